This is an optimization exercise on Yosys and OpenROAD, whose aim is small area, a short achievable clock period and few clock cycles, not a production implementation. At most, simulation tests tie the RTL to the original design; equivalence was not proved. The runs stand in the order in which they began. Some may have run side by side, so a run need not build on the results above it, and the first need not be the original design. Not every run is shown, and edits may drop behaviour that the tests do not exercise. Only the layout flow was run in runs 2 to 11 and 14 to 24; the RTL was not checked for function there. Power figures rest on the tool's default switching activity, not on a simulated workload.

**run.sh**
```bash
#!/bin/bash
# synth_recipe.tcl (not shown) runs the flow's synth.tcl, then flattens the netlist and writes it again
# the make line also repeats each setting of config.mk as NAME=value (left out here)
make -C /OpenROAD-flow-scripts/flow DESIGN_CONFIG=/design/flow/config.mk WORK_HOME=/design/flow/orfs CLKGATE_MAP_FILE= SYNTH_SCRIPT=/design/flow/synth_recipe.tcl finish
```
**config.mk**
```make
export PLATFORM = sky130hd
export DESIGN_NAME = msr_ring
export DESIGN_NICKNAME = msr_ring
export VERILOG_FILES = /design/flow/design.v
export SDC_FILE = /design/flow/constraint.sdc
export NUM_CORES = 4
export LEC_CHECK = 0
export CAP_MARGIN = 20
export CORE_MARGIN = 2
export CORE_UTILIZATION = 40
export SLEW_MARGIN = 20
```
**constraint.sdc**
```tcl
create_clock -name core_clock -period 8.0 [get_ports {clk}]
set_input_delay 1.6000 -clock core_clock [delete_from_list [all_inputs] [get_ports {clk}]]
set_output_delay 1.6000 -clock core_clock [all_outputs]
set_load 0.01 [all_outputs]
```
**design.v**
```verilog
module msr_ring (
    input  wire        clk,
    input  wire        rst,
    input  wire        cmd_valid,
    output wire        cmd_ready,
    input  wire [1:0]  cmd_op,
    input  wire [15:0] cmd_arg,
    output reg         rsp_valid,
    output reg  [15:0] rsp_data
);
    localparam RING_CAP = 32;
    localparam R        = 2;             
    localparam NSTEP    = 16 / R;
    localparam OP_PUSH  = 2'd0;
    localparam OP_AVG   = 2'd1;
    localparam OP_SLOT  = 2'd2;
    localparam OP_CUR   = 2'd3;
    reg [15:0]   sr [0:RING_CAP-1];      
    reg [4:0]    cur;
    reg          full;                   
    reg [20:0]   sum;                    
    reg          v1;
    reg [1:0]    op1;
    reg [15:0]   arg1;
    reg          ready;
    assign cmd_ready = ready;
    wire accept = cmd_valid & ready & ~rst;
    reg          busy;
    reg [4:0]    rem;
    reg [15:0]   quo;                    
    reg [4:0]    dsr;
    reg [3:0]    step;
    integer i;
    wire push = v1 & (op1 == OP_PUSH) & (arg1 != 16'd0);
    wire avg_div = v1 & (op1 == OP_AVG) & ~full;
    wire [4:0]  pos      = cur - 5'd1 - arg1[4:0];
    wire        slot_ok  = full | (arg1[4:0] < cur);
    wire [15:0] slot_val = slot_ok ? sr[pos] : 16'd0;
    wire [15:0] old = full ? sr[RING_CAP-1] : 16'd0;
    reg [4:0]  drem;
    reg [15:0] dquo;
    reg [5:0]  dt;
    integer s;
    always @* begin
        drem = rem;
        dquo = quo;
        for (s = 0; s < R; s = s + 1) begin
            dt   = {drem, dquo[15]};
            dquo = {dquo[14:0], 1'b0};
            if (dt >= {1'b0, dsr}) begin
                drem    = dt[4:0] - dsr;
                dquo[0] = 1'b1;
            end else begin
                drem    = dt[4:0];
            end
        end
    end
    wire [4:0] cur_nx  = cur + {4'd0, push};
    wire       full_nx = full | (push & (cur == 5'd31));
    always @(posedge clk) begin
        if (push) begin
            for (i = RING_CAP - 1; i > 0; i = i - 1)
                sr[i] <= sr[i-1];
            sr[0] <= arg1;
        end
    end
    always @(posedge clk) begin
        arg1 <= cmd_arg;
        op1  <= cmd_op;
        if (rst) begin
            v1        <= 1'b0;
            ready     <= 1'b1;
            cur       <= 5'd0;
            full      <= 1'b0;
            sum       <= 21'd0;
            busy      <= 1'b0;
            rsp_valid <= 1'b0;
            rsp_data  <= 16'd0;
            rem       <= 5'd0;
            quo       <= 16'd0;
            dsr       <= 5'd0;
            step      <= 4'd0;
        end else begin
            v1 <= accept;
            if (accept & (cmd_op == OP_AVG) & ~full_nx)
                ready <= 1'b0;
            if (push) begin
                cur  <= cur_nx;
                full <= full_nx;
                sum  <= sum + {5'd0, arg1} - {5'd0, old};
            end
            rsp_valid <= 1'b0;
            if (v1) begin
                if (avg_div) begin
                    if (cur == 5'd0) begin
                        rsp_valid <= 1'b1;
                        rsp_data  <= 16'd0;
                        ready     <= 1'b1;
                    end else begin
                        busy <= 1'b1;
                        rem  <= sum[20:16];
                        quo  <= sum[15:0];
                        dsr  <= cur;
                        step <= 4'd0;
                    end
                end else begin
                    rsp_valid <= 1'b1;
                    case (op1)
                        OP_PUSH: rsp_data <= 16'd0;
                        OP_AVG:  rsp_data <= sum[20:5];
                        OP_SLOT: rsp_data <= slot_val;
                        default: rsp_data <= {11'd0, cur};
                    endcase
                end
            end
            if (busy) begin
                rem  <= drem;
                quo  <= dquo;
                step <= step + 4'd1;
                if (step == NSTEP - 2)
                    ready <= 1'b1;
                if (step == NSTEP - 1) begin
                    busy      <= 1'b0;
                    rsp_valid <= 1'b1;
                    rsp_data  <= dquo;
                end
            end
        end
    end
endmodule
```
==> results of run 1 <==
## report_power, final
| group | total, uW | switching, uW | internal [uW] | leakage, uW |
|---|---|---|---|---|
| clock network | 2790 | 1220 | 1570 | 0.000919 |
| registers | 3500 | 45.0 | 3460 | 0.00542 |
| logic | 384 | 257 | 127 | 0.00327 |
| total | 6680 | 1530 | 5150 | 0.00961 |
## stage by stage
step	util [%]	cells	cell area (um^2)	power (uW)
after floorplan	-	1856	25700	3800
after global placement	43.0	2706	27200	3930
after detailed placement	43.1	2709	27300	3940
after CTS	46.1	2821	29200	6690
after global routing	46.1	2821	29200	6860
final	46.1	2821	29200	6680
## synth_stat cells, types with 6 or more instances
cell type    n  area (um^2)
nand2b_1     7         43.8
a22o_1      30          263
nor2b_1     13         81.3
nor3_2       8         80.1
a32o_1       8         80.1
buf_4        8         60.1
inv_1       89          334
nor4_1      16          100
nand4_1     29          181
buf_2       19         95.1
nor3_1      22          110
dfxtp_1     95         1900
a31oi_1     10         62.6
o211ai_1    14          105
buf_6        6         67.6
o21a_1      15          113
mux2_2      13          146
or3_1        8         50.1
o311ai_0     6         52.6
a221oi_1    35          307
nor2_1     115          432
a32oi_1     13          114
a221o_1     11          110
edfxtp_1   512        15400
and3_1      17          106
a211oi_1    16          120
a21o_1      17          128
clkbuf_1    47          176
a21oi_1    109          546
ha_1        43          538
nand2_1    120          450
nand3_1     47          235
a22oi_1     93          698
fa_1        19          380
xnor2_1     11         96.3
mux2i_1     16          160
and2_1      22          138
o21ai_0     39          195
a222oi_1    12          120
a2111oi_0   14          123
## metal layers
layer	share of wire, %	up-vias
li1	-	7454
met3	12	192
met1	40	9006
met2	45	1174
met5	0.015	-
met4	3.9	2
## cell type report
type	count	area, um^2	area share [%]
multi-input cells	1075	7770	26.6
flip-flops and latches	607	17300	59.2
clock buffers	78	1640	5.63
repair buffers	91	817	2.80
inverters	90	345	1.18
clock inverters	34	262	0.896
well taps	846	1060	3.63
## kinds of logic (layout without fill, tap and decap cells)
family,count (synthesis),after routing,synth area share [%]
fa+ha+maj,62,62,3.57
buf+inv,174,293,2.97
mux,29,29,1.19
xor+xnor,19,19,0.778
simple gates,455,455,9.03
flops,607,607,67.2
compound gates,510,510,15.3
## worst min-delay path by stage
stage | start | endpoint | cells past startpoint | slack [ns]
floorplan | sr[22][15] | sr[23][15] | 0 | 0.42
detailed placement | sr[5][9] | sr[6][9] | 0 | 0.43
finish | sr[2][0] | sr[3][0] | 0 | 0.44
global route | sr[21][10] | sr[22][10] | 0 | 0.45
CTS | sr[21][10] | sr[22][10] | 0 | 0.44
global placement | sr[4][3] | sr[5][3] | 0 | 0.42
## registers in the layout, summed over array words and instances (netlist names)
register,cells
step,4
cur,5
dsr,5
ready,1
op1,2
arg1,16
rsp_valid,1
full,1
sr,512
rsp_data,16
busy,1
v1,1
quo,16
sum,21
rem,5
## critical path: cells and delay by family, from the launching register on
family / cells / cell delay (ns)
multiplexers: 1 / 0.43
AND/OR/NAND/NOR: 5 / 1.09
buffers and inverters: 1 / 0.06
adder cells (fa/ha/maj): 3 / 0.89
AO/OA/AOI/OAI: 7 / 2.05
flip-flops: 1 / 0.37
## cells in the final DEF, fill, tap and decap left out, types with 47 or more instances in the layout
cell and n:
nand2_1 120, buf_4 47, edfxtp_1 512, inv_1 88, a21oi_1 108, nand3_1 47
a22oi_1 93, clkbuf_16 63, dfxtp_1 95, nor2_1 115
==> reports/qor.txt, run 1 <==
Main flop type after synthesis - edfxtp_1
CP endpoint kind - flip-flop
Place WS - 3.01 ns
Syn Nets - 1939
Worst path required time - 8.51 ns
PD cells - 229 mW/mm^2
Grt ovf - 0
Hold WS - 0.442 ns
Worst setup slack after layout - 2.95 ns
Clk latency of the worst-skew pair - 0.64 ns
Synthesized flop and latch total - 607
Share of post-route cells with drive strength above 1 - 10.5%
Post-cts resize count - 0
Core area - 0.0633 mm^2
Clock root cell - clkbuf_16
Via Count - 17828
GRT met3 Usage - 6.40%
Synth cell types - 94
Avg Synthesized Cell Area - 13.9 um^2
Drt drc - 0
Antenna violations before repair - 3
Placer Congestion - 0.945
DR pass1 iterations - 6
Startpoint types - flip-flop
Num Clock Sinks - 607
Grt peak-use layer - met2
Slowest stage delay, CP - 0.79 ns
Detailed-route vias per instance - 6.32
Hold Fails Final Rpt - 0
Post-DR wirelength/cell - 30.0 um
Worst-path fanout max - 10
Total leakage power - 0.00961 uW
Reg2reg start - dsr[0]
Clock buffer depth - 3
Io pins - 39
Crit path kind - reg -> reg
Largest net degree at the start of global routing - 187
Worst setup endpoint - rsp_data[0]
Number of enable flip-flop cells after synthesis - 512
First-pass GRT wire length - 120000 um
Initial DRC Count - 2622
Max-Cap Viols - 0
Clk_skew - 0.0246 ns
Post-Route WL - 84700 um
Total negative setup slack - 0 ns
Crit path launch - dsr[0]
Reg2Reg Depth - 17
Antenna-violating nets left - 0
Clock buffer count from CTS - 61
Ys Warns - 2
Minimum clock period - 5.05 ns
Grt met1 use - 34.7%
Met2 GRT Util - 37.7%
Post-synthesis sequential area ratio - 67.2%
# diodes - 0
Detailed placement HPWL - 57600 um
Final setup fails - 0
Total GRT Usage - 24.9%
Starting density of the core - 40.6%
Vias in the first global route - 16624
Layout overhead on the synthesized area - 13.4%
Synth async-reset ratio - 0%
Crit-path cells - ha_1, inv_1, fa_1, a21o_1, a21oi_1, nor2_1, nor2_1, mux2_2, ha_1, nor2b_1, o21ai_0, nand2b_1, a41o_1, a211oi_2, a21oi_1, a32oi_1, nand2_1
Final Max Tran Viols - 0
Max H-tree Level - 2
Die X - 258 um
Highest clock rate - 198 MHz
Synthesized cell area - 0.0257 mm^2
Port Buffers - 38
Setup repair after global routing missed its margin - false
Hold WC Path Type - reg -> reg
CP max-delay cell - a211oi_2
Status - timing/DRC/antenna clean
CTS tree - built
Die Y-Extent - 258 um
Layout fillers - 5666
Max IR drop VDD - 0.172 mV
CTS Hold Bufs - 0
CTS clk-pin slew, worst paths - 0.07 ns
Die area - 0.0663 mm^2
Nets - 2009
Worst Tran Pin Value - 1.35 ns
Max-slew headroom - 10.2%
Mapped Cells - 1856
FP Rows - 92
Final Cycle Share - 63.1%
R2R Path End - rsp_data[0]
Total setup buffers inserted after CTS - 0
R2R Setup Slk - 2.95 ns
CP Data Arrival Time - 5.55 ns
Testbench counts, summed over its fixed seeds: cycles 8,333.
==> run 2: changes to the inputs <==
==> design.v (replaced) <==
module msr_ring (
    input  wire        clk,
    input  wire        rst,
    input  wire        cmd_valid,
    output wire        cmd_ready,
    input  wire [1:0]  cmd_op,
    input  wire [15:0] cmd_arg,
    output reg         rsp_valid,
    output reg  [15:0] rsp_data
);
    localparam RING_CAP = 32;
    localparam R        = 2;             
    localparam NSTEP    = 16 / R;
    localparam OP_PUSH  = 2'd0;
    localparam OP_AVG   = 2'd1;
    localparam OP_SLOT  = 2'd2;
    localparam OP_CUR   = 2'd3;
    reg [15:0]   sr [0:RING_CAP-1];      
    reg [4:0]    cur;
    reg          full;                   
    reg [20:0]   sum;                    
    reg          v1;
    reg [1:0]    op1;
    reg [15:0]   arg1;
    reg          ready;
    assign cmd_ready = ready;
    wire accept = cmd_valid & ready & ~rst;
    reg          busy;
    reg [4:0]    rem;
    reg [2:0]    step;
    integer i;
    wire push = v1 & (op1 == OP_PUSH) & (arg1 != 16'd0);
    wire [4:0]  pos      = cur + ~arg1[4:0];             
    wire        slot_ok  = full | (arg1[4:0] < cur);
    wire [15:0] slot_val = slot_ok ? sr[pos] : 16'd0;
    wire [15:0] old = full ? sr[RING_CAP-1] : 16'd0;
    wire [4:0]  cur_nx  = cur + {4'd0, push};
    wire        full_nx = full | (push & (cur == 5'd31));
    wire [20:0] sum_nx  = push ? sum + {5'd0, arg1} - {5'd0, old} : sum;
    wire [15:0] dsrc = (step == 3'd0) ? sum[15:0] : rsp_data;
    wire [4:0]  drem_w [0:R];
    wire [15:0] dquo_w [0:R];
    assign drem_w[0] = rem;
    assign dquo_w[0] = dsrc;
    genvar g;
    generate
        for (g = 0; g < R; g = g + 1) begin : dstep
            wire [5:0] t  = {drem_w[g], dquo_w[g][15]};
            wire       ge = t >= {1'b0, cur};
            assign drem_w[g+1] = ge ? t[4:0] - cur : t[4:0];
            assign dquo_w[g+1] = {dquo_w[g][14:0], ge};
        end
    endgenerate
    wire [4:0]  drem = drem_w[R];
    wire [15:0] dquo = dquo_w[R];
    always @(posedge clk) begin
        if (push) begin
            for (i = RING_CAP - 1; i > 0; i = i - 1)
                sr[i] <= sr[i-1];
            sr[0] <= arg1;
        end
    end
    wire start_div = accept & (cmd_op == OP_AVG) & ~full_nx & (cur_nx != 5'd0);
    always @(posedge clk) begin
        arg1 <= cmd_arg;
        op1  <= cmd_op;
        if (start_div)
            rem <= sum_nx[20:16];
        else if (busy)
            rem <= drem;
        if (start_div)
            step <= 3'd0;
        else
            step <= step + 3'd1;
        if (busy)
            rsp_data <= dquo;
        else if (v1)
            case (op1)
                OP_PUSH: rsp_data <= 16'd0;
                OP_AVG:  rsp_data <= full ? sum[20:5] : 16'd0;
                OP_SLOT: rsp_data <= slot_val;
                default: rsp_data <= {11'd0, cur};
            endcase
        if (rst) begin
            v1        <= 1'b0;
            ready     <= 1'b1;
            cur       <= 5'd0;
            full      <= 1'b0;
            sum       <= 21'd0;
            busy      <= 1'b0;
            rsp_valid <= 1'b0;
        end else begin
            v1   <= accept;
            cur  <= cur_nx;
            full <= full_nx;
            sum  <= sum_nx;
            if (busy && step == NSTEP - 2)
                ready <= 1'b1;
            if (busy && step == NSTEP - 1)
                busy <= 1'b0;
            if (start_div) begin
                busy  <= 1'b1;
                ready <= 1'b0;
            end
            rsp_valid <= busy ? (step == NSTEP - 1) : v1;
        end
    end
endmodule
--- a/config.mk
+++ b/config.mk
@@ -5,7 +5,9 @@
 export SDC_FILE = /design/flow/constraint.sdc
 export NUM_CORES = 4
 export LEC_CHECK = 0
+export ABC_AREA = 1
 export CAP_MARGIN = 20
 export CORE_MARGIN = 2
 export CORE_UTILIZATION = 40
+export SETUP_SLACK_MARGIN = 5
 export SLEW_MARGIN = 20
==> run 2 against run 1 <==
Critical path depth increased by 3. Clock skew shrank 0.0039 ns. Power increased by 5.1%. First-iteration DRC count grew 25%. Combinational power grew 130%. Via count grew 12%. Still clean on timing, DRC and antenna.
==> reports/qor.txt, run 2 <==
Total leakage power - 0.0129 uW (+34%)
Initial DRC Count - 3273 (+25%)
CP endpoint kind - flip-flop
Synthesized flop and latch total - 585 (-3.6%)
Leading area contributor after synthesis - edfxtp_1
Number of enable flip-flop cells after synthesis - 533 (+4.1%)
R2R Setup Slk - 4.26 ns (+1.31 ns)
CTS tree - built
Antenna violations before repair - 1 (-2)
Worst Tran Pin Value - 0.795 ns (-0.551 ns)
Die Y-Extent - 258 um (+0.35%)
Crit path kind - reg -> reg
FP Rows - 93 (+1.1%)
Share of post-route cells with drive strength above 1 - 21.0% (+11 points)
Clk latency of the worst-skew pair - 0.64 ns (about the same)
Detailed placement HPWL - 43900 um (-24%)
Top post-synthesis cells by count - 533 x edfxtp_1, 531 x nand2_1, 427 x nand3_1, 196 x nor2_1, 168 x inv_1
Total negative setup slack - 0 ns (unchanged)
Worst path required time - 8.39 ns (-0.12 ns)
Die X - 258 um (+0.35%)
Port Buffers - 38 (unchanged)
Clk_skew - 0.0207 ns (-0.00391 ns)
Clock buffer count from CTS - 61 (unchanged)
Layout overhead on the synthesized area - 26.2%
Nets - 2660 (+32%)
Area of the multi-input gates - 0.00872 mm^2 (+12%)
Hold WC Path Type - reg -> reg
Worst-path fanout max - 7 (-3)
Clock root cell - clkbuf_16
Io pins - 39 (unchanged)
Synthesized cell area - 0.0259 mm^2 (+0.72%)
Final setup fails - 0 (unchanged)
Placer Congestion - 0.904 (-4.3%)
Max H-tree Level - 2 (unchanged)
Core area - 0.0642 mm^2 (+1.5%)
Avg Synthesized Cell Area - 11.0 um^2 (-21%)
Grt ovf - 0 (unchanged)
Syn Nets - 2442 (+26%)
PD cells - 215 mW/mm^2 (-6.2%)
Final Cycle Share - 46.7% (-16 points)
Reg with most FFs - sr
Die area - 0.0668 mm^2 (+0.71%)
Antenna-violating nets left - 0 (unchanged)
Startpoint types - flip-flop
Largest net degree at the start of global routing - 212 (+13%)
Minimum clock period - 3.74 ns (-1.31 ns)
Regs by FF count - sr x512, sum x21
Num Clock Sinks - 585 (-3.6%)
Status - timing/DRC/antenna clean
Worst setup slack after layout - 4.26 ns (+1.31 ns)
Max IR drop VDD - 0.180 mV (+4.6%)
Most frequent cells in the layout - 533 x edfxtp_1, 484 x nand2_1, 399 x nand3_1, 173 x nor2_1, 150 x inv_1
CTS Hold Bufs - 0 (unchanged)
Vias in the first global route - 18772 (+13%)
CTS clk-pin slew, worst paths - 0.07 ns (about the same)
Via Count - 19955 (+12%)
Highest clock rate - 268 MHz (+35%)
First-pass GRT wire length - 119000 um (-0.40%)
Reg area - 0.0171 mm^2 (-1.2%)
Post-synthesis sequential area ratio - 65.8% (-1.4 points)
Synth cell types - 47 (-50%)
Main flop type after synthesis - edfxtp_1
Most common cell in the netlist - edfxtp_1
Total GRT Usage - 23.8% (-1.1 points)
Place WS - 3.42 ns (+0.414 ns)
Detailed-route vias per instance - 5.74 (-9.2%)
DR pass1 iterations - 7 (+1)
Starting density of the core - 40.3% (-0.29 points)
Most common library cell in the layout ignoring fill and taps - edfxtp_1
Top cell type's share of synthesized area - 61.8% (+2.0 points)
Largest register FFs - 512 (unchanged)
Max-slew headroom - 46.9% (+37 points)
Area contributors post-synth - edfxtp_1 62%, nand3_1 8.3%, nand2_1 7.7%
CP Data Arrival Time - 4.12 ns (-1.43 ns)
Post-Route WL - 85400 um (+0.91%)
Drt drc - 0 (unchanged)
Max-Cap Viols - 0 (unchanged)
Layout fillers - 5492 (-3.1%)
Ys Warns - 2 (unchanged)
Hold Fails Final Rpt - 0 (unchanged)
Post-DR wirelength/cell - 24.6 um (-18%)
Final Max Tran Viols - 0 (unchanged)
Mapped Cells - 2357 (+27%)
Setup repair after global routing missed its margin - true
Clock buffer depth - 3 (unchanged)
Synth async-reset ratio - 0% (unchanged)
-- run 2: worst paths after layout --
| kind | startpoint | endpoint | cells past startpoint |
|---|---|---|---|
| worst min register to register | sr[10][1] | sr[11][1] | 0 |
| worst max register to register | step[0] | rem[2] | 20 |
| worst min-delay path | sr[10][1] | sr[11][1] | 0 |
| worst max-delay path | step[0] | rem[2] | 20 |
-- run 2: per-layer routing --
metal	routed length (um)	global-route usage (%)	part of all wire, %	vias to the layer above
met2	39000	37.1	46	1331
met4	3460	8.73	4.0	0
met1	32600	33.3	38	9786
li1	-	-	-	8634
met5	0	0	0	-
met3	10300	4.24	12	204
-- run 2: final cells by class --
class	instances	area share, %
clock inverter	21	0.413
inverter	171	2.06
timing repair buffer	253	10.1
multi-input combinational	1503	26.7
sequential	585	52.2
tap	855	3.27
antenna	1	0.00766
clock buffer	87	5.24
-- run 2: worst max-delay path, cell delays in order (launching register included) --
cell and delay (ns):
dfxtp_2 0.33, inv_2 0.05, ha_4 0.17, nand2_8 0.08, inv_8 0.04, o21ai_4 0.18
ha_2 0.20, inv_2 0.04, fa_2 0.38, a21oi_2 0.18, nor2_2 0.08, o21ai_2 0.21
nand2_4 0.13, mux2i_4 0.24, fa_2 0.38, nand3_2 0.08, nand3_2 0.08, a21oi_4 0.20
nand3_4 0.13, o211ai_1 0.20, o21ai_1 0.09
-- run 2: power by group --
part / total [uW] / internal (uW) / leakage (uW) / switching, uW
sequential: 3430 / 3380 / 0.00528 / 50.0
clock: 2690 / 1480 / 0.000912 / 1210
combinational: 894 / 351 / 0.00668 / 543
total: 7020 / 5210 / 0.0129 / 1800
-- run 2: cell families (layout without fill, tap and decap cells) --
logic type / count (synthesis) / in the layout / share of synthesized area [%]
simple gates: 1222 / 1230 / 21.0
flops: 585 / 585 / 65.8
buf+inv: 277 / 532 / 4.70
compound gates: 183 / 183 / 3.85
fa+ha+maj: 64 / 64 / 3.64
xor+xnor: 24 / 24 / 0.884
mux: 2 / 2 / 0.0773
other cells: 0 / 1 / 0
-- run 2: timing repair --
item,in CTS,in global routing
setup buffers,109,52
endpoints found under the setup margin,281,130
pin swaps,74,105
gates resized for setup,213,160
cloned,20,18
-- run 2: through the flow --
| step | cell area, um^2 | power, uW | utilization (%) | hold WS [ns] | std cells |
|---|---|---|---|---|---|
| after global placement | 27200 | 4060 | 42.3 | 0.418 | 3167 |
| after CTS | 31100 | 6910 | 48.5 | 0.435 | 3404 |
| after detailed placement | 27200 | 4070 | 42.3 | 0.432 | 3167 |
| final | 32700 | 7020 | 50.9 | 0.443 | 3476 |
| after global routing | 32700 | 7220 | 50.9 | 0.443 | 3475 |
| after floorplan | 26100 | 3860 | - | 0.406 | 2357 |
==> run 3: changes to the inputs <==
--- a/config.mk
+++ b/config.mk
@@ -5,7 +5,7 @@
 export SDC_FILE = /design/flow/constraint.sdc
 export NUM_CORES = 4
 export LEC_CHECK = 0
-export ABC_AREA = 1
+export ABC_CLOCK_PERIOD_IN_PS = 3000
 export CAP_MARGIN = 20
 export CORE_MARGIN = 2
 export CORE_UTILIZATION = 40
==> run 3 against run 2 <==
Critical path depth increased by 1. Highest routed layer is now met5. First-iteration DRC count increased by 0.12%. Still clean. Largest power group unchanged. Sequential share of layout area increased by 0.53 points. Die area decreased by 4.3%. Maximum frequency decreased by 7.9%. Clock-buffer cell count decreased by 13. Sequential power about the same.
==> reports/qor.txt, run 3 <==
PD cells - 220 mW/mm^2 (+2.7%)
Highest clock rate - 247 MHz (-7.9%)
Clk_skew - 0.0243 ns (+0.00363 ns)
Max-slew headroom - 21.2% (-26 points)
Io pins - 39 (unchanged)
Worst setup slack after layout - 3.95 ns (-0.318 ns)
Crit path kind - reg -> reg
Post-synthesis sequential area ratio - 68.8% (+3.0 points)
Top cell type's share of synthesized area - 64.6% (+2.8 points)
Total GRT Usage - 27.1% (+3.4 points)
Die X - 253 um (-2.2%)
CTS clk-pin slew, worst paths - 0.06 ns (about the same)
Detailed-route vias per instance - 6.46 (+12%)
Clk latency of the worst-skew pair - 0.64 ns (about the same)
Place WS - 3.49 ns (+0.0663 ns)
Synthesized flop and latch total - 585 (unchanged)
Vias in the first global route - 17233 (-8.2%)
CTS tree - built
Ys Warns - 2 (unchanged)
Initial DRC Count - 3277 (+0.12%)
Minimum clock period - 4.05 ns (+0.318 ns)
Worst Tran Pin Value - 1.17 ns (+0.374 ns)
Drt drc - 0 (unchanged)
Clock buffer count from CTS - 59 (-3.3%)
Hold WC Path Type - reg -> reg
Port Buffers - 38 (unchanged)
Placer Congestion - 0.893 (-1.2%)
Final Cycle Share - 50.7% (+4.0 points)
Post-Route WL - 93900 um (+9.9%)
Reg with most FFs - sr
Largest register FFs - 512 (unchanged)
Startpoint types - flip-flop
Clock root cell - clkbuf_16
Num Clock Sinks - 585 (unchanged)
CP endpoint kind - flip-flop
Share of post-route cells with drive strength above 1 - 30.7% (+9.7 points)
Core area - 0.0615 mm^2 (-4.3%)
Max-Cap Viols - 0 (unchanged)
Most frequent cells in the layout - 533 x edfxtp_1, 214 x buf_4, 124 x nand2_1, 81 x a21oi_1
Avg Synthesized Cell Area - 14.0 um^2 (+28%)
Clock buffer depth - 3 (unchanged)
CTS Hold Bufs - 0 (unchanged)
Total negative setup slack - 0 ns (unchanged)
Hold WS - 0.446 ns (+0.00382 ns)
Main flop type after synthesis - edfxtp_1
Status - timing/DRC/antenna clean
First-pass GRT wire length - 124000 um (+3.9%)
Hold Fails Final Rpt - 0 (unchanged)
Design Area, Final - 0.0324 mm^2 (-1.0%)
Syn Nets - 1849 (-24%)
Mapped Cells - 1764 (-25%)
Leading area contributor after synthesis - edfxtp_1
Setup repair after global routing missed its margin - true
Most common cell in the netlist - edfxtp_1
Number of enable flip-flop cells after synthesis - 533 (unchanged)
Regs by FF count - sr x512, sum x21
CP Data Arrival Time - 4.43 ns (+0.31 ns)
Worst-path fanout max - 4 (-3)
Area post-placement - 0.0266 mm^2 (-2.1%)
Top post-synthesis cells by count - 533 x edfxtp_1, 135 x nand2_1, 100 x a21oi_1, 99 x nor2_1, 86 x a22oi_1
Max H-tree Level - 2 (unchanged)
Worst path required time - 8.37 ns (-0.02 ns)
Area contributors post-synth - edfxtp_1 65%, dfxtp_1 4.2%, a22oi_1 2.6%
Most common library cell in the layout ignoring fill and taps - edfxtp_1
Total leakage power - 0.0111 uW (-14%)
Synthesized cell area - 0.0248 mm^2 (-4.3%)
Reg2Reg Depth - 21 (+5.0%)
Die Y-Extent - 253 um (-2.2%)
Starting density of the core - 40.3% (about the same)
DR pass1 iterations - 8 (+1)
Largest net degree at the start of global routing - 189 (-11%)
Post-DR wirelength/cell - 32.0 um (+30%)
Via Count - 18933 (-5.1%)
Antenna-violating nets left - 0 (unchanged)
Nets - 2175 (-18%)
Max IR drop VDD - 0.154 mV (-14%)
FP Rows - 91 (-2.2%)
Detailed placement HPWL - 54700 um (+25%)
Layout overhead on the synthesized area - 30.6%
Antenna violations before repair - 7 (+6)
Grt ovf - 0 (unchanged)
Final Max Tran Viols - 0 (unchanged)
Final setup fails - 0 (unchanged)
Synth cell types - 79 (+68%)
Die area - 0.0640 mm^2 (-4.3%)
Synth async-reset ratio - 0% (unchanged)
Hold path depth - 0 (unchanged)
run 3: changes by cell type after synthesis, moves of 22 or more:
| cell | before | now |
|---|---|---|
| nand3_1 | 427 | 47 |
| mux2i_1 | 2 | 24 |
| nand2_1 | 531 | 135 |
| a22oi_1 | 1 | 86 |
| a32oi_1 | 0 | 30 |
| inv_1 | 168 | 85 |
| nor2_1 | 196 | 99 |
run 3: critical path, stage by stage (launching register included):
cell and delay (ns):
dfxtp_2 0.34, inv_2 0.05, ha_4 0.16, nand2b_4 0.09, nor2_2 0.04, a21oi_2 0.14, ha_2 0.20, inv_2 0.04
fa_2 0.33, a21o_1 0.16, a21o_1 0.19, a21oi_4 0.20, mux2_4 0.34, ha_4 0.22, a21o_1 0.19, a21oi_2 0.18
nand2_2 0.10, a211oi_4 0.26, buf_4 0.16, mux2_4 0.29, nand2_2 0.06, o21ai_2 0.05
run 3: layout make-up:
| cell class | count | area (um^2) |
|---|---|---|
| Antenna cell | 4 | 10.0 |
| Clock buffer | 74 | 1570 |
| Clock inverter | 35 | 330 |
| Fill cell | 4996 | 29100 |
| Inverter | 85 | 349 |
| Multi-Input combinational cell | 1016 | 8500 |
| Sequential cell | 585 | 17100 |
| Tap cell | 790 | 988 |
| Timing Repair Buffer | 340 | 3500 |
| Timing Repair inverter | 3 | 33.8 |
run 3: kinds of logic after synthesis:
family,after synthesis,synth area share [%]
compound gates,474,13.9
xor+xnor,21,0.772
flops,585,68.8
fa+ha+maj,64,3.81
buf+inv,168,2.95
simple gates,416,8.27
mux,36,1.51
run 3: what timing repair did:
item | CTS | global route
pin swaps | 56 | 98
setup buffers | 106 | 138
endpoints found under the hold margin | 0 | 0
setup endpoints to repair | 508 | 52
gates resized for setup | 180 | 183
gates cloned | 9 | 15
run 3: worst paths after layout:
path / startpoint / endpoint / slack, ns
worst max-delay path: step[0] / rem[2] / 3.95
worst min-delay path: sr[8][11] / sr[9][11] / 0.45
worst max register to register: step[0] / rem[2] / 3.95
worst min register to register: sr[8][11] / sr[9][11] / 0.45
run 3: per-stage QoR:
step / power, uW / std cells / util (%)
2_1_floorplan: 3870 / 1764 / -
3_3_place_gp: 4070 / 2550 / 43.3
3_5_place_dp: 4080 / 2550 / 43.3
4_1_cts: 6950 / 2774 / 48.9
5_1_grt: 7290 / 2931 / 52.6
6_report: 7140 / 2932 / 52.6
run 3: per-layer routing:
| layer | up-vias | part of all wire [%] | global-route usage, % |
|---|---|---|---|
| met5 | - | 0.083 | 0 |
| met4 | 6 | 6.7 | 14.4 |
| met3 | 396 | 15 | 8.54 |
| met1 | 9299 | 36 | 36.1 |
| met2 | 1632 | 43 | 39.7 |
| li1 | 7600 | - | - |
run 3: where the power goes:
group | internal, uW | total (uW) | leakage, uW | switching [uW]
logic | 390 | 905 | 0.00486 | 515
registers | 3380 | 3440 | 0.00528 | 62.8
clock network | 1560 | 2790 | 0.000927 | 1230
==> run 4: changes to the inputs <==
--- a/design.v
+++ b/design.v
@@ -28,6 +28,8 @@
     reg          busy;
     reg [4:0]    rem;
     reg [2:0]    step;
+    reg          first;                  
+    reg [6:0]    cur3;                   
     integer i;
     wire push = v1 & (op1 == OP_PUSH) & (arg1 != 16'd0);
     wire [4:0]  pos      = cur + ~arg1[4:0];             
@@ -37,22 +39,15 @@
     wire [4:0]  cur_nx  = cur + {4'd0, push};
     wire        full_nx = full | (push & (cur == 5'd31));
     wire [20:0] sum_nx  = push ? sum + {5'd0, arg1} - {5'd0, old} : sum;
-    wire [15:0] dsrc = (step == 3'd0) ? sum[15:0] : rsp_data;
-    wire [4:0]  drem_w [0:R];
-    wire [15:0] dquo_w [0:R];
-    assign drem_w[0] = rem;
-    assign dquo_w[0] = dsrc;
-    genvar g;
-    generate
-        for (g = 0; g < R; g = g + 1) begin : dstep
-            wire [5:0] t  = {drem_w[g], dquo_w[g][15]};
-            wire       ge = t >= {1'b0, cur};
-            assign drem_w[g+1] = ge ? t[4:0] - cur : t[4:0];
-            assign dquo_w[g+1] = {dquo_w[g][14:0], ge};
-        end
-    endgenerate
-    wire [4:0]  drem = drem_w[R];
-    wire [15:0] dquo = dquo_w[R];
+    wire [6:0]  t  = {first ? sum[20:16] : rem, sum[15:14]};
+    wire [7:0]  e1 = {1'b0, t} - {3'b0, cur};
+    wire [7:0]  e2 = {1'b0, t} - {2'b0, cur, 1'b0};
+    wire [7:0]  e3 = {1'b0, t} - {1'b0, cur3};
+    wire        g1 = ~e1[7];
+    wire        g2 = ~e2[7];
+    wire        g3 = ~e3[7];
+    wire [4:0]  drem = g3 ? e3[4:0] : g2 ? e2[4:0] : g1 ? e1[4:0] : t[4:0];
+    wire [1:0]  dq   = {g2, g3 | (g1 & ~g2)};
     always @(posedge clk) begin
         if (push) begin
             for (i = RING_CAP - 1; i > 0; i = i - 1)
@@ -64,17 +59,12 @@
     always @(posedge clk) begin
         arg1 <= cmd_arg;
         op1  <= cmd_op;
-        if (start_div)
-            rem <= sum_nx[20:16];
-        else if (busy)
-            rem <= drem;
-        if (start_div)
-            step <= 3'd0;
+        rem  <= drem;
+        first <= start_div;
+        step <= start_div ? 3'd0 : step + 3'd1;
+        if (busy)
+            rsp_data <= {rsp_data[15-R:0], dq};
         else
-            step <= step + 3'd1;
-        if (busy)
-            rsp_data <= dquo;
-        else if (v1)
             case (op1)
                 OP_PUSH: rsp_data <= 16'd0;
                 OP_AVG:  rsp_data <= full ? sum[20:5] : 16'd0;
@@ -85,6 +75,7 @@
             v1        <= 1'b0;
             ready     <= 1'b1;
             cur       <= 5'd0;
+            cur3      <= 7'd0;
             full      <= 1'b0;
             sum       <= 21'd0;
             busy      <= 1'b0;
@@ -92,8 +83,13 @@
         end else begin
             v1   <= accept;
             cur  <= cur_nx;
+            if (push)
+                cur3 <= cur3 + 7'd3;
             full <= full_nx;
-            sum  <= sum_nx;
+            if (busy)
+                sum <= {sum[20:16], sum[15-R:0], sum[15:16-R]};
+            else
+                sum <= sum_nx;
             if (busy && step == NSTEP - 2)
                 ready <= 1'b1;
             if (busy && step == NSTEP - 1)
==> run 4 against run 3 <==
Clock skew increased by 0.020 ns. Via count decreased by 3.2%. Power decreased by 0.23%. First-iteration DRC count decreased by 5.2%. Combinational power decreased by 5.9%. Global-route usage decreased by 0.83 points. Synthesized area decreased by 1.6%. Setup slack improved by 0.61 ns. Core utilization increased by 0.44 points.
==> reports/qor.txt, run 4 <==
Area post-placement - 0.0261 mm^2 (-2.1%)
Synthesized flop and latch total - 593 (+1.4%)
Startpoint types - flip-flop
Synth async-reset ratio - 0% (unchanged)
Hold WC Path Type - reg -> reg
Most common library cell in the layout ignoring fill and taps - edfxtp_1
DR pass1 iterations - 8 (unchanged)
CP max-delay cell - nor3_2
Share of post-route cells with drive strength above 1 - 30.0% (-0.73 points)
Core area - 0.0604 mm^2 (-1.8%)
Setup repair after global routing missed its margin - true
Layout overhead on the synthesized area - 31.4%
Max IR drop VDD - 0.198 mV (+28%)
CTS Hold Bufs - 0 (unchanged)
Worst path required time - 8.59 ns (+0.22 ns)
Crit path kind - reg -> reg
Antenna violations before repair - 3 (-4)
Dpl cells - 2510 (-1.6%)
Status - timing/DRC/antenna clean
Crit-path cells - inv_4, ha_4, inv_4, fa_2, nor2b_4, o21a_4, o21a_4, buf_4, nor3_2, nand2_1, a211oi_2, nor3_2, nand4_1, a2bb2oi_2
PD cells - 222 mW/mm^2 (+0.79%)
Area contributors post-synth - edfxtp_1 63%, dfxtp_1 6.7%, a22oi_1 3.4%
Initial DRC Count - 3105 (-5.2%)
Hold path depth - 0 (unchanged)
Reg with most FFs - sr
Largest net degree at the start of global routing - 185 (-2.1%)
Ys Warns - 2 (unchanged)
Vias in the first global route - 17225 (-0.046%)
Final Max Tran Viols - 0 (unchanged)
Most frequent cells in the layout - 512 x edfxtp_1, 194 x buf_4, 103 x a22oi_1, 99 x nand2_1, 85 x inv_1
CP endpoint kind - flip-flop
Largest register FFs - 512 (unchanged)
Via Count - 18327 (-3.2%)
Die Y-Extent - 251 um (-0.80%)
Port Buffers - 38 (unchanged)
Reg2Reg Depth - 14 (-33%)
First-pass GRT wire length - 120000 um (-3.3%)
CTS clk-pin slew, worst paths - 0.07 ns (about the same)
Hold Fails Final Rpt - 0 (unchanged)
Worst Path Buf+Inv - 3 (unchanged)
Worst Tran Pin Value - 1.07 ns (-0.0964 ns)
CTS tree - built
Post-route total power - 7120 uW (-0.23%)
Synth cell types - 77 (-2.5%)
Minimum clock period - 3.44 ns (-0.613 ns)
Nets - 2151 (-1.1%)
Post-DR wirelength/cell - 30.1 um (-6.0%)
Mapped Cells - 1721 (-2.4%)
Detailed placement HPWL - 51800 um (-5.4%)
Post-Layout Cell Count - 2892 (-1.4%)
Place WS - 3.30 ns (-0.190 ns)
Main flop type after synthesis - edfxtp_1
Top cell type's share of synthesized area - 63.1% (-1.5 points)
FP Rows - 90 (-1.1%)
Grt ovf - 0 (unchanged)
Clock buffer count from CTS - 60 (+1.7%)
Synthesized cell area - 0.0244 mm^2 (-1.6%)
Antenna-violating nets left - 0 (unchanged)
Clock buffer depth - 3 (unchanged)
Starting density of the core - 40.4% (+0.085 points)
Top post-synthesis cells by count - 512 x edfxtp_1, 110 x nand2_1, 109 x a22oi_1, 96 x inv_1, 95 x nor2_1
Design Area, Final - 0.0320 mm^2 (-1.0%)
Number of enable flip-flop cells after synthesis - 512 (-3.9%)
Clk latency of the worst-skew pair - 0.67 ns (+0.03 ns)
Detailed-route vias per instance - 6.34 (-1.9%)
Avg Synthesized Cell Area - 14.2 um^2 (+0.83%)
Post-synthesis sequential area ratio - 69.7% (+0.93 points)
Final setup fails - 0 (unchanged)
Clk_skew - 0.0448 ns (+0.0205 ns)
Layout fillers - 4791 (-4.1%)
Max H-tree Level - 2 (unchanged)
Total GRT Usage - 26.3% (-0.83 points)
Highest clock rate - 291 MHz (+18%)
Crit. path cell count - 14 (-33%)
CP Data Arrival Time - 4.03 ns (-0.40 ns)
Max-slew headroom - 28.4% (+7.3 points)
Total negative setup slack - 0 ns (unchanged)
Placer Congestion - 0.933 (+4.4%)
Clock root cell - clkbuf_16
Syn Nets - 1814 (-1.9%)
Top cell family by delay on the critical path - compound AO/OA/AOI/OAI gates
Most common cell in the netlist - edfxtp_1
Post-Route WL - 87000 um (-7.3%)
Die area - 0.0629 mm^2 (-1.6%)
Drt drc - 0 (unchanged)
Total leakage power - 0.0113 uW (+1.8%)
Max-Cap Viols - 0 (unchanged)
Regs by FF count - sr x512, sum x21
Slowest stage delay, CP - 0.66 ns (+0.32 ns)
Die X - 251 um (-0.80%)
Final Cycle Share - 43.0% (-7.7 points)
Worst setup slack after layout - 4.56 ns (+0.613 ns)
Num Clock Sinks - 593 (+1.4%)
Worst-path fanout max - 5 (+1)
Leading area contributor after synthesis - edfxtp_1
Io pins - 39 (unchanged)
-- run 4: cell types whose count changed after synthesis, sizes merged, moves of 16 or more --
cell	previous run	this run
a32oi	30	8
edfxtp	533	512
nand3	48	28
a21oi	101	66
dfxtp	52	81
nand2	135	110
a22oi	86	109
buf	38	22
-- run 4: final cells by class --
class                      count  area (um^2)  share of cell area [%]
antenna                        3         7.51                  0.0234
clock buffer                  75         1570                    4.89
clock inverter                36          350                    1.09
inverter                      96          403                    1.26
multi-input combinational    960         8090                    25.3
sequential                   593        17000                    53.2
tap                          782          978                    3.05
timing repair buffer         344         3560                    11.1
timing repair inverter         3         31.3                  0.0976
-- run 4: path summary, 6_finish.rpt --
kind | from | endpoint | slack, ns
max | arg1[0] | rsp_data[11] | 4.56
min | sr[6][9] | sr[7][9] | 0.42
max reg2reg | arg1[0] | rsp_data[11] | 4.56
min reg2reg | sr[6][9] | sr[7][9] | 0.42
-- run 4: worst reg2reg max path, cell delays in order, from the launching register on --
cell       delay, ns
dfxtp_4         0.35
inv_4           0.04
ha_4            0.16
inv_4           0.05
fa_2            0.26
nor2b_4         0.08
o21a_4          0.22
o21a_4          0.25
buf_4           0.17
nor3_2          0.66
nand2_1         0.22
a211oi_2        0.58
nor3_2          0.08
nand4_1         0.13
a2bb2oi_2       0.15
-- run 4: cell families (layout without fill, tap and decap cells) --
group	Yosys count	in the layout	synth area share [%]
muxes	25	25	1.08
and+or+nand+nor	377	381	7.52
xor gates and xnor gates	30	30	1.08
DFF	593	593	69.7
other	0	3	0
buffers and inverters	172	554	2.81
adders and majority gates	72	72	4.31
AOI/OAI and AO/OA	452	452	13.5
-- run 4: metrics by stage --
| stage | hold slack (ns) | utilization (%) |
|---|---|---|
| 2_1_floorplan | 0.417 | - |
| 3_3_place_gp | 0.426 | 43.2 |
| 3_5_place_dp | 0.433 | 43.2 |
| 4_1_cts | 0.431 | 51.0 |
| 5_1_grt | 0.430 | 53.1 |
| 6_report | 0.422 | 53.1 |
-- run 4: metal layers --
layer | global-route usage (%) | wire length, um | share of wire, % | vias to the layer above
li1 | - | - | - | 7397
met1 | 34.7 | 31800 | 37 | 9081
met2 | 38.9 | 37800 | 43 | 1520
met3 | 7.77 | 12000 | 14 | 325
met4 | 14.6 | 5370 | 6.2 | 4
met5 | 0.927 | 94 | 0.11 | -
-- run 4: report_power, final --
group          internal [uW]  switching, uW  total (uW)
combinational            387            465         852
clock                   1560           1240        2800
sequential              3410           61.9        3470
total                   5350           1770        7120
-- run 4: timing repair --
item / CTS / global route
pin swaps: 111 / 116
resized for setup: 292 / 110
gates cloned: 8 / 5
setup buffers: 168 / 87
endpoints found under the setup margin: 449 / 37
==> run 5: changes to the inputs <==
--- a/config.mk
+++ b/config.mk
@@ -8,6 +8,7 @@
 export ABC_CLOCK_PERIOD_IN_PS = 3000
 export CAP_MARGIN = 20
 export CORE_MARGIN = 2
-export CORE_UTILIZATION = 40
+export CORE_UTILIZATION = 60
+export CTS_BUF_LIST = sky130_fd_sc_hd__clkbuf_8
 export SETUP_SLACK_MARGIN = 5
 export SLEW_MARGIN = 20
==> run 5 against run 4 <==
Global-route usage up 15 points. Sequential power about the same. Maximum frequency down 1.9%. Register-to-register slack worse by 0.07 ns. Combinational power up 2%. Non-clock buffer count down 19. Clock-buffer cell count up 31. Largest cell class unchanged. Highest routed layer unchanged.
==> reports/qor.txt, run 5 <==
Starting density of the core - 61.1% (+21 points)
Synth async-reset ratio - 0% (unchanged)
Grt ovf - 0 (unchanged)
PD cells - 220 mW/mm^2 (-1.1%)
FP Rows - 73 (-19%)
Layout overhead on the synthesized area - 28.2%
Clk_skew - 0.0532 ns (+0.00842 ns)
R2R Setup Slk - 4.49 ns (-0.07 ns)
Drt drc - 0 (unchanged)
Io pins - 39 (unchanged)
Reg with most FFs - sr
Nets - 2166 (+0.70%)
Total leakage power - 0.0112 uW (-0.75%)
Post-route total power - 6870 uW (-3.5%)
Worst Tran Pin Value - 1.09 ns (+0.0174 ns)
Antenna violations before repair - 4 (+1)
Status - timing/DRC/antenna clean
Post-synthesis sequential area ratio - 69.7% (unchanged)
Max-slew headroom - 27.3% (-1.2 points)
Share of post-route cells with drive strength above 1 - 30.1% (+0.070 points)
CTS tree - built
Avg Synthesized Cell Area - 14.2 um^2 (unchanged)
Clock root cell - clkbuf_8
Crit path kind - reg -> reg
Most frequent cells in the layout - 512 x edfxtp_1, 187 x buf_4, 116 x inv_1, 106 x clkbuf_8, 102 x a22oi_1
Final setup fails - 0 (unchanged)
Number of enable flip-flop cells after synthesis - 512 (unchanged)
Hold Fails Final Rpt - 0 (unchanged)
Highest clock rate - 285 MHz (-1.9%)
Startpoint types - flip-flop
Core area - 0.0399 mm^2 (-34%)
Ys Warns - 2 (unchanged)
Worst-path fanout max - 16 (+11)
Num Clock Sinks - 593 (unchanged)
Vias in the first global route - 17765 (+3.1%)
Setup repair after global routing missed its margin - true
Minimum clock period - 3.51 ns (+0.0682 ns)
Final Max Tran Viols - 0 (unchanged)
Placer Congestion - 0.928 (-0.54%)
Most common library cell in the layout ignoring fill and taps - edfxtp_1
Regs by FF count - sr x512, sum x21
Synthesized flop and latch total - 593 (unchanged)
First-pass GRT wire length - 121000 um (+0.63%)
CP Data Arrival Time - 4.05 ns (+0.02 ns)
Most common cell in the netlist - edfxtp_1
Reg2Reg Depth - 14 (unchanged)
Die Y-Extent - 206 um (-18%)
Hold path depth - 0 (unchanged)
Post-Route WL - 86900 um (-0.22%)
Top cell type's share of synthesized area - 63.1% (unchanged)
Final Cycle Share - 43.9% (+0.85 points)
CP endpoint kind - flip-flop
Synth cell types - 77 (unchanged)
Core Util, Final - 78.3% (+25 points)
Reg2reg start - cur[1]
Clk latency of the worst-skew pair - 0.71 ns (+0.04 ns)
Detailed placement HPWL - 49200 um (-4.9%)
CTS clk-pin slew, worst paths - 0.07 ns (about the same)
Top post-synthesis cells by count - 512 x edfxtp_1, 110 x nand2_1, 109 x a22oi_1, 96 x inv_1, 95 x nor2_1
Worst hold start - sr[13][6]
DR pass1 iterations - 9 (+1)
Mapped Cells - 1721 (unchanged)
Worst path required time - 8.54 ns (-0.05 ns)
Port Buffers - 38 (unchanged)
Initial DRC Count - 3209 (+3.3%)
Leading area contributor after synthesis - edfxtp_1
Hold WC Path Type - reg -> reg
Syn Nets - 1814 (unchanged)
Antenna-violating nets left - 0 (unchanged)
Max IR drop VDD - 0.192 mV (-3.2%)
R2R Path End - rsp_data[12]
Max H-tree Level - 3 (+1)
Area contributors post-synth - edfxtp_1 63%, dfxtp_1 6.7%, a22oi_1 3.4%
Die area - 0.0423 mm^2 (-33%)
CTS Hold Bufs - 0 (unchanged)
Worst setup slack after layout - 4.49 ns (-0.0682 ns)
Total negative setup slack - 0 ns (unchanged)
Largest net degree at the start of global routing - 90 (-51%)
Detailed-route vias per instance - 6.97 (+10%)
Worst hold endpoint - sr[14][6]
Clock buffer depth - 3 (unchanged)
Total GRT Usage - 40.9% (+15 points)
Post-DR wirelength/cell - 32.4 um (+7.5%)
Clock buffer count from CTS - 93 (+55%)
Die X - 206 um (-18%)
Place WS - 3.31 ns (+0.0109 ns)
Largest register FFs - 512 (unchanged)
Via Count - 18702 (+2.0%)
Main flop type after synthesis - edfxtp_1
Max-Cap Viols - 0 (unchanged)
Synthesized cell area - 0.0244 mm^2 (unchanged)
## run 5: worst max-delay path by stage
stage / from / to / slack (ns) / cells past startpoint
4_1_cts: arg1[0] / rsp_data[12] / 4.67 / 14
6_report: cur[1] / rsp_data[12] / 4.49 / 14
5_1_grt: cur[1] / rsp_data[12] / 4.49 / 14
3_5_place_dp: cur[0] / rsp_data[12] / 3.31 / 12
2_1_floorplan: arg1[1] / busy / 4.49 / 14
3_3_place_gp: cur[0] / rsp_data[12] / 3.46 / 12
## run 5: critical path, stage by stage, from the launching register on
cell	delay, ns
dfxtp_4	0.37
clkinvlp_4	0.12
buf_6	0.14
fa_2	0.48
nor2b_4	0.19
o21a_4	0.20
or3_4	0.24
buf_12	0.15
nand2_8	0.06
nand2_2	0.17
buf_4	0.36
o21ai_0	0.22
a221o_1	0.37
nor4_4	0.18
o21ai_1	0.12
## run 5: power by group
group / switching, uW / internal (uW) / total (uW) / leakage, uW
logic: 477 / 390 / 867 / 0.00479
clock network: 1250 / 1280 / 2530 / 0.00106
registers: 61.2 / 3410 / 3470 / 0.00533
total: 1790 / 5080 / 6870 / 0.0112
## run 5: area by class of cell
| class | instances | area (um^2) |
|---|---|---|
| well taps | 525 | 657 |
| inverters | 96 | 395 |
| fillers | 2219 | 8650 |
| repair buffers | 325 | 3250 |
| clock inverters | 68 | 348 |
| multi-input cells | 961 | 8070 |
| clock buffers | 106 | 1460 |
| flip-flops and latches | 593 | 17000 |
| diodes | 6 | 15.0 |
| repair inverters | 3 | 31.3 |
## run 5: what timing repair did
action                                  4_1_cts  5_1_grt
endpoints found under the setup margin      447       41
gates resized for setup                     302       81
pin swaps                                   126       90
gates cloned                                 10        2
setup buffers                               183       52
## run 5: cell families after synthesis
logic type	Yosys count	synth area share [%]
AND/OR/NAND/NOR	377	7.52
flip-flops	593	69.7
multiplexers	25	1.08
adder cells (fa/ha/maj)	72	4.31
buffers and inverters	172	2.81
XOR/XNOR	30	1.08
AO/OA/AOI/OAI	452	13.5
## run 5: through the flow
step / std cells / area (um^2) / hold WS (ns)
CTS: 2622 / 30400 / 0.444
global route: 2677 / 31300 / 0.448
finish: 2683 / 31300 / 0.431
global placement: 2255 / 25700 / 0.425
floorplan: 1721 / 24700 / 0.417
detailed placement: 2255 / 25700 / 0.433
## run 5: layer usage
layer,track usage (%),share of wire (%),wire length [um],vias up
met3,14.4,15,13300,437
met4,24.7,7.8,6740,4
li1,-,-,-,7467
met2,59.2,43,37100,1787
met1,53.4,34,29700,9007
met5,0,0.074,64,-
==> run 6: changes to the inputs <==
--- a/design.v
+++ b/design.v
@@ -32,13 +32,14 @@
     reg [6:0]    cur3;                   
     integer i;
     wire push = v1 & (op1 == OP_PUSH) & (arg1 != 16'd0);
-    wire [4:0]  pos      = cur + ~arg1[4:0];             
-    wire        slot_ok  = full | (arg1[4:0] < cur);
+    reg  [4:0]  pos;                                     
+    reg         slot_ok;
     wire [15:0] slot_val = slot_ok ? sr[pos] : 16'd0;
-    wire [15:0] old = full ? sr[RING_CAP-1] : 16'd0;
+    reg  [16:0] delta;
     wire [4:0]  cur_nx  = cur + {4'd0, push};
     wire        full_nx = full | (push & (cur == 5'd31));
-    wire [20:0] sum_nx  = push ? sum + {5'd0, arg1} - {5'd0, old} : sum;
+    wire [20:0] sum_nx  = push ? sum + {{4{delta[16]}}, delta} : sum;
+    wire [15:0] old_nx  = ~full_nx ? 16'd0 : push ? sr[RING_CAP-2] : sr[RING_CAP-1];
     wire [6:0]  t  = {first ? sum[20:16] : rem, sum[15:14]};
     wire [7:0]  e1 = {1'b0, t} - {3'b0, cur};
     wire [7:0]  e2 = {1'b0, t} - {2'b0, cur, 1'b0};
@@ -58,6 +59,9 @@
     wire start_div = accept & (cmd_op == OP_AVG) & ~full_nx & (cur_nx != 5'd0);
     always @(posedge clk) begin
         arg1 <= cmd_arg;
+        delta <= {1'b0, cmd_arg} - {1'b0, old_nx};
+        pos     <= cur_nx + ~cmd_arg[4:0];
+        slot_ok <= full_nx | (cmd_arg[4:0] < cur_nx);
         op1  <= cmd_op;
         rem  <= drem;
         first <= start_div;
--- a/config.mk
+++ b/config.mk
@@ -8,7 +8,6 @@
 export ABC_CLOCK_PERIOD_IN_PS = 3000
 export CAP_MARGIN = 20
 export CORE_MARGIN = 2
-export CORE_UTILIZATION = 60
-export CTS_BUF_LIST = sky130_fd_sc_hd__clkbuf_8
+export CORE_UTILIZATION = 40
 export SETUP_SLACK_MARGIN = 5
 export SLEW_MARGIN = 20
==> run 6 against run 5 <==
Maximum frequency increased by 7.7%. Synthesized cell count increased by 4.6%. Clock-buffer cell count decreased by 28. Setup slack improved by 0.25 ns. Largest cell class unchanged.
==> reports/qor.txt, run 6 <==
Area contributors post-synth - edfxtp_1 60%, dfxtp_1 9.6%, a22oi_1 5.5%
Grt met1 use - 33.9% (-19 points)
CTS tree - built
Reg area - 0.0173 mm^2 (+1.5%)
Final Max Tran Viols - 0 (unchanged)
Ys Warns - 2 (unchanged)
Detailed-route vias per instance - 6.03 (-13%)
FP Rows - 91 (+25%)
Layout fillers - 5432 (+140%)
Minimum clock period - 3.26 ns (-0.250 ns)
Most common cell in the netlist - edfxtp_1
Max-slew headroom - 22.2% (-5.1 points)
Main flop type after synthesis - edfxtp_1
R2R Setup Slk - 4.77 ns (+0.28 ns)
Int Power - 5620 uW (+11%)
Worst-path fanout max - 5 (-11)
GRT met3 Usage - 5.81% (-8.6 points)
Synthesized cell area - 0.0250 mm^2 (+2.4%)
Reg2reg start - arg1[12]
R2R Path End - delta[16]
DR pass1 iterations - 6 (-3)
Worst Tran Pin Value - 1.16 ns (+0.0736 ns)
Mapped Cells - 1800 (+4.6%)
Status - timing/DRC/antenna clean
Reg with most FFs - sr
Hold WC Path Type - reg -> reg
Worst path required time - 8.54 ns (about the same)
Worst Path Buf+Inv - 1 (-3)
Clock root cell - clkbuf_16
Port Buffers - 38 (unchanged)
PD cells - 252 mW/mm^2 (+14%)
Hold path depth - 0 (unchanged)
Logic pwr share - 10.1% (-2.5 points)
Top post-synthesis cells by count - 496 x edfxtp_1, 182 x a22oi_1, 134 x nand2_1, 120 x dfxtp_1, 93 x nor2_1
CP Data Arrival Time - 3.80 ns (-0.25 ns)
Highest clock rate - 307 MHz (+7.7%)
Clock buffer depth - 3 (unchanged)
Max-Cap Viols - 0 (unchanged)
Share of post-route cells with drive strength above 1 - 15.6% (-14 points)
Max H-tree Level - 3 (unchanged)
Synth async-reset ratio - 0% (unchanged)
Register share of total power - 48.5% (-2.0 points)
Crit path kind - in -> reg
Most common library cell in the layout ignoring fill and taps - edfxtp_1
CTS clk-pin slew, worst paths - 0.07 ns (about the same)
Post-synthesis sequential area ratio - 69.3% (-0.45 points)
Leading area contributor after synthesis - edfxtp_1
Total leakage power - 0.0102 uW (-8.5%)
Drt drc - 0 (unchanged)
Final setup fails - 0 (unchanged)
Post-route total power - 7460 uW (+8.6%)
Total GRT Usage - 23.9% (-17 points)
Sw power - 1840 uW (+2.8%)
Core Util, Final - 48.0% (-30 points)
Synth cell types - 81 (+5.2%)
Die area - 0.0644 mm^2 (+52%)
Max IR drop VDD - 0.149 mV (-22%)
Post-DR wirelength/cell - 27.5 um (-15%)
Top cell type's share of synthesized area - 59.6% (-3.4 points)
Clock buffer count from CTS - 66 (-29%)
Sw Share - 24.7% (-1.4 points)
Detailed placement HPWL - 49100 um (-0.30%)
Placer Congestion - 0.905 (-2.4%)
Synthesized flop and latch total - 616 (+3.9%)
Hold Fails Final Rpt - 0 (unchanged)
Core area - 0.0617 mm^2 (+55%)
Grt peak-use layer - met2
Io pins - 39 (unchanged)
Worst hold start - sr[4][7]
Top cell family by delay on the critical path - simple AND/OR/NAND/NOR gates
Area of the multi-input gates - 0.00765 mm^2 (-5.2%)
Starting density of the core - 40.5% (-21 points)
Crit-path cells - clkdlybuf4s50_1, ha_1, nor2_1, nand2_1, o211ai_1, a21o_1, a31oi_4, or4_1, nand4_1
Largest register FFs - 512 (unchanged)
Antenna-violating nets left - 0 (unchanged)
Number of enable flip-flop cells after synthesis - 496 (-3.1%)
Clk_skew - 0.0348 ns (-0.0184 ns)
First-pass GRT wire length - 111000 um (-7.7%)
Setup repair after global routing missed its margin - true
Clock power share - 41.3% (+4.4 points)
Grt ovf - 0 (unchanged)
Vias in the first global route - 16358 (-7.9%)
Final Cycle Share - 40.7% (-3.1 points)
Worst hold endpoint - sr[5][7]
Most frequent cells in the layout - 496 x edfxtp_1, 182 x a22oi_1, 130 x nand2_1, 115 x dfxtp_1, 75 x nor2_1
# diodes - 0 (-6)
Largest net degree at the start of global routing - 102 (+13%)
CP max-delay cell - clkdlybuf4s50_1
Startpoint types - input pin
Reg2Reg Depth - 19 (+5)
Post-Route WL - 77300 um (-11%)
Num Clock Sinks - 616 (+3.9%)
Initial DRC Count - 2337 (-27%)
Antenna violations before repair - 3 (-1)
Die X - 254 um (+23%)
Syn Nets - 1895 (+4.5%)
Via Count - 16959 (-9.3%)
Slowest stage delay, CP - 0.49 ns (about the same)
Nets - 2015 (-7.0%)
Layout overhead on the synthesized area - 18.7%
CP endpoint kind - flip-flop
Avg Synthesized Cell Area - 13.9 um^2 (-2.1%)
Regs by FF count - sr x512, sum x21, delta x17
Die Y-Extent - 254 um (+23%)
Met2 GRT Util - 36.0% (-23 points)
Clk latency of the worst-skew pair - 0.62 ns (-0.09 ns)
Total negative setup slack - 0 ns (unchanged)
run 6: kinds of logic after synthesis:
kind of cell | Yosys count | share of synthesized area (%)
AOI/OAI and AO/OA | 456 | 13.0
xor gates and xnor gates | 39 | 1.37
adders and majority gates | 74 | 3.89
buffers and inverters | 132 | 2.31
DFF | 616 | 69.3
muxes | 18 | 0.782
and+or+nand+nor | 465 | 9.36
run 6: routing by layer:
| layer | vias up | share of wire (%) |
|---|---|---|
| met4 | 2 | 3.3 |
| met1 | 8498 | 42 |
| li1 | 7282 | - |
| met2 | 1021 | 44 |
| met5 | - | 0.016 |
| met3 | 156 | 11 |
run 6: what timing repair did:
item | CTS | global route
hold buffers | 0 | 0
resized for setup | 77 | 35
setup buffers | 34 | 9
pin swaps | 22 | 19
setup endpoints to repair | 72 | 30
cloned | 7 | 0
run 6: final cells by class:
class                           instances  area share (%)
Clock buffer                           78            5.90
Clock inverter                         44            1.41
Inverter                               54           0.794
Multi-Input combinational cell       1052            25.8
Sequential cell                       616            58.4
Tap cell                              837            3.53
Timing Repair Buffer                  126            4.06
Timing Repair inverter                  4           0.118
run 6: worst register-to-register path: stages (launching register included):
cell,delay [ns]
dfxtp_2,0.33
nor4_4,0.29
nand4_1,0.20
nand3_4,0.12
buf_12,0.15
inv_16,0.05
mux2i_1,0.15
inv_1,0.08
nand2_2,0.11
buf_6,0.10
buf_6,0.08
inv_2,0.03
fa_2,0.33
nor2b_1,0.14
o21ai_2,0.09
a21o_1,0.17
a31oi_2,0.18
a41o_1,0.25
o41ai_4,0.09
o21a_1,0.18
run 6: how the worst max path moves through the flow:
stage	startpoint	end	slack [ns]	cells after the start
6_report	cmd_arg[5]	delta[15]	4.74	9
5_1_grt	arg1[12]	delta[16]	4.63	19
4_1_cts	arg1[8]	delta[15]	4.71	16
3_5_place_dp	arg1[3]	delta[15]	3.82	16
3_3_place_gp	arg1[3]	delta[14]	3.87	15
2_1_floorplan	arg1[0]	pos[4]	4.71	13
run 6: through the flow:
stage	worst slack, ns	instance area, um^2	hold slack [ns]	instances
floorplan	4.71	25100	0.409	1800
global placement	3.87	26600	0.415	2639
detailed placement	3.82	26600	0.418	2639
CTS	4.71	29400	0.431	2802
global route	4.63	29600	0.446	2811
finish	4.74	29600	0.430	2811
run 6: power by group through the flow:
stage / Combinational, uW / Clock (uW) / Sequential (uW)
6_report: 754 / 3080 / 3620
5_1_grt: 817 / 3240 / 3630
4_1_cts: 699 / 3120 / 3620
3_5_place_dp: 665 / 0 / 3680
3_3_place_gp: 655 / 0 / 3680
2_1_floorplan: 451 / 0 / 3640
==> run 7: changes to the inputs <==
--- a/config.mk
+++ b/config.mk
@@ -9,5 +9,4 @@
 export CAP_MARGIN = 20
 export CORE_MARGIN = 2
 export CORE_UTILIZATION = 40
-export SETUP_SLACK_MARGIN = 5
 export SLEW_MARGIN = 20
==> run 7 against run 6 <==
Still clean on timing, DRC and antenna. Via count decreased by 0.26%. Combinational power decreased by about 10%. Hold slack improved by 0.00075 ns. Sequential cell count unchanged. Die area unchanged. Setup slack got worse by 1.3 ns. Synthesized area unchanged. Critical path depth increased by 3. Global-route usage decreased by 0.36 points. Clock-buffer cell count increased by 7. Critical path type is now reg -> reg. Critical endpoint is now delta[14].
==> reports/qor.txt, run 7 <==
Hold path depth - 0 (unchanged)
Minimum clock period - 4.55 ns (+1.29 ns)
Io pins - 39 (unchanged)
Worst Path Buf+Inv - 4 (+3)
First-pass GRT wire length - 110000 um (-1.4%)
Highest clock rate - 220 MHz (-28%)
Total setup buffers inserted after CTS - 0 (-100%)
Hold WC Path Type - reg -> reg
Area contributors post-synth - edfxtp_1 60%, dfxtp_1 9.6%, a22oi_1 5.5%
Startpoint types - flip-flop
Slowest stage delay, CP - 0.71 ns (+0.22 ns)
CP most frequent cell - nand2_1
R2R Setup Slk - 3.45 ns (-1.32 ns)
Detailed-route vias per instance - 6.12 (+1.4%)
Status - timing/DRC/antenna clean
Initial DRC Count - 2396 (+2.5%)
FP Rows - 91 (unchanged)
Post-Route WL - 76400 um (-1.3%)
CP endpoint kind - flip-flop
Top cell family by delay on the critical path - buffers and inverters
Most common library cell in the layout ignoring fill and taps - edfxtp_1
Antenna-violating nets left - 0 (unchanged)
Reg2Reg Depth - 12 (-7)
Starting density of the core - 40.5% (unchanged)
Worst hold start - arg1[3]
Worst path required time - 8.45 ns (-0.09 ns)
Area of the multi-input gates - 0.00715 mm^2 (-6.5%)
Clock buffer count from CTS - 66 (unchanged)
DR pass1 iterations - 6 (unchanged)
Max IR drop VDD - 0.137 mV (-8.3%)
Reg area - 0.0173 mm^2 (about the same)
Reg2reg start - op1[1]
Total leakage power - 0.00978 uW (-4.3%)
Core Util, Final - 46.5% (-1.6 points)
Synth cell types - 81 (unchanged)
CTS Hold Bufs - 0 (unchanged)
Max-Cap Viols - 0 (unchanged)
Total negative setup slack - 0 ns (unchanged)
Final Max Tran Viols - 0 (unchanged)
Drt drc - 0 (unchanged)
PD cells - 260 mW/mm^2 (+3.3%)
Num Clock Sinks - 616 (unchanged)
Vias in the first global route - 16270 (-0.54%)
Port Buffers - 38 (unchanged)
Worst-path fanout max - 92 (+87)
Max H-tree Level - 3 (unchanged)
Max-slew headroom - 16.2% (-6.0 points)
Layout overhead on the synthesized area - 14.8%
Post-synthesis sequential area ratio - 69.3% (unchanged)
Die area - 0.0644 mm^2 (unchanged)
Final setup fails - 0 (unchanged)
Post-cts resize count - 0 (-100%)
Regs by FF count - sr x512, sum x21, delta x17
Ys Warns - 2 (unchanged)
Main flop type after synthesis - edfxtp_1
Placer Congestion - 0.923 (+1.9%)
Largest register FFs - 512 (unchanged)
Clock root cell - clkbuf_16
Top cell type's share of synthesized area - 59.6% (unchanged)
Clk latency of the worst-skew pair - 0.62 ns (about the same)
Post-DR wirelength/cell - 27.6 um (+0.36%)
Reg with most FFs - sr
Largest net degree at the start of global routing - 93 (-8.8%)
Number of enable flip-flop cells after synthesis - 496 (unchanged)
Top post-synthesis cells by count - 496 x edfxtp_1, 182 x a22oi_1, 134 x nand2_1, 120 x dfxtp_1, 93 x nor2_1
Die X - 254 um (unchanged)
Setup repair after global routing missed its margin - false
Core area - 0.0617 mm^2 (unchanged)
CP Data Arrival Time - 5.00 ns (+1.20 ns)
Die Y-Extent - 254 um (unchanged)
Crit-path cells - nor2_1, nand3_2, buf_4, inv_8, buf_4, buf_6, nand2_1, nand2_1, nand2_1, ha_1, o41ai_1, xnor2_1
# diodes - 0 (unchanged)
Synth async-reset ratio - 0% (unchanged)
Avg Synthesized Cell Area - 13.9 um^2 (unchanged)
Antenna violations before repair - 5 (+2)
Detailed placement HPWL - 50000 um (+2.0%)
Synthesized cell area - 0.0250 mm^2 (unchanged)
Final Cycle Share - 56.9% (+16 points)
Nets - 1973 (-2.1%)
Most common cell in the netlist - edfxtp_1
CTS clk-pin slew, worst paths - 0.06 ns (about the same)
Crit path kind - reg -> reg
R2R Path End - delta[14]
Share of post-route cells with drive strength above 1 - 9.85% (-5.7 points)
Via Count - 16915 (-0.26%)
Synthesized flop and latch total - 616 (unchanged)
Hold Fails Final Rpt - 0 (unchanged)
Clock buffer depth - 3 (unchanged)
Mapped Cells - 1800 (unchanged)
Worst hold endpoint - sr[0][3]
Layout fillers - 5479 (+0.87%)
Clk_skew - 0.0359 ns (+0.00116 ns)
Total GRT Usage - 23.5% (-0.36 points)
Most frequent cells in the layout - 496 x edfxtp_1, 182 x a22oi_1, 134 x nand2_1, 120 x dfxtp_1, 88 x nor2_1
CTS tree - built
Syn Nets - 1895 (unchanged)
Leading area contributor after synthesis - edfxtp_1
Worst Tran Pin Value - 1.25 ns (+0.0812 ns)
Grt ovf - 0 (unchanged)
Hold WS - 0.430 ns (+0.000754 ns)
Post-route total power - 7450 uW (about the same)
CP max-delay cell - buf_6
==> run 7: cell type report <==
| class | instances | share of cell area, % |
|---|---|---|
| clock buffers | 85 | 6.16 |
| clock inverters | 33 | 1.48 |
| inverters | 54 | 0.733 |
| multi-input cells | 1052 | 24.9 |
| flip-flops and latches | 616 | 60.3 |
| well taps | 837 | 3.65 |
| repair buffers | 88 | 2.72 |
==> run 7: kinds of logic (layout without fill, tap and decap cells) <==
| group | Yosys count | count (layout) | share of synthesized area (%) |
|---|---|---|---|
| flip-flops | 616 | 616 | 69.3 |
| AND/OR/NAND/NOR | 465 | 465 | 9.36 |
| AO/OA/AOI/OAI | 456 | 456 | 13.0 |
| buffers and inverters | 132 | 260 | 2.31 |
| adder cells (fa/ha/maj) | 74 | 74 | 3.89 |
| XOR/XNOR | 39 | 39 | 1.37 |
| multiplexers | 18 | 18 | 0.782 |
==> run 7: metal layers <==
metal	global-route usage, %	share of wire, %
met5	0	0.033
met4	7.48	3.3
met3	5.66	11
met2	35.6	44
met1	33.4	41
==> run 7: where the power goes <==
group	internal, uW	switching, uW	leakage (uW)	total [uW]
Combinational	253	423	0.00322	676
Clock	1860	1290	0.00106	3160
Sequential	3540	80.1	0.00550	3620
Total	5650	1800	0.00978	7450
==> run 7: worst reg2reg max path, cell delays in order, from the launching register on <==
cell and delay, ns:
dfxtp_1 0.42, nor2_1 0.20, nand3_2 0.09, buf_4 0.28, inv_8 0.51, buf_4 0.76
buf_6 0.72, nand2_1 0.21, nand2_1 0.12, nand2_1 0.07, ha_1 0.26, o41ai_1 0.61
xnor2_1 0.16
==> run 7: worst max-delay path by stage <==
stage            start         to  slack (ns)  cells after the start
6_report        op1[1]  delta[14]        3.45                     12
5_1_grt         op1[1]  delta[14]        3.16                     12
4_1_cts         op1[1]  sr[17][9]        3.29                      7
3_5_place_dp    op1[1]  sr[17][9]        3.32                      7
3_3_place_gp    op1[1]  sr[13][9]        3.42                      7
2_1_floorplan  arg1[2]      ready        2.14                     11
==> run 7: through the flow <==
step,cells,worst slack (ns),cell area [um^2]
after global routing,2765,3.16,28700
after global placement,2646,3.42,26400
after CTS,2764,3.29,28600
after floorplan,1800,2.14,25000
final,2765,3.45,28700
after detailed placement,2646,3.32,26500
==> run 8: changes to the inputs <==
--- a/design.v
+++ b/design.v
@@ -22,6 +22,7 @@
     reg          v1;
     reg [1:0]    op1;
     reg [15:0]   arg1;
+    reg          nz1;                    
     reg          ready;
     assign cmd_ready = ready;
     wire accept = cmd_valid & ready & ~rst;
@@ -31,7 +32,7 @@
     reg          first;                  
     reg [6:0]    cur3;                   
     integer i;
-    wire push = v1 & (op1 == OP_PUSH) & (arg1 != 16'd0);
+    wire push = v1 & (op1 == OP_PUSH) & nz1;
     reg  [4:0]  pos;                                     
     reg         slot_ok;
     wire [15:0] slot_val = slot_ok ? sr[pos] : 16'd0;
@@ -59,6 +60,7 @@
     wire start_div = accept & (cmd_op == OP_AVG) & ~full_nx & (cur_nx != 5'd0);
     always @(posedge clk) begin
         arg1 <= cmd_arg;
+        nz1  <= cmd_arg != 16'd0;
         delta <= {1'b0, cmd_arg} - {1'b0, old_nx};
         pos     <= cur_nx + ~cmd_arg[4:0];
         slot_ok <= full_nx | (cmd_arg[4:0] < cur_nx);
==> flow/run.sh (new file) <==
#!/bin/bash
# Layout flow: the standard flow (standard synthesis included), with the
# port buffers made plain buffers (buf_4) instead of the delay cells that
# buffer_ports otherwise picks. Each step's log stays in orfs/logs; make's
# own output goes to make_flow.log here.
set -euo pipefail
export BUFFER_PORTS_ARGS="-buffer_cell sky130_fd_sc_hd__buf_4"
bash standard.sh > make_flow.log 2>&1
==> standard.sh (new file) <==
#!/bin/bash
# synth_recipe.tcl (not shown) runs the flow's synth.tcl, then flattens the netlist and writes it again
# the make line also repeats each setting of config.mk as NAME=value (left out here)
make -C /OpenROAD-flow-scripts/flow DESIGN_CONFIG=/design/flow/config.mk WORK_HOME=/design/flow/orfs CLKGATE_MAP_FILE= SYNTH_SCRIPT=/design/flow/synth_recipe.tcl "${@:-finish}"
--- a/config.mk
+++ b/config.mk
@@ -9,4 +9,5 @@
 export CAP_MARGIN = 20
 export CORE_MARGIN = 2
 export CORE_UTILIZATION = 40
+export SETUP_SLACK_MARGIN = 5
 export SLEW_MARGIN = 20
removed: run.sh
==> run 8 against run 7 <==
Hold slack got worse by 0.026 ns. Die area fell by 0.71%. First-iteration DRC count fell by 5.2%. Routed wire length fell by 1.8%. Maximum frequency rose by 51%. Critical path type is now in -> reg. Still clean. Via count fell by 1.2%. Power fell by 4.1%. Synthesized cell count fell by 0.78%.
==> reports/qor.txt, run 8 <==
Port Buffers - 38 (unchanged)
Startpoint types - input pin
Top cell type's share of synthesized area - 60.1% (+0.43 points)
Number of enable flip-flop cells after synthesis - 496 (unchanged)
Largest register FFs - 512 (unchanged)
Antenna-violating nets left - 0 (unchanged)
Worst Tran Pin Value - 1.08 ns (-0.165 ns)
Synth cell types - 77 (-4.9%)
Simple-gate portion of the synthesized area - 8.68% (-0.68 points)
DR pass1 iterations - 6 (unchanged)
First-pass GRT wire length - 108000 um (-1.6%)
Hold Fails Final Rpt - 0 (unchanged)
CP most frequent cell - o21ai_2
CP Data Arrival Time - 3.58 ns (-1.42 ns)
Worst-path fanout max - 3 (-97%)
Setup repair after global routing missed its margin - true
Compound-Gate Fraction of Synth Area - 13.0% (-0.026 points)
Post-DR wirelength/cell - 27.4 um (-0.77%)
Starting density of the core - 40.3% (-0.14 points)
# diodes - 0 (unchanged)
Layout overhead on the synthesized area - 16.4%
Detailed placement HPWL - 46200 um (-7.7%)
Ys Warns - 2 (unchanged)
Max-slew headroom - 27.9% (+12 points)
Avg Synthesized Cell Area - 13.9 um^2 (about the same)
Mux cell area share after synthesis - 0.979% (+0.20 points)
Minimum clock period - 3.01 ns (-1.54 ns)
Die Y-Extent - 253 um (-0.35%)
Worst setup slack after layout - 4.99 ns (+1.54 ns)
CP max-delay cell - o41ai_2
Core area - 0.0615 mm^2 (-0.37%)
Highest clock rate - 332 MHz (+51%)
Worst hold start - arg1[8]
Final setup fails - 0 (unchanged)
Max H-tree Level - 2 (-1)
Clock root cell - clkbuf_16
Most common library cell in the layout ignoring fill and taps - edfxtp_1
Layout fillers - 5377 (-1.9%)
Dpl cells - 2576 (-2.6%)
Crit-path cells - buf_4, inv_2, ha_4, fa_2, nor2b_1, o21ai_2, a21boi_2, o41ai_4, o21ai_2, o41ai_2, o21ai_1, a31oi_1
Regs by FF count - sr x512, sum x21, delta x17
Clk latency of the worst-skew pair - 0.65 ns (+0.03 ns)
Slowest stage delay, CP - 0.35 ns (-0.36 ns)
Via Count - 16716 (-1.2%)
Synth async-reset ratio - 0% (unchanged)
Hold WC Path Type - reg -> reg
Hold path depth - 0 (unchanged)
Syn Nets - 1880 (-0.79%)
Synthesized cell area - 0.0248 mm^2 (-0.72%)
Max IR drop VDD - 0.190 mV (+39%)
Total leakage power - 0.00999 uW (+2.1%)
Reg2Reg Depth - 15 (+3)
XOR/XNOR Fraction of Synth Area - 1.48% (+0.12 points)
Most frequent cells in the layout - 496 x edfxtp_1, 205 x a22oi_1, 152 x nand2_1, 117 x dfxtp_1, 103 x buf_4
Status - timing/DRC/antenna clean
Post-Route WL - 75000 um (-1.8%)
Top post-synthesis cells by count - 496 x edfxtp_1, 205 x a22oi_1, 155 x nand2_1, 121 x dfxtp_1, 93 x nor2_1
Antenna violations before repair - 0 (-5)
Area of the multi-input gates - 0.00728 mm^2 (+1.8%)
FP Rows - 91 (unchanged)
Total negative setup slack - 0 ns (unchanged)
Max-Cap Viols - 0 (unchanged)
CTS clk-pin slew, worst paths - 0.06 ns (about the same)
Clk_skew - 0.0334 ns (-0.00258 ns)
Leading area contributor after synthesis - edfxtp_1
Crit path launch - cmd_arg[0]
Post-synthesis sequential area ratio - 69.8% (+0.58 points)
Final Max Tran Viols - 0 (unchanged)
Reg2reg start - op1[1]
Main flop type after synthesis - edfxtp_1
Nets - 1990 (+0.86%)
Largest net degree at the start of global routing - 99 (+6.5%)
Synthesized flop and latch total - 617 (+0.16%)
Core Util, Final - 46.9% (+0.48 points)
Final Cycle Share - 37.6% (-19 points)
Most common cell in the netlist - edfxtp_1
Clock buffer depth - 3 (unchanged)
Worst path required time - 8.57 ns (+0.12 ns)
Die X - 253 um (-0.35%)
PD cells - 248 mW/mm^2 (-4.7%)
Num Clock Sinks - 617 (+0.16%)
Vias in the first global route - 16103 (-1.0%)
Area contributors post-synth - edfxtp_1 60%, dfxtp_1 9.8%, a22oi_1 6.2%
Io pins - 39 (unchanged)
CTS Hold Bufs - 0 (unchanged)
CP endpoint kind - flip-flop
Grt ovf - 0 (unchanged)
Adder-cell share of the synthesized area - 3.87% (-0.022 points)
Main combinational cell family by area after synthesis - compound AO/OA/AOI/OAI gates
Total GRT Usage - 23.1% (-0.44 points)
Crit path kind - in -> reg
Place WS - 3.58 ns (+0.259 ns)
Placer Congestion - 0.877 (-5.0%)
Detailed-route vias per instance - 6.11 (-0.13%)
Reg area - 0.0173 mm^2 (+0.17%)
CTS tree - built
Share of post-route cells with drive strength above 1 - 15.1% (+5.2 points)
Reg with most FFs - sr
Hold WS - 0.404 ns (-0.0264 ns)
Clock buffer count from CTS - 60 (-9.1%)
Die area - 0.0640 mm^2 (-0.71%)
Mapped Cells - 1786 (-0.78%)
Initial DRC Count - 2272 (-5.2%)
Drt drc - 0 (unchanged)
Post-Layout Cell Count - 2736 (-1.0%)
==> run 8: changes by cell type after synthesis, sizes merged, moves of 10 or more <==
cell	delta
a22oi	+23
buf	-23
nand2	+20
clkbuf	+19
a2111oi	-13
and3	-25
nand3	-10
==> run 8: worst max-delay path: cells and delay by family <==
kind | cells | cell delay, ns
AO/OA/AOI/OAI | 7 | 1.36
adder cells (fa/ha/maj) | 2 | 0.35
buffers and inverters | 2 | 0.21
AND/OR/NAND/NOR | 1 | 0.05
==> run 8: final cells by class <==
| class | instances | area share (%) |
|---|---|---|
| Multi-Input combinational cell | 1043 | 25.2 |
| Inverter | 51 | 0.733 |
| Tap cell | 790 | 3.42 |
| Clock inverter | 36 | 1.28 |
| Sequential cell | 617 | 60.0 |
| Clock buffer | 76 | 5.55 |
| Timing Repair Buffer | 119 | 3.63 |
| Timing Repair inverter | 4 | 0.130 |
==> run 8: per-stage QoR <==
step	total power, uW	cell area, um^2
2_1_floorplan	4070	24900
3_3_place_gp	4270	26100
3_5_place_dp	4280	26100
4_1_cts	7160	28600
5_1_grt	7350	28900
6_report	7150	28900
==> run 8: metal layers <==
metal	vias to the layer above	part of all wire, %	global-route usage [%]	wire length [um]
met2	945	45	35.8	34000
li1	7172	-	-	-
met4	0	3.4	8.54	2530
met5	-	0	0	0
met1	8444	41	32.6	30900
met3	155	10	3.93	7520
==> run 8: path summary, 6_finish.rpt <==
kind                                  end  slack (ns)
worst max-delay path            delta[16]        4.99
worst min-delay path             sr[0][8]        0.40
worst max register to register  delta[16]        5.01
worst min register to register   sr[0][8]        0.40
==> run 8: report_power, final <==
group          internal [uW]  switching (uW)
clock network           1620            1270
logic                    253             394
registers               3540            70.5
total                   5420            1730
==> run 8: what timing repair did <==
| item | in CTS | in global routing |
|---|---|---|
| gates cloned | 6 | 0 |
| setup endpoints to repair | 129 | 104 |
| pin swaps | 15 | 12 |
| setup buffers | 23 | 19 |
| gates resized for setup | 34 | 27 |
==> run 8: cell families after synthesis <==
group           Yosys count
buf+inv                 126
fa+ha+maj                73
xor+xnor                 42
flops                   617
simple gates            443
mux                      23
compound gates          462
==> run 9: changes to the inputs <==
==> flow/run.sh (replaced) <==
#!/bin/bash
# Layout flow: the standard flow (standard synthesis included), with the
# port buffers made plain buffers (buf_4) instead of the delay cells that
# buffer_ports otherwise picks, and timing repair aimed at a tighter setup
# margin. Each step's log stays in orfs/logs; make's own output goes to
# make_flow.log here.
set -euo pipefail
export BUFFER_PORTS_ARGS="-buffer_cell sky130_fd_sc_hd__buf_4"
export SETUP_SLACK_MARGIN=5.4
bash standard.sh > make_flow.log 2>&1
--- a/config.mk
+++ b/config.mk
@@ -9,5 +9,4 @@
 export CAP_MARGIN = 20
 export CORE_MARGIN = 2
 export CORE_UTILIZATION = 40
-export SETUP_SLACK_MARGIN = 5
 export SLEW_MARGIN = 20
==> run 9 against run 8 <==
Die area stayed put. Design area is 4.9% higher. Largest cell class unchanged. Critical endpoint is now delta[10]. Still clean on timing, DRC and antenna. Register-to-register slack worse by 0.095 ns. Critical path type is now reg -> reg.
==> reports/qor.txt, run 9 <==
Hold WC Path Type - reg -> reg
Reg2reg start - op1[1]
Max-Cap Viols - 0 (unchanged)
Final Cycle Share - 38.6% (+0.94 points)
Synth async-reset ratio - 0% (unchanged)
Status - timing/DRC/antenna clean
Share of post-route cells with drive strength above 1 - 22.6% (+7.6 points)
Post-Layout Cell Count - 2811 (+2.7%)
Regs by FF count - sr x512, sum x21, delta x17
Layout fillers - 5239 (-2.6%)
Num Clock Sinks - 617 (unchanged)
Antenna-violating nets left - 0 (unchanged)
Detailed placement HPWL - 47300 um (+2.3%)
Hold WS - 0.403 ns (-0.00144 ns)
Grt ovf - 0 (unchanged)
Main flop type after synthesis - edfxtp_1
Placer Congestion - 0.867 (-1.1%)
Hold Fails Final Rpt - 0 (unchanged)
Avg Synthesized Cell Area - 13.9 um^2 (unchanged)
Top post-synthesis cells by count - 496 x edfxtp_1, 205 x a22oi_1, 155 x nand2_1, 121 x dfxtp_1, 93 x nor2_1
Worst path required time - 8.55 ns (-0.02 ns)
Clk latency of the worst-skew pair - 0.66 ns (about the same)
Max H-tree Level - 2 (unchanged)
Initial DRC Count - 2315 (+1.9%)
CTS tree - built
Crit-path cells - nand4bb_4, buf_12, inv_16, buf_4, mux2i_1, inv_1, nand2_2, inv_2, fa_2, nor2b_1, o21ai_2, a21boi_2, o41ai_4, o21ai_2, buf_4, buf_4, buf_4, buf_4, nor2_2, xnor2_1
Hold path depth - 0 (unchanged)
Area of the multi-input gates - 0.00767 mm^2 (+5.3%)
Dpl cells - 2576 (unchanged)
Number of enable flip-flop cells after synthesis - 496 (unchanged)
Io pins - 39 (unchanged)
Post-DR wirelength/cell - 27.9 um (+2.0%)
Drt drc - 0 (unchanged)
First-pass GRT wire length - 111000 um (+3.3%)
Detailed-route vias per instance - 6.13 (+0.37%)
Layout overhead on the synthesized area - 22.2%
CP max-delay cell - dfxtp_4
Total GRT Usage - 24.0% (+0.86 points)
Area contributors post-synth - edfxtp_1 60%, dfxtp_1 9.8%, a22oi_1 6.2%
R2R Setup Slk - 4.91 ns (-0.10 ns)
Worst hold endpoint - sr[0][13]
Synth cell types - 77 (unchanged)
Post-Route WL - 78600 um (+4.8%)
Top cell type's share of synthesized area - 60.1% (unchanged)
Worst hold start - arg1[13]
Post-synthesis sequential area ratio - 69.8% (unchanged)
Reg2Reg Depth - 20 (+5)
Clock buffer depth - 3 (unchanged)
Clock root cell - clkbuf_16
Minimum clock period - 3.09 ns (+0.0750 ns)
Startpoint types - flip-flop
R2R Path End - delta[10]
Starting density of the core - 40.3% (unchanged)
Die Y-Extent - 253 um (unchanged)
Die area - 0.0640 mm^2 (unchanged)
Max IR drop VDD - 0.187 mV (-1.7%)
Most frequent cells in the layout - 496 x edfxtp_1, 203 x a22oi_1, 142 x nand2_1, 132 x buf_4, 91 x dfxtp_1
Highest clock rate - 324 MHz (-2.4%)
Crit path kind - reg -> reg
Syn Nets - 1880 (unchanged)
Antenna violations before repair - 4 (+4)
Leading area contributor after synthesis - edfxtp_1
Max-slew headroom - 40.5% (+13 points)
Nets - 2063 (+3.7%)
CTS Hold Bufs - 0 (unchanged)
Slowest stage delay, CP - 0.34 ns (about the same)
Clk_skew - 0.0499 ns (+0.0165 ns)
DR pass1 iterations - 6 (unchanged)
Total leakage power - 0.0106 uW (+6.3%)
Largest register FFs - 512 (unchanged)
Mapped Cells - 1786 (unchanged)
Synthesized cell area - 0.0248 mm^2 (unchanged)
Worst Tran Pin Value - 0.893 ns (-0.188 ns)
Worst-path fanout max - 5 (+2)
Core area - 0.0615 mm^2 (unchanged)
FP Rows - 91 (unchanged)
Most common library cell in the layout ignoring fill and taps - edfxtp_1
Final setup fails - 0 (unchanged)
Reg with most FFs - sr
Ys Warns - 2 (unchanged)
Final Max Tran Viols - 0 (unchanged)
Clock buffer count from CTS - 61 (+1.7%)
CP most frequent cell - buf_4
PD cells - 246 mW/mm^2 (-0.63%)
Vias in the first global route - 16551 (+2.8%)
Total negative setup slack - 0 ns (unchanged)
Port Buffers - 38 (unchanged)
Reg area - 0.0174 mm^2 (+0.30%)
CP Data Arrival Time - 3.64 ns (+0.06 ns)
CTS clk-pin slew, worst paths - 0.06 ns (about the same)
Synthesized flop and latch total - 617 (unchanged)
Most common cell in the netlist - edfxtp_1
Via Count - 17238 (+3.1%)
Post-route total power - 7450 uW (+4.3%)
Largest net degree at the start of global routing - 93 (-6.1%)
CP endpoint kind - flip-flop
Setup repair after global routing missed its margin - true
Die X - 253 um (unchanged)
[run 9: final cells by class]
| cell class | instances | area share (%) |
|---|---|---|
| Clock buffer | 79 | 5.46 |
| Inverter | 51 | 0.706 |
| Timing Repair inverter | 4 | 0.116 |
| Timing Repair Buffer | 191 | 6.05 |
| Antenna cell | 1 | 0.00826 |
| Clock inverter | 35 | 1.69 |
| Multi-Input combinational cell | 1043 | 25.3 |
| Tap cell | 790 | 3.26 |
| Sequential cell | 617 | 57.4 |
[run 9: what timing repair did]
item / CTS / global route
hold endpoints to repair: 0 / 0
setup buffers: 94 / 17
pin swaps: 52 / 26
gates cloned: 6 / 3
setup endpoints to repair: 400 / 96
resized for setup: 166 / 56
[run 9: logic make-up (layout without fill, tap and decap cells)]
group	Yosys count	count (layout)	synth area share, %
DFF	617	617	69.8
AOI/OAI and AO/OA	462	462	13.0
and+or+nand+nor	443	443	8.68
buffers and inverters	126	360	2.14
adders and majority gates	73	73	3.87
xor gates and xnor gates	42	42	1.48
muxes	23	23	0.979
other	0	1	0
[run 9: how the worst max path moves through the flow]
stage | startpoint | slack, ns | endpoint | depth (start not counted)
4_1_cts | op1[1] | 5.03 | delta[14] | 15
3_3_place_gp | op1[0] | 3.82 | delta[14] | 14
2_1_floorplan | op1[1] | 3.69 | delta[14] | 18
5_1_grt | op1[1] | 4.73 | delta[10] | 20
6_report | op1[1] | 4.91 | delta[10] | 20
3_5_place_dp | op1[0] | 3.69 | delta[14] | 14
[run 9: worst max-delay path: cells and delay by family (launching register included)]
family / cells / cell delay, ns
flops: 1 / 0.34
xor+xnor: 1 / 0.11
compound gates: 4 / 0.63
simple gates: 4 / 0.55
fa+ha+maj: 1 / 0.34
mux: 1 / 0.19
buf+inv: 9 / 0.86
[run 9: report_power, final]
group	leakage [uW]	switching, uW	internal, uW
sequential	0.00552	78.7	3540
clock	0.00106	1280	1820
combinational	0.00404	428	305
total	0.0106	1780	5670
[run 9: per-stage QoR]
step	utilization (%)	area, um^2	worst slack (ns)
after floorplan	-	24900	3.69
after global placement	42.6	26200	3.82
after detailed placement	42.6	26200	3.69
after CTS	48.6	29900	5.03
after global routing	49.3	30300	4.73
final	49.3	30300	4.91
[run 9: metal layers]
layer | global-route usage (%) | part of all wire, % | routed length, um
met1 | 32.3 | 39 | 30900
met2 | 38.1 | 46 | 36400
met4 | 9.26 | 3.8 | 3010
met5 | 0 | 0.043 | 34
met3 | 4.91 | 10 | 8140
==> run 10: changes to the inputs <==
--- a/design.v
+++ b/design.v
@@ -29,19 +29,31 @@
     reg          busy;
     reg [4:0]    rem;
     reg [2:0]    step;
-    reg          first;                  
     reg [6:0]    cur3;                   
     integer i;
     wire push = v1 & (op1 == OP_PUSH) & nz1;
-    reg  [4:0]  pos;                                     
-    reg         slot_ok;
-    wire [15:0] slot_val = slot_ok ? sr[pos] : 16'd0;
-    reg  [16:0] delta;
     wire [4:0]  cur_nx  = cur + {4'd0, push};
     wire        full_nx = full | (push & (cur == 5'd31));
+    reg  [3:0]  pos_lo;
+    reg  [7:0]  pos_hi;
+    reg         slot_ok;
+    wire [4:0]  pos_nx = cur_nx + ~cmd_arg[4:0];
+    reg  [15:0] slot_val;
+    integer j, k;
+    always @* begin
+        slot_val = 16'd0;
+        for (j = 0; j < 8; j = j + 1)
+            for (k = 0; k < 4; k = k + 1)
+                slot_val = slot_val | ({16{pos_hi[j] & pos_lo[k]}} & sr[4*j+k]);
+        slot_val = slot_ok ? slot_val : 16'd0;
+    end
+    reg  [16:0] delta;
     wire [20:0] sum_nx  = push ? sum + {{4{delta[16]}}, delta} : sum;
-    wire [15:0] old_nx  = ~full_nx ? 16'd0 : push ? sr[RING_CAP-2] : sr[RING_CAP-1];
-    wire [6:0]  t  = {first ? sum[20:16] : rem, sum[15:14]};
+    wire [15:0] old_p   = (full | (cur == 5'd31)) ? sr[RING_CAP-2] : 16'd0;
+    wire [15:0] old_n   = full ? sr[RING_CAP-1] : 16'd0;
+    wire [16:0] delta_p = {1'b0, cmd_arg} - {1'b0, old_p};
+    wire [16:0] delta_n = {1'b0, cmd_arg} - {1'b0, old_n};
+    wire [6:0]  t  = {rem, sum[15:14]};
     wire [7:0]  e1 = {1'b0, t} - {3'b0, cur};
     wire [7:0]  e2 = {1'b0, t} - {2'b0, cur, 1'b0};
     wire [7:0]  e3 = {1'b0, t} - {1'b0, cur3};
@@ -61,12 +73,12 @@
     always @(posedge clk) begin
         arg1 <= cmd_arg;
         nz1  <= cmd_arg != 16'd0;
-        delta <= {1'b0, cmd_arg} - {1'b0, old_nx};
-        pos     <= cur_nx + ~cmd_arg[4:0];
+        delta <= push ? delta_p : delta_n;
+        pos_lo  <= 4'd1 << pos_nx[1:0];
+        pos_hi  <= 8'd1 << pos_nx[4:2];
         slot_ok <= full_nx | (cmd_arg[4:0] < cur_nx);
         op1  <= cmd_op;
-        rem  <= drem;
-        first <= start_div;
+        rem  <= start_div ? sum_nx[20:16] : drem;
         step <= start_div ? 3'd0 : step + 3'd1;
         if (busy)
             rsp_data <= {rsp_data[15-R:0], dq};
==> flow/run.sh (replaced) <==
#!/bin/bash
# Layout flow: the standard flow (standard synthesis included), with the
# port buffers made plain buffers (buf_4) instead of the delay cells that
# buffer_ports otherwise picks. Each step's log stays in orfs/logs; make's
# own output goes to make_flow.log here.
set -euo pipefail
export BUFFER_PORTS_ARGS="-buffer_cell sky130_fd_sc_hd__buf_4"
bash standard.sh > make_flow.log 2>&1
--- a/config.mk
+++ b/config.mk
@@ -9,4 +9,5 @@
 export CAP_MARGIN = 20
 export CORE_MARGIN = 2
 export CORE_UTILIZATION = 40
+export SETUP_SLACK_MARGIN = 5
 export SLEW_MARGIN = 20
==> run 10 against run 9 <==
Design area decreased by 5.4%. Sequential power about the same. Clock skew decreased by 0.032 ns. Power decreased by 4.1%. Clock-buffer cell count unchanged. Clock power decreased by 7.7%. First-iteration DRC count increased by 13%. Routed wire length decreased by 7.5%. Sequential cell count increased by 6. Via count decreased by 7.2%. Critical path type is now in -> reg. Largest power group unchanged.
==> reports/qor.txt, run 10 <==
Post-route total power - 7150 uW (-4.1%)
Status - timing/DRC/antenna clean
Largest register FFs - 512 (unchanged)
Max-slew headroom - 29.8% (-11 points)
Place WS - 4.09 ns (+0.404 ns)
Worst hold endpoint - sr[0][0]
Final Cycle Share - 37.9% (-0.69 points)
CP most frequent cell - o21ai_2
Clk latency of the worst-skew pair - 0.64 ns (-0.02 ns)
Reg area - 0.0176 mm^2 (+1.4%)
CP endpoint kind - flip-flop
Core Util, Final - 46.7% (-2.6 points)
Top cell type's share of synthesized area - 62.2% (+2.1 points)
PD cells - 249 mW/mm^2 (+1.4%)
Ys Warns - 2 (unchanged)
Setup repair after global routing missed its margin - true
Hold Fails Final Rpt - 0 (unchanged)
Area of the multi-input gates - 0.00699 mm^2 (-8.9%)
CTS tree - built
FP Rows - 91 (unchanged)
Synthesized flop and latch total - 623 (+0.97%)
Main flop type after synthesis - edfxtp_1
Crit path kind - in -> reg
R2R Path End - rsp_data[1]
Largest net degree at the start of global routing - 86 (-7.5%)
Area contributors post-synth - edfxtp_1 62%, dfxtp_1 9.0%, a22oi_1 3.6%
Top cell family by delay on the critical path - compound AO/OA/AOI/OAI gates
Number of enable flip-flop cells after synthesis - 512 (+3.2%)
Most common library cell in the layout ignoring fill and taps - edfxtp_1
Max IR drop VDD - 0.188 mV (+0.93%)
Post-Route WL - 72700 um (-7.5%)
Clk_skew - 0.0182 ns (-0.0317 ns)
Synthesized cell area - 0.0247 mm^2 (-0.27%)
Worst setup slack after layout - 4.97 ns (+0.0553 ns)
Worst-path fanout max - 3 (-2)
Total GRT Usage - 22.5% (-1.5 points)
Via Count - 16005 (-7.2%)
Nets - 1855 (-10%)
R2R Setup Slk - 5.02 ns (+0.11 ns)
Max-Cap Viols - 0 (unchanged)
Total leakage power - 0.00961 uW (-9.5%)
Regs by FF count - sr x512, sum x21, delta x17
Die Y-Extent - 253 um (-0.13%)
Crit-path cells - buf_6, inv_12, ha_4, fa_2, nor2b_4, o21ai_2, nand2b_4, a21oi_4, o21ai_2, a41o_1, o21ba_4, a311o_1, xor2_1
Die area - 0.0638 mm^2 (-0.27%)
Placer Congestion - 0.861 (-0.69%)
CTS clk-pin slew, worst paths - 0.06 ns (about the same)
Die X - 253 um (-0.13%)
Minimum clock period - 3.03 ns (-0.0553 ns)
CP max-delay cell - a311o_1
Reg2Reg Depth - 10 (-50%)
Drt drc - 0 (unchanged)
Clock buffer depth - 3 (unchanged)
Slowest stage delay, CP - 0.30 ns (-0.04 ns)
Syn Nets - 1770 (-5.9%)
Total negative setup slack - 0 ns (unchanged)
Grt ovf - 0 (unchanged)
Post-synthesis sequential area ratio - 71.2% (+1.3 points)
Dpl cells - 2458 (-4.6%)
Final setup fails - 0 (unchanged)
Max H-tree Level - 2 (unchanged)
Detailed-route vias per instance - 6.15 (+0.34%)
Reg with most FFs - sr
# diodes - 0 (-1)
Synth cell types - 71 (-7.8%)
Io pins - 39 (unchanged)
Num Clock Sinks - 623 (+0.97%)
Layout overhead on the synthesized area - 15.8%
Antenna violations before repair - 2 (-2)
Most frequent cells in the layout - 512 x edfxtp_1, 116 x a22oi_1, 102 x dfxtp_1, 100 x buf_4, 77 x nor2_1
Most common cell in the netlist - edfxtp_1
Top post-synthesis cells by count - 512 x edfxtp_1, 119 x a22oi_1, 111 x dfxtp_1, 82 x nor2_1, 72 x nand2_1
CP Data Arrival Time - 3.54 ns (-0.10 ns)
Reg2reg start - pos_hi[3]
Antenna-violating nets left - 0 (unchanged)
Hold WC Path Type - reg -> reg
Worst path required time - 8.51 ns (-0.04 ns)
DR pass1 iterations - 7 (+1)
Share of post-route cells with drive strength above 1 - 15.6% (-7.0 points)
Leading area contributor after synthesis - edfxtp_1
Detailed placement HPWL - 45300 um (-4.1%)
Post-Layout Cell Count - 2601 (-7.5%)
Clock root cell - clkbuf_16
Startpoint types - input pin
Post-DR wirelength/cell - 27.9 um (about the same)
Avg Synthesized Cell Area - 14.8 um^2 (+6.3%)
Worst hold start - arg1[0]
Final Max Tran Viols - 0 (unchanged)
Vias in the first global route - 15454 (-6.6%)
Worst Tran Pin Value - 1.05 ns (+0.160 ns)
Layout fillers - 5261 (+0.42%)
Starting density of the core - 40.3% (about the same)
Mapped Cells - 1676 (-6.2%)
Core area - 0.0614 mm^2 (-0.19%)
Clock buffer count from CTS - 60 (-1.6%)
Initial DRC Count - 2620 (+13%)
Port Buffers - 38 (unchanged)
Highest clock rate - 330 MHz (+1.8%)
Hold path depth - 0 (unchanged)
First-pass GRT wire length - 104000 um (-6.7%)
Worst Path Buf+Inv - 2 (-7)
Synth async-reset ratio - 0% (unchanged)
==> run 10: worst max path at each step <==
stage | from | end | cells after the start
2_1_floorplan | op1[1] | pos_hi[0] | 16
3_3_place_gp | op1[1] | delta[14] | 16
3_5_place_dp | op1[1] | delta[14] | 16
4_1_cts | op1[0] | delta[16] | 16
5_1_grt | op1[0] | delta[16] | 16
6_report | cmd_arg[0] | delta[14] | 13
==> run 10: metrics by stage <==
step / cell area [um^2] / hold WS (ns)
floorplan: 24900 / 0.386
global placement: 26100 / 0.386
detailed placement: 26100 / 0.390
CTS: 28400 / 0.400
global route: 28600 / 0.410
finish: 28600 / 0.396
==> run 10: power breakdown <==
group | internal [uW] | switching (uW) | total, uW
Clock | 1620 | 1250 | 2860
Combinational | 248 | 390 | 638
Sequential | 3570 | 73.0 | 3650
==> run 10: area by class of cell <==
cell class,count,area share (%)
Timing Repair inverter,1,0.0306
Tap cell,790,3.45
Timing Repair Buffer,108,3.04
Sequential cell,623,61.5
Clock buffer,79,5.63
Multi-Input combinational cell,920,24.4
Inverter,47,0.717
Clock inverter,33,1.22
==> run 10: repair_timing <==
action,4_1_cts,5_1_grt
hold buffers,0,0
pin swaps,14,23
cloned,2,0
resized for setup,48,29
setup buffers,17,12
endpoints found under the setup margin,238,25
==> run 10: cell families (layout without fill, tap and decap cells) <==
group | Yosys count | after routing | synth area share, %
compound gates | 482 | 482 | 14.6
xor+xnor | 51 | 51 | 1.81
fa+ha+maj | 73 | 73 | 3.88
buf+inv | 133 | 268 | 2.11
flops | 623 | 623 | 71.2
mux | 12 | 12 | 0.496
simple gates | 302 | 302 | 5.94
==> run 10: worst register-to-register path: cells and delay by family, from the launching register on <==
| family | cells | cell delay, ns |
|---|---|---|
| buf+inv | 2 | 0.57 |
| mux | 1 | 0.13 |
| simple gates | 4 | 1.32 |
| compound gates | 3 | 0.51 |
| flops | 1 | 0.30 |
==> run 10: per-layer routing <==
layer	wire length (um)	up-vias	global-route usage (%)
met3	8960	149	6.79
li1	-	6824	-
met2	31800	1035	33.5
met5	29	-	0
met4	2600	4	7.84
met1	29300	7993	31.2
==> run 11: changes to the inputs <==
--- a/config.mk
+++ b/config.mk
@@ -9,5 +9,7 @@
 export CAP_MARGIN = 20
 export CORE_MARGIN = 2
 export CORE_UTILIZATION = 40
+export CTS_CLUSTER_DIAMETER = 150
+export CTS_CLUSTER_SIZE = 30
 export SETUP_SLACK_MARGIN = 5
 export SLEW_MARGIN = 20
==> run 11 against run 10 <==
Clock-buffer cell count down 37. Synthesized area unchanged. First-iteration DRC count down 5.5%. Clock skew up 0.0055 ns. Global-route usage down 0.61 points. Hold slack better by 0.021 ns. Largest power group unchanged. Highest routed layer is now met4.
==> reports/qor.txt, run 11 <==
Status - timing/DRC/antenna clean
Clk_skew - 0.0237 ns (+0.00551 ns)
Top cell type's share of synthesized area - 62.2% (unchanged)
Slowest stage delay, CP - 0.38 ns (+0.08 ns)
Minimum clock period - 3.03 ns (-0.000320 ns)
Drt drc - 0 (unchanged)
Syn Nets - 1770 (unchanged)
Grt ovf - 0 (unchanged)
Worst-path fanout max - 5 (+2)
Share of post-route cells with drive strength above 1 - 12.9% (-2.7 points)
Via Count - 15812 (-1.2%)
Post-Route WL - 71200 um (-2.1%)
Core area - 0.0614 mm^2 (unchanged)
Most frequent cells in the layout - 512 x edfxtp_1, 116 x a22oi_1, 103 x buf_4, 100 x dfxtp_1, 77 x nor2_1
Total negative setup slack - 0 ns (unchanged)
CP Data Arrival Time - 3.56 ns (+0.02 ns)
CP most frequent cell - o21ai_2
Largest register FFs - 512 (unchanged)
Port Buffers - 38 (unchanged)
Reg with most FFs - sr
CTS Hold Bufs - 0 (unchanged)
Total GRT Usage - 21.9% (-0.61 points)
Number of enable flip-flop cells after synthesis - 512 (unchanged)
Die X - 253 um (unchanged)
Layout overhead on the synthesized area - 10.8%
Final setup fails - 0 (unchanged)
Mapped Cells - 1676 (unchanged)
Startpoint types - flip-flop
DR pass1 iterations - 6 (-1)
Die Y-Extent - 253 um (unchanged)
Total leakage power - 0.00900 uW (-6.3%)
Leading area contributor after synthesis - edfxtp_1
CP endpoint kind - flip-flop
Num Clock Sinks - 623 (unchanged)
Final Max Tran Viols - 0 (unchanged)
Final Cycle Share - 37.9% (about the same)
Ys Warns - 2 (unchanged)
Largest net degree at the start of global routing - 86 (unchanged)
# diodes - 0 (unchanged)
Nets - 1822 (-1.8%)
Crit path launch - op1[0]
Max-slew headroom - 31.0% (+1.2 points)
Avg Synthesized Cell Area - 14.8 um^2 (unchanged)
First-pass GRT wire length - 102000 um (-1.7%)
Initial DRC Count - 2476 (-5.5%)
Highest clock rate - 330 MHz (about the same)
Worst setup endpoint - delta[14]
Area contributors post-synth - edfxtp_1 62%, dfxtp_1 9.0%, a22oi_1 3.6%
Reg2reg start - op1[0]
CTS clk-pin slew, worst paths - 0.12 ns (+0.06 ns)
Reg2Reg Depth - 16 (+6)
Synth async-reset ratio - 0% (unchanged)
Worst Tran Pin Value - 1.04 ns (-0.0182 ns)
Die area - 0.0638 mm^2 (unchanged)
CTS tree - built
Detailed-route vias per instance - 6.24 (+1.4%)
Antenna violations before repair - 0 (-2)
Main flop type after synthesis - edfxtp_1
CP max-delay cell - dfxtp_4
Clock buffer count from CTS - 24 (-60%)
Most common library cell in the layout ignoring fill and taps - edfxtp_1
R2R Setup Slk - 4.97 ns (-0.05 ns)
Placer Congestion - 0.861 (unchanged)
Synth cell types - 71 (unchanged)
Max H-tree Level - 1 (-1)
Crit path kind - reg -> reg
Antenna-violating nets left - 0 (unchanged)
Crit-path cells - nor2_4, nand3_2, buf_12, and2_4, a22o_1, ha_4, fa_2, nor2b_4, o21ai_2, nand2b_4, a21oi_4, o21ai_2, a41o_1, o21ba_4, a311o_1, xor2_1
Hold WC Path Type - reg -> reg
Post-synthesis sequential area ratio - 71.2% (unchanged)
Synthesized flop and latch total - 623 (unchanged)
Top post-synthesis cells by count - 512 x edfxtp_1, 119 x a22oi_1, 111 x dfxtp_1, 82 x nor2_1, 72 x nand2_1
Hold WS - 0.416 ns (+0.0206 ns)
PD cells - 213 mW/mm^2 (-15%)
Clk latency of the worst-skew pair - 0.60 ns (-0.04 ns)
Vias in the first global route - 15094 (-2.3%)
Clock root cell - clkbuf_16
Starting density of the core - 40.3% (unchanged)
Max-Cap Viols - 0 (unchanged)
Setup repair after global routing missed its margin - true
FP Rows - 91 (unchanged)
Post-DR wirelength/cell - 28.1 um (+0.44%)
Io pins - 39 (unchanged)
Max IR drop VDD - 0.163 mV (-14%)
Clock buffer depth - 3 (unchanged)
Hold Fails Final Rpt - 0 (unchanged)
Worst path required time - 8.53 ns (+0.02 ns)
Regs by FF count - sr x512, sum x21, delta x17
Detailed placement HPWL - 45300 um (unchanged)
Most common cell in the netlist - edfxtp_1
R2R Path End - delta[14]
Synthesized cell area - 0.0247 mm^2 (unchanged)
run 11: cell types whose count changed in the layout (fill, tap and decap cells not counted), moves of 2 or more:
cell,previous run,this run
inv_6,4,2
clkbuf_16,60,25
clkbuf_8,4,0
buf_4,100,103
dfxtp_2,6,8
clkbuf_1,15,17
clkinv_1,8,0
clkinvlp_4,3,0
dfxtp_1,102,100
bufinv_16,6,0
clkinv_2,12,0
run 11: how the worst min path moves through the flow:
stage / depth (start not counted) / start / slack, ns / endpoint
after detailed placement: 0 / arg1[7] / 0.39 / sr[0][7]
after floorplan: 0 / arg1[0] / 0.39 / sr[0][0]
after global placement: 0 / arg1[13] / 0.39 / sr[0][13]
after global routing: 0 / arg1[12] / 0.42 / sr[0][12]
final: 0 / arg1[12] / 0.42 / sr[0][12]
after CTS: 0 / arg1[7] / 0.42 / sr[0][7]
run 11: logic make-up after synthesis:
logic type,synth area share (%)
AOI/OAI and AO/OA,14.6
xor gates and xnor gates,1.81
adders and majority gates,3.88
buffers and inverters,2.11
DFF,71.2
muxes,0.496
and+or+nand+nor,5.94
run 11: cell type report:
class,count,area [um^2]
Clock buffer,42,689
Timing Repair Buffer,111,893
Tap cell,790,988
Fill cell,5380,34000
Inverter,47,205
Sequential cell,623,17600
Clock inverter,1,8.76
Timing Repair inverter,1,8.76
Multi-Input combinational cell,920,6980
run 11: metal layers:
metal	wire, um	track usage [%]
met5	0	0
met4	2100	5.22
met3	7650	4.37
met2	31600	33.8
met1	29800	31.8
run 11: timing repair:
action | in CTS | in global routing
setup buffers | 16 | 16
cloned | 2 | 0
gates resized for setup | 47 | 31
pin swaps | 14 | 24
setup endpoints to repair | 238 | 29
run 11: through the flow:
stage	instances	cell area (um^2)	total power, uW	setup slack, ns	util, %
after global routing	2535	27400	6000	4.81	44.6
final	2535	27400	5830	4.97	44.6
after detailed placement	2458	26100	4310	4.09	42.5
after global placement	2458	26100	4290	4.17	42.5
after floorplan	1676	24900	4080	4.33	-
after CTS	2519	27100	5830	4.88	44.2
run 11: critical path, delay by kind of cell (launching register included):
family	cells	cell delay, ns
compound gates	7	1.11
simple gates	5	0.60
fa+ha+maj	2	0.53
flops	1	0.38
buf+inv	1	0.17
xor+xnor	1	0.15
run 11: power breakdown:
group          switching, uW  internal (uW)  total [uW]
clock network            958            599        1560
logic                    387            248         634
registers               73.2           3570        3640
==> run 12: changes to the inputs <==
--- a/design.v
+++ b/design.v
@@ -22,7 +22,7 @@
     reg          v1;
     reg [1:0]    op1;
     reg [15:0]   arg1;
-    reg          nz1;                    
+    reg          push;                   
     reg          ready;
     assign cmd_ready = ready;
     wire accept = cmd_valid & ready & ~rst;
@@ -31,7 +31,6 @@
     reg [2:0]    step;
     reg [6:0]    cur3;                   
     integer i;
-    wire push = v1 & (op1 == OP_PUSH) & nz1;
     wire [4:0]  cur_nx  = cur + {4'd0, push};
     wire        full_nx = full | (push & (cur == 5'd31));
     reg  [3:0]  pos_lo;
@@ -72,7 +71,6 @@
     wire start_div = accept & (cmd_op == OP_AVG) & ~full_nx & (cur_nx != 5'd0);
     always @(posedge clk) begin
         arg1 <= cmd_arg;
-        nz1  <= cmd_arg != 16'd0;
         delta <= push ? delta_p : delta_n;
         pos_lo  <= 4'd1 << pos_nx[1:0];
         pos_hi  <= 8'd1 << pos_nx[4:2];
@@ -91,6 +89,7 @@
             endcase
         if (rst) begin
             v1        <= 1'b0;
+            push      <= 1'b0;
             ready     <= 1'b1;
             cur       <= 5'd0;
             cur3      <= 7'd0;
@@ -100,6 +99,7 @@
             rsp_valid <= 1'b0;
         end else begin
             v1   <= accept;
+            push <= accept & (cmd_op == OP_PUSH) & (cmd_arg != 16'd0);
             cur  <= cur_nx;
             if (push)
                 cur3 <= cur3 + 7'd3;
--- a/config.mk
+++ b/config.mk
@@ -9,7 +9,7 @@
 export CAP_MARGIN = 20
 export CORE_MARGIN = 2
 export CORE_UTILIZATION = 40
-export CTS_CLUSTER_DIAMETER = 150
+export CTS_CLUSTER_DIAMETER = 100
 export CTS_CLUSTER_SIZE = 30
 export SETUP_SLACK_MARGIN = 5
 export SLEW_MARGIN = 20
==> run 12 against run 11 <==
Global-route usage is 2.5 points lower. Non-clock buffer count fell by 38. Synthesized cell count grew 4.2%. Core utilization shrank 0.26 points. Setup slack improved by 0.090 ns. Register-to-register slack better by 0.09 ns. Sequential share of layout area is 0.16 points lower. Sequential cell count stayed put. Design area is 0.34% higher. Power increased by 2.9%.
==> reports/qor.txt, run 12 <==
Setup repair after global routing missed its margin - true
Core area - 0.0619 mm^2 (+0.93%)
Reg with most FFs - sr
Worst setup slack after layout - 5.06 ns (+0.0905 ns)
Vias in the first global route - 15078 (-0.11%)
Max H-tree Level - 1 (unchanged)
Reg2reg start - cur[4]
CP endpoint kind - flip-flop
Leading area contributor after synthesis - edfxtp_1
Main flop type after synthesis - edfxtp_1
Worst hold endpoint - sr[0][15]
Total GRT Usage - 19.4% (-2.5 points)
Regs by FF count - sr x512, sum x21, delta x17
Nets - 1836 (+0.77%)
Post-synthesis sequential area ratio - 69.9% (-1.2 points)
Sw power - 1520 uW (+6.9%)
Number of enable flip-flop cells after synthesis - 512 (unchanged)
Detailed-route vias per instance - 5.98 (-4.2%)
Most common cell in the netlist - edfxtp_1
Clock power share - 26.6% (about the same)
Hold Fails Final Rpt - 0 (unchanged)
Detailed placement HPWL - 40100 um (-12%)
Hold path depth - 0 (unchanged)
Worst path required time - 8.47 ns (-0.06 ns)
R2R Setup Slk - 5.06 ns (+0.09 ns)
Most frequent cells in the layout - 512 x edfxtp_1, 117 x a22oi_1, 92 x nand2_1, 92 x dfxtp_1, 66 x buf_4
Drt drc - 0 (unchanged)
Crit path kind - reg -> reg
First-pass GRT wire length - 95700 um (-6.4%)
PD cells - 218 mW/mm^2 (+2.5%)
Area contributors post-synth - edfxtp_1 61%, dfxtp_1 8.8%, a22oi_1 3.7%
Syn Nets - 1840 (+4.0%)
Max IR drop VDD - 0.186 mV (+14%)
Int Power - 4490 uW (+1.6%)
Worst hold start - arg1[15]
Crit-path cells - and3_1, a31oi_4, nor2_4, buf_12, a22o_4, ha_4, fa_2, nor2b_2, o31a_1, o21ai_2, a22oi_2, nand4_1, nand2_1, a31oi_1
Minimum clock period - 2.94 ns (-0.0905 ns)
Layout fillers - 5602 (+4.1%)
Clock root cell - clkbuf_16
CP max-delay cell - dfxtp_4
Slowest stage delay, CP - 0.38 ns (about the same)
Highest clock rate - 340 MHz (+3.1%)
FP Rows - 91 (unchanged)
Port Buffers - 38 (unchanged)
Top post-synthesis cells by count - 512 x edfxtp_1, 123 x a22oi_1, 111 x dfxtp_1, 92 x nand2_1, 76 x clkbuf_1
Clk latency of the worst-skew pair - 0.60 ns (about the same)
CP Data Arrival Time - 3.41 ns (-0.15 ns)
Clock buffer depth - 3 (unchanged)
Startpoint types - flip-flop
Post-Route WL - 63900 um (-10%)
Status - timing/DRC/antenna clean
Synthesized flop and latch total - 623 (unchanged)
Antenna violations before repair - 2 (+2)
Reg area - 0.0176 mm^2 (about the same)
R2R Path End - delta[16]
CTS tree - built
Max-slew headroom - 33.8% (+2.8 points)
Post-DR wirelength/cell - 24.6 um (-12%)
Hold WC Path Type - reg -> reg
Largest net degree at the start of global routing - 214 (+150%)
Sw Share - 25.2% (+0.94 points)
Area of the multi-input gates - 0.00719 mm^2 (+3.0%)
# diodes - 0 (unchanged)
Avg Synthesized Cell Area - 14.4 um^2 (-2.3%)
Synth cell types - 77 (+8.5%)
Initial DRC Count - 1790 (-28%)
Grt ovf - 0 (unchanged)
Layout overhead on the synthesized area - 9.22%
Ys Warns - 2 (unchanged)
Worst Tran Pin Value - 0.994 ns (-0.0414 ns)
Logic pwr share - 12.2% (+1.3 points)
Worst-path fanout max - 11 (+6)
DR pass1 iterations - 7 (+1)
Top cell type's share of synthesized area - 61.1% (-1.1 points)
Total negative setup slack - 0 ns (unchanged)
Register share of total power - 61.2% (-1.2 points)
Io pins - 39 (unchanged)
Final setup fails - 0 (unchanged)
Synth async-reset ratio - 0% (unchanged)
Clk_skew - 0.0178 ns (-0.00588 ns)
Reg2Reg Depth - 14 (-2)
Die Y-Extent - 255 um (+0.87%)
Mapped Cells - 1746 (+4.2%)
Max-Cap Viols - 0 (unchanged)
CTS Hold Bufs - 0 (unchanged)
Total leakage power - 0.00897 uW (-0.32%)
Most common library cell in the layout ignoring fill and taps - edfxtp_1
Share of post-route cells with drive strength above 1 - 10.7% (-2.2 points)
Placer Congestion - 0.856 (-0.65%)
Starting density of the core - 40.6% (+0.34 points)
Antenna-violating nets left - 0 (unchanged)
Clock buffer count from CTS - 25 (+4.2%)
Final Cycle Share - 36.7% (-1.1 points)
Die area - 0.0649 mm^2 (+1.8%)
Place WS - 4.22 ns (+0.123 ns)
Synthesized cell area - 0.0252 mm^2 (+1.8%)
Largest register FFs - 512 (unchanged)
Num Clock Sinks - 623 (unchanged)
CTS clk-pin slew, worst paths - 0.11 ns (about the same)
Die X - 255 um (+0.87%)
Via Count - 15513 (-1.9%)
Final Max Tran Viols - 0 (unchanged)
run 12: cell types whose count changed in the layout (fill, tap and decap cells not counted), moves of 9 or more:
cell      before  now
a21o_1        10   19
a221oi_1      43   20
a222oi_1      35   49
a31oi_1        8   20
a32oi_1        6   18
and2_1        23    4
buf_4        103   66
inv_1         42   51
nand2_1       72   92
nand3_1       27   56
nand4_1       22    9
nor2_1        77   49
xnor2_1       35   25
run 12: repair_timing:
action                     CTS  global route
pin swaps                    2             7
setup buffers                9             4
setup endpoints to repair   48            24
resized for setup           19            18
run 12: final cells by class:
class / instances / area share [%]
flip-flops and latches: 623 / 64.2
clock buffers: 39 / 2.56
clock inverters: 5 / 0.168
well taps: 837 / 3.81
repair buffers: 73 / 2.36
inverters: 55 / 0.797
multi-input cells: 964 / 26.1
run 12: metrics by stage:
stage,power (uW),instance area [um^2],hold slack [ns],util (%),cells
detailed placement,4460,26400,0.389,42.7,2538
CTS,6030,27400,0.417,44.2,2591
global route,6230,27500,0.423,44.4,2596
finish,6000,27500,0.417,44.4,2596
global placement,4450,26400,0.387,42.6,2538
floorplan,4220,25400,0.386,-,1746
run 12: logic make-up (layout without fill, tap and decap cells):
kind of cell    count (synthesis)  in the layout  synth area share, %
buf+inv                       159            172                 2.51
simple gates                  315            315                 6.21
compound gates                525            525                 15.7
mux                             6              6                0.249
flops                         623            623                 69.9
xor+xnor                       45             45                 1.57
fa+ha+maj                      73             73                 3.81
run 12: critical path, delay by kind of cell (launching register included):
family,cells,cell delay (ns)
compound gates,6,1.11
simple gates,5,0.64
fa+ha+maj,2,0.54
buf+inv,1,0.15
flops,1,0.38
run 12: per-layer routing:
layer | vias up | track usage (%) | wire (um)
li1 | 6954 | - | -
met1 | 7855 | 29.3 | 29300
met2 | 626 | 29.7 | 28600
met3 | 76 | 2.60 | 4420
met4 | 2 | 4.54 | 1570
met5 | - | 0 | 13
run 12: how the worst max path moves through the flow:
| stage | slack (ns) | from | end | cells past startpoint |
|---|---|---|---|---|
| global placement | 4.20 | push | delta[15] | 9 |
| finish | 5.06 | cur[4] | delta[16] | 14 |
| floorplan | 1.96 | push | delta[13] | 12 |
| global route | 4.99 | cur[4] | delta[16] | 14 |
| CTS | 5.00 | cur[0] | delta[16] | 14 |
| detailed placement | 4.22 | push | rem[2] | 9 |
run 12: power by group through the flow:
stage          clock [uW]  combinational (uW)  sequential (uW)
2_1_floorplan           0                 512             3710
3_3_place_gp            0                 701             3750
3_5_place_dp            0                 711             3750
4_1_cts              1640                 721             3670
5_1_grt              1740                 805             3680
6_report             1600                 729             3670
Testbench counts for the RTL of run 12, summed over its fixed seeds: cycles 8,189.
==> run 13: changes to the inputs <==
--- a/config.mk
+++ b/config.mk
@@ -9,7 +9,7 @@
 export CAP_MARGIN = 20
 export CORE_MARGIN = 2
 export CORE_UTILIZATION = 40
-export CTS_CLUSTER_DIAMETER = 100
-export CTS_CLUSTER_SIZE = 30
+export CTS_CLUSTER_DIAMETER = 120
+export CTS_CLUSTER_SIZE = 24
 export SETUP_SLACK_MARGIN = 5
 export SLEW_MARGIN = 20
==> run 13 against run 12 <==
Hold slack worse by 0.0047 ns. Die area unchanged. Setup slack better by 0.0088 ns. Synthesized area unchanged. Highest routed layer unchanged. Non-clock buffer count up 1. Routed wire length up 0.16%. Register-to-register slack about the same. Sequential power about the same.
==> reports/qor.txt, run 13 <==
Total leakage power - 0.00902 uW (+0.49%)
Synth cell types - 77 (unchanged)
Worst-path fanout max - 12 (+1)
Core area - 0.0619 mm^2 (unchanged)
# diodes - 0 (unchanged)
Grt ovf - 0 (unchanged)
Place WS - 4.22 ns (unchanged)
Detailed-route vias per instance - 6.01 (+0.56%)
Largest net degree at the start of global routing - 214 (unchanged)
Core Util, Final - 44.5% (+0.16 points)
Io pins - 39 (unchanged)
Total GRT Usage - 19.5% (+0.064 points)
Hold Fails Final Rpt - 0 (unchanged)
Die Y-Extent - 255 um (unchanged)
Worst setup slack after layout - 5.07 ns (+0.00877 ns)
First-pass GRT wire length - 96000 um (+0.31%)
Dpl cells - 2538 (unchanged)
Starting density of the core - 40.6% (unchanged)
Leading area contributor after synthesis - edfxtp_1
Final Cycle Share - 36.6% (-0.11 points)
Setup repair after global routing missed its margin - true
Max-Cap Viols - 0 (unchanged)
PD cells - 221 mW/mm^2 (+1.3%)
R2R Setup Slk - 5.07 ns (about the same)
Highest clock rate - 341 MHz (+0.30%)
CP endpoint kind - flip-flop
Mapped Cells - 1746 (unchanged)
Antenna-violating nets left - 0 (unchanged)
Status - timing/DRC/antenna clean
Vias in the first global route - 15223 (+0.96%)
Die X - 255 um (unchanged)
Crit path kind - reg -> reg
Initial DRC Count - 1840 (+2.8%)
Clock buffer depth - 3 (unchanged)
Worst Tran Pin Value - 1.02 ns (+0.0239 ns)
Synth async-reset ratio - 0% (unchanged)
Post-Route WL - 64000 um (+0.16%)
Share of post-route cells with drive strength above 1 - 10.7% (+0.047 points)
Post-synthesis sequential area ratio - 69.9% (unchanged)
Port Buffers - 38 (unchanged)
Total negative setup slack - 0 ns (unchanged)
Hold WS - 0.412 ns (-0.00473 ns)
Number of enable flip-flop cells after synthesis - 512 (unchanged)
Top post-synthesis cells by count - 512 x edfxtp_1, 123 x a22oi_1, 111 x dfxtp_1, 92 x nand2_1, 76 x clkbuf_1
Startpoint types - flip-flop
Max-slew headroom - 32.2% (-1.6 points)
DR pass1 iterations - 6 (-1)
Post-Layout Cell Count - 2607 (+0.42%)
Final Max Tran Viols - 0 (unchanged)
Avg Synthesized Cell Area - 14.4 um^2 (unchanged)
Main flop type after synthesis - edfxtp_1
Post-DR wirelength/cell - 24.6 um (-0.26%)
Clock buffer count from CTS - 29 (+16%)
Top cell type's share of synthesized area - 61.1% (unchanged)
Reg with most FFs - sr
Clk latency of the worst-skew pair - 0.64 ns (+0.04 ns)
Most frequent cells in the layout - 512 x edfxtp_1, 117 x a22oi_1, 92 x nand2_1, 92 x dfxtp_1, 67 x buf_4
Syn Nets - 1840 (unchanged)
Max IR drop VDD - 0.154 mV (-17%)
Hold WC Path Type - reg -> reg
Clock root cell - clkbuf_16
Via Count - 15666 (+0.99%)
Layout fillers - 5607 (+0.089%)
Minimum clock period - 2.93 ns (-0.00877 ns)
Die area - 0.0649 mm^2 (unchanged)
Placer Congestion - 0.856 (unchanged)
Antenna violations before repair - 2 (unchanged)
Ys Warns - 2 (unchanged)
CTS tree - built
Area contributors post-synth - edfxtp_1 61%, dfxtp_1 8.8%, a22oi_1 3.7%
Layout overhead on the synthesized area - 9.61%
Synthesized cell area - 0.0252 mm^2 (unchanged)
Regs by FF count - sr x512, sum x21, delta x17
FP Rows - 91 (unchanged)
Worst path required time - 8.51 ns (+0.04 ns)
Largest register FFs - 512 (unchanged)
Num Clock Sinks - 623 (unchanged)
Drt drc - 0 (unchanged)
Max H-tree Level - 1 (unchanged)
Most common cell in the netlist - edfxtp_1
CTS clk-pin slew, worst paths - 0.10 ns (about the same)
Clk_skew - 0.0381 ns (+0.0203 ns)
Nets - 1841 (+0.27%)
Final setup fails - 0 (unchanged)
CP Data Arrival Time - 3.44 ns (+0.03 ns)
Most common library cell in the layout ignoring fill and taps - edfxtp_1
Synthesized flop and latch total - 623 (unchanged)
Detailed placement HPWL - 40100 um (unchanged)
[run 13: layer usage]
| metal | share of wire, % | global-route usage (%) | up-vias |
|---|---|---|---|
| met2 | 45 | 29.8 | 658 |
| met3 | 7.1 | 2.46 | 75 |
| met4 | 2.3 | 4.86 | 2 |
| met1 | 46 | 29.4 | 7969 |
| li1 | - | - | 6962 |
| met5 | 0.020 | 0 | - |
[run 13: critical path, stage by stage, from the launching register on]
cell,delay (ns)
dfxtp_4,0.38
and3_1,0.21
a31oi_4,0.22
nor2_4,0.05
buf_12,0.15
a22o_4,0.24
ha_4,0.16
fa_2,0.36
nor2b_2,0.15
o31a_1,0.25
o21ai_2,0.10
a22oi_2,0.20
nand4_1,0.10
nand2_1,0.12
a31oi_1,0.10
[run 13: power breakdown]
part | leakage, uW | internal [uW] | total [uW] | switching (uW)
clock | 0.000402 | 710 | 1700 | 989
combinational | 0.00304 | 290 | 729 | 439
sequential | 0.00558 | 3570 | 3670 | 103
total | 0.00902 | 4570 | 6100 | 1530
[run 13: cell type report]
class                      instances  area (um^2)  share of cell area, %
clock buffer                      52          812                   2.94
clock inverter                     2         26.3                 0.0953
inverter                          55          219                  0.794
multi-input combinational        964         7190                   26.1
sequential                       623        17600                   63.9
tap                              837         1050                   3.80
timing repair buffer              74          657                   2.38
[run 13: worst paths after layout]
path              startpoint        end  depth (start not counted)
setup / recovery      cur[4]  delta[16]                         14
hold / removal       arg1[4]   sr[0][4]                          0
setup reg to reg      cur[4]  delta[16]                         14
hold reg to reg      arg1[4]   sr[0][4]                          0
[run 13: metrics by stage]
stage | power, uW | cell area, um^2
global placement | 4450 | 26400
global route | 6330 | 27600
finish | 6100 | 27600
detailed placement | 4460 | 26400
floorplan | 4220 | 25400
CTS | 6130 | 27500
[run 13: cells by family after synthesis]
kind of cell,Yosys count,share of synthesized area (%)
flip-flops,623,69.9
multiplexers,6,0.249
AND/OR/NAND/NOR,315,6.21
AO/OA/AOI/OAI,525,15.7
buffers and inverters,159,2.51
XOR/XNOR,45,1.57
adder cells (fa/ha/maj),73,3.81
[run 13: repair_timing]
| action | CTS | global route |
|---|---|---|
| setup endpoints to repair | 48 | 27 |
| resized for setup | 20 | 18 |
| pin swaps | 2 | 6 |
| setup buffers | 9 | 5 |
| hold buffers | 0 | 0 |
==> run 14: changes to the inputs <==
--- a/design.v
+++ b/design.v
@@ -50,8 +50,7 @@
     wire [20:0] sum_nx  = push ? sum + {{4{delta[16]}}, delta} : sum;
     wire [15:0] old_p   = (full | (cur == 5'd31)) ? sr[RING_CAP-2] : 16'd0;
     wire [15:0] old_n   = full ? sr[RING_CAP-1] : 16'd0;
-    wire [16:0] delta_p = {1'b0, cmd_arg} - {1'b0, old_p};
-    wire [16:0] delta_n = {1'b0, cmd_arg} - {1'b0, old_n};
+    wire [15:0] old_nx  = push ? old_p : old_n;
     wire [6:0]  t  = {rem, sum[15:14]};
     wire [7:0]  e1 = {1'b0, t} - {3'b0, cur};
     wire [7:0]  e2 = {1'b0, t} - {2'b0, cur, 1'b0};
@@ -71,7 +70,7 @@
     wire start_div = accept & (cmd_op == OP_AVG) & ~full_nx & (cur_nx != 5'd0);
     always @(posedge clk) begin
         arg1 <= cmd_arg;
-        delta <= push ? delta_p : delta_n;
+        delta <= {1'b0, cmd_arg} - {1'b0, old_nx};
         pos_lo  <= 4'd1 << pos_nx[1:0];
         pos_hi  <= 8'd1 << pos_nx[4:2];
         slot_ok <= full_nx | (cmd_arg[4:0] < cur_nx);
==> run 14 against run 13 <==
Still clean. Global-route usage is 2.5 points higher. Hold slack better by 0.0042 ns. Synthesized cell count is 2.4% lower. Critical endpoint is now delta[14].
==> reports/qor.txt, run 14 <==
Status - timing/DRC/antenna clean
Final Max Tran Viols - 0 (unchanged)
Synthesized flop and latch total - 623 (unchanged)
# diodes - 0 (unchanged)
Slowest stage delay, CP - 0.34 ns (-0.04 ns)
Synth async-reset ratio - 0% (unchanged)
Final setup fails - 0 (unchanged)
Most common cell in the netlist - edfxtp_1
Number of enable flip-flop cells after synthesis - 512 (unchanged)
DR pass1 iterations - 7 (+1)
Hold WC Path Type - reg -> reg
Post-route total power - 6010 uW (-1.5%)
Main flop type after synthesis - edfxtp_1
Layout overhead on the synthesized area - 10.6%
Post-synthesis sequential area ratio - 70.5% (+0.59 points)
Vias in the first global route - 15477 (+1.7%)
Initial DRC Count - 2276 (+24%)
Total leakage power - 0.00899 uW (-0.26%)
Placer Congestion - 0.889 (+4.0%)
Crit-path cells - buf_8, inv_6, ha_4, fa_2, nor2b_1, o21ai_2, a21boi_2, o21ai_2, a211o_1, a41o_1, mux2i_1, o2111ai_1
Post-Route WL - 72300 um (+13%)
Clock buffer count from CTS - 29 (unchanged)
Worst path required time - 8.50 ns (about the same)
Max-Cap Viols - 0 (unchanged)
Ys Warns - 2 (unchanged)
Largest register FFs - 512 (unchanged)
Clk latency of the worst-skew pair - 0.64 ns (about the same)
FP Rows - 91 (unchanged)
Via Count - 16026 (+2.3%)
Design Area, Final - 0.0276 mm^2 (about the same)
Most frequent cells in the layout - 512 x edfxtp_1, 135 x a22oi_1, 101 x dfxtp_1, 92 x buf_4, 68 x nor2_1
Hold WS - 0.416 ns (+0.00422 ns)
Share of post-route cells with drive strength above 1 - 11.6% (+0.90 points)
Max IR drop VDD - 0.171 mV (+11%)
Worst Path Buf+Inv - 2 (+1)
CTS Hold Bufs - 0 (unchanged)
Max H-tree Level - 1 (unchanged)
Drt drc - 0 (unchanged)
Die X - 254 um (-0.41%)
Startpoint types - input pin
Grt ovf - 0 (unchanged)
CTS clk-pin slew, worst paths - 0.11 ns (about the same)
Crit path kind - in -> reg
Antenna violations before repair - 2 (unchanged)
Top cell family by delay on the critical path - compound AO/OA/AOI/OAI gates
Clock buffer depth - 3 (unchanged)
Starting density of the core - 40.4% (-0.19 points)
Largest net degree at the start of global routing - 219 (+2.3%)
Total GRT Usage - 22.0% (+2.5 points)
Worst hold start - arg1[6]
Port Buffers - 38 (unchanged)
Mapped Cells - 1704 (-2.4%)
CP endpoint kind - flip-flop
Synth cell types - 72 (-6.5%)
Reg2reg start - pos_lo[1]
Total negative setup slack - 0 ns (unchanged)
Worst-path fanout max - 3 (-9)
Clock root cell - clkbuf_16
Clk_skew - 0.0355 ns (-0.00254 ns)
Most common library cell in the layout ignoring fill and taps - edfxtp_1
Top post-synthesis cells by count - 512 x edfxtp_1, 135 x a22oi_1, 111 x dfxtp_1, 70 x clkbuf_1, 70 x nor2_1
First-pass GRT wire length - 104000 um (+8.5%)
Final Cycle Share - 37.3% (+0.66 points)
Max-slew headroom - 27.2% (-5.0 points)
Detailed-route vias per instance - 6.14 (+2.3%)
Io pins - 39 (unchanged)
Die area - 0.0644 mm^2 (-0.82%)
Synthesized cell area - 0.0250 mm^2 (-0.84%)
Syn Nets - 1798 (-2.3%)
Reg with most FFs - sr
Num Clock Sinks - 623 (unchanged)
Detailed placement HPWL - 45600 um (+14%)
CP Data Arrival Time - 3.48 ns (+0.04 ns)
Area contributors post-synth - edfxtp_1 62%, dfxtp_1 8.9%, a22oi_1 4.1%
PD cells - 218 mW/mm^2 (-1.6%)
Area post-placement - 0.0264 mm^2 (about the same)
Core area - 0.0617 mm^2 (-0.37%)
Avg Synthesized Cell Area - 14.6 um^2 (+1.6%)
Post-DR wirelength/cell - 27.7 um (+13%)
CP most frequent cell - o21ai_2
Hold Fails Final Rpt - 0 (unchanged)
Highest clock rate - 335 MHz (-1.8%)
CP max-delay cell - fa_2
Regs by FF count - sr x512, sum x21, delta x17
Nets - 1842 (+0.054%)
Crit path launch - cmd_arg[0]
Worst Tran Pin Value - 1.09 ns (+0.0747 ns)
Top cell type's share of synthesized area - 61.6% (+0.51 points)
Minimum clock period - 2.98 ns (+0.0527 ns)
CTS tree - built
Die Y-Extent - 254 um (-0.41%)
Antenna-violating nets left - 0 (unchanged)
Setup repair after global routing missed its margin - true
Leading area contributor after synthesis - edfxtp_1
run 14: cell count changes after synthesis, moves of 9 or more:
| cell | before | now |
|---|---|---|
| nand3_1 | 57 | 32 |
| nand2_1 | 92 | 52 |
| a22o_1 | 61 | 49 |
| o21ai_0 | 53 | 43 |
| buf_1 | 19 | 9 |
| a222oi_1 | 49 | 40 |
| a22oi_1 | 123 | 135 |
| and2_1 | 7 | 32 |
| a32oi_1 | 18 | 5 |
| a221oi_1 | 20 | 36 |
| nand4_1 | 9 | 20 |
| nor2_1 | 50 | 70 |
run 14: per-layer routing:
metal / vias to the layer above / wire length (um) / GRT usage [%]
li1: 6874 / - / -
met1: 8121 / 30500 / 31.7
met2: 900 / 32100 / 33.7
met3: 131 / 7230 / 4.10
met4: 0 / 2490 / 6.67
met5: - / 0 / 0
run 14: timing repair:
item | 4_1_cts | 5_1_grt
setup endpoints to repair | 247 | 17
setup buffers | 10 | 14
pin swaps | 9 | 13
resized for setup | 21 | 23
run 14: worst paths after layout:
| kind | end | slack, ns | depth (start not counted) |
|---|---|---|---|
| worst max-delay path | delta[14] | 5.02 | 12 |
| worst min register to register | sr[0][6] | 0.42 | 0 |
| worst min-delay path | sr[0][6] | 0.42 | 0 |
| worst max register to register | rsp_data[2] | 5.03 | 9 |
run 14: stage by stage:
step	setup WS, ns	instances	utilization, %
after detailed placement	3.73	2529	42.8
final	5.02	2608	44.7
after CTS	4.98	2593	44.4
after global placement	3.78	2529	42.8
after floorplan	1.72	1704	-
after global routing	4.93	2608	44.7
run 14: area by class of cell:
type | instances | area (um^2)
well taps | 837 | 1050
flip-flops and latches | 623 | 17600
clock inverters | 1 | 20.0
clock buffers | 53 | 816
inverters | 58 | 226
multi-input cells | 937 | 7040
fillers | 5535 | 34100
repair buffers | 99 | 823
run 14: report_power, final:
part	switching (uW)	total, uW	internal, uW
registers	70.9	3640	3570
clock network	1010	1700	699
logic	407	666	259
total	1480	6010	4530
run 14: logic make-up (layout without fill, tap and decap cells):
family	after synthesis	after routing	share of synthesized area [%]
flops	623	623	70.5
compound gates	496	496	14.9
simple gates	313	313	6.47
buf+inv	144	211	2.20
fa+ha+maj	73	73	3.84
xor+xnor	42	42	1.47
mux	13	13	0.577
==> run 15: changes to the inputs <==
--- a/design.v
+++ b/design.v
@@ -35,7 +35,6 @@
     wire        full_nx = full | (push & (cur == 5'd31));
     reg  [3:0]  pos_lo;
     reg  [7:0]  pos_hi;
-    reg         slot_ok;
     wire [4:0]  pos_nx = cur_nx + ~cmd_arg[4:0];
     reg  [15:0] slot_val;
     integer j, k;
@@ -44,13 +43,13 @@
         for (j = 0; j < 8; j = j + 1)
             for (k = 0; k < 4; k = k + 1)
                 slot_val = slot_val | ({16{pos_hi[j] & pos_lo[k]}} & sr[4*j+k]);
-        slot_val = slot_ok ? slot_val : 16'd0;
     end
     reg  [16:0] delta;
     wire [20:0] sum_nx  = push ? sum + {{4{delta[16]}}, delta} : sum;
     wire [15:0] old_p   = (full | (cur == 5'd31)) ? sr[RING_CAP-2] : 16'd0;
     wire [15:0] old_n   = full ? sr[RING_CAP-1] : 16'd0;
-    wire [15:0] old_nx  = push ? old_p : old_n;
+    wire [16:0] delta_p = {1'b0, cmd_arg} - {1'b0, old_p};
+    wire [16:0] delta_n = {1'b0, cmd_arg} - {1'b0, old_n};
     wire [6:0]  t  = {rem, sum[15:14]};
     wire [7:0]  e1 = {1'b0, t} - {3'b0, cur};
     wire [7:0]  e2 = {1'b0, t} - {2'b0, cur, 1'b0};
@@ -70,10 +69,9 @@
     wire start_div = accept & (cmd_op == OP_AVG) & ~full_nx & (cur_nx != 5'd0);
     always @(posedge clk) begin
         arg1 <= cmd_arg;
-        delta <= {1'b0, cmd_arg} - {1'b0, old_nx};
+        delta <= push ? delta_p : delta_n;
         pos_lo  <= 4'd1 << pos_nx[1:0];
-        pos_hi  <= 8'd1 << pos_nx[4:2];
-        slot_ok <= full_nx | (cmd_arg[4:0] < cur_nx);
+        pos_hi  <= (full_nx | (cmd_arg[4:0] < cur_nx)) ? 8'd1 << pos_nx[4:2] : 8'd0;
         op1  <= cmd_op;
         rem  <= start_div ? sum_nx[20:16] : drem;
         step <= start_div ? 3'd0 : step + 3'd1;
@@ -82,7 +80,7 @@
         else
             case (op1)
                 OP_PUSH: rsp_data <= 16'd0;
-                OP_AVG:  rsp_data <= full ? sum[20:5] : 16'd0;
+                OP_AVG:  rsp_data <= sum[20:5];      
                 OP_SLOT: rsp_data <= slot_val;
                 default: rsp_data <= {11'd0, cur};
             endcase
==> run 15 against run 14 <==
Maximum frequency rose by 0.69%. Critical path depth is 1 lower. Clock-buffer cell count shrank 1. Design area about the same. Via count down 1.5%. Sequential power about the same. Clock power hardly changed. Die area up 0.66%. Power shrank 0.59%. Sequential share of layout area hardly changed. Critical endpoint is now delta[12]. Largest power group unchanged.
==> reports/qor.txt, run 15 <==
Synthesized cell area - 0.0251 mm^2 (+0.67%)
Worst Path Buf+Inv - 2 (unchanged)
Regs by FF count - sr x512, sum x21, delta x17
CTS tree - built
Dpl cells - 2568 (+1.5%)
Most common library cell in the layout ignoring fill and taps - edfxtp_1
DR pass1 iterations - 9 (+2)
Most common cell in the netlist - edfxtp_1
Crit path launch - cmd_arg[0]
Final Max Tran Viols - 0 (unchanged)
Antenna violations before repair - 1 (-1)
Synth cell types - 74 (+2.8%)
Clock buffer depth - 3 (unchanged)
Status - timing/DRC/antenna clean
Avg Synthesized Cell Area - 14.1 um^2 (-3.4%)
Detailed placement HPWL - 39500 um (-13%)
Drt drc - 0 (unchanged)
Antenna-violating nets left - 0 (unchanged)
Clk latency of the worst-skew pair - 0.62 ns (-0.02 ns)
Die X - 255 um (+0.33%)
FP Rows - 91 (unchanged)
Minimum clock period - 2.96 ns (-0.0205 ns)
Routed length on met1 - 28300 um (-7.1%)
Clock buffer count from CTS - 29 (unchanged)
Reg2reg start - cur[4]
Area contributors post-synth - edfxtp_1 61%, dfxtp_1 8.8%, a22oi_1 4.6%
Setup repair after global routing missed its margin - true
Highest clock rate - 338 MHz (+0.69%)
Most frequent cells in the layout - 512 x edfxtp_1, 153 x a22oi_1, 96 x nand3_1, 89 x dfxtp_1, 86 x a21oi_1
Post-DR wirelength/cell - 24.0 um (-13%)
Leading area contributor after synthesis - edfxtp_1
Via Count - 15783 (-1.5%)
Nets - 1874 (+1.7%)
Initial DRC Count - 1842 (-19%)
Max IR drop VDD - 0.157 mV (-8.1%)
Number of enable flip-flop cells after synthesis - 512 (unchanged)
Startpoint types - input pin
Io pins - 39 (unchanged)
Total GRT Usage - 19.2% (-2.8 points)
Clock power share - 28.0% (-0.4 points)
CP Data Arrival Time - 3.46 ns (-0.02 ns)
Worst-path fanout max - 3 (unchanged)
Ys Warns - 2 (unchanged)
Compound-Gate Fraction of Synth Area - 14.9% (-0.065 points)
Num Clock Sinks - 622 (-0.16%)
Mapped Cells - 1776 (+4.2%)
Sw Share - 24.4% (-0.23 points)
Max-Cap Viols - 0 (unchanged)
Slowest stage delay, CP - 0.47 ns (+0.13 ns)
Top cell family by delay on the critical path - compound AO/OA/AOI/OAI gates
CP max-delay cell - o41a_1
Clk_skew - 0.0297 ns (-0.00579 ns)
Core area - 0.0619 mm^2 (+0.37%)
Port Buffers - 38 (unchanged)
Vias in the first global route - 15583 (+0.68%)
Worst path required time - 8.49 ns (about the same)
Post-synthesis sequential area ratio - 70.0% (-0.55 points)
Adder-cell share of the synthesized area - 3.82% (-0.026 points)
Reg with most FFs - sr
Main flop type after synthesis - edfxtp_1
Post-Layout Cell Count - 2640 (+1.2%)
Mux cell area share after synthesis - 0.448% (-0.13 points)
Sw power - 1460 uW (-1.5%)
XOR/XNOR Fraction of Synth Area - 1.60% (+0.13 points)
Grt ovf - 0 (unchanged)
Metal3 WL - 4550 um (-37%)
First-pass GRT wire length - 94900 um (-8.9%)
Synth async-reset ratio - 0% (unchanged)
Die area - 0.0648 mm^2 (+0.66%)
Crit-path cells - buf_8, inv_4, ha_4, fa_2, nor2b_2, o21ai_2, a21boi_2, o41a_1, o31ai_4, a21oi_2, xor2_1
Clock root cell - clkbuf_16
CTS clk-pin slew, worst paths - 0.10 ns (about the same)
Main combinational cell family by area after synthesis - compound AO/OA/AOI/OAI gates
Synthesized flop and latch total - 622 (-0.16%)
Total negative setup slack - 0 ns (unchanged)
Post-Route WL - 63400 um (-12%)
Int Power - 4510 uW (-0.28%)
Crit path kind - in -> reg
Logic pwr share - 10.8% (-0.3 points)
Largest net degree at the start of global routing - 211 (-3.7%)
Syn Nets - 1870 (+4.0%)
Placer Congestion - 0.862 (-3.1%)
Max H-tree Level - 1 (unchanged)
Top post-synthesis cells by count - 512 x edfxtp_1, 155 x a22oi_1, 110 x dfxtp_1, 97 x nand3_1, 88 x a21oi_1
Simple-gate portion of the synthesized area - 6.81% (+0.35 points)
Max layer used - met4
Final setup fails - 0 (unchanged)
Core Util, Final - 44.6% (-0.16 points)
Max-slew headroom - 28.8% (+1.6 points)
Worst Tran Pin Value - 1.07 ns (-0.0245 ns)
CP endpoint kind - flip-flop
Top cell type's share of synthesized area - 61.2% (-0.41 points)
Layout overhead on the synthesized area - 9.85%
Starting density of the core - 40.6% (+0.12 points)
Detailed-route vias per instance - 5.98 (-2.7%)
Hold Fails Final Rpt - 0 (unchanged)
Largest register FFs - 512 (unchanged)
Die Y-Extent - 255 um (+0.33%)
CTS Hold Bufs - 0 (unchanged)
Total leakage power - 0.00891 uW (-0.92%)
PD cells - 216 mW/mm^2 (-0.61%)
Final Cycle Share - 37.0% (-0.26 points)
Share of post-route cells with drive strength above 1 - 10.4% (-1.3 points)
Worst hold start - arg1[10]
Hold WC Path Type - reg -> reg
Met2 WL - 27700 um (-13%)
Register share of total power - 61.2% (+0.6 points)
run 15: path summary, 6_finish.rpt:
check,endpoint,slack [ns],cells after the start
worst max-delay path,delta[12],5.04,11
worst min-delay path,sr[0][10],0.41,0
worst max register to register,delta[12],5.09,13
worst min register to register,sr[0][10],0.41,0
run 15: per-layer routing:
metal,global-route usage (%),vias to the layer above
li1,-,7031
met1,28.4,8002
met2,28.5,634
met3,2.51,116
met4,7.89,0
met5,0,-
run 15: cells by family after synthesis:
kind of cell | Yosys count
AO/OA/AOI/OAI | 516
XOR/XNOR | 46
adder cells (fa/ha/maj) | 73
buffers and inverters | 160
flip-flops | 622
multiplexers | 11
AND/OR/NAND/NOR | 348
run 15: metrics by stage:
stage                     cell area (um^2)  hold slack [ns]  setup slack [ns]  total power, uW
after global placement               26400            0.387              3.95             4330
after global routing                 27600            0.421              4.91             6200
after CTS                            27300            0.411              4.99             6000
final                                27600            0.407              5.04             5970
after floorplan                      25300            0.386              1.91             4130
after detailed placement             26400            0.390              3.85             4340
run 15: power groups by stage:
stage               combinational (uW)  sequential [uW]  clock [uW]
floorplan                          432             3700           0
finish                             645             3650        1670
CTS                                627             3650        1720
global placement                   605             3730           0
global route                       710             3660        1830
detailed placement                 617             3730           0
run 15: layout make-up:
| cell class | instances | area [um^2] |
|---|---|---|
| inverter | 58 | 233 |
| fill | 5576 | 34300 |
| tap | 837 | 1050 |
| antenna | 1 | 2.50 |
| multi-input combinational | 994 | 7190 |
| clock inverter | 1 | 3.75 |
| sequential | 622 | 17600 |
| clock buffer | 52 | 812 |
| timing repair buffer | 75 | 683 |
run 15: timing repair:
item	in CTS	in global routing
pin swaps	1	14
hold endpoints to repair	0	0
cloned	1	2
endpoints found under the setup margin	127	98
setup buffers	4	10
resized for setup	13	32
==> run 16: changes to the inputs <==
==> flow/run.sh (replaced) <==
#!/bin/bash
# Layout flow: the standard flow (standard synthesis included), with the
# port buffers made plain buffers (buf_4) instead of the delay cells that
# buffer_ports otherwise picks, and timing repair aimed at a tighter setup
# margin. Each step's log stays in orfs/logs; make's own output goes to
# make_flow.log here.
set -euo pipefail
export BUFFER_PORTS_ARGS="-buffer_cell sky130_fd_sc_hd__buf_4"
export SETUP_SLACK_MARGIN=5.25
bash standard.sh > make_flow.log 2>&1
--- a/config.mk
+++ b/config.mk
@@ -11,5 +11,4 @@
 export CORE_UTILIZATION = 40
 export CTS_CLUSTER_DIAMETER = 120
 export CTS_CLUSTER_SIZE = 24
-export SETUP_SLACK_MARGIN = 5
 export SLEW_MARGIN = 20
==> run 16 against run 15 <==
Register-to-register slack better by 0.08 ns. Sequential share of layout area fell by 0.79 points. Maximum frequency is 1.9% higher. First-iteration DRC count down 2.8%. Via count rose by 0.60%. Sequential cell count did not move. Critical path depth unchanged. Design area is 1.3% higher. Global-route usage grew 0.24 points. Setup slack gained 0.056 ns. Power increased by 0.27%. Non-clock buffer count is 17 higher.
==> reports/qor.txt, run 16 <==
Status - timing/DRC/antenna clean
Layout fillers - 5554 (-0.39%)
Main flop type after synthesis - edfxtp_1
Highest clock rate - 344 MHz (+1.9%)
Die X - 255 um (unchanged)
Mapped Cells - 1776 (unchanged)
Total leakage power - 0.00903 uW (+1.4%)
Top cell type's share of synthesized area - 61.2% (unchanged)
Worst path required time - 8.49 ns (about the same)
FP Rows - 91 (unchanged)
Synthesized flop and latch total - 622 (unchanged)
Clock buffer count from CTS - 29 (unchanged)
Most frequent cells in the layout - 512 x edfxtp_1, 151 x a22oi_1, 96 x nand3_1, 85 x dfxtp_1
Antenna violations before repair - 1 (unchanged)
Max IR drop VDD - 0.155 mV (-1.7%)
Leading area contributor after synthesis - edfxtp_1
Max-Cap Viols - 0 (unchanged)
Largest register FFs - 512 (unchanged)
Final setup fails - 0 (unchanged)
Io pins - 39 (unchanged)
Top post-synthesis cells by count - 512 x edfxtp_1, 155 x a22oi_1, 110 x dfxtp_1, 97 x nand3_1, 88 x a21oi_1
Via Count - 15877 (+0.60%)
Crit-path cells - buf_8, inv_4, ha_4, fa_2, nor2b_2, o21ai_2, a21boi_2, o41a_1, o31ai_4, a21oi_2, xor2_1
CTS clk-pin slew, worst paths - 0.09 ns (about the same)
Largest net degree at the start of global routing - 211 (unchanged)
Top cell family by delay on the critical path - compound AO/OA/AOI/OAI gates
Drt drc - 0 (unchanged)
Number of enable flip-flop cells after synthesis - 512 (unchanged)
Setup repair after global routing missed its margin - true
DR pass1 iterations - 8 (-1)
Core area - 0.0619 mm^2 (unchanged)
Antenna-violating nets left - 0 (unchanged)
Syn Nets - 1870 (unchanged)
Design Area, Final - 0.0280 mm^2 (+1.3%)
Clk_skew - 0.0311 ns (+0.00137 ns)
Num Clock Sinks - 622 (unchanged)
Synthesized cell area - 0.0251 mm^2 (unchanged)
Final Max Tran Viols - 0 (unchanged)
Starting density of the core - 40.6% (unchanged)
Hold WC Path Type - reg -> reg
Final Cycle Share - 36.3% (-0.70 points)
Worst Path Buf+Inv - 2 (unchanged)
Share of post-route cells with drive strength above 1 - 13.0% (+2.6 points)
Synth async-reset ratio - 0% (unchanged)
Nets - 1891 (+0.91%)
Post-synthesis sequential area ratio - 70.0% (unchanged)
Detailed-route vias per instance - 5.97 (about the same)
Layout overhead on the synthesized area - 11.3%
Hold Fails Final Rpt - 0 (unchanged)
Die area - 0.0648 mm^2 (unchanged)
Regs by FF count - sr x512, sum x21, delta x17
Reg with most FFs - sr
Most common cell in the netlist - edfxtp_1
PD cells - 214 mW/mm^2 (-1.0%)
Ys Warns - 2 (unchanged)
Area contributors post-synth - edfxtp_1 61%, dfxtp_1 8.8%, a22oi_1 4.6%
Detailed placement HPWL - 39500 um (unchanged)
Placer Congestion - 0.862 (unchanged)
Startpoint types - input pin
Avg Synthesized Cell Area - 14.1 um^2 (unchanged)
CP max-delay cell - o41a_1
Area post-placement - 0.0264 mm^2 (unchanged)
CTS tree - built
Clk latency of the worst-skew pair - 0.62 ns (about the same)
Max H-tree Level - 1 (unchanged)
Slowest stage delay, CP - 0.39 ns (-0.08 ns)
First-pass GRT wire length - 96000 um (+1.1%)
Worst-path fanout max - 3 (unchanged)
Clock root cell - clkbuf_16
Total negative setup slack - 0 ns (unchanged)
Port Buffers - 38 (unchanged)
Post-DR wirelength/cell - 23.9 um (-0.59%)
Clock buffer depth - 3 (unchanged)
Initial DRC Count - 1791 (-2.8%)
Total GRT Usage - 19.4% (+0.24 points)
CP endpoint kind - flip-flop
Worst Tran Pin Value - 1.03 ns (-0.0344 ns)
Most common library cell in the layout ignoring fill and taps - edfxtp_1
CP Data Arrival Time - 3.40 ns (-0.06 ns)
Synth cell types - 74 (unchanged)
Minimum clock period - 2.91 ns (-0.0560 ns)
Grt ovf - 0 (unchanged)
Post-Route WL - 63400 um (about the same)
Crit path kind - in -> reg
Die Y-Extent - 255 um (unchanged)
Max-slew headroom - 31.1% (+2.3 points)
Vias in the first global route - 15663 (+0.51%)
run 16: cell counts after synthesis:
Identical to the previous run, type by type.
run 16: final cells by class:
class | count | area [um^2] | area share (%)
Clock inverter | 1 | 3.75 | 0.0134
Multi-Input combinational cell | 994 | 7340 | 26.3
Sequential cell | 622 | 17600 | 63.1
Timing Repair Buffer | 92 | 872 | 3.12
Clock buffer | 52 | 812 | 2.90
Antenna cell | 2 | 5.00 | 0.0179
Inverter | 58 | 239 | 0.855
Tap cell | 837 | 1050 | 3.75
run 16: layer usage:
metal	up-vias	GRT usage (%)	share of wire (%)
li1	7058	-	-
met1	8023	28.8	45
met2	686	29.5	44
met3	110	2.26	7.1
met4	0	6.80	3.6
met5	-	0	0
run 16: kinds of logic after synthesis:
logic type | share of synthesized area, %
DFF | 70.0
and+or+nand+nor | 6.81
AOI/OAI and AO/OA | 14.9
adders and majority gates | 3.82
xor gates and xnor gates | 1.60
buffers and inverters | 2.50
muxes | 0.448
run 16: metrics by stage:
stage,power (uW),util [%],instances,setup slack (ns),hold slack (ns)
after floorplan,4130,-,1776,1.91,0.386
after global placement,4330,42.6,2568,3.95,0.387
after detailed placement,4340,42.6,2568,3.85,0.390
after CTS,6020,44.6,2641,5.16,0.411
after global routing,6220,45.1,2657,4.97,0.421
final,5990,45.1,2658,5.09,0.412
run 16: where the power goes:
group / switching [uW] / internal [uW]
combinational: 392 / 270
clock: 982 / 692
sequential: 90.3 / 3560
run 16: timing repair:
action / in CTS / in global routing
setup endpoints to repair: 184 / 33
hold buffers: 0 / 0
pin swaps: 16 / 32
gates cloned: 3 / 0
setup buffers: 17 / 14
gates resized for setup: 56 / 42
run 16: final timing paths:
| check | startpoint | to | slack, ns | depth (start not counted) |
|---|---|---|---|---|
| min | arg1[9] | sr[0][9] | 0.41 | 0 |
| min reg2reg | arg1[9] | sr[0][9] | 0.41 | 0 |
| max reg2reg | cur[0] | delta[14] | 5.17 | 13 |
| max | cmd_arg[0] | delta[14] | 5.09 | 11 |
run 16: worst reg2reg max path, delay by kind of cell (launching register included):
family	cells	cell delay [ns]
flip-flops	1	0.36
AO/OA/AOI/OAI	7	1.39
XOR/XNOR	1	0.15
AND/OR/NAND/NOR	3	0.43
adder cells (fa/ha/maj)	2	0.38
==> run 17: changes to the inputs <==
--- a/design.v
+++ b/design.v
@@ -18,6 +18,7 @@
     reg [15:0]   sr [0:RING_CAP-1];      
     reg [4:0]    cur;
     reg          full;                   
+    reg          full_p;                 
     reg [20:0]   sum;                    
     reg          v1;
     reg [1:0]    op1;
@@ -46,7 +47,7 @@
     end
     reg  [16:0] delta;
     wire [20:0] sum_nx  = push ? sum + {{4{delta[16]}}, delta} : sum;
-    wire [15:0] old_p   = (full | (cur == 5'd31)) ? sr[RING_CAP-2] : 16'd0;
+    wire [15:0] old_p   = full_p ? sr[RING_CAP-2] : 16'd0;
     wire [15:0] old_n   = full ? sr[RING_CAP-1] : 16'd0;
     wire [16:0] delta_p = {1'b0, cmd_arg} - {1'b0, old_p};
     wire [16:0] delta_n = {1'b0, cmd_arg} - {1'b0, old_n};
@@ -91,6 +92,7 @@
             cur       <= 5'd0;
             cur3      <= 7'd0;
             full      <= 1'b0;
+            full_p    <= 1'b0;
             sum       <= 21'd0;
             busy      <= 1'b0;
             rsp_valid <= 1'b0;
@@ -101,6 +103,7 @@
             if (push)
                 cur3 <= cur3 + 7'd3;
             full <= full_nx;
+            full_p <= full_nx | (cur_nx == 5'd31);
             if (busy)
                 sum <= {sum[20:16], sum[15-R:0], sum[15:16-R]};
             else
==> run 17 against run 16 <==
Still clean on timing, DRC and antenna. Non-clock buffer count decreased by 1. Maximum frequency decreased by 0.69%. Critical path depth unchanged. Global-route usage increased by 0.25 points. Synthesized cell count increased by 1.4%. Design area increased by 0.98%. Setup slack got worse by 0.020 ns. Clock power about the same. Combinational power increased by 12%. Synthesized area increased by 1.1%. Critical path type unchanged.
==> reports/qor.txt, run 17 <==
Syn Nets - 1894 (+1.3%)
Total negative setup slack - 0 ns (unchanged)
Io pins - 39 (unchanged)
Grt peak-use layer - met1
Clk latency of the worst-skew pair - 0.62 ns (about the same)
Most common library cell in the layout ignoring fill and taps - edfxtp_1
Status - timing/DRC/antenna clean
PD cells - 216 mW/mm^2 (+0.72%)
Clock root cell - clkbuf_16
Max-slew headroom - 30.1% (-0.99 points)
Area contributors post-synth - edfxtp_1 61%, dfxtp_1 8.7%, a22oi_1 4.1%
Synthesized flop and latch total - 623 (+0.16%)
Largest register FFs - 512 (unchanged)
Post-DR wirelength/cell - 24.8 um (+3.8%)
Largest net degree at the start of global routing - 95 (-55%)
Layout overhead on the synthesized area - 11.2%
Synth cell types - 86 (+16%)
GRT met3 Usage - 3.49% (+1.2 points)
Top cell type's share of synthesized area - 60.5% (-0.67 points)
Final Cycle Share - 36.6% (+0.25 points)
Grt ovf - 0 (unchanged)
Detailed placement HPWL - 40700 um (+3.2%)
Max H-tree Level - 1 (unchanged)
Most frequent cells in the layout - 512 x edfxtp_1, 138 x a22oi_1, 90 x a21oi_1, 85 x dfxtp_1, 70 x nand3_1
CP endpoint kind - flip-flop
Final Max Tran Viols - 0 (unchanged)
Antenna violations before repair - 2 (+1)
Minimum clock period - 2.93 ns (+0.0202 ns)
Crit path kind - in -> reg
Hold Fails Final Rpt - 0 (unchanged)
Hold WS - 0.412 ns (-0.000362 ns)
CTS clk-pin slew, worst paths - 0.09 ns (about the same)
DR pass1 iterations - 9 (+1)
Num Clock Sinks - 623 (+0.16%)
Worst Tran Pin Value - 1.05 ns (+0.0148 ns)
Worst setup slack after layout - 5.07 ns (-0.0202 ns)
Core area - 0.0630 mm^2 (+1.7%)
Die X - 256 um (+0.54%)
Regs by FF count - sr x512, sum x21, delta x17
Nets - 1909 (+0.95%)
Number of enable flip-flop cells after synthesis - 512 (unchanged)
Grt met1 use - 29.5% (+0.66 points)
Antenna-violating nets left - 0 (unchanged)
Leading area contributor after synthesis - edfxtp_1
Placer Congestion - 0.876 (+1.6%)
Highest clock rate - 342 MHz (-0.69%)
Initial DRC Count - 1931 (+7.8%)
Startpoint types - input pin
Post-Route WL - 66500 um (+4.9%)
Main flop type after synthesis - edfxtp_1
Total leakage power - 0.00898 uW (-0.58%)
Port Buffers - 38 (unchanged)
Clk_skew - 0.0151 ns (-0.0160 ns)
Hold WC Path Type - reg -> reg
CTS tree - built
Max IR drop VDD - 0.169 mV (+9.6%)
Via Count - 16283 (+2.6%)
FP Rows - 92 (+1.1%)
Reg with most FFs - sr
Synthesized cell area - 0.0254 mm^2 (+1.1%)
Post-synthesis sequential area ratio - 69.3% (-0.68 points)
Total GRT Usage - 19.6% (+0.25 points)
Most common cell in the netlist - edfxtp_1
Post-route total power - 6090 uW (+1.7%)
Worst-path fanout max - 3 (unchanged)
Met2 GRT Util - 29.3% (-0.17 points)
Share of post-route cells with drive strength above 1 - 12.9% (-0.080 points)
Ys Warns - 2 (unchanged)
Die area - 0.0655 mm^2 (+1.1%)
Drt drc - 0 (unchanged)
Setup repair after global routing missed its margin - true
Synth async-reset ratio - 0% (unchanged)
Mapped Cells - 1800 (+1.4%)
Vias in the first global route - 15806 (+0.91%)
Clock buffer depth - 3 (unchanged)
Top post-synthesis cells by count - 512 x edfxtp_1, 139 x a22oi_1, 111 x dfxtp_1, 95 x a21oi_1, 76 x clkbuf_1
Place WS - 3.89 ns (+0.0380 ns)
Max-Cap Viols - 0 (unchanged)
CP Data Arrival Time - 3.44 ns (+0.04 ns)
Die Y-Extent - 256 um (+0.54%)
Detailed-route vias per instance - 6.06 (+1.5%)
First-pass GRT wire length - 99600 um (+3.8%)
Worst path required time - 8.52 ns (+0.03 ns)
Final setup fails - 0 (unchanged)
Avg Synthesized Cell Area - 14.1 um^2 (-0.25%)
Starting density of the core - 40.3% (-0.22 points)
Clock buffer count from CTS - 29 (unchanged)
==> run 17: cell types whose count changed after synthesis, moves of 10 or more <==
cell     change
nand2_1     -19
a22oi_1     -16
nor2_1      +10
nor3_1      +12
nand3_1     -26
a22o_1      +15
==> run 17: critical path: stages <==
cell,delay (ns)
buf_12,0.11
clkinv_8,0.04
ha_4,0.12
fa_2,0.21
nor2b_2,0.05
o21ai_2,0.20
a21boi_2,0.09
o41a_1,0.35
o221a_4,0.26
o221a_4,0.26
xor2_1,0.13
==> run 17: per-stage QoR <==
stage | utilization [%] | cells | instance area, um^2
floorplan | - | 1800 | 25600
global placement | 42.4 | 2602 | 26700
detailed placement | 42.4 | 2602 | 26700
CTS | 44.5 | 2676 | 28000
global route | 44.8 | 2684 | 28200
finish | 44.8 | 2685 | 28200
==> run 17: worst paths after layout <==
check	start	to	slack, ns	depth (start not counted)
worst max-delay path	cmd_arg[0]	delta[14]	5.07	11
worst min-delay path	arg1[12]	sr[0][12]	0.41	0
worst max register to register	push	delta[14]	5.24	10
worst min register to register	arg1[12]	sr[0][12]	0.41	0
==> run 17: final cells by class <==
cell class                      count  area (um^2)
Antenna cell                        1         2.50
Clock buffer                       52          812
Timing Repair Buffer               91          870
Sequential cell                   623        17600
Inverter                           57          236
Multi-Input combinational cell   1013         7600
Fill cell                        5584        34700
Clock inverter                      2         26.3
Tap cell                          846         1060
==> run 17: logic make-up (layout without fill, tap and decap cells) <==
kind of cell             after synthesis  after routing  share of synthesized area [%]
flip-flops                           623            623                           69.3
adder cells (fa/ha/maj)               73             73                           3.77
XOR/XNOR                              43             43                           1.51
buffers and inverters                164            202                           2.49
other                                  0              1                              0
AND/OR/NAND/NOR                      335            335                           6.54
AO/OA/AOI/OAI                        551            551                           16.0
multiplexers                          11             11                          0.448
==> run 17: where the power goes <==
group	total, uW	internal (uW)	switching (uW)	leakage (uW)
combinational	740	293	447	0.00300
clock	1700	710	986	0.000402
sequential	3660	3570	82.9	0.00558
==> run 17: per-layer routing <==
metal  vias to the layer above  share of wire [%]
li1                       7177                  -
met1                      8265                 45
met2                       730                 44
met3                       107                8.6
met4                         4                2.5
met5                         -              0.041
==> run 17: timing repair <==
action                     CTS  global route
setup buffers               19             8
hold buffers                 0             0
pin swaps                   16             9
setup endpoints to repair  394            40
gates cloned                 1             0
gates resized for setup     55            35
==> run 18: changes to the inputs <==
--- a/flow/run.sh
+++ b/flow/run.sh
@@ -6,5 +6,5 @@
 # make_flow.log here.
 set -euo pipefail
 export BUFFER_PORTS_ARGS="-buffer_cell sky130_fd_sc_hd__buf_4"
-export SETUP_SLACK_MARGIN=5.25
+export SETUP_SLACK_MARGIN=5.5
 bash standard.sh > make_flow.log 2>&1
==> run 18 against run 17 <==
Register-to-register slack improved by 0.03 ns. Power rose by 1.0%. Global-route usage rose by 0.10 points. Largest power group unchanged. Synthesized cell count did not move.
==> reports/qor.txt, run 18 <==
Top post-synthesis cells by count - 512 x edfxtp_1, 139 x a22oi_1, 111 x dfxtp_1, 95 x a21oi_1, 76 x clkbuf_1
PD cells - 212 mW/mm^2 (-1.8%)
Worst setup slack after layout - 5.07 ns (+0.00154 ns)
Largest net degree at the start of global routing - 95 (unchanged)
R2R Path End - delta[14]
Status - timing/DRC/antenna clean
Clock buffer count from CTS - 29 (unchanged)
Most common cell in the netlist - edfxtp_1
CTS tree - built
Total negative setup slack - 0 ns (unchanged)
R2R Setup Slk - 5.27 ns (+0.03 ns)
First-pass GRT wire length - 100000 um (+0.72%)
Total GRT Usage - 19.7% (+0.10 points)
Final Cycle Share - 36.6% (about the same)
Clk_skew - 0.0151 ns (-0.0000331 ns)
Max-slew headroom - 29.1% (-1.0 points)
Share of post-route cells with drive strength above 1 - 18.0% (+5.1 points)
Worst Tran Pin Value - 1.06 ns (+0.0156 ns)
Synth cell types - 86 (unchanged)
Ys Warns - 2 (unchanged)
Synthesized cell area - 0.0254 mm^2 (unchanged)
Mapped Cells - 1800 (unchanged)
Worst path required time - 8.51 ns (about the same)
Grt ovf - 0 (unchanged)
Leading area contributor after synthesis - edfxtp_1
Detailed-route vias per instance - 6.07 (+0.15%)
Die Y-Extent - 256 um (unchanged)
Die X - 256 um (unchanged)
CTS Hold Bufs - 0 (unchanged)
Worst hold endpoint - sr[0][12]
Vias in the first global route - 15970 (+1.0%)
Final Max Tran Viols - 0 (unchanged)
Place WS - 3.89 ns (unchanged)
Most frequent cells in the layout - 512 x edfxtp_1, 138 x a22oi_1, 80 x a21oi_1, 71 x buf_4
Post-synthesis sequential area ratio - 69.3% (unchanged)
Highest clock rate - 342 MHz (about the same)
Num Clock Sinks - 623 (unchanged)
Crit path kind - in -> reg
FP Rows - 92 (unchanged)
Core area - 0.0630 mm^2 (unchanged)
Die area - 0.0655 mm^2 (unchanged)
Number of enable flip-flop cells after synthesis - 512 (unchanged)
Largest register FFs - 512 (unchanged)
Reg2Reg Depth - 10 (unchanged)
Layout overhead on the synthesized area - 14.3%
Hold Fails Final Rpt - 0 (unchanged)
Synthesized flop and latch total - 623 (unchanged)
CP endpoint kind - flip-flop
Hold path depth - 0 (unchanged)
Clk latency of the worst-skew pair - 0.62 ns (about the same)
Minimum clock period - 2.93 ns (-0.00154 ns)
CTS clk-pin slew, worst paths - 0.09 ns (about the same)
Via Count - 16496 (+1.3%)
Antenna violations before repair - 3 (+1)
Nets - 1941 (+1.7%)
Startpoint types - input pin
Top cell type's share of synthesized area - 60.5% (unchanged)
Detailed placement HPWL - 40700 um (unchanged)
Worst hold start - arg1[12]
Final setup fails - 0 (unchanged)
Max IR drop VDD - 0.170 mV (+0.41%)
CP Data Arrival Time - 3.44 ns (about the same)
Placer Congestion - 0.876 (unchanged)
Starting density of the core - 40.3% (unchanged)
Avg Synthesized Cell Area - 14.1 um^2 (unchanged)
Drt drc - 0 (unchanged)
Port Buffers - 38 (unchanged)
Synth async-reset ratio - 0% (unchanged)
Reg with most FFs - sr
Post-Route WL - 67500 um (+1.5%)
Worst-path fanout max - 3 (unchanged)
Clock root cell - clkbuf_16
Max-Cap Viols - 0 (unchanged)
Reg2reg start - push
Io pins - 39 (unchanged)
Setup repair after global routing missed its margin - true
Regs by FF count - sr x512, sum x21, delta x17
Max H-tree Level - 1 (unchanged)
Syn Nets - 1894 (unchanged)
DR pass1 iterations - 9 (unchanged)
# diodes - 0 (-1)
Main flop type after synthesis - edfxtp_1
Post-DR wirelength/cell - 24.8 um (+0.32%)
Most common library cell in the layout ignoring fill and taps - edfxtp_1
Clock buffer depth - 3 (unchanged)
Antenna-violating nets left - 0 (unchanged)
Total leakage power - 0.00924 uW (+2.9%)
Area contributors post-synth - edfxtp_1 61%, dfxtp_1 8.7%, a22oi_1 4.1%
Hold WC Path Type - reg -> reg
Initial DRC Count - 1859 (-3.7%)
[run 18: changes by cell type in the layout (fill, tap and decap cells not counted), moves of 5 or more]
cell | previous run | this run
ha_4 | 10 | 19
dfxtp_4 | 1 | 6
nor3_2 | 2 | 8
dfxtp_1 | 85 | 70
buf_6 | 15 | 32
a21oi_1 | 90 | 80
nor3_1 | 26 | 19
buf_8 | 2 | 7
dfxtp_2 | 25 | 35
ha_1 | 54 | 45
a21oi_2 | 6 | 14
[run 18: routing by layer]
| metal | up-vias | share of wire, % | track usage, % |
|---|---|---|---|
| met3 | 111 | 9.5 | 4.11 |
| met1 | 8375 | 44 | 29.0 |
| met2 | 763 | 44 | 29.8 |
| li1 | 7241 | - | - |
| met5 | - | 0.052 | 0 |
| met4 | 6 | 2.5 | 5.12 |
[run 18: worst max path at each step]
| stage | depth (start not counted) | endpoint | startpoint | slack [ns] |
|---|---|---|---|---|
| final | 11 | delta[14] | cmd_arg[0] | 5.07 |
| after global routing | 11 | delta[14] | cmd_arg[0] | 5.06 |
| after CTS | 11 | delta[16] | cmd_arg[0] | 5.15 |
| after detailed placement | 3 | sr[4][6] | push | 3.89 |
| after global placement | 3 | sr[3][6] | push | 4.05 |
| after floorplan | 13 | delta[14] | push | 1.81 |
[run 18: cell families (layout without fill, tap and decap cells)]
logic type      after synthesis  in the layout  synth area share [%]
fa+ha+maj                    73             73                  3.77
compound gates              551            551                  16.0
simple gates                335            335                  6.54
flops                       623            623                  69.3
buf+inv                     164            234                  2.49
xor+xnor                     43             43                  1.51
mux                          11             11                 0.448
[run 18: where the power goes]
part / switching, uW / leakage, uW / total, uW / internal, uW
combinational: 464 / 0.00325 / 792 / 328
sequential: 86.4 / 0.00558 / 3660 / 3570
clock: 992 / 0.000402 / 1700 / 710
total: 1540 / 0.00924 / 6150 / 4610
[run 18: worst max-delay path, stage by stage]
cell and delay, ns:
buf_12 0.11, clkinv_8 0.04, ha_4 0.12, fa_2 0.20, nor2b_2 0.05, o21ai_2 0.18, a21boi_2 0.09, o41a_1 0.35
o221a_4 0.26, o221a_4 0.27, xor2_1 0.14
[run 18: timing repair]
| action | CTS | global route |
|---|---|---|
| gates cloned | 1 | 1 |
| setup endpoints to repair | 428 | 65 |
| setup buffers | 32 | 26 |
| pin swaps | 29 | 32 |
| gates resized for setup | 145 | 78 |
[run 18: cell type report]
| cell class | instances | area (um^2) |
|---|---|---|
| sequential | 623 | 17700 |
| multi-input combinational | 1013 | 7950 |
| clock inverter | 2 | 26.3 |
| timing repair buffer | 123 | 1280 |
| fill | 5535 | 33900 |
| clock buffer | 52 | 812 |
| tap | 846 | 1060 |
| inverter | 57 | 244 |
[run 18: through the flow]
stage | util [%] | instance area, um^2 | power, uW | hold slack (ns) | std cells
finish | 46.1 | 29000 | 6150 | 0.412 | 2716
global placement | 42.4 | 26700 | 4410 | 0.386 | 2602
global route | 46.1 | 29000 | 6380 | 0.423 | 2716
detailed placement | 42.4 | 26700 | 4420 | 0.389 | 2602
CTS | 45.2 | 28500 | 6140 | 0.411 | 2689
floorplan | - | 25600 | 4190 | 0.386 | 1800
==> run 19: changes to the inputs <==
--- a/design.v
+++ b/design.v
@@ -18,7 +18,6 @@
     reg [15:0]   sr [0:RING_CAP-1];      
     reg [4:0]    cur;
     reg          full;                   
-    reg          full_p;                 
     reg [20:0]   sum;                    
     reg          v1;
     reg [1:0]    op1;
@@ -47,7 +46,7 @@
     end
     reg  [16:0] delta;
     wire [20:0] sum_nx  = push ? sum + {{4{delta[16]}}, delta} : sum;
-    wire [15:0] old_p   = full_p ? sr[RING_CAP-2] : 16'd0;
+    wire [15:0] old_p   = (full | (cur == 5'd31)) ? sr[RING_CAP-2] : 16'd0;
     wire [15:0] old_n   = full ? sr[RING_CAP-1] : 16'd0;
     wire [16:0] delta_p = {1'b0, cmd_arg} - {1'b0, old_p};
     wire [16:0] delta_n = {1'b0, cmd_arg} - {1'b0, old_n};
@@ -92,7 +91,6 @@
             cur       <= 5'd0;
             cur3      <= 7'd0;
             full      <= 1'b0;
-            full_p    <= 1'b0;
             sum       <= 21'd0;
             busy      <= 1'b0;
             rsp_valid <= 1'b0;
@@ -103,7 +101,6 @@
             if (push)
                 cur3 <= cur3 + 7'd3;
             full <= full_nx;
-            full_p <= full_nx | (cur_nx == 5'd31);
             if (busy)
                 sum <= {sum[20:16], sum[15-R:0], sum[15:16-R]};
             else
==> flow/run.sh (replaced) <==
#!/bin/bash
# Layout flow: the standard flow (standard synthesis included), with the
# port buffers made plain buffers (buf_4) instead of the delay cells that
# buffer_ports otherwise picks. Each step's log stays in orfs/logs; make's
# own output goes to make_flow.log here.
set -euo pipefail
export BUFFER_PORTS_ARGS="-buffer_cell sky130_fd_sc_hd__buf_4"
bash standard.sh > make_flow.log 2>&1
--- a/config.mk
+++ b/config.mk
@@ -8,7 +8,8 @@
 export ABC_CLOCK_PERIOD_IN_PS = 3000
 export CAP_MARGIN = 20
 export CORE_MARGIN = 2
-export CORE_UTILIZATION = 40
+export CORE_UTILIZATION = 60
 export CTS_CLUSTER_DIAMETER = 120
 export CTS_CLUSTER_SIZE = 24
+export SETUP_SLACK_MARGIN = 5
 export SLEW_MARGIN = 20
==> run 19 against run 18 <==
Clock power shrank 2%. Clock-buffer cell count is the same. Synthesized cell count shrank 1.3%. Routed wire length shrank 7.7%. Die area shrank 34%. Design area shrank 6.3%. Critical path type unchanged. Critical endpoint is now delta[12]. Largest power group unchanged.
==> reports/qor.txt, run 19 <==
Status - timing/DRC/antenna clean
Via Count - 15786 (-4.3%)
Worst hold start - arg1[4]
Antenna-violating nets left - 0 (unchanged)
Post-synthesis sequential area ratio - 70.0% (+0.68 points)
Synthesized cell area - 0.0251 mm^2 (-1.1%)
Number of enable flip-flop cells after synthesis - 512 (unchanged)
Slowest stage delay, CP - 0.44 ns (+0.09 ns)
Antenna violations before repair - 0 (-3)
Final setup fails - 0 (unchanged)
Post-DR wirelength/cell - 26.6 um (+7.2%)
Clock power share - 27.8% (about the same)
Avg Synthesized Cell Area - 14.1 um^2 (+0.25%)
Io pins - 39 (unchanged)
Synth cell types - 74 (-14%)
Initial DRC Count - 2036 (+9.5%)
Crit-path cells - buf_4, ha_4, nor2b_2, o21ai_2, a21boi_2, o41a_1, o31ai_4, a21oi_1, xor2_1
CTS Hold Bufs - 0 (unchanged)
Largest register FFs - 512 (unchanged)
Max-Cap Viols - 0 (unchanged)
Minimum clock period - 2.97 ns (+0.0419 ns)
CP endpoint kind - flip-flop
Total GRT Usage - 28.0% (+8.3 points)
Layout overhead on the synthesized area - 8.31%
Final Cycle Share - 37.1% (+0.52 points)
DR pass1 iterations - 5 (-4)
Die X - 209 um (-19%)
Top post-synthesis cells by count - 512 x edfxtp_1, 155 x a22oi_1, 110 x dfxtp_1, 97 x nand3_1, 88 x a21oi_1
PD cells - 219 mW/mm^2 (+3.4%)
Hold WS - 0.412 ns (-0.000492 ns)
Mapped Cells - 1776 (-1.3%)
Drt drc - 0 (unchanged)
Placer Congestion - 0.887 (+1.3%)
FP Rows - 74 (-20%)
Most common library cell in the layout ignoring fill and taps - edfxtp_1
Detailed placement HPWL - 39300 um (-3.4%)
Nets - 1880 (-3.1%)
Num Clock Sinks - 622 (-0.16%)
Die area - 0.0435 mm^2 (-34%)
Max IR drop VDD - 0.250 mV (+47%)
Top cell family by delay on the critical path - compound AO/OA/AOI/OAI gates
Syn Nets - 1870 (-1.3%)
Final Max Tran Viols - 0 (unchanged)
Reg2Reg Depth - 13 (+3)
Core area - 0.0411 mm^2 (-35%)
Setup repair after global routing missed its margin - true
Reg with most FFs - sr
Top cell type's share of synthesized area - 61.2% (+0.67 points)
Hold Fails Final Rpt - 0 (unchanged)
Detailed-route vias per instance - 6.75 (+11%)
First-pass GRT wire length - 92400 um (-7.9%)
R2R Path End - delta[12]
Total negative setup slack - 0 ns (unchanged)
Int Power - 4510 uW (-2.1%)
Worst Tran Pin Value - 1.05 ns (-0.0165 ns)
Leading area contributor after synthesis - edfxtp_1
Ys Warns - 2 (unchanged)
Crit path kind - in -> reg
Highest clock rate - 337 MHz (-1.4%)
Area contributors post-synth - edfxtp_1 61%, dfxtp_1 8.8%, a22oi_1 4.6%
Startpoint types - input pin
Clock root cell - clkbuf_16
Most frequent cells in the layout - 512 x edfxtp_1, 153 x a22oi_1, 96 x nand3_1, 89 x dfxtp_1, 86 x a21oi_1
Sw Share - 24.3% (-0.77 points)
Register share of total power - 61.2% (+1.7 points)
Clk latency of the worst-skew pair - 0.62 ns (about the same)
R2R Setup Slk - 5.06 ns (-0.21 ns)
Synth async-reset ratio - 0% (unchanged)
Worst Path Buf+Inv - 1 (-1)
Starting density of the core - 61.1% (+21 points)
Clock buffer depth - 3 (unchanged)
CP max-delay cell - o41a_1
Max-slew headroom - 29.7% (+0.67 points)
Die Y-Extent - 209 um (-19%)
Hold WC Path Type - reg -> reg
Clk_skew - 0.0301 ns (+0.0150 ns)
Sw power - 1450 uW (-6.1%)
Main flop type after synthesis - edfxtp_1
Max H-tree Level - 1 (unchanged)
CP Data Arrival Time - 3.47 ns (+0.03 ns)
Clock buffer count from CTS - 29 (unchanged)
Port Buffers - 38 (unchanged)
CTS tree - built
Share of post-route cells with drive strength above 1 - 10.6% (-7.4 points)
Total leakage power - 0.00893 uW (-3.4%)
Worst path required time - 8.50 ns (about the same)
Synthesized flop and latch total - 622 (-0.16%)
Largest net degree at the start of global routing - 212 (+120%)
Grt ovf - 0 (unchanged)
# diodes - 0 (unchanged)
Post-Route WL - 62300 um (-7.7%)
Most common cell in the netlist - edfxtp_1
Vias in the first global route - 14932 (-6.5%)
Reg2reg start - cur[3]
Hold path depth - 0 (unchanged)
Worst-path fanout max - 5 (+2)
Logic pwr share - 10.9% (-2.0 points)
Worst hold endpoint - sr[0][4]
CTS clk-pin slew, worst paths - 0.11 ns (+0.02 ns)
Regs by FF count - sr x512, sum x21, delta x17
## run 19: changes by cell type after synthesis, moves of 7 or more
cell / before / now
a21oi_1: 95 / 88
nor2_1: 72 / 62
nor4_1: 16 / 7
a22o_1: 49 / 34
a22oi_1: 139 / 155
nand3_1: 71 / 97
nor3_1: 28 / 16
a21o_1: 16 / 9
nand2_1: 63 / 82
## run 19: worst max-delay path by stage
| stage | depth (start not counted) | endpoint | from | slack [ns] |
|---|---|---|---|---|
| CTS | 11 | delta[10] | cmd_arg[0] | 5.00 |
| floorplan | 12 | delta[12] | push | 1.91 |
| global route | 13 | delta[14] | cur[3] | 4.95 |
| global placement | 11 | delta[12] | cmd_arg[0] | 4.29 |
| detailed placement | 11 | delta[12] | cmd_arg[0] | 4.25 |
| finish | 9 | delta[12] | cmd_arg[2] | 5.03 |
## run 19: what timing repair did
action,in CTS,in global routing
pin swaps,2,13
setup buffers,8,15
endpoints found under the setup margin,317,14
resized for setup,12,23
cloned,0,0
## run 19: final cells by class
cell class                 count  area, um^2
timing repair buffer          81         708
tap                          532         666
clock inverter                 1        3.75
sequential                   622       17600
fill                        2952       13900
clock buffer                  52         812
multi-input combinational    994        7180
inverter                      58         226
## run 19: per-stage QoR
| step | instance area, um^2 | util, % | cells | total power [uW] | setup slack, ns |
|---|---|---|---|---|---|
| after global placement | 26000 | 63.3 | 2263 | 4330 | 4.29 |
| after floorplan | 25300 | - | 1776 | 4130 | 1.91 |
| final | 27200 | 66.2 | 2340 | 5960 | 5.03 |
| after CTS | 27000 | 65.6 | 2324 | 5980 | 5.00 |
| after detailed placement | 26000 | 63.3 | 2263 | 4350 | 4.25 |
| after global routing | 27200 | 66.2 | 2340 | 6170 | 4.95 |
## run 19: layer usage
| layer | GRT usage, % | vias up | routed length [um] |
|---|---|---|---|
| met5 | 0 | - | 0 |
| met4 | 6.11 | 0 | 1270 |
| met3 | 3.23 | 74 | 4990 |
| met2 | 45.1 | 719 | 29400 |
| met1 | 41.8 | 7959 | 26600 |
| li1 | - | 7034 | - |
## run 19: power by group through the flow
| stage | Clock [uW] | Sequential [uW] | Combinational [uW] |
|---|---|---|---|
| floorplan | 0 | 3700 | 432 |
| finish | 1660 | 3650 | 652 |
| CTS | 1700 | 3650 | 637 |
| detailed placement | 0 | 3720 | 630 |
| global placement | 0 | 3720 | 611 |
| global route | 1800 | 3660 | 715 |
## run 19: cells by family (layout without fill, tap and decap cells)
group / count (synthesis) / in the layout / synth area share (%)
AO/OA/AOI/OAI: 516 / 516 / 14.9
buffers and inverters: 160 / 192 / 2.50
flip-flops: 622 / 622 / 70.0
XOR/XNOR: 46 / 46 / 1.60
multiplexers: 11 / 11 / 0.448
adder cells (fa/ha/maj): 73 / 73 / 3.82
AND/OR/NAND/NOR: 348 / 348 / 6.81
==> run 20: changes to the inputs <==
--- a/config.mk
+++ b/config.mk
@@ -8,8 +8,9 @@
 export ABC_CLOCK_PERIOD_IN_PS = 3000
 export CAP_MARGIN = 20
 export CORE_MARGIN = 2
-export CORE_UTILIZATION = 60
+export CORE_UTILIZATION = 40
 export CTS_CLUSTER_DIAMETER = 120
 export CTS_CLUSTER_SIZE = 24
+export PLACE_DENSITY = 0.8
 export SETUP_SLACK_MARGIN = 5
 export SLEW_MARGIN = 20
==> run 20 against run 19 <==
Clock power hardly changed. Synthesized cell count stayed put. Still clean on timing, DRC and antenna. Clock-buffer cell count stayed put. Combinational power hardly changed. Register-to-register slack better by 0.09 ns. Clock skew is 0.0093 ns lower. Die area is 49% higher. Non-clock buffer count is 9 lower. Sequential power hardly changed. Hold slack worse by 0.0029 ns. Maximum frequency is 0.69% higher.
==> reports/qor.txt, run 20 <==
PD cells - 216 mW/mm^2 (-1.5%)
Core area - 0.0619 mm^2 (+51%)
Total GRT Usage - 18.0% (-10 points)
Post-DR wirelength/cell - 22.8 um (-14%)
Number of enable flip-flop cells after synthesis - 512 (unchanged)
Antenna violations before repair - 0 (unchanged)
Antenna-violating nets left - 0 (unchanged)
Post-synthesis sequential area ratio - 70.0% (unchanged)
Port Buffers - 38 (unchanged)
Detailed-route vias per instance - 6.07 (-10%)
CTS tree - built
Place WS - 4.16 ns (-0.0900 ns)
Final setup fails - 0 (unchanged)
Clock buffer count from CTS - 29 (unchanged)
Clock buffer depth - 3 (unchanged)
CTS clk-pin slew, worst paths - 0.10 ns (about the same)
Ys Warns - 2 (unchanged)
Status - timing/DRC/antenna clean
Worst-path fanout max - 6 (+1)
Setup repair after global routing missed its margin - true
# diodes - 0 (unchanged)
Share of post-route cells with drive strength above 1 - 10.1% (-0.45 points)
Mapped Cells - 1776 (unchanged)
Hold WC Path Type - reg -> reg
Syn Nets - 1870 (unchanged)
Area contributors post-synth - edfxtp_1 61%, dfxtp_1 8.8%, a22oi_1 4.6%
Largest register FFs - 512 (unchanged)
Final Max Tran Viols - 0 (unchanged)
Most frequent cells in the layout - 512 x edfxtp_1, 152 x a22oi_1, 96 x nand3_1, 91 x dfxtp_1, 87 x a21oi_1
FP Rows - 91 (+23%)
Clock root cell - clkbuf_16
Max IR drop VDD - 0.172 mV (-31%)
Main flop type after synthesis - edfxtp_1
Num Clock Sinks - 622 (unchanged)
DR pass1 iterations - 8 (+3)
Die area - 0.0648 mm^2 (+49%)
Io pins - 39 (unchanged)
Die Y-Extent - 255 um (+22%)
Top post-synthesis cells by count - 512 x edfxtp_1, 155 x a22oi_1, 110 x dfxtp_1, 97 x nand3_1, 88 x a21oi_1
Worst hold endpoint - sr[0][13]
Total negative setup slack - 0 ns (unchanged)
Worst hold start - arg1[13]
Clk_skew - 0.0208 ns (-0.00929 ns)
Layout overhead on the synthesized area - 9.68%
Post-Route WL - 60100 um (-3.6%)
Avg Synthesized Cell Area - 14.1 um^2 (unchanged)
Worst Tran Pin Value - 1.03 ns (-0.0219 ns)
Synthesized flop and latch total - 622 (unchanged)
Crit path launch - cmd_arg[1]
Reg2reg start - cur[4]
Max H-tree Level - 1 (unchanged)
Regs by FF count - sr x512, sum x21, delta x17
Crit path kind - in -> reg
Highest clock rate - 339 MHz (+0.69%)
Reg with most FFs - sr
Initial DRC Count - 2369 (+16%)
Grt ovf - 0 (unchanged)
Worst setup slack after layout - 5.05 ns (+0.0205 ns)
Synthesized cell area - 0.0251 mm^2 (unchanged)
Minimum clock period - 2.95 ns (-0.0205 ns)
Nets - 1871 (-0.48%)
Synth async-reset ratio - 0% (unchanged)
Via Count - 16000 (+1.4%)
Clk latency of the worst-skew pair - 0.61 ns (about the same)
Max-slew headroom - 31.6% (+1.9 points)
First-pass GRT wire length - 91500 um (-1.0%)
Placer Congestion - 0.923 (+4.1%)
Drt drc - 0 (unchanged)
Synth cell types - 74 (unchanged)
Die X - 255 um (+22%)
Largest net degree at the start of global routing - 219 (+3.3%)
Leading area contributor after synthesis - edfxtp_1
Max-Cap Viols - 0 (unchanged)
Most common library cell in the layout ignoring fill and taps - edfxtp_1
Hold Fails Final Rpt - 0 (unchanged)
Most common cell in the netlist - edfxtp_1
CP Data Arrival Time - 3.45 ns (-0.02 ns)
R2R Path End - delta[12]
R2R Setup Slk - 5.15 ns (+0.09 ns)
Startpoint types - input pin
Detailed placement HPWL - 37600 um (-4.5%)
Vias in the first global route - 15809 (+5.9%)
Top cell type's share of synthesized area - 61.2% (unchanged)
Hold path depth - 0 (unchanged)
Reg2Reg Depth - 13 (unchanged)
CP endpoint kind - flip-flop
Starting density of the core - 40.6% (-21 points)
Final Cycle Share - 36.8% (-0.26 points)
Worst path required time - 8.50 ns (about the same)
Total leakage power - 0.00889 uW (-0.46%)
-- run 20: cell counts after synthesis --
Identical to the previous run, type by type.
-- run 20: power breakdown --
group          switching, uW  total (uW)  internal, uW
sequential              71.7        3640          3560
clock                    965        1660           694
combinational            395         652           257
total                   1430        5950          4520
-- run 20: critical path, stage by stage --
cell and delay [ns]:
buf_4 0.16, ha_1 0.30, nor2b_1 0.15, o21ai_1 0.10, a21boi_1 0.28, o22a_1 0.24
a31o_2 0.18, a211oi_1 0.07, or3_1 0.36
-- run 20: how the worst max path moves through the flow --
stage | end | slack, ns | cells past startpoint
final | delta[15] | 5.05 | 9
after global routing | delta[16] | 4.99 | 11
after CTS | delta[10] | 5.01 | 11
after detailed placement | delta[12] | 4.16 | 12
after global placement | delta[12] | 4.31 | 11
after floorplan | delta[12] | 1.91 | 12
-- run 20: cell type report --
type / instances / area [um^2]
Sequential cell: 622 / 17600
Clock inverter: 2 / 12.5
Timing Repair Buffer: 72 / 642
Inverter: 58 / 241
Fill cell: 5400 / 34400
Multi-Input combinational cell: 994 / 7190
Tap cell: 837 / 1050
Clock buffer: 52 / 812
-- run 20: cell families after synthesis --
logic type / count (synthesis) / synth area share, %
XOR/XNOR: 46 / 1.60
adder cells (fa/ha/maj): 73 / 3.82
AO/OA/AOI/OAI: 516 / 14.9
flip-flops: 622 / 70.0
buffers and inverters: 160 / 2.50
multiplexers: 11 / 0.448
AND/OR/NAND/NOR: 348 / 6.81
-- run 20: metal layers --
layer | wire (um) | vias up | global-route usage, %
li1 | - | 7020 | -
met1 | 24800 | 8026 | 24.9
met2 | 28200 | 845 | 29.5
met3 | 5350 | 109 | 2.81
met4 | 1750 | 0 | 4.93
met5 | 0 | - | 0
-- run 20: repair_timing --
action | in CTS | in global routing
gates resized for setup | 6 | 36
setup buffers | 4 | 12
hold buffers | 0 | 0
pin swaps | 2 | 12
endpoints found under the setup margin | 21 | 15
hold endpoints to repair | 0 | 0
-- run 20: per-stage QoR --
step	util [%]	hold WS (ns)	power, uW	cells	instance area (um^2)
global route	44.5	0.414	6150	2637	27600
detailed placement	42.6	0.389	4330	2566	26400
finish	44.5	0.409	5950	2637	27600
CTS	44.0	0.407	5960	2624	27300
floorplan	-	0.386	4130	1776	25300
global placement	42.6	0.387	4300	2566	26400
==> run 21: changes to the inputs <==
==> design.v (replaced) <==
module msr_ring (
    input  wire        clk,
    input  wire        rst,
    input  wire        cmd_valid,
    output wire        cmd_ready,
    input  wire [1:0]  cmd_op,
    input  wire [15:0] cmd_arg,
    output reg         rsp_valid,
    output reg  [15:0] rsp_data
);
    localparam RING_CAP = 32;
    localparam R        = 2;             
    localparam NSTEP    = 16 / R;
    localparam OP_PUSH  = 2'd0;
    localparam OP_AVG   = 2'd1;
    localparam OP_SLOT  = 2'd2;
    localparam OP_CUR   = 2'd3;
    reg [15:0]   sr [0:RING_CAP-1];      
    reg [4:0]    cur;
    reg          full;                   
    reg [20:0]   sum;                    
    reg [6:0]    cur3;                   
    reg          ready;
    assign cmd_ready = ready;
    wire accept   = cmd_valid & ready & ~rst;
    wire push_now = accept & (cmd_op == OP_PUSH) & (cmd_arg != 16'd0);
    reg          v1;
    reg [1:0]    op1;
    reg          push1;                  
    reg  [16:0]  delta;                  
    reg          busy;
    reg [4:0]    rem;
    reg [2:0]    step;
    integer i;
    reg  [3:0]  pos_lo;
    reg  [7:0]  pos_hi;
    wire [4:0]  pos_nx = cur + ~cmd_arg[4:0];
    reg  [15:0] slot_val;
    integer j, k;
    always @* begin
        slot_val = 16'd0;
        for (j = 0; j < 8; j = j + 1)
            for (k = 0; k < 4; k = k + 1)
                slot_val = slot_val | ({16{pos_hi[j] & pos_lo[k]}} & sr[4*j+k]);
    end
    wire [15:0] old    = full ? sr[RING_CAP-1] : 16'd0;
    wire [20:0] sum_nx = push1 ? sum + {{4{delta[16]}}, delta} : sum;
    wire [6:0]  t  = {rem, sum[15:14]};
    wire [7:0]  e1 = {1'b0, t} - {3'b0, cur};
    wire [7:0]  e2 = {1'b0, t} - {2'b0, cur, 1'b0};
    wire [7:0]  e3 = {1'b0, t} - {1'b0, cur3};
    wire        g1 = ~e1[7];
    wire        g2 = ~e2[7];
    wire        g3 = ~e3[7];
    wire [4:0]  drem = g3 ? e3[4:0] : g2 ? e2[4:0] : g1 ? e1[4:0] : t[4:0];
    wire [1:0]  dq   = {g2, g3 | (g1 & ~g2)};
    always @(posedge clk) begin
        if (push_now) begin
            for (i = RING_CAP - 1; i > 0; i = i - 1)
                sr[i] <= sr[i-1];
            sr[0] <= cmd_arg;
        end
    end
    wire start_div = accept & (cmd_op == OP_AVG) & ~full & (cur != 5'd0);
    always @(posedge clk) begin
        op1    <= cmd_op;
        delta  <= {1'b0, cmd_arg} - {1'b0, old};
        pos_lo <= 4'd1 << pos_nx[1:0];
        pos_hi <= (full | (cmd_arg[4:0] < cur)) ? 8'd1 << pos_nx[4:2] : 8'd0;
        rem    <= start_div ? sum_nx[20:16] : drem;
        step   <= start_div ? 3'd0 : step + 3'd1;
        if (busy)
            rsp_data <= {rsp_data[15-R:0], dq};
        else
            case (op1)
                OP_PUSH: rsp_data <= 16'd0;
                OP_AVG:  rsp_data <= sum[20:5];      
                OP_SLOT: rsp_data <= slot_val;
                default: rsp_data <= {11'd0, cur};
            endcase
        if (rst) begin
            v1        <= 1'b0;
            push1     <= 1'b0;
            ready     <= 1'b1;
            cur       <= 5'd0;
            cur3      <= 7'd0;
            full      <= 1'b0;
            sum       <= 21'd0;
            busy      <= 1'b0;
            rsp_valid <= 1'b0;
        end else begin
            v1    <= accept;
            push1 <= push_now;
            if (push_now) begin
                cur  <= cur + 5'd1;
                cur3 <= cur3 + 7'd3;
                if (cur == 5'd31)
                    full <= 1'b1;
            end
            if (busy)
                sum <= {sum[20:16], sum[15-R:0], sum[15:16-R]};
            else
                sum <= sum_nx;
            if (busy && step == NSTEP - 2)
                ready <= 1'b1;
            if (busy && step == NSTEP - 1)
                busy <= 1'b0;
            if (start_div) begin
                busy  <= 1'b1;
                ready <= 1'b0;
            end
            rsp_valid <= busy ? (step == NSTEP - 1) : v1;
        end
    end
endmodule
--- a/config.mk
+++ b/config.mk
@@ -11,6 +11,5 @@
 export CORE_UTILIZATION = 40
 export CTS_CLUSTER_DIAMETER = 120
 export CTS_CLUSTER_SIZE = 24
-export PLACE_DENSITY = 0.8
 export SETUP_SLACK_MARGIN = 5
 export SLEW_MARGIN = 20
==> run 21 against run 20 <==
Sequential share of layout area about the same. Largest power group unchanged. Final cell count is 5.4% lower. Non-clock buffer count up 24. Largest cell class unchanged.
==> reports/qor.txt, run 21 <==
Worst path required time - 8.50 ns (about the same)
Crit path kind - in -> reg
Status - timing/DRC/antenna clean
Most common cell in the netlist - edfxtp_1
Ys Warns - 2 (unchanged)
First-pass GRT wire length - 98500 um (+7.7%)
Layout overhead on the synthesized area - 11.0%
Largest net degree at the start of global routing - 93 (-58%)
Hold WS - 0.443 ns (+0.0344 ns)
Hold Fails Final Rpt - 0 (unchanged)
Final Max Tran Viols - 0 (unchanged)
Reg with most FFs - sr
Vias in the first global route - 14638 (-7.4%)
Detailed placement HPWL - 43200 um (+15%)
DR pass1 iterations - 5 (-3)
PD cells - 214 mW/mm^2 (-0.83%)
Most frequent cells in the layout - 512 x edfxtp_1, 112 x a22oi_1, 90 x dfxtp_1, 86 x nor2_1, 84 x buf_4
Max IR drop VDD - 0.171 mV (-0.29%)
Die Y-Extent - 250 um (-1.6%)
Crit-path cells - buf_12, inv_12, ha_4, fa_2, nor2b_2, o21ai_2, a21boi_2, o211ai_1, a211oi_2, buf_4, nor4_4, o21bai_1, a21oi_1
Post-synthesis sequential area ratio - 71.0% (+1.0 points)
Final setup fails - 0 (unchanged)
Via Count - 15335 (-4.2%)
Total negative setup slack - 0 ns (unchanged)
Area post-placement - 0.0257 mm^2 (-2.7%)
Placer Congestion - 0.902 (-2.3%)
Max H-tree Level - 1 (unchanged)
Total GRT Usage - 21.4% (+3.4 points)
Avg Synthesized Cell Area - 14.7 um^2 (+3.9%)
Num Clock Sinks - 606 (-2.6%)
Core area - 0.0602 mm^2 (-2.7%)
CP Data Arrival Time - 3.60 ns (+0.15 ns)
Top post-synthesis cells by count - 512 x edfxtp_1, 112 x a22oi_1, 94 x dfxtp_1, 88 x clkbuf_1, 86 x nor2_1
CTS Hold Bufs - 0 (unchanged)
Logic pwr share - 9.4% (-1.6 points)
Number of enable flip-flop cells after synthesis - 512 (unchanged)
Synthesized flop and latch total - 606 (-2.6%)
CP endpoint kind - flip-flop
CTS tree - built
Synth cell types - 58 (-22%)
Post-Route WL - 69200 um (+15%)
Worst Tran Pin Value - 0.905 ns (-0.120 ns)
Syn Nets - 1749 (-6.5%)
Clk latency of the worst-skew pair - 0.60 ns (about the same)
Register share of total power - 61.5% (+0.4 points)
Synthesized cell area - 0.0243 mm^2 (-3.3%)
Starting density of the core - 40.3% (-0.22 points)
Clock buffer count from CTS - 29 (unchanged)
Max-slew headroom - 39.6% (+8.0 points)
Mapped Cells - 1654 (-6.9%)
Top cell type's share of synthesized area - 63.3% (+2.1 points)
Clock root cell - clkbuf_16
Antenna violations before repair - 0 (unchanged)
Die area - 0.0627 mm^2 (-3.2%)
Largest register FFs - 512 (unchanged)
Minimum clock period - 3.10 ns (+0.153 ns)
Main flop type after synthesis - edfxtp_1
Sw power - 1370 uW (-4.5%)
Total leakage power - 0.00882 uW (-0.76%)
Setup repair after global routing missed its margin - true
Most common library cell in the layout ignoring fill and taps - edfxtp_1
Highest clock rate - 323 MHz (-4.9%)
# diodes - 0 (unchanged)
Port Buffers - 38 (unchanged)
Nets - 1787 (-4.5%)
Clock buffer depth - 3 (unchanged)
Max-Cap Viols - 0 (unchanged)
Int Power - 4410 uW (-2.4%)
CP max-delay cell - fa_2
Synth async-reset ratio - 0% (unchanged)
Antenna-violating nets left - 0 (unchanged)
Leading area contributor after synthesis - edfxtp_1
Detailed-route vias per instance - 6.15 (+1.3%)
Io pins - 39 (unchanged)
Worst-path fanout max - 3 (-3)
Die X - 250 um (-1.6%)
Startpoint types - input pin
Clk_skew - 0.0199 ns (-0.000922 ns)
Slowest stage delay, CP - 0.35 ns (about the same)
Drt drc - 0 (unchanged)
Hold WC Path Type - reg -> reg
Regs by FF count - sr x512, sum x21, delta x17
Final Cycle Share - 38.7% (+1.9 points)
Clock power share - 29.1% (+1.2 points)
Post-DR wirelength/cell - 27.7 um (+22%)
CTS clk-pin slew, worst paths - 0.09 ns (about the same)
Area contributors post-synth - edfxtp_1 63%, dfxtp_1 7.7%, ha_1 3.5%
Design Area, Final - 0.0270 mm^2 (-2.1%)
Sw Share - 23.7% (-0.40 points)
FP Rows - 90 (-1.1%)
Share of post-route cells with drive strength above 1 - 10.4% (+0.34 points)
Grt ovf - 0 (unchanged)
Initial DRC Count - 2076 (-12%)
==> run 21: cell types whose count changed in the layout (fill, tap and decap cells not counted), sizes merged, moves of 31 or more <==
cell    previous run  this run
a221oi            15        70
a222oi            44         3
a22o              34        72
a22oi            155       112
and2               3        34
nand3             98        23
==> run 21: final timing paths <==
path         slack, ns     endpoint       start  cells past startpoint
max               4.90    delta[16]  cmd_arg[0]                     13
min               0.44     sr[6][6]    sr[5][6]                      0
max reg2reg       5.03  rsp_data[4]   pos_hi[1]                      8
min reg2reg       0.44     sr[6][6]    sr[5][6]                      0
==> run 21: logic make-up (layout without fill, tap and decap cells) <==
| family | Yosys count | after routing | share of synthesized area, % |
|---|---|---|---|
| xor+xnor | 48 | 48 | 1.73 |
| simple gates | 322 | 322 | 6.61 |
| compound gates | 453 | 453 | 13.8 |
| fa+ha+maj | 74 | 74 | 4.00 |
| flops | 606 | 606 | 71.0 |
| mux | 19 | 19 | 0.788 |
| buf+inv | 132 | 191 | 2.04 |
==> run 21: through the flow <==
step / cells / util, % / worst slack [ns] / power (uW)
after CTS: 2483 / 44.4 / 4.98 / 5780
after floorplan: 1654 / - / 4.06 / 3960
final: 2495 / 44.8 / 4.90 / 5780
after detailed placement: 2424 / 42.6 / 3.59 / 4130
after global placement: 2424 / 42.6 / 3.66 / 4120
after global routing: 2495 / 44.8 / 4.88 / 5960
==> run 21: critical path: cells and delay by family <==
family,cells,cell delay [ns]
AOI/OAI and AO/OA,6,1.02
and+or+nand+nor,2,0.17
buffers and inverters,3,0.30
adders and majority gates,2,0.50
==> run 21: cell type report <==
type / count / area [um^2]
clock buffers: 51 / 808
clock inverters: 1 / 20.0
fillers: 5332 / 33300
inverters: 43 / 178
multi-input cells: 916 / 6840
flip-flops and latches: 606 / 17300
well taps: 782 / 978
repair buffers: 96 / 900
==> run 21: what timing repair did <==
action,in CTS,in global routing
pin swaps,9,14
endpoints found under the setup margin,509,270
setup buffers,5,9
gates resized for setup,31,20
gates cloned,2,2
hold endpoints to repair,0,0
==> run 21: routing by layer <==
layer  vias up  track usage [%]  wire (um)
li1       6603                -          -
met1      7816             31.8      30300
met2       801             31.4      29800
met3       115             4.17       6660
met4         0             6.86       2410
met5         -                0          0
==> run 21: power by group through the flow <==
stage	clock network, uW	registers (uW)	logic (uW)
2_1_floorplan	0	3590	373
3_3_place_gp	0	3620	506
3_5_place_dp	0	3620	514
4_1_cts	1700	3550	529
5_1_grt	1800	3560	606
6_report	1680	3550	544
==> run 22: changes to the inputs <==
==> flow/run.sh (replaced) <==
#!/bin/bash
# Layout flow: the standard flow (standard synthesis included), with the
# port buffers made plain buffers (buf_4) instead of the delay cells that
# buffer_ports otherwise picks, and timing repair aimed at a tighter setup
# margin. Each step's log stays in orfs/logs; make's own output goes to
# make_flow.log here.
set -euo pipefail
export BUFFER_PORTS_ARGS="-buffer_cell sky130_fd_sc_hd__buf_4"
export SETUP_SLACK_MARGIN=5.25
bash standard.sh > make_flow.log 2>&1
--- a/config.mk
+++ b/config.mk
@@ -11,5 +11,4 @@
 export CORE_UTILIZATION = 40
 export CTS_CLUSTER_DIAMETER = 120
 export CTS_CLUSTER_SIZE = 24
-export SETUP_SLACK_MARGIN = 5
 export SLEW_MARGIN = 20
==> run 22 against run 21 <==
Still clean. Sequential share of layout area is 3.7 points lower. Design area is 6.4% higher. Power is 1.4% higher. Setup slack better by 0.015 ns. Register-to-register slack better by 0.18 ns. Combinational power is 15% higher. Clock-buffer cell count is 1 higher. Sequential cell count stayed put. Core utilization is 2.9 points higher. First-iteration DRC count is 2.6% lower. Largest cell class unchanged.
==> reports/qor.txt, run 22 <==
Die Y-Extent - 250 um (unchanged)
Via Count - 15810 (+3.1%)
Synth cell types - 58 (unchanged)
Regs by FF count - sr x512, sum x21, delta x17
Worst path required time - 8.50 ns (about the same)
Largest register FFs - 512 (unchanged)
Worst-path fanout max - 3 (unchanged)
Drt drc - 0 (unchanged)
Die X - 250 um (unchanged)
Crit-path cells - buf_12, inv_12, ha_4, fa_2, nor2b_2, o21ai_2, a21boi_2, o211ai_1, a211oi_2, nor4_2, o21bai_1, a21oi_1
Clock buffer depth - 3 (unchanged)
Io pins - 39 (unchanged)
CP max-delay cell - a211oi_2
Hold Fails Final Rpt - 0 (unchanged)
Most common cell in the netlist - edfxtp_1
Max H-tree Level - 1 (unchanged)
Clk_skew - 0.0268 ns (+0.00694 ns)
Slowest stage delay, CP - 0.37 ns (+0.02 ns)
Port Buffers - 38 (unchanged)
Initial DRC Count - 2023 (-2.6%)
Synth async-reset ratio - 0% (unchanged)
Max-Cap Viols - 0 (unchanged)
Reg with most FFs - sr
Final Max Tran Viols - 0 (unchanged)
CTS tree - built
Post-synthesis sequential area ratio - 71.0% (unchanged)
Share of post-route cells with drive strength above 1 - 16.9% (+6.5 points)
Top post-synthesis cells by count - 512 x edfxtp_1, 112 x a22oi_1, 94 x dfxtp_1, 88 x clkbuf_1, 86 x nor2_1
R2R Setup Slk - 5.21 ns (+0.18 ns)
R2R Path End - rem[1]
Setup repair after global routing missed its margin - true
Status - timing/DRC/antenna clean
Synthesized cell area - 0.0243 mm^2 (unchanged)
Hold WC Path Type - reg -> reg
Placer Congestion - 0.889 (-1.5%)
Worst hold start - sr[4][2]
PD cells - 204 mW/mm^2 (-4.7%)
# diodes - 0 (unchanged)
Minimum clock period - 3.08 ns (-0.0154 ns)
Reg2reg start - sum[6]
Detailed-route vias per instance - 6.14 (about the same)
Starting density of the core - 40.3% (unchanged)
Grt ovf - 0 (unchanged)
Avg Synthesized Cell Area - 14.7 um^2 (unchanged)
CTS clk-pin slew, worst paths - 0.10 ns (about the same)
Num Clock Sinks - 606 (unchanged)
Syn Nets - 1749 (unchanged)
Die area - 0.0627 mm^2 (unchanged)
Antenna-violating nets left - 0 (unchanged)
First-pass GRT wire length - 99700 um (+1.2%)
CP endpoint kind - flip-flop
Synthesized flop and latch total - 606 (unchanged)
DR pass1 iterations - 6 (+1)
Area post-placement - 0.0257 mm^2 (+0.28%)
Clk latency of the worst-skew pair - 0.62 ns (+0.02 ns)
Core area - 0.0602 mm^2 (unchanged)
Layout overhead on the synthesized area - 18.1%
Total leakage power - 0.00953 uW (+8.1%)
Nets - 1864 (+4.3%)
Startpoint types - input pin
Highest clock rate - 324 MHz (+0.50%)
Number of enable flip-flop cells after synthesis - 512 (unchanged)
Ys Warns - 2 (unchanged)
Post-DR wirelength/cell - 27.9 um (+0.82%)
Vias in the first global route - 14824 (+1.3%)
Hold path depth - 0 (unchanged)
Largest net degree at the start of global routing - 87 (-6.5%)
Most common library cell in the layout ignoring fill and taps - edfxtp_1
Antenna violations before repair - 0 (unchanged)
Crit path kind - in -> reg
Most frequent cells in the layout - 512 x edfxtp_1, 112 x a22oi_1, 97 x buf_4, 85 x nor2_1, 77 x dfxtp_1
Main flop type after synthesis - edfxtp_1
Final setup fails - 0 (unchanged)
Area contributors post-synth - edfxtp_1 63%, dfxtp_1 7.7%, ha_1 3.5%
Top cell type's share of synthesized area - 63.3% (unchanged)
Clock buffer count from CTS - 29 (unchanged)
Post-Route WL - 71900 um (+4.0%)
Worst Tran Pin Value - 0.964 ns (+0.0582 ns)
Leading area contributor after synthesis - edfxtp_1
Clock root cell - clkbuf_16
Mapped Cells - 1654 (unchanged)
Detailed placement HPWL - 43600 um (+0.82%)
CP Data Arrival Time - 3.59 ns (about the same)
Max IR drop VDD - 0.146 mV (-15%)
FP Rows - 90 (unchanged)
Final Cycle Share - 38.6% (-0.19 points)
Worst hold endpoint - sr[5][2]
Design Area, Final - 0.0287 mm^2 (+6.4%)
Max-slew headroom - 34.9% (-4.8 points)
Reg2Reg Depth - 9 (+1)
CTS Hold Bufs - 0 (unchanged)
Total GRT Usage - 21.5% (+0.12 points)
Total negative setup slack - 0 ns (unchanged)
run 22: cell counts after synthesis:
No cell type changed its count.
run 22: stage by stage:
stage          setup slack, ns  power (uW)  utilization, %  hold slack, ns  cells
6_report                  4.92        5850            47.6           0.437   2573
2_1_floorplan             4.06        3970               -           0.417   1654
4_1_cts                   4.96        5800            45.3           0.442   2503
5_1_grt                   4.81        6050            47.6           0.453   2573
3_3_place_gp              3.47        4120            42.7           0.430   2426
3_5_place_dp              3.42        4140            42.7           0.433   2427
run 22: layer usage:
metal	global-route usage, %	part of all wire [%]	vias to the layer above
met1	32.2	43	7969
met3	4.61	11	143
met4	6.89	4.1	0
li1	-	-	6769
met5	0	0	-
met2	31.0	43	929
run 22: final cells by class:
type / instances / area [um^2]
Inverter: 43 / 178
Fill cell: 5073 / 31500
Multi-Input combinational cell: 916 / 7140
Tap cell: 782 / 978
Clock inverter: 1 / 20.0
Clock buffer: 52 / 812
Timing Repair Buffer: 173 / 2280
Sequential cell: 606 / 17300
run 22: how the worst max path moves through the flow:
stage	startpoint	to	slack, ns	cells after the start
floorplan	rst	cur[3]	4.06	6
global placement	rst	sr[31][7]	3.47	5
detailed placement	rst	sr[30][8]	3.42	5
CTS	cmd_arg[0]	delta[16]	4.96	12
global route	cmd_arg[0]	delta[14]	4.81	12
finish	cmd_arg[0]	delta[16]	4.92	12
run 22: cell families (layout without fill, tap and decap cells):
family,count (synthesis),after routing,share of synthesized area [%]
AOI/OAI and AO/OA,453,453,13.8
adders and majority gates,74,74,4.00
DFF,606,606,71.0
and+or+nand+nor,322,322,6.61
buffers and inverters,132,269,2.04
xor gates and xnor gates,48,48,1.73
muxes,19,19,0.788
run 22: worst max-delay path: cells and delay by family:
| family | cells | cell delay, ns |
|---|---|---|
| and+or+nand+nor | 2 | 0.22 |
| AOI/OAI and AO/OA | 6 | 1.14 |
| buffers and inverters | 2 | 0.13 |
| adders and majority gates | 2 | 0.50 |
run 22: where the power goes:
part | internal (uW) | switching, uW | total, uW
registers | 3480 | 72.0 | 3550
clock network | 698 | 982 | 1680
logic | 287 | 338 | 624
run 22: repair_timing:
item | in CTS | in global routing
setup buffers | 18 | 29
resized for setup | 79 | 90
gates cloned | 5 | 41
pin swaps | 22 | 35
endpoints found under the setup margin | 551 | 413
==> run 23: changes to the inputs <==
==> design.v: back to that of run 15 <==
==> flow/run.sh (replaced) <==
#!/bin/bash
# Layout flow: the standard flow (standard synthesis included), with the
# port buffers made plain buffers (buf_4) instead of the delay cells that
# buffer_ports otherwise picks. Each step's log stays in orfs/logs; make's
# own output goes to make_flow.log here.
set -euo pipefail
export BUFFER_PORTS_ARGS="-buffer_cell sky130_fd_sc_hd__buf_4"
bash standard.sh > make_flow.log 2>&1
--- a/config.mk
+++ b/config.mk
@@ -9,6 +9,8 @@
 export CAP_MARGIN = 20
 export CORE_MARGIN = 2
 export CORE_UTILIZATION = 40
+export CTS_BUF_LIST = sky130_fd_sc_hd__clkbuf_8 sky130_fd_sc_hd__clkbuf_16
 export CTS_CLUSTER_DIAMETER = 120
 export CTS_CLUSTER_SIZE = 24
+export SETUP_SLACK_MARGIN = 5
 export SLEW_MARGIN = 20
==> run 23 against run 22 <==
Sequential cell count is 16 higher. Core utilization fell by 3.1 points. Setup slack improved by 0.12 ns. Clock power fell by 2%. Power grew 1.5%. Maximum frequency is 3.9% higher. Hold slack worse by 0.026 ns. Die area is 3.3% higher. Routed wire length decreased by 12%. Sequential share of layout area grew 3.6 points. Non-clock buffer count shrank 98. Highest routed layer unchanged.
==> reports/qor.txt, run 23 <==
Status - timing/DRC/antenna clean
Die X - 255 um (+1.7%)
Detailed-route vias per instance - 6.01 (-2.1%)
Most common cell in the netlist - edfxtp_1
Nets - 1874 (+0.54%)
Synthesized flop and latch total - 622 (+2.6%)
Detailed placement HPWL - 39500 um (-9.4%)
Clk latency of the worst-skew pair - 0.62 ns (about the same)
Reg with most FFs - sr
CTS clk-pin slew, worst paths - 0.09 ns (about the same)
Clock buffer count from CTS - 29 (unchanged)
Hold WC Path Type - reg -> reg
Highest clock rate - 337 MHz (+3.9%)
Minimum clock period - 2.97 ns (-0.116 ns)
Io pins - 39 (unchanged)
Share of post-route cells with drive strength above 1 - 10.4% (-6.5 points)
Most common library cell in the layout ignoring fill and taps - edfxtp_1
Clk_skew - 0.0294 ns (+0.00259 ns)
Total negative setup slack - 0 ns (unchanged)
CP endpoint kind - flip-flop
Max-Cap Viols - 0 (unchanged)
Max H-tree Level - 1 (unchanged)
Worst Tran Pin Value - 1.08 ns (+0.113 ns)
Clock root cell - clkbuf_16
Synth cell types - 74 (+28%)
Mapped Cells - 1776 (+7.4%)
Largest register FFs - 512 (unchanged)
Num Clock Sinks - 622 (+2.6%)
Number of enable flip-flop cells after synthesis - 512 (unchanged)
Most frequent cells in the layout - 512 x edfxtp_1, 153 x a22oi_1, 96 x nand3_1, 89 x dfxtp_1, 86 x a21oi_1
Avg Synthesized Cell Area - 14.1 um^2 (-3.7%)
Ys Warns - 2 (unchanged)
Area contributors post-synth - edfxtp_1 61%, dfxtp_1 8.8%, a22oi_1 4.6%
Antenna violations before repair - 1 (+1)
Reg2Reg Depth - 13 (+4)
PD cells - 215 mW/mm^2 (+5.6%)
Final Max Tran Viols - 0 (unchanged)
Worst-path fanout max - 3 (unchanged)
DR pass1 iterations - 7 (+1)
Setup repair after global routing missed its margin - true
Final setup fails - 0 (unchanged)
Regs by FF count - sr x512, sum x21, delta x17
Initial DRC Count - 1727 (-15%)
CP Data Arrival Time - 3.45 ns (-0.14 ns)
Hold path depth - 0 (unchanged)
CTS tree - built
Synth async-reset ratio - 0% (unchanged)
CTS Hold Bufs - 0 (unchanged)
Reg2reg start - cur[4]
Total leakage power - 0.00901 uW (-5.5%)
Via Count - 15875 (+0.41%)
Max IR drop VDD - 0.157 mV (+7.6%)
Final Cycle Share - 37.1% (-1.5 points)
Crit path launch - cmd_arg[0]
Synthesized cell area - 0.0251 mm^2 (+3.4%)
Max-slew headroom - 28.2% (-6.6 points)
Drt drc - 0 (unchanged)
Top cell type's share of synthesized area - 61.2% (-2.1 points)
Total GRT Usage - 19.2% (-2.3 points)
Post-route total power - 5940 uW (+1.5%)
Post-Route WL - 63300 um (-12%)
Hold Fails Final Rpt - 0 (unchanged)
Core area - 0.0619 mm^2 (+2.8%)
Largest net degree at the start of global routing - 211 (+140%)
Clock buffer depth - 3 (unchanged)
Post-DR wirelength/cell - 24.0 um (-14%)
Worst hold start - arg1[14]
Startpoint types - input pin
Syn Nets - 1870 (+6.9%)
Crit path kind - in -> reg
Die Y-Extent - 255 um (+1.7%)
Starting density of the core - 40.6% (+0.22 points)
Grt ovf - 0 (unchanged)
Post-synthesis sequential area ratio - 70.0% (-1.0 points)
Die area - 0.0648 mm^2 (+3.3%)
Layout overhead on the synthesized area - 9.85%
Main flop type after synthesis - edfxtp_1
Port Buffers - 38 (unchanged)
Core Util, Final - 44.6% (-3.1 points)
Area post-placement - 0.0264 mm^2 (+2.5%)
Antenna-violating nets left - 0 (unchanged)
Worst path required time - 8.49 ns (about the same)
First-pass GRT wire length - 94900 um (-4.8%)
Top post-synthesis cells by count - 512 x edfxtp_1, 155 x a22oi_1, 110 x dfxtp_1, 97 x nand3_1, 88 x a21oi_1
Vias in the first global route - 15607 (+5.3%)
Leading area contributor after synthesis - edfxtp_1
FP Rows - 91 (+1.1%)
Design Area, Final - 0.0276 mm^2 (-3.9%)
Placer Congestion - 0.862 (-3.0%)
run 23: path summary, 6_finish.rpt:
kind / end / slack, ns
min: sr[0][14] / 0.41
max: delta[14] / 5.03
max reg2reg: delta[14] / 5.09
min reg2reg: sr[0][14] / 0.41
run 23: metrics by stage:
| step | setup WS [ns] | std cells | hold slack (ns) |
|---|---|---|---|
| CTS | 4.99 | 2626 | 0.411 |
| finish | 5.03 | 2640 | 0.411 |
| detailed placement | 3.85 | 2568 | 0.390 |
| global placement | 3.95 | 2568 | 0.387 |
| global route | 4.91 | 2640 | 0.421 |
| floorplan | 1.91 | 1776 | 0.386 |
run 23: where the power goes:
group          total (uW)  switching (uW)  internal, uW
clock network        1640             981           663
logic                 646             388           258
registers            3650            90.6          3560
run 23: metal layers:
layer  routed length, um  track usage (%)  part of all wire, %
met4                2910             7.90                  4.6
met5                   0                0                    0
met1               28000             28.3                   44
met3                4890             2.51                  7.7
met2               27500             28.5                   43
run 23: worst max-delay path, cell delays in order:
cell      delay, ns
buf_8          0.11
inv_4          0.05
ha_4           0.13
fa_2           0.22
nor2b_2        0.05
o21ai_2        0.17
a21boi_2       0.09
o41a_1         0.47
o31ai_4        0.28
a21oi_2        0.11
xor2_1         0.15
run 23: kinds of logic after synthesis:
logic type / synth area share, %
flip-flops: 70.0
adder cells (fa/ha/maj): 3.82
AND/OR/NAND/NOR: 6.81
multiplexers: 0.448
AO/OA/AOI/OAI: 14.9
XOR/XNOR: 1.60
buffers and inverters: 2.50
run 23: timing repair:
action / CTS / global route
setup endpoints to repair: 127 / 98
cloned: 1 / 2
setup buffers: 4 / 10
gates resized for setup: 13 / 32
pin swaps: 1 / 14
run 23: layout make-up:
class / count / area [um^2]
Antenna cell: 1 / 2.50
Clock buffer: 29 / 726
Clock inverter: 24 / 90.1
Fill cell: 5576 / 34300
Inverter: 58 / 233
Multi-Input combinational cell: 994 / 7190
Sequential cell: 622 / 17600
Tap cell: 837 / 1050
Timing Repair Buffer: 75 / 683
==> run 24: changes to the inputs <==
--- a/config.mk
+++ b/config.mk
@@ -9,8 +9,7 @@
 export CAP_MARGIN = 20
 export CORE_MARGIN = 2
 export CORE_UTILIZATION = 40
-export CTS_BUF_LIST = sky130_fd_sc_hd__clkbuf_8 sky130_fd_sc_hd__clkbuf_16
-export CTS_CLUSTER_DIAMETER = 120
-export CTS_CLUSTER_SIZE = 24
+export CTS_CLUSTER_DIAMETER = 80
+export CTS_CLUSTER_SIZE = 20
 export SETUP_SLACK_MARGIN = 5
 export SLEW_MARGIN = 20
==> run 24 against run 23 <==
Core utilization is 0.44 points higher. Still clean. Non-clock buffer count unchanged. Via count barely moved. Highest routed layer unchanged. Routed wire length up 0.46%. Power grew 5.8%. Sequential cell count unchanged.
==> reports/qor.txt, run 24 <==
Minimum clock period - 3.01 ns (+0.0376 ns)
Share of post-route cells with drive strength above 1 - 10.9% (+0.53 points)
Layout overhead on the synthesized area - 10.9%
Hold Fails Final Rpt - 0 (unchanged)
Avg Synthesized Cell Area - 14.1 um^2 (unchanged)
Antenna-violating nets left - 0 (unchanged)
Clk latency of the worst-skew pair - 0.59 ns (-0.03 ns)
Largest register FFs - 512 (unchanged)
PD cells - 226 mW/mm^2 (+4.8%)
Hold WC Path Type - reg -> reg
DR pass1 iterations - 8 (+1)
CTS clk-pin slew, worst paths - 0.09 ns (about the same)
CP Data Arrival Time - 3.46 ns (about the same)
Leading area contributor after synthesis - edfxtp_1
Clk_skew - 0.0217 ns (-0.00769 ns)
Synth async-reset ratio - 0% (unchanged)
Setup repair after global routing missed its margin - true
Max IR drop VDD - 0.132 mV (-16%)
Max-Cap Viols - 0 (unchanged)
Final Max Tran Viols - 0 (unchanged)
Starting density of the core - 40.6% (unchanged)
Synthesized cell area - 0.0251 mm^2 (unchanged)
Via Count - 15863 (-0.076%)
Max-slew headroom - 29.2% (+0.94 points)
Layout fillers - 5561 (-0.27%)
First-pass GRT wire length - 95900 um (+1.1%)
Most common library cell in the layout ignoring fill and taps - edfxtp_1
Number of enable flip-flop cells after synthesis - 512 (unchanged)
Synthesized flop and latch total - 622 (unchanged)
Drt drc - 0 (unchanged)
Area contributors post-synth - edfxtp_1 61%, dfxtp_1 8.8%, a22oi_1 4.6%
Syn Nets - 1870 (unchanged)
FP Rows - 91 (unchanged)
Synth cell types - 74 (unchanged)
Worst Tran Pin Value - 1.06 ns (-0.0141 ns)
Regs by FF count - sr x512, sum x21, delta x17
Startpoint types - input pin
CP endpoint kind - flip-flop
Total leakage power - 0.00905 uW (+0.45%)
Ys Warns - 2 (unchanged)
Total GRT Usage - 19.4% (+0.29 points)
Num Clock Sinks - 622 (unchanged)
Post-route total power - 6290 uW (+5.8%)
Core area - 0.0619 mm^2 (unchanged)
Nets - 1882 (+0.43%)
Clock buffer depth - 3 (unchanged)
Io pins - 39 (unchanged)
Port Buffers - 38 (unchanged)
Max H-tree Level - 2 (+1)
Final setup fails - 0 (unchanged)
Post-Route WL - 63600 um (+0.46%)
Detailed-route vias per instance - 5.98 (-0.60%)
Worst path required time - 8.46 ns (-0.03 ns)
Placer Congestion - 0.862 (unchanged)
CTS Hold Bufs - 0 (unchanged)
Top cell type's share of synthesized area - 61.2% (unchanged)
Most frequent cells in the layout - 512 x edfxtp_1, 152 x a22oi_1, 96 x nand3_1, 90 x dfxtp_1, 86 x a21oi_1
Highest clock rate - 333 MHz (-1.3%)
Worst-path fanout max - 6 (+3)
Top post-synthesis cells by count - 512 x edfxtp_1, 155 x a22oi_1, 110 x dfxtp_1, 97 x nand3_1, 88 x a21oi_1
Total negative setup slack - 0 ns (unchanged)
Area of the multi-input gates - 0.00718 mm^2 (-0.10%)
Post-synthesis sequential area ratio - 70.0% (unchanged)
Die area - 0.0648 mm^2 (unchanged)
Mapped Cells - 1776 (unchanged)
Clock buffer count from CTS - 37 (+28%)
Clock root cell - clkbuf_16
Main flop type after synthesis - edfxtp_1
Die X - 255 um (unchanged)
Antenna violations before repair - 1 (unchanged)
Initial DRC Count - 1776 (+2.8%)
Reg with most FFs - sr
Most common cell in the netlist - edfxtp_1
Crit path kind - in -> reg
Largest net degree at the start of global routing - 211 (unchanged)
CTS tree - built
Status - timing/DRC/antenna clean
Post-DR wirelength/cell - 24.0 um (about the same)
Die Y-Extent - 255 um (unchanged)
Detailed placement HPWL - 39500 um (unchanged)
Final Cycle Share - 37.6% (+0.47 points)
Reg area - 0.0176 mm^2 (about the same)
Grt ovf - 0 (unchanged)
Vias in the first global route - 15618 (+0.070%)
==> run 24: cell counts after synthesis <==
Identical to the previous run, type by type.
==> run 24: per-layer routing <==
| layer | vias to the layer above | track usage [%] | wire length, um |
|---|---|---|---|
| li1 | 7045 | - | - |
| met1 | 8138 | 28.6 | 28600 |
| met2 | 602 | 29.8 | 28800 |
| met3 | 78 | 2.33 | 4380 |
| met4 | 0 | 6.85 | 1820 |
| met5 | - | 0 | 0 |
==> run 24: where the power goes <==
group	internal, uW	leakage (uW)	total (uW)	switching (uW)
Combinational	258	0.00295	642	384
Sequential	3560	0.00557	3650	90.1
Clock	928	0.000526	1990	1070
==> run 24: cell type report <==
class,instances,area share (%)
Antenna cell,1,0.00898
Clock buffer,65,3.85
Clock inverter,2,0.103
Inverter,58,0.831
Multi-Input combinational cell,994,25.8
Sequential cell,622,63.2
Tap cell,837,3.76
Timing Repair Buffer,75,2.45
==> run 24: final timing paths <==
| path | cells past startpoint | from | slack (ns) | endpoint |
|---|---|---|---|---|
| worst min-delay path | 0 | arg1[14] | 0.41 | sr[0][14] |
| worst max register to register | 13 | cur[3] | 5.05 | delta[10] |
| worst min register to register | 0 | arg1[14] | 0.41 | sr[0][14] |
| worst max-delay path | 9 | cmd_arg[1] | 4.99 | delta[15] |
==> run 24: cells by family after synthesis <==
| logic type | share of synthesized area (%) |
|---|---|
| mux | 0.448 |
| compound gates | 14.9 |
| fa+ha+maj | 3.82 |
| xor+xnor | 1.60 |
| simple gates | 6.81 |
| buf+inv | 2.50 |
| flops | 70.0 |
==> run 24: stage by stage <==
step	cell area [um^2]	utilization, %	hold slack [ns]	std cells	setup WS, ns
3_3_place_gp	26400	42.6	0.387	2568	3.95
6_report	27900	45.0	0.408	2654	4.99
2_1_floorplan	25300	-	0.386	1776	1.91
4_1_cts	27600	44.6	0.410	2641	5.01
5_1_grt	27900	45.0	0.418	2653	4.91
3_5_place_dp	26400	42.6	0.390	2568	3.85
==> run 24: critical path: stages <==
cell	delay, ns
buf_4	0.16
ha_1	0.29
nor2b_1	0.14
o21ai_0	0.12
a21boi_1	0.27
o22a_1	0.23
a31o_2	0.19
a211oi_1	0.08
or3_1	0.38
==> run 24: what timing repair did <==
item / CTS / global route
gates cloned: 1 / 2
endpoints found under the setup margin: 127 / 96
setup buffers: 5 / 9
pin swaps: 2 / 10
gates resized for setup: 13 / 27
==> run 25: changes to the inputs <==
--- a/design.v
+++ b/design.v
@@ -45,11 +45,9 @@
                 slot_val = slot_val | ({16{pos_hi[j] & pos_lo[k]}} & sr[4*j+k]);
     end
     reg  [16:0] delta;
-    wire [20:0] sum_nx  = push ? sum + {{4{delta[16]}}, delta} : sum;
-    wire [15:0] old_p   = (full | (cur == 5'd31)) ? sr[RING_CAP-2] : 16'd0;
-    wire [15:0] old_n   = full ? sr[RING_CAP-1] : 16'd0;
-    wire [16:0] delta_p = {1'b0, cmd_arg} - {1'b0, old_p};
-    wire [16:0] delta_n = {1'b0, cmd_arg} - {1'b0, old_n};
+    reg         push2;                   
+    wire [15:0] old    = full ? sr[RING_CAP-1] : 16'd0;
+    wire [20:0] sum_nx = push2 ? sum + {{4{delta[16]}}, delta} : sum;
     wire [6:0]  t  = {rem, sum[15:14]};
     wire [7:0]  e1 = {1'b0, t} - {3'b0, cur};
     wire [7:0]  e2 = {1'b0, t} - {2'b0, cur, 1'b0};
@@ -66,27 +64,30 @@
             sr[0] <= arg1;
         end
     end
-    wire start_div = accept & (cmd_op == OP_AVG) & ~full_nx & (cur_nx != 5'd0);
+    wire need_div = accept & (cmd_op == OP_AVG) & ~full_nx & (cur_nx != 5'd0);
+    reg  div_go;
     always @(posedge clk) begin
         arg1 <= cmd_arg;
-        delta <= push ? delta_p : delta_n;
+        delta <= {1'b0, arg1} - {1'b0, old};
         pos_lo  <= 4'd1 << pos_nx[1:0];
         pos_hi  <= (full_nx | (cmd_arg[4:0] < cur_nx)) ? 8'd1 << pos_nx[4:2] : 8'd0;
         op1  <= cmd_op;
-        rem  <= start_div ? sum_nx[20:16] : drem;
-        step <= start_div ? 3'd0 : step + 3'd1;
+        rem  <= div_go ? sum_nx[20:16] : drem;
+        step <= div_go ? 3'd0 : step + 3'd1;
         if (busy)
             rsp_data <= {rsp_data[15-R:0], dq};
         else
             case (op1)
                 OP_PUSH: rsp_data <= 16'd0;
-                OP_AVG:  rsp_data <= sum[20:5];      
+                OP_AVG:  rsp_data <= sum_nx[20:5];   
                 OP_SLOT: rsp_data <= slot_val;
                 default: rsp_data <= {11'd0, cur};
             endcase
         if (rst) begin
             v1        <= 1'b0;
             push      <= 1'b0;
+            push2     <= 1'b0;
+            div_go    <= 1'b0;
             ready     <= 1'b1;
             cur       <= 5'd0;
             cur3      <= 7'd0;
@@ -97,6 +98,8 @@
         end else begin
             v1   <= accept;
             push <= accept & (cmd_op == OP_PUSH) & (cmd_arg != 16'd0);
+            push2 <= push;
+            div_go <= need_div;
             cur  <= cur_nx;
             if (push)
                 cur3 <= cur3 + 7'd3;
@@ -109,11 +112,11 @@
                 ready <= 1'b1;
             if (busy && step == NSTEP - 1)
                 busy <= 1'b0;
-            if (start_div) begin
-                busy  <= 1'b1;
+            if (need_div)
                 ready <= 1'b0;
-            end
-            rsp_valid <= busy ? (step == NSTEP - 1) : v1;
+            if (div_go)
+                busy <= 1'b1;
+            rsp_valid <= busy ? (step == NSTEP - 1) : v1 & ~div_go;
         end
     end
 endmodule
--- a/config.mk
+++ b/config.mk
@@ -9,7 +9,7 @@
 export CAP_MARGIN = 20
 export CORE_MARGIN = 2
 export CORE_UTILIZATION = 40
-export CTS_CLUSTER_DIAMETER = 80
-export CTS_CLUSTER_SIZE = 20
+export CTS_CLUSTER_DIAMETER = 120
+export CTS_CLUSTER_SIZE = 24
 export SETUP_SLACK_MARGIN = 5
 export SLEW_MARGIN = 20
==> run 25 against run 24 <==
Still clean. Hold slack improved by 0.033 ns. Synthesized area decreased by 1.3%. Via count fell by 1.3%. First-iteration DRC count up 32%. Clock power down 15%. Sequential share of layout area rose by 1.6 points. Design area down 2.5%. Sequential cell count is 2 higher. Clock-buffer cell count shrank 12. Combinational power shrank 14%. Die area decreased by 1.3%. Power decreased by 6.2%. Critical path type is now reg -> reg. Highest routed layer is now met5.
==> reports/qor.txt, run 25 <==
Share of post-route cells with drive strength above 1 - 9.94% (-0.97 points)
Clock buffer depth - 3 (unchanged)
Hold WS - 0.441 ns (+0.0332 ns)
CP endpoint kind - flip-flop
Post-synthesis sequential area ratio - 71.0% (+1.1 points)
Detailed placement HPWL - 47000 um (+19%)
Slowest stage delay, CP - 0.51 ns (+0.13 ns)
Die Y-Extent - 253 um (-0.63%)
Worst setup slack after layout - 5.08 ns (+0.0858 ns)
Max H-tree Level - 1 (-1)
Place WS - 4.71 ns (+0.861 ns)
GRT met3 Usage - 5.85% (+3.5 points)
R2R Setup Slk - 5.08 ns (+0.03 ns)
Ys Warns - 2 (unchanged)
Post-DR wirelength/cell - 28.2 um (+18%)
Avg Synthesized Cell Area - 14.8 um^2 (+4.4%)
Post-Route WL - 71500 um (+12%)
Crit-path cells - buf_4, and2_1, buf_4, a22o_1, a221oi_1, nand3_1, nor4_4, o221ai_1, o21a_1
CP Data Arrival Time - 3.44 ns (-0.02 ns)
Max-Cap Viols - 0 (unchanged)
Reg with most FFs - sr
Number of enable flip-flop cells after synthesis - 512 (unchanged)
DR pass1 iterations - 6 (-2)
Grt ovf - 0 (unchanged)
Antenna violations before repair - 2 (+1)
Initial DRC Count - 2352 (+32%)
Worst Path Buf+Inv - 2 (+1)
Reg area - 0.0176 mm^2 (about the same)
Hold WC Path Type - reg -> reg
Die area - 0.0640 mm^2 (-1.3%)
Grt peak-use layer - met2
CTS clk-pin slew, worst paths - 0.10 ns (about the same)
Placer Congestion - 0.886 (+2.8%)
Final Cycle Share - 36.5% (-1.1 points)
Regs by FF count - sr x512, sum x21, delta x17
Hold Fails Final Rpt - 0 (unchanged)
Max IR drop VDD - 0.157 mV (+20%)
Top cell family by delay on the critical path - simple AND/OR/NAND/NOR gates
Top post-synthesis cells by count - 512 x edfxtp_1, 122 x a22oi_1, 112 x dfxtp_1, 88 x nor2_1, 73 x clkbuf_1
Minimum clock period - 2.92 ns (-0.0858 ns)
Highest clock rate - 343 MHz (+2.9%)
Synthesized flop and latch total - 624 (+0.32%)
Main flop type after synthesis - edfxtp_1
Layout overhead on the synthesized area - 9.58%
Synth cell types - 73 (-1.4%)
Synth async-reset ratio - 0% (unchanged)
Total leakage power - 0.00887 uW (-1.9%)
Top cell type's share of synthesized area - 62.0% (+0.79 points)
Clk latency of the worst-skew pair - 0.63 ns (+0.04 ns)
CTS Hold Bufs - 0 (unchanged)
Worst path required time - 8.52 ns (+0.06 ns)
Vias in the first global route - 15130 (-3.1%)
Largest register FFs - 512 (unchanged)
Core area - 0.0615 mm^2 (-0.74%)
Most common library cell in the layout ignoring fill and taps - edfxtp_1
Worst-path fanout max - 14 (+8)
Met2 GRT Util - 33.2% (+3.4 points)
Total GRT Usage - 22.0% (+2.5 points)
CP max-delay cell - nor4_4
Nets - 1812 (-3.7%)
Leading area contributor after synthesis - edfxtp_1
Area of the multi-input gates - 0.00686 mm^2 (-4.5%)
Synthesized cell area - 0.0248 mm^2 (-1.3%)
Mapped Cells - 1679 (-5.5%)
FP Rows - 91 (unchanged)
Num Clock Sinks - 624 (+0.32%)
Antenna-violating nets left - 0 (unchanged)
Worst Tran Pin Value - 1.16 ns (+0.0933 ns)
Starting density of the core - 40.3% (-0.22 points)
Setup repair after global routing missed its margin - true
Max-slew headroom - 23.0% (-6.2 points)
Most common cell in the netlist - edfxtp_1
Startpoint types - flip-flop
Grt met1 use - 30.7% (+2.1 points)
CTS tree - built
PD cells - 217 mW/mm^2 (-3.8%)
Detailed-route vias per instance - 6.18 (+3.4%)
Largest net degree at the start of global routing - 95 (-55%)
Port Buffers - 38 (unchanged)
Total negative setup slack - 0 ns (unchanged)
CP most frequent cell - buf_4
Die X - 253 um (-0.63%)
Io pins - 39 (unchanged)
Layout fillers - 5499 (-1.1%)
Area contributors post-synth - edfxtp_1 62%, dfxtp_1 9.0%, a22oi_1 3.7%
Most frequent cells in the layout - 512 x edfxtp_1, 122 x a22oi_1, 106 x dfxtp_1, 87 x nor2_1, 83 x buf_4
Syn Nets - 1773 (-5.2%)
Status - timing/DRC/antenna clean
First-pass GRT wire length - 102000 um (+6.7%)
Clk_skew - 0.0265 ns (+0.00477 ns)
Final setup fails - 0 (unchanged)
Clock root cell - clkbuf_16
Drt drc - 0 (unchanged)
Final Max Tran Viols - 0 (unchanged)
Clock buffer count from CTS - 29 (-22%)
Via Count - 15653 (-1.3%)
Crit path kind - reg -> reg
[run 25: changes by cell type after synthesis, moves of 24 or more]
| cell | previous run | this run |
|---|---|---|
| nor2_1 | 62 | 88 |
| a22o_1 | 34 | 59 |
| a22oi_1 | 155 | 122 |
| and2_1 | 3 | 32 |
| a21oi_1 | 88 | 55 |
| a221oi_1 | 14 | 38 |
| nand3_1 | 97 | 24 |
[run 25: layout make-up]
class | count | area share (%)
clock inverter | 1 | 0.0322
timing repair buffer | 87 | 2.46
antenna | 1 | 0.00921
multi-input combinational | 922 | 25.2
clock buffer | 53 | 3.00
tap | 790 | 3.64
sequential | 624 | 64.9
inverter | 54 | 0.746
[run 25: kinds of logic after synthesis]
group                      Yosys count  share of synthesized area [%]
DFF                                624                           71.0
adders and majority gates           73                           3.86
xor gates and xnor gates            44                           1.55
muxes                               20                          0.848
buffers and inverters              133                           2.01
and+or+nand+nor                    316                           6.33
AOI/OAI and AO/OA                  469                           14.4
[run 25: repair_timing]
item                                    CTS  global route
endpoints found under the setup margin   15            15
gates resized for setup                   7            23
setup buffers                             1             5
pin swaps                                 1             7
[run 25: metrics by stage]
stage	cell area (um^2)	std cells	utilization (%)	total power, uW
3_3_place_gp	26200	2471	42.5	4220
3_5_place_dp	26200	2471	42.6	4230
5_1_grt	27200	2532	44.2	6100
6_report	27200	2532	44.2	5900
2_1_floorplan	24900	1679	-	4050
4_1_cts	27000	2526	44.0	5890
[run 25: final timing paths]
| path | endpoint | cells past startpoint | from |
|---|---|---|---|
| min reg2reg | sr[17][0] | 0 | sr[16][0] |
| max reg2reg | rsp_data[5] | 9 | pos_hi[4] |
| max | rsp_data[5] | 9 | pos_hi[4] |
| min | sr[17][0] | 0 | sr[16][0] |
[run 25: report_power, final]
part           internal, uW  total, uW  switching, uW
Sequential             3570       3640           70.8
Combinational           223        553            331
Clock                   695       1700           1000
Total                  4490       5900           1410
[run 25: layer usage]
layer	vias to the layer above	wire (um)	part of all wire, %
li1	6736	-	-
met1	7815	28700	40
met2	946	31500	44
met3	154	8410	12
met4	2	2890	4.0
met5	-	13	0.018
Testbench counts for the RTL of run 25, summed over its fixed seeds: cycles 8,328.
==> run 26: changes to the inputs <==
==> flow/run.sh (replaced) <==
#!/bin/bash
# Layout flow: the standard flow (standard synthesis included), with the
# port buffers made plain buffers (buf_4) instead of the delay cells that
# buffer_ports otherwise picks, and timing repair aimed at a tighter setup
# margin. Each step's log stays in orfs/logs; make's own output goes to
# make_flow.log here.
set -euo pipefail
export BUFFER_PORTS_ARGS="-buffer_cell sky130_fd_sc_hd__buf_4"
export SETUP_SLACK_MARGIN=5.25
bash standard.sh > make_flow.log 2>&1
--- a/config.mk
+++ b/config.mk
@@ -11,5 +11,4 @@
 export CORE_UTILIZATION = 40
 export CTS_CLUSTER_DIAMETER = 120
 export CTS_CLUSTER_SIZE = 24
-export SETUP_SLACK_MARGIN = 5
 export SLEW_MARGIN = 20
==> run 26 against run 25 <==
Still clean on timing, DRC and antenna. Global-route usage is 0.12 points higher. Via count is 1.1% higher. First-iteration DRC count is 8.0% higher. Critical path depth is 1 higher. Routed wire length is 0.80% higher. Maximum frequency is 6.9% higher. Clock-buffer cell count stayed put. Synthesized area stayed put. Non-clock buffer count is 19 higher. Core utilization is 0.68 points higher.
==> reports/qor.txt, run 26 <==
Worst setup slack after layout - 5.27 ns (+0.189 ns)
Drt drc - 0 (unchanged)
Vias in the first global route - 15383 (+1.7%)
Final Cycle Share - 34.1% (-2.4 points)
Worst path required time - 8.51 ns (about the same)
Sw Share - 23.8% (-0.027 points)
Status - timing/DRC/antenna clean
Worst hold start - sr[4][5]
FP Rows - 91 (unchanged)
Regs by FF count - sr x512, sum x21, delta x17
Leading area contributor after synthesis - edfxtp_1
Dpl cells - 2470 (-0.040%)
Clock root cell - clkbuf_16
Detailed-route vias per instance - 6.21 (+0.42%)
Top post-synthesis cells by count - 512 x edfxtp_1, 122 x a22oi_1, 112 x dfxtp_1, 88 x nor2_1, 73 x clkbuf_1
Post-Layout Cell Count - 2550 (+0.71%)
Sw power - 1410 uW (about the same)
DR pass1 iterations - 8 (+2)
Synth async-reset ratio - 0% (unchanged)
Core area - 0.0615 mm^2 (unchanged)
Max-Cap Viols - 0 (unchanged)
Hold Fails Final Rpt - 0 (unchanged)
Total negative setup slack - 0 ns (unchanged)
Io pins - 39 (unchanged)
Synth cell types - 73 (unchanged)
Top cell type's share of synthesized area - 62.0% (unchanged)
Layout fillers - 5409 (-1.6%)
Clock power share - 28.7% (about the same)
Hold WS - 0.438 ns (-0.00327 ns)
Max-slew headroom - 15.3% (-7.7 points)
Reg2reg start - pos_hi[1]
Reg with most FFs - sr
Avg Synthesized Cell Area - 14.8 um^2 (unchanged)
# diodes - 0 (-1)
Worst Tran Pin Value - 1.27 ns (+0.115 ns)
Syn Nets - 1773 (unchanged)
Share of post-route cells with drive strength above 1 - 13.5% (+3.5 points)
Die Y-Extent - 253 um (unchanged)
Post-route total power - 5900 uW (about the same)
Area contributors post-synth - edfxtp_1 62%, dfxtp_1 9.0%, a22oi_1 3.7%
Post-synthesis sequential area ratio - 71.0% (unchanged)
CP max-delay cell - and2_1
Reg2Reg Depth - 10 (+1)
Most frequent cells in the layout - 512 x edfxtp_1, 122 x a22oi_1, 96 x buf_4, 92 x dfxtp_1, 85 x nor2_1
Port Buffers - 38 (unchanged)
Final setup fails - 0 (unchanged)
Setup repair after global routing missed its margin - true
CTS Hold Bufs - 0 (unchanged)
Logic pwr share - 9.6% (+0.2 points)
Largest register FFs - 512 (unchanged)
Max H-tree Level - 1 (unchanged)
Synthesized flop and latch total - 624 (unchanged)
Clk latency of the worst-skew pair - 0.63 ns (about the same)
Crit path kind - reg -> reg
Max IR drop VDD - 0.197 mV (+25%)
Layout overhead on the synthesized area - 11.3%
Worst-path fanout max - 19 (+5)
Nets - 1831 (+1.0%)
Post-DR wirelength/cell - 28.3 um (about the same)
Clock buffer count from CTS - 29 (unchanged)
Worst hold endpoint - sr[5][5]
Starting density of the core - 40.3% (unchanged)
Hold path depth - 0 (unchanged)
Largest net degree at the start of global routing - 200 (+110%)
Most common library cell in the layout ignoring fill and taps - edfxtp_1
Most common cell in the netlist - edfxtp_1
Initial DRC Count - 2540 (+8.0%)
Antenna violations before repair - 1 (-1)
Synthesized cell area - 0.0248 mm^2 (unchanged)
Int Power - 4500 uW (+0.13%)
Startpoint types - flip-flop
Post-Route WL - 72100 um (+0.80%)
CP Data Arrival Time - 3.24 ns (-0.20 ns)
Detailed placement HPWL - 45900 um (-2.5%)
Grt ovf - 0 (unchanged)
PD cells - 214 mW/mm^2 (-1.4%)
Die area - 0.0640 mm^2 (unchanged)
Total leakage power - 0.00903 uW (+1.7%)
Main flop type after synthesis - edfxtp_1
First-pass GRT wire length - 104000 um (+1.6%)
Minimum clock period - 2.73 ns (-0.189 ns)
Placer Congestion - 0.847 (-4.5%)
Highest clock rate - 366 MHz (+6.9%)
Register share of total power - 61.7% (about the same)
Final Max Tran Viols - 0 (unchanged)
Place WS - 4.69 ns (-0.0214 ns)
Slowest stage delay, CP - 0.38 ns (-0.13 ns)
Clk_skew - 0.0230 ns (-0.00345 ns)
Die X - 253 um (unchanged)
Clock buffer depth - 3 (unchanged)
Num Clock Sinks - 624 (unchanged)
Ys Warns - 2 (unchanged)
CP endpoint kind - flip-flop
R2R Path End - rsp_data[2]
Crit-path cells - buf_4, and2_1, buf_4, a22o_1, a221oi_1, nand4_1, nor3_1, and2_1, o221ai_1, o21a_1
Number of enable flip-flop cells after synthesis - 512 (unchanged)
Via Count - 15831 (+1.1%)
R2R Setup Slk - 5.27 ns (+0.19 ns)
CTS tree - built
CTS clk-pin slew, worst paths - 0.10 ns (about the same)
Total GRT Usage - 22.1% (+0.12 points)
Mapped Cells - 1679 (unchanged)
Antenna-violating nets left - 0 (unchanged)
Hold WC Path Type - reg -> reg
==> run 26: cell counts after synthesis <==
No cell type changed its count.
==> run 26: layer usage <==
| layer | global-route usage [%] | wire length (um) | up-vias |
|---|---|---|---|
| met5 | 0 | 0 | - |
| met4 | 6.36 | 2270 | 0 |
| met3 | 4.46 | 7500 | 114 |
| met2 | 34.1 | 32400 | 887 |
| met1 | 31.6 | 29900 | 8059 |
| li1 | - | - | 6771 |
==> run 26: power groups by stage <==
stage          logic (uW)  registers [uW]  clock network (uW)
4_1_cts               536            3640                1720
5_1_grt               619            3650                1820
2_1_floorplan         339            3710                   0
3_5_place_dp          512            3720                   0
6_report              564            3640                1690
3_3_place_gp          505            3720                   0
==> run 26: layout make-up <==
class / instances / area [um^2] / area share (%)
inverters: 54 / 206 / 0.748
multi-input cells: 922 / 7040 / 25.5
clock buffers: 53 / 816 / 2.96
flip-flops and latches: 624 / 17700 / 64.0
clock inverters: 1 / 8.76 / 0.0317
repair buffers: 106 / 880 / 3.19
well taps: 790 / 988 / 3.58
==> run 26: repair_timing <==
action                                  4_1_cts  5_1_grt
endpoints found under the setup margin      132       35
resized for setup                            56       42
setup buffers                                11       14
pin swaps                                    18       24
==> run 26: metrics by stage <==
step	area, um^2	utilization, %
3_5_place_dp	26200	42.6
3_3_place_gp	26200	42.6
4_1_cts	27300	44.4
5_1_grt	27600	44.9
6_report	27600	44.9
2_1_floorplan	24900	-
==> run 26: worst max path at each step <==
| stage | from | to | cells past startpoint |
|---|---|---|---|
| 6_report | pos_hi[1] | rsp_data[2] | 10 |
| 3_3_place_gp | cmd_arg[0] | pos_hi[3] | 12 |
| 4_1_cts | sum[0] | sum[20] | 11 |
| 2_1_floorplan | push | pos_hi[4] | 11 |
| 5_1_grt | sum[0] | rsp_data[13] | 10 |
| 3_5_place_dp | full | delta[15] | 10 |
==> run 26: cells by family (layout without fill, tap and decap cells) <==
kind of cell | count (synthesis) | after routing | share of synthesized area (%)
mux | 20 | 20 | 0.848
flops | 624 | 624 | 71.0
xor+xnor | 44 | 44 | 1.55
fa+ha+maj | 73 | 73 | 3.86
simple gates | 316 | 316 | 6.33
compound gates | 469 | 469 | 14.4
buf+inv | 133 | 214 | 2.01
==> run 26: critical path, delay by kind of cell, from the launching register on <==
kind	cells	cell delay, ns
and+or+nand+nor	4	0.95
AOI/OAI and AO/OA	4	0.79
DFF	1	0.31
buffers and inverters	2	0.54
==> run 27: changes to the inputs <==
--- a/flow/run.sh
+++ b/flow/run.sh
@@ -6,5 +6,5 @@
 # make_flow.log here.
 set -euo pipefail
 export BUFFER_PORTS_ARGS="-buffer_cell sky130_fd_sc_hd__buf_4"
-export SETUP_SLACK_MARGIN=5.25
+export SETUP_SLACK_MARGIN=5.4
 bash standard.sh > make_flow.log 2>&1
==> run 27 against run 26 <==
Combinational power rose by 11%. Register-to-register slack better by 0.02 ns. First-iteration DRC count down 11%. Routed wire length fell by 0.51%. Sequential cell count did not move. Highest routed layer is now met5. Largest power group unchanged. Sequential power about the same. Sequential share of layout area decreased by 1.3 points. Clock power about the same.
==> reports/qor.txt, run 27 <==
Design Area, Final - 0.0282 mm^2 (+2.2%)
Mapped Cells - 1679 (unchanged)
Reg area - 0.0177 mm^2 (+0.13%)
Core area - 0.0615 mm^2 (unchanged)
Synthesized flop and latch total - 624 (unchanged)
Synthesized cell area - 0.0248 mm^2 (unchanged)
Mux cell area share after synthesis - 0.848% (unchanged)
Drt drc - 0 (unchanged)
Post-DR wirelength/cell - 27.9 um (-1.4%)
Most common library cell in the layout ignoring fill and taps - edfxtp_1
CP max-delay cell - dfxtp_4
Avg Synthesized Cell Area - 14.8 um^2 (unchanged)
CP endpoint kind - primary output
Layout overhead on the synthesized area - 13.7%
Core Util, Final - 45.9% (+0.98 points)
PD cells - 212 mW/mm^2 (-1.1%)
Slowest stage delay, CP - 0.37 ns (about the same)
Top post-synthesis cells by count - 512 x edfxtp_1, 122 x a22oi_1, 112 x dfxtp_1, 88 x nor2_1, 73 x clkbuf_1
CP Data Arrival Time - 1.11 ns (-2.13 ns)
Detailed placement HPWL - 45900 um (about the same)
Total leakage power - 0.00926 uW (+2.5%)
Final setup fails - 0 (unchanged)
Most common cell in the netlist - edfxtp_1
CTS clk-pin slew, worst paths - 0.11 ns (about the same)
Main flop type after synthesis - edfxtp_1
Minimum clock period - 2.71 ns (-0.0194 ns)
Clk latency of the worst-skew pair - 0.62 ns (about the same)
Simple-gate portion of the synthesized area - 6.33% (unchanged)
Ys Warns - 2 (unchanged)
Nets - 1855 (+1.3%)
Regs by FF count - sr x512, sum x21, delta x17
Post-Route WL - 71700 um (-0.51%)
Top cell family by delay on the critical path - flip-flops
Final Max Tran Viols - 0 (unchanged)
Status - timing/DRC/antenna clean
Starting density of the core - 40.3% (unchanged)
XOR/XNOR Fraction of Synth Area - 1.55% (unchanged)
Die Y-Extent - 253 um (unchanged)
Leading area contributor after synthesis - edfxtp_1
Via Count - 15871 (+0.25%)
Dpl cells - 2470 (unchanged)
Worst path required time - 6.40 ns (-2.11 ns)
Highest clock rate - 369 MHz (+0.71%)
Area post-placement - 0.0262 mm^2 (about the same)
Clk_skew - 0.0153 ns (-0.00771 ns)
Largest register FFs - 512 (unchanged)
Io pins - 39 (unchanged)
Number of enable flip-flop cells after synthesis - 512 (unchanged)
# diodes - 0 (unchanged)
CTS Hold Bufs - 0 (unchanged)
Worst Path Buf+Inv - 1 (-1)
Layout fillers - 5312 (-1.8%)
Num Clock Sinks - 624 (unchanged)
Die X - 253 um (unchanged)
Vias in the first global route - 15406 (+0.15%)
Antenna-violating nets left - 0 (unchanged)
Area contributors post-synth - edfxtp_1 62%, dfxtp_1 9.0%, a22oi_1 3.7%
Adder-cell share of the synthesized area - 3.86% (unchanged)
Port Buffers - 38 (unchanged)
Post-Layout Cell Count - 2573 (+0.90%)
Synth async-reset ratio - 0% (unchanged)
Syn Nets - 1773 (unchanged)
Setup repair after global routing missed its margin - true
Total negative setup slack - 0 ns (unchanged)
Hold WS - 0.450 ns (+0.0118 ns)
Area of the multi-input gates - 0.00728 mm^2 (+3.4%)
Main combinational cell family by area after synthesis - compound AO/OA/AOI/OAI gates
Top cell type's share of synthesized area - 62.0% (unchanged)
Synth cell types - 73 (unchanged)
Worst Tran Pin Value - 0.941 ns (-0.330 ns)
Reg with most FFs - sr
Total GRT Usage - 21.9% (-0.16 points)
Max-slew headroom - 37.3% (+22 points)
Clock root cell - clkbuf_16
FP Rows - 91 (unchanged)
Final Cycle Share - 33.9% (-0.24 points)
Hold WC Path Type - reg -> reg
Crit-path cells - buf_6
Antenna violations before repair - 1 (unchanged)
CTS tree - built
Hold Fails Final Rpt - 0 (unchanged)
Max IR drop VDD - 0.175 mV (-11%)
Max-Cap Viols - 0 (unchanged)
DR pass1 iterations - 6 (-2)
Startpoint types - flip-flop
First-pass GRT wire length - 103000 um (-0.80%)
Post-synthesis sequential area ratio - 71.0% (unchanged)
Grt ovf - 0 (unchanged)
Initial DRC Count - 2257 (-11%)
Compound-Gate Fraction of Synth Area - 14.4% (unchanged)
Most frequent cells in the layout - 512 x edfxtp_1, 122 x a22oi_1, 88 x buf_4, 83 x nor2_1, 81 x dfxtp_1
Clock buffer count from CTS - 29 (unchanged)
Largest net degree at the start of global routing - 164 (-18%)
Crit path kind - reg -> out
Die area - 0.0640 mm^2 (unchanged)
Placer Congestion - 0.874 (+3.2%)
Worst-path fanout max - 2 (-17)
Max H-tree Level - 1 (unchanged)
Clock buffer depth - 3 (unchanged)
Detailed-route vias per instance - 6.17 (-0.64%)
Share of post-route cells with drive strength above 1 - 17.6% (+4.1 points)
==> run 27: kinds of logic after synthesis <==
group,count (synthesis)
compound gates,469
buf+inv,133
flops,624
fa+ha+maj,73
simple gates,316
mux,20
xor+xnor,44
==> run 27: worst reg2reg max path, stage by stage, from the launching register on <==
cell      delay [ns]
dfxtp_2         0.35
ha_4            0.17
fa_2            0.37
a211oi_4        0.22
o211ai_1        0.16
a21oi_2         0.24
o31ai_4         0.13
o31ai_4         0.33
a21boi_2        0.09
nor3b_2         0.21
mux2_4          0.32
==> run 27: cell type report <==
| type | count | share of cell area [%] |
|---|---|---|
| Timing Repair Buffer | 130 | 4.33 |
| Multi-Input combinational cell | 922 | 25.8 |
| Sequential cell | 624 | 62.7 |
| Inverter | 54 | 0.732 |
| Tap cell | 790 | 3.51 |
| Clock buffer | 52 | 2.88 |
| Clock inverter | 1 | 0.0311 |
==> run 27: path summary, 6_finish.rpt <==
kind / start / to / slack [ns] / cells past startpoint
worst min register to register: sr[4][4] / sr[5][4] / 0.45 / 0
worst max-delay path: rsp_data[3] / rsp_data[3] / 5.29 / 1
worst max register to register: sum[0] / sum[20] / 5.29 / 10
worst min-delay path: sr[4][4] / sr[5][4] / 0.45 / 0
==> run 27: metrics by stage <==
stage / total power, uW / setup slack (ns)
after global placement: 4220 / 4.67
after global routing: 6150 / 5.19
final: 5970 / 5.29
after CTS: 5960 / 5.26
after floorplan: 4050 / 2.20
after detailed placement: 4230 / 4.60
==> run 27: what timing repair did <==
action	CTS	global route
gates cloned	1	1
pin swaps	41	44
resized for setup	144	69
setup endpoints to repair	220	220
endpoints found under the hold margin	0	0
setup buffers	36	12
==> run 27: report_power, final <==
part | total [uW] | switching [uW] | internal (uW)
registers | 3640 | 71.4 | 3570
clock network | 1700 | 1000 | 693
logic | 625 | 358 | 267
total | 5970 | 1430 | 4530
==> run 27: metal layers <==
layer	vias to the layer above	share of wire (%)	track usage, %
li1	6829	-	-
met1	8007	40	30.6
met2	933	45	33.9
met5	-	0.014	0
met3	100	12	6.02
met4	2	2.8	5.58
==> run 28: changes to the inputs <==
--- a/design.v
+++ b/design.v
@@ -64,16 +64,18 @@
             sr[0] <= arg1;
         end
     end
-    wire need_div = accept & (cmd_op == OP_AVG) & ~full_nx & (cur_nx != 5'd0);
+    wire need_div  = accept & (cmd_op == OP_AVG) & ~full_nx & (cur_nx != 5'd0);
+    wire start_now = need_div & ~push;
     reg  div_go;
+    wire div_start = start_now | div_go;
     always @(posedge clk) begin
         arg1 <= cmd_arg;
         delta <= {1'b0, arg1} - {1'b0, old};
         pos_lo  <= 4'd1 << pos_nx[1:0];
         pos_hi  <= (full_nx | (cmd_arg[4:0] < cur_nx)) ? 8'd1 << pos_nx[4:2] : 8'd0;
         op1  <= cmd_op;
-        rem  <= div_go ? sum_nx[20:16] : drem;
-        step <= div_go ? 3'd0 : step + 3'd1;
+        rem  <= div_start ? sum_nx[20:16] : drem;
+        step <= div_start ? 3'd0 : step + 3'd1;
         if (busy)
             rsp_data <= {rsp_data[15-R:0], dq};
         else
@@ -99,7 +101,7 @@
             v1   <= accept;
             push <= accept & (cmd_op == OP_PUSH) & (cmd_arg != 16'd0);
             push2 <= push;
-            div_go <= need_div;
+            div_go <= need_div & push;
             cur  <= cur_nx;
             if (push)
                 cur3 <= cur3 + 7'd3;
@@ -114,7 +116,7 @@
                 busy <= 1'b0;
             if (need_div)
                 ready <= 1'b0;
-            if (div_go)
+            if (div_start)
                 busy <= 1'b1;
             rsp_valid <= busy ? (step == NSTEP - 1) : v1 & ~div_go;
         end
--- a/flow/run.sh
+++ b/flow/run.sh
@@ -6,5 +6,5 @@
 # make_flow.log here.
 set -euo pipefail
 export BUFFER_PORTS_ARGS="-buffer_cell sky130_fd_sc_hd__buf_4"
-export SETUP_SLACK_MARGIN=5.4
+export SETUP_SLACK_MARGIN=5.25
 bash standard.sh > make_flow.log 2>&1
==> run 28 against run 27 <==
Still clean on timing, DRC and antenna. Setup slack worse by 0.011 ns. Maximum frequency is 0.40% lower. Routed wire length is 0.77% higher. Die area is 0.20% higher. Combinational power decreased by 11%. Core utilization is 1.0 points lower. Design area shrank 2.1%. Clock skew grew 0.0074 ns. Synthesized area up 0.20%. Critical path depth is the same. Non-clock buffer count shrank 34. Critical path type unchanged. Critical endpoint is now rsp_data[5]. Largest power group unchanged. Highest routed layer unchanged.
==> reports/qor.txt, run 28 <==
Status - timing/DRC/antenna clean
CTS tree - built
Dpl cells - 2521 (+2.1%)
Detailed placement HPWL - 46700 um (+1.7%)
Post-DR wirelength/cell - 27.8 um (about the same)
Max IR drop VDD - 0.164 mV (-6.4%)
Layout overhead on the synthesized area - 11.1%
CP max-delay cell - dfxtp_4
Ys Warns - 2 (unchanged)
Worst setup slack after layout - 5.28 ns (-0.0108 ns)
CP endpoint kind - primary output
Reg with most FFs - sr
Worst path required time - 6.40 ns (about the same)
Clk_skew - 0.0228 ns (+0.00743 ns)
Starting density of the core - 40.3% (about the same)
Initial DRC Count - 2406 (+6.6%)
Num Clock Sinks - 624 (unchanged)
Io pins - 39 (unchanged)
Core area - 0.0616 mm^2 (+0.19%)
Slowest stage delay, CP - 0.39 ns (+0.02 ns)
Synth cell types - 71 (-2.7%)
Top post-synthesis cells by count - 512 x edfxtp_1, 112 x dfxtp_1, 111 x a22oi_1, 92 x nor2_1, 70 x clkbuf_1
Worst-path fanout max - 2 (unchanged)
Place WS - 4.51 ns (-0.0910 ns)
Minimum clock period - 2.72 ns (+0.0108 ns)
Max-Cap Viols - 0 (unchanged)
Crit path kind - reg -> out
CTS clk-pin slew, worst paths - 0.10 ns (about the same)
Grt ovf - 0 (unchanged)
Hold WS - 0.440 ns (-0.0100 ns)
Clk latency of the worst-skew pair - 0.63 ns (about the same)
Crit-path cells - buf_6
Hold path depth - 0 (unchanged)
Mapped Cells - 1691 (+0.71%)
Synthesized flop and latch total - 624 (unchanged)
Largest net degree at the start of global routing - 90 (-45%)
Layout fillers - 5394 (+1.5%)
Crit. path cell count - 1 (unchanged)
Placer Congestion - 0.872 (-0.22%)
Total GRT Usage - 22.1% (+0.16 points)
Total leakage power - 0.00906 uW (-2.1%)
Die area - 0.0641 mm^2 (+0.20%)
Reg2Reg Depth - 9 (-1)
Setup repair after global routing missed its margin - true
Main flop type after synthesis - edfxtp_1
Most common library cell in the layout ignoring fill and taps - edfxtp_1
Final setup fails - 0 (unchanged)
CTS Hold Bufs - 0 (unchanged)
DR pass1 iterations - 7 (+1)
Avg Synthesized Cell Area - 14.7 um^2 (-0.51%)
Max-slew headroom - 30.0% (-7.3 points)
Drt drc - 0 (unchanged)
Top cell type's share of synthesized area - 61.9% (-0.12 points)
Detailed-route vias per instance - 6.12 (-0.70%)
Post-Layout Cell Count - 2595 (+0.86%)
Area contributors post-synth - edfxtp_1 62%, dfxtp_1 9.0%, ha_1 3.4%
Synth async-reset ratio - 0% (unchanged)
Synthesized cell area - 0.0249 mm^2 (+0.20%)
Max H-tree Level - 1 (unchanged)
Antenna violations before repair - 1 (unchanged)
Most common cell in the netlist - edfxtp_1
Share of post-route cells with drive strength above 1 - 12.6% (-5.0 points)
Post-synthesis sequential area ratio - 70.9% (-0.14 points)
Regs by FF count - sr x512, sum x21, delta x17
Post-Route WL - 72300 um (+0.77%)
Largest register FFs - 512 (unchanged)
Clock buffer count from CTS - 29 (unchanged)
Worst Tran Pin Value - 1.04 ns (+0.100 ns)
Die Y-Extent - 253 um (about the same)
Hold Fails Final Rpt - 0 (unchanged)
Antenna-violating nets left - 0 (unchanged)
Total negative setup slack - 0 ns (unchanged)
# diodes - 0 (unchanged)
Number of enable flip-flop cells after synthesis - 512 (unchanged)
Hold WC Path Type - reg -> reg
Core Util, Final - 44.8% (-1.0 points)
FP Rows - 91 (unchanged)
Most frequent cells in the layout - 512 x edfxtp_1, 111 x a22oi_1, 92 x dfxtp_1, 89 x nor2_1, 86 x buf_4
Top cell family by delay on the critical path - flip-flops
Die X - 253 um (about the same)
Final Cycle Share - 34.0% (+0.14 points)
Nets - 1829 (-1.4%)
Worst Path Buf+Inv - 1 (unchanged)
Startpoint types - flip-flop
Leading area contributor after synthesis - edfxtp_1
Port Buffers - 38 (unchanged)
Highest clock rate - 367 MHz (-0.40%)
First-pass GRT wire length - 104000 um (+0.74%)
Via Count - 15894 (+0.14%)
Vias in the first global route - 15450 (+0.29%)
Clock root cell - clkbuf_16
Syn Nets - 1785 (+0.68%)
CP Data Arrival Time - 1.12 ns (about the same)
PD cells - 213 mW/mm^2 (+0.89%)
Final Max Tran Viols - 0 (unchanged)
Clock buffer depth - 3 (unchanged)
-- run 28: cell types whose count changed in the layout (fill, tap and decap cells not counted), sizes merged, moves of 4 or more --
cell,delta
a211oi,-4
nand2,+5
nor2,+5
a32oi,+10
mux2i,+7
buf,-32
a32o,+4
o21bai,+4
a21oi,+4
mux2,-5
a22oi,-10
nor2b,-7
nor3,+12
a31oi,-5
-- run 28: metrics by stage --
stage | power (uW) | instance area, um^2
detailed placement | 4230 | 26200
global route | 6100 | 27600
floorplan | 4050 | 24900
CTS | 5900 | 27300
finish | 5890 | 27600
global placement | 4230 | 26200
-- run 28: cell type report --
cell class	count	area [um^2]	share of cell area [%]
timing repair buffer	96	830	3.01
multi-input combinational	931	7050	25.6
inverter	53	199	0.721
clock buffer	53	816	2.96
clock inverter	1	8.76	0.0317
tap	837	1050	3.79
sequential	624	17600	63.9
-- run 28: final timing paths --
path,endpoint,from,slack [ns]
max,rsp_data[5],rsp_data[5],5.28
min,sr[5][6],sr[4][6],0.44
max reg2reg,rsp_data[2],pos_hi[5],5.30
min reg2reg,sr[5][6],sr[4][6],0.44
-- run 28: where the power goes --
| group | total, uW | leakage, uW | internal, uW | switching, uW |
|---|---|---|---|---|
| combinational | 559 | 0.00309 | 222 | 337 |
| clock | 1690 | 0.000390 | 695 | 992 |
| sequential | 3650 | 0.00558 | 3570 | 74.6 |
-- run 28: kinds of logic after synthesis --
kind of cell / synth area share, %
xor gates and xnor gates: 1.59
adders and majority gates: 3.86
and+or+nand+nor: 6.43
buffers and inverters: 2.09
muxes: 0.901
AOI/OAI and AO/OA: 14.2
DFF: 70.9
-- run 28: repair_timing --
action	in CTS	in global routing
setup endpoints to repair	189	40
gates resized for setup	47	50
cloned	1	0
pin swaps	5	15
setup buffers	7	12
-- run 28: metal layers --
metal  share of wire, %  vias up  global-route usage [%]
li1                   -     6794                       -
met1                 41     7978                    31.4
met2                 44      965                    34.0
met3                 10      155                    4.03
met4                3.8        2                    7.73
met5              0.014        -                       0
Testbench counts for the RTL of run 28, summed over its fixed seeds: cycles 8,251.

what the ideal ports hide:
How much do the figures lean on ideal ports? The routed layouts below were timed once more, with nothing changed but the port constraints. Step 1 assumes that a clkbuf_16 drives the clock port and a buf_2 every other input. Step 2 moves the port delays by t, midway between the first and last clock arrival at a register: inputs arrive t later, outputs are due t later. That takes back most of the time a late clock gives input paths. a / b / c = ideal / step 1 / step 2; a / b = the first two.
run | shift t [ns] | setup slack, ns | latest minus earliest clock arrival (ns) | worst register clock-pin slew, ns | pins driven straight from the clock port
run 1 | 0.689 | 2.953 / 2.953 / 2.953 | 0.026 / 0.026 | 0.07 / 0.07 | 1
run 2 | 0.694 | 4.264 / 4.264 / 4.264 | 0.028 / 0.028 | 0.07 / 0.07 | 1
run 3 | 0.692 | 3.945 / 3.945 / 3.945 | 0.025 / 0.025 | 0.07 / 0.07 | 1
run 4 | 0.704 | 4.559 / 4.559 / 4.395 | 0.046 / 0.045 | 0.08 / 0.08 | 1
run 5 | 0.735 | 4.490 / 4.490 / 4.396 | 0.054 / 0.054 | 0.08 / 0.08 | 1
run 6 | 0.657 | 4.740 / 4.769 / 4.115 | 0.036 / 0.037 | 0.07 / 0.07 | 1
run 7 | 0.662 | 3.447 / 3.447 / 3.447 | 0.040 / 0.040 | 0.07 / 0.07 | 1
run 8 | 0.693 | 4.990 / 5.014 / 4.323 | 0.034 / 0.034 | 0.07 / 0.07 | 1
run 9 | 0.693 | 4.915 / 4.915 / 4.283 | 0.055 / 0.054 | 0.07 / 0.07 | 1
run 10 | 0.684 | 4.970 / 4.994 / 4.310 | 0.019 / 0.019 | 0.07 / 0.07 | 1
run 11 | 0.653 | 4.970 / 4.970 / 4.355 | 0.025 / 0.026 | 0.12 / 0.12 | 1
run 12 | 0.643 | 5.061 / 5.061 / 4.517 | 0.024 / 0.024 | 0.12 / 0.12 | 1
run 13 | 0.678 | 5.070 / 5.070 / 4.531 | 0.042 / 0.043 | 0.11 / 0.11 | 1
run 14 | 0.676 | 5.017 / 5.021 / 4.345 | 0.039 / 0.040 | 0.11 / 0.11 | 1
run 15 | 0.660 | 5.037 / 5.057 / 4.397 | 0.034 / 0.034 | 0.11 / 0.11 | 1
run 16 | 0.661 | 5.093 / 5.114 / 4.452 | 0.033 / 0.033 | 0.11 / 0.11 | 1
run 17 | 0.669 | 5.073 / 5.084 / 4.414 | 0.016 / 0.017 | 0.10 / 0.10 | 1
run 18 | 0.673 | 5.075 / 5.086 / 4.414 | 0.016 / 0.015 | 0.11 / 0.11 | 1
run 19 | 0.663 | 5.033 / 5.061 / 4.406 | 0.032 / 0.033 | 0.11 / 0.11 | 1
run 20 | 0.657 | 5.053 / 5.081 / 4.424 | 0.021 / 0.021 | 0.11 / 0.11 | 1
run 21 | 0.659 | 4.900 / 4.898 / 4.240 | 0.027 / 0.027 | 0.10 / 0.10 | 1
run 22 | 0.663 | 4.916 / 4.908 / 4.245 | 0.033 / 0.033 | 0.10 / 0.10 | 1
run 23 | 0.659 | 5.032 / 5.052 / 4.392 | 0.031 / 0.031 | 0.11 / 0.11 | 1
run 24 | 0.632 | 4.994 / 5.018 / 4.386 | 0.022 / 0.022 | 0.10 / 0.10 | 1
run 25 | 0.671 | 5.080 / 5.080 / 4.714 | 0.031 / 0.031 | 0.11 / 0.11 | 1
run 26 | 0.671 | 5.269 / 5.229 / 4.773 | 0.023 / 0.023 | 0.11 / 0.11 | 1
run 27 | 0.673 | 5.289 / 5.230 / 4.858 | 0.018 / 0.018 | 0.11 / 0.11 | 1
run 28 | 0.673 | 5.278 / 5.219 / 4.707 | 0.025 / 0.024 | 0.11 / 0.11 | 1
After both steps every run listed still meets setup and hold. The setup slack of run 14, which loses most, moves by +0.004 ns with the drivers and by -0.672 ns with both steps.
